Background: an optimization exercise with open tools, aiming at small area, a short achievable clock period and few clock cycles. Do not read the settings as production practice. Where RTL was checked, it was by simulation tests only, not by an equivalence proof against the original. Runs are listed by start time; runs that overlapped did not see each other's results, and the first one shown may already differ from the original design. The series may have gaps, and a smaller design here may also do less where the tests do not look. Function not checked in runs 2 to 13: the RTL went through the layout flow alone. Power figures rest on the tool's default switching activity, not on a simulated workload.

==> flow/design.v <==
module bgfc_catalog_lookup (
    input  wire       is_event,
    input  wire [7:0] class_id,
    input  wire [7:0] command_id,
    output reg        hit,
    output reg  [4:0] idx
);
    always @(*) begin
        hit = 1'b1;
        idx = 5'd0;
        case ({is_event, class_id, command_id})
            {1'b0, 8'h04, 8'h01}: idx = 5'd0;   
            {1'b1, 8'h04, 8'h02}: idx = 5'd1;   
            {1'b0, 8'h00, 8'h01}: idx = 5'd2;   
            {1'b1, 8'h06, 8'h00}: idx = 5'd3;   
            {1'b1, 8'h07, 8'h03}: idx = 5'd4;   
            {1'b0, 8'h00, 8'h00}: idx = 5'd5;   
            {1'b0, 8'h00, 8'h02}: idx = 5'd6;   
            {1'b0, 8'h00, 8'h03}: idx = 5'd7;   
            {1'b1, 8'h00, 8'h00}: idx = 5'd8;   
            {1'b0, 8'h01, 8'h00}: idx = 5'd9;   
            {1'b0, 8'h01, 8'h01}: idx = 5'd10;   
            {1'b1, 8'h01, 8'h00}: idx = 5'd11;   
            {1'b0, 8'h02, 8'h00}: idx = 5'd12;   
            {1'b1, 8'h02, 8'h00}: idx = 5'd13;   
            {1'b0, 8'h03, 8'h00}: idx = 5'd14;   
            {1'b1, 8'h03, 8'h00}: idx = 5'd15;   
            {1'b1, 8'h03, 8'h04}: idx = 5'd16;   
            {1'b0, 8'h04, 8'h00}: idx = 5'd17;   
            {1'b1, 8'h04, 8'h00}: idx = 5'd18;   
            {1'b1, 8'h06, 8'h01}: idx = 5'd19;   
            {1'b0, 8'h06, 8'h03}: idx = 5'd20;   
            {1'b1, 8'h06, 8'h04}: idx = 5'd21;   
            {1'b0, 8'h05, 8'h00}: idx = 5'd22;   
            {1'b1, 8'h05, 8'h00}: idx = 5'd23;   
            {1'b0, 8'h07, 8'h00}: idx = 5'd24;   
            {1'b1, 8'h07, 8'h01}: idx = 5'd25;   
            {1'b0, 8'h08, 8'h02}: idx = 5'd26;   
            {1'b1, 8'h08, 8'h02}: idx = 5'd27;   
            {1'b0, 8'hFF, 8'h00}: idx = 5'd28;   
            {1'b1, 8'h0A, 8'h05}: idx = 5'd29;   
            {1'b0, 8'h0A, 8'h05}: idx = 5'd30;   
            {1'b1, 8'hFE, 8'hFE}: idx = 5'd31;   
            default: hit = 1'b0;
        endcase
    end
endmodule
module bgfc_catalog_desc (
    input  wire [4:0]  idx,
    output reg  [3:0]  nfields,
    output reg  [31:0] types
);
    always @(*) begin
        nfields = 4'd0;
        types   = 32'd0;
        case (idx)
            5'd0: begin nfields = 4'd1; types = 32'h00000002; end
            5'd1: begin nfields = 4'd4; types = 32'h00008610; end
            5'd2: begin nfields = 4'd0; types = 32'h00000000; end
            5'd3: begin nfields = 4'd1; types = 32'h00000009; end
            5'd4: begin nfields = 4'd3; types = 32'h00000543; end
            5'd5: begin nfields = 4'd2; types = 32'h00000082; end
            5'd6: begin nfields = 4'd1; types = 32'h00000004; end
            5'd7: begin nfields = 4'd5; types = 32'h00082200; end
            5'd8: begin nfields = 4'd5; types = 32'h00080224; end
            5'd9: begin nfields = 4'd1; types = 32'h00000002; end
            5'd10: begin nfields = 4'd2; types = 32'h00000082; end
            5'd11: begin nfields = 4'd3; types = 32'h00000820; end
            5'd12: begin nfields = 4'd1; types = 32'h00000001; end
            5'd13: begin nfields = 4'd1; types = 32'h00000000; end
            5'd14: begin nfields = 4'd2; types = 32'h00000020; end
            5'd15: begin nfields = 4'd6; types = 32'h00022200; end
            5'd16: begin nfields = 4'd2; types = 32'h00000020; end
            5'd17: begin nfields = 4'd2; types = 32'h00000020; end
            5'd18: begin nfields = 4'd5; types = 32'h00081060; end
            5'd19: begin nfields = 4'd6; types = 32'h00800601; end
            5'd20: begin nfields = 4'd1; types = 32'h00000007; end
            5'd21: begin nfields = 4'd3; types = 32'h00000072; end
            5'd22: begin nfields = 4'd2; types = 32'h00000080; end
            5'd23: begin nfields = 4'd5; types = 32'h00090020; end
            5'd24: begin nfields = 4'd7; types = 32'h00113355; end
            5'd25: begin nfields = 4'd8; types = 32'h00224444; end
            5'd26: begin nfields = 4'd0; types = 32'h00000000; end
            5'd27: begin nfields = 4'd2; types = 32'h00000077; end
            5'd28: begin nfields = 4'd4; types = 32'h00008000; end
            5'd29: begin nfields = 4'd1; types = 32'h00000009; end
            5'd30: begin nfields = 4'd2; types = 32'h00000066; end
            5'd31: begin nfields = 4'd3; types = 32'h00000531; end
            default: ;
        endcase
    end
endmodule
module bgfc_rx (
    input  wire        clk,
    input  wire        rst,
    input  wire        unknown_fatal,
    input  wire        rx_valid,
    input  wire [7:0]  rx_data,
    output wire        rx_ready,
    input  wire        reg_valid,
    input  wire        reg_unreg,
    input  wire [1:0]  reg_dir,
    input  wire [7:0]  reg_class,
    input  wire [7:0]  reg_cmd,
    input  wire [7:0]  reg_tag,
    output reg         reg_done,
    output reg         reg_err,
    output reg         fld_valid,
    output reg  [3:0]  fld_index,
    output reg  [3:0]  fld_type,
    output reg         fld_elem,
    output reg  [47:0] fld_data,
    output reg         done_valid,
    output reg  [3:0]  done_status,
    output reg         done_event,
    output reg  [7:0]  done_class,
    output reg  [7:0]  done_cmd,
    output reg  [10:0] done_len,
    output reg         done_handled,
    output reg  [7:0]  done_tag,
    output reg  [10:0] done_cur,
    output reg  [3:0]  done_fidx,
    output reg  [8:0]  done_need,
    output wire        halted
);
    localparam [3:0] T_U8 = 4'd0, T_I8 = 4'd1, T_U16 = 4'd2, T_I16 = 4'd3,
                     T_U32 = 4'd4, T_I32 = 4'd5, T_ADDR6 = 4'd6, T_NOPAY = 4'd7,
                     T_U8ARR = 4'd8, T_U16ARR = 4'd9;
    localparam [3:0] OC_OK = 4'd0, OC_UNKNOWN = 4'd3, OC_MALFORMED = 4'd4;
    localparam [2:0] S_HDR = 3'd0, S_LOOK = 3'd1, S_PAY = 3'd2, S_FIN = 3'd3,
                     S_HALT = 3'd4;
    reg  [2:0]  state;
    reg  [1:0]  hcnt;
    reg         hdr_event;
    reg  [10:0] hdr_len;
    reg  [7:0]  hdr_class;
    reg  [7:0]  hdr_cmd;
    reg         hit;
    reg  [4:0]  cidx;
    reg  [10:0] cur;         
    reg  [3:0]  fidx;        
    reg  [2:0]  fpos;        
    reg  [10:0] fstart;      
    reg  [47:0] val;         
    reg         arr_body;    
    reg  [7:0]  arr_rem;     
    reg         arr_odd;     
    reg  [7:0]  arr_lo;
    reg         err;
    reg  [10:0] err_cur;
    reg  [3:0]  err_fidx;
    reg  [8:0]  err_need;
    reg  [31:0] slot_valid;
    reg  [7:0]  slot_tag [0:31];
    wire        lk_hit;
    wire [4:0]  lk_idx;
    bgfc_catalog_lookup u_lookup (
        .is_event   (hdr_event),
        .class_id   (hdr_class),
        .command_id (hdr_cmd),
        .hit        (lk_hit),
        .idx        (lk_idx)
    );
    wire [3:0]  nfields;
    wire [31:0] types;
    bgfc_catalog_desc u_desc (
        .idx     (cidx),
        .nfields (nfields),
        .types   (types)
    );
    wire        rg_hit;
    wire [4:0]  rg_idx;
    bgfc_catalog_lookup u_reg_lookup (
        .is_event   (reg_dir == 2'd2),
        .class_id   (reg_class),
        .command_id (reg_cmd),
        .hit        (rg_hit),
        .idx        (rg_idx)
    );
    wire        fields_left = (fidx < nfields);
    wire [3:0]  ftype       = types[fidx[2:0]*4 +: 4];
    wire        is_array    = (ftype == T_U8ARR) || (ftype == T_U16ARR);
    wire        bytes_left  = (cur != hdr_len);
    reg  [2:0]  fwidth;
    always @(*) begin
        case (ftype)
            T_U8, T_I8:    fwidth = 3'd1;
            T_U16, T_I16:  fwidth = 3'd2;
            T_U32, T_I32:  fwidth = 3'd4;
            T_ADDR6:       fwidth = 3'd6;
            default:       fwidth = 3'd0;
        endcase
    end
    reg  [47:0] val_next;
    always @(*) begin
        val_next = val;
        val_next[fpos*8 +: 8] = rx_data;
    end
    reg  [47:0] fval;
    always @(*) begin
        case (ftype)
            T_U8:    fval = {40'd0, val_next[7:0]};
            T_I8:    fval = {{40{val_next[7]}}, val_next[7:0]};
            T_U16:   fval = {32'd0, val_next[15:0]};
            T_I16:   fval = {{32{val_next[15]}}, val_next[15:0]};
            T_U32:   fval = {16'd0, val_next[31:0]};
            T_I32:   fval = {{16{val_next[31]}}, val_next[31:0]};
            default: fval = val_next;
        endcase
    end
    wire [10:0] remain_after = hdr_len - cur - 11'd1;
    reg take;
    always @(*) begin
        take = 1'b0;
        case (state)
            S_HDR: take = 1'b1;
            S_PAY: begin
                if (!hit || err)
                    take = bytes_left;
                else if (fields_left && ftype != T_NOPAY)
                    take = bytes_left;
            end
            default: take = 1'b0;
        endcase
    end
    assign rx_ready = take;
    assign halted   = (state == S_HALT);
    wire acc = take && rx_valid;
    always @(posedge clk) begin
        fld_valid  <= 1'b0;
        done_valid <= 1'b0;
        if (rst) begin
            state      <= S_HDR;
            hcnt       <= 2'd0;
            fld_index  <= 4'd0;
            fld_type   <= 4'd0;
            fld_elem   <= 1'b0;
            fld_data   <= 48'd0;
            done_status  <= 4'd0;
            done_event   <= 1'b0;
            done_class   <= 8'd0;
            done_cmd     <= 8'd0;
            done_len     <= 11'd0;
            done_handled <= 1'b0;
            done_tag     <= 8'd0;
            done_cur     <= 11'd0;
            done_fidx    <= 4'd0;
            done_need    <= 9'd0;
        end else begin
            case (state)
                S_HDR: begin
                    if (acc) begin
                        case (hcnt)
                            2'd0: begin
                                hdr_event     <= rx_data[7];
                                hdr_len[10:8] <= rx_data[2:0];
                            end
                            2'd1: hdr_len[7:0] <= rx_data;
                            2'd2: hdr_class    <= rx_data;
                            default: hdr_cmd   <= rx_data;
                        endcase
                        hcnt <= hcnt + 2'd1;
                        if (hcnt == 2'd3)
                            state <= S_LOOK;
                    end
                end
                S_LOOK: begin
                    hit      <= lk_hit;
                    cidx     <= lk_idx;
                    cur      <= 11'd0;
                    fidx     <= 4'd0;
                    fpos     <= 3'd0;
                    fstart   <= 11'd0;
                    arr_body <= 1'b0;
                    arr_odd  <= 1'b0;
                    err      <= 1'b0;
                    state    <= S_PAY;
                end
                S_PAY: begin
                    if (!hit || err) begin
                        if (acc)
                            cur <= cur + 11'd1;
                        else if (!bytes_left)
                            state <= S_FIN;
                    end else if (fields_left) begin
                        if (ftype == T_NOPAY) begin
                            fld_valid <= 1'b1;
                            fld_index <= fidx;
                            fld_type  <= T_NOPAY;
                            fld_elem  <= 1'b0;
                            fld_data  <= 48'd0;
                            fidx      <= fidx + 4'd1;
                        end else if (!bytes_left) begin
                            err      <= 1'b1;
                            err_cur  <= fstart;
                            err_fidx <= fidx;
                            err_need <= is_array ? 9'd1 : {6'd0, fwidth};
                        end else if (acc) begin
                            cur <= cur + 11'd1;
                            if (!is_array) begin
                                val <= val_next;
                                if (fpos == fwidth - 3'd1) begin
                                    fld_valid <= 1'b1;
                                    fld_index <= fidx;
                                    fld_type  <= ftype;
                                    fld_elem  <= 1'b0;
                                    fld_data  <= fval;
                                    fidx      <= fidx + 4'd1;
                                    fpos      <= 3'd0;
                                    fstart    <= cur + 11'd1;
                                end else begin
                                    fpos <= fpos + 3'd1;
                                end
                            end else if (!arr_body) begin
                                fld_valid <= 1'b1;
                                fld_index <= fidx;
                                fld_type  <= ftype;
                                fld_elem  <= 1'b0;
                                fld_data  <= {40'd0, rx_data};
                                if ({3'd0, rx_data} > remain_after) begin
                                    err      <= 1'b1;
                                    err_cur  <= fstart;
                                    err_fidx <= fidx;
                                    err_need <= {1'b0, rx_data} + 9'd1;
                                end else if (ftype == T_U16ARR && rx_data[0]) begin
                                    err      <= 1'b1;
                                    err_cur  <= fstart;
                                    err_fidx <= fidx;
                                    err_need <= {1'b0, rx_data} + 9'd2;
                                end else if (rx_data == 8'd0) begin
                                    fidx   <= fidx + 4'd1;
                                    fstart <= cur + 11'd1;
                                end else begin
                                    arr_body <= 1'b1;
                                    arr_rem  <= rx_data;
                                    arr_odd  <= 1'b0;
                                end
                            end else begin
                                if (ftype == T_U8ARR) begin
                                    fld_valid <= 1'b1;
                                    fld_index <= fidx;
                                    fld_type  <= ftype;
                                    fld_elem  <= 1'b1;
                                    fld_data  <= {40'd0, rx_data};
                                end else if (!arr_odd) begin
                                    arr_lo  <= rx_data;
                                    arr_odd <= 1'b1;
                                end else begin
                                    fld_valid <= 1'b1;
                                    fld_index <= fidx;
                                    fld_type  <= ftype;
                                    fld_elem  <= 1'b1;
                                    fld_data  <= {32'd0, rx_data, arr_lo};
                                    arr_odd   <= 1'b0;
                                end
                                arr_rem <= arr_rem - 8'd1;
                                if (arr_rem == 8'd1) begin
                                    arr_body <= 1'b0;
                                    fidx     <= fidx + 4'd1;
                                    fstart   <= cur + 11'd1;
                                end
                            end
                        end
                    end else if (bytes_left) begin
                        err      <= 1'b1;
                        err_cur  <= cur;
                        err_fidx <= nfields;
                        err_need <= 9'd0;
                    end else begin
                        state <= S_FIN;
                    end
                end
                S_FIN: begin
                    done_valid   <= 1'b1;
                    done_event   <= hdr_event;
                    done_class   <= hdr_class;
                    done_cmd     <= hdr_cmd;
                    done_len     <= hdr_len;
                    done_cur     <= err_cur;
                    done_fidx    <= err_fidx;
                    done_need    <= err_need;
                    done_handled <= 1'b0;
                    done_tag     <= 8'd0;
                    if (!hit) begin
                        done_status <= OC_UNKNOWN;
                    end else if (err) begin
                        done_status <= OC_MALFORMED;
                    end else begin
                        done_status  <= OC_OK;
                        done_handled <= slot_valid[cidx];
                        done_tag     <= slot_tag[cidx];
                    end
                    if (!hit && unknown_fatal)
                        state <= S_HALT;
                    else
                        state <= S_HDR;
                end
                default: ;   
            endcase
        end
    end
    wire reg_bad = !((reg_dir == 2'd1) || (reg_dir == 2'd2)) || !rg_hit;
    always @(posedge clk) begin
        if (rst) begin
            slot_valid <= 32'd0;
            reg_done   <= 1'b0;
            reg_err    <= 1'b0;
        end else begin
            reg_done <= reg_valid;
            reg_err  <= reg_valid && reg_bad;
            if (reg_valid && !reg_bad)
                slot_valid[rg_idx] <= !reg_unreg;
        end
    end
    always @(posedge clk) begin
        if (reg_valid && !reg_bad && !reg_unreg)
            slot_tag[rg_idx] <= reg_tag;
    end
endmodule
==> flow/run.sh <==
#!/bin/bash
# synth_recipe.tcl (not shown) runs the flow's synth.tcl, then flattens the netlist and writes it again
# the make line also repeats each setting of config.mk as NAME=value (left out here)
make -C /OpenROAD-flow-scripts/flow DESIGN_CONFIG=/design/flow/config.mk WORK_HOME=/design/flow/orfs CLKGATE_MAP_FILE= SYNTH_SCRIPT=/design/flow/synth_recipe.tcl finish
==> flow/config.mk <==
export PLATFORM = sky130hd
export DESIGN_NAME = bgfc_rx
export DESIGN_NICKNAME = bgfc_rx
export VERILOG_FILES = /design/flow/design.v
export SDC_FILE = /design/flow/constraint.sdc
export NUM_CORES = 4
export LEC_CHECK = 0
export CAP_MARGIN = 20
export CORE_MARGIN = 2
export CORE_UTILIZATION = 40
export SLEW_MARGIN = 20
==> flow/constraint.sdc <==
create_clock -name core_clock -period 7.0 [get_ports {clk}]
set_input_delay 1.4000 -clock core_clock [delete_from_list [all_inputs] [get_ports {clk}]]
set_output_delay 1.4000 -clock core_clock [all_outputs]
set_load 0.01 [all_outputs]
==> results.ini, run 1 <==
[status]
outcome=complete, no violations

[placement]
placed_cell_area_sq_mm=0.03025
hpwlAfterDp_um=49130
pre_cts_slack_ns=0.9280
number_of_port_buffers=166
globalplace.congestion=0.8868
numPlacedInstances=3306

[drt]
postRouteWirelength_um=73830
route.detailed.vias_per_inst=5.692
first_iter_violations=1940
route.detailed.drc=0
post_drt_wl_per_cell_um=21.52
route.vias.total=19530
final_antenna_net_count=0
firstDrtPassIters=7

[worst_setup_path]
worst_path_largest_cell_delay_ns=0.63
timing.critical_path.required_ns=7.48
worstRegToRegCells=13
worstSetupStartpointType=input port
worstPathArrival_ns=5.98
critical_path.endpoint_type=flip-flop
timing_startpoint_of_the_critical_path=reg_cmd[2]
r2r_end=fld_index[2]$_SDFFE_PP0P_
start_to_end_type_of_the_worst_setup_path=in2reg
timing.critical_path.fanout_max=10
timing.critical_path.buf_inv=2
critical_path.cell_chain=clkdlybuf4s50_1 > or4_4 > nor4_4 > nand3_2 > a41oi_4 > inv_1 > ha_1 > nand2_1 > mux2i_1 > o21ai_1 > nor4_4 > a21oi_1 > a311oi_1
timing.rr.start=fidx[0]$_SDFFCE_PN0P_
slowest_stage=sky130_fd_sc_hd__or4_4
r2r_slack_ns=2.15
cp_common_cell=sky130_fd_sc_hd__nor4_4
critical_path.top_delay_family=simple AND/OR/NAND/NOR gates

[clock_network]
tritoncts_num_sinks=600
ctsResizeCount=0
cts.hold.buffers_added=0
post_cts.repair.setup_buffers=0
cts_inserted_buffers=67
htree_levels=3
clkSlewWorstSetupHoldPaths_ns=0.06
tritoncts_clock_tree=built
clock_tree.root_cell=sky130_fd_sc_hd__clkbuf_16
clk_latency_ns=0.60
cts-root-to-sink-buffers=3

[timing]
fmax_ghz=0.1818
worst_pin_slew_ns=1.074
timing.final.crit_share_pct=78.56
final_max_slew_viol_count=0
setup_repair_after_global_routing_missed_its_margin=false
final.min_clock_period_ns=5.499
slew_headroom_pct=28.37
finalHoldViolations=0
finClkSkew_ns=0.02898
setup_viol_count_final=0
post-route-worst-setup-slack_ns=1.501
finalSetupTns_ns=0

[yosys]
syn_nets=2411
synth-async-reset-ratio_pct=0
avgSynthCellArea_sq_um=11.96
flip_flop_cell_with_the_highest_count_after_synthesis=sky130_fd_sc_hd__edfxtp_1
synth.ff_latch_count=600
synthesis.yosys.warnings=3
yosysSeqAreaShare_pct=58.14
number_of_enable_flip_flop_cells_after_synthesis=410
post_synth_inst_count=2318
synth.cell_area_sq_mm=0.02772
yosys.cell_types.count=99

[floorplan]
core_area_sq_mm=0.06859
top_level_ports=168
die_w_um=267.3
floorplan.die_area_sq_mm=0.07142
effective_utilization_at_floorplan_pct=40.42
core.rowCount=96
fp.dieH_um=267.3

[worst_hold_path]
hold_path_end=fld_data[1]$_SDFFE_PP0P_
hold_path_depth=2
hold_path.class=reg2reg
worstHoldStart=fld_data[1]$_SDFFE_PP0P_

[final_layout]
layout_commonest_cell=sky130_fd_sc_hd__edfxtp_1
syn_to_final_growth_pct=17.03
post_route_cells_drive_above_1_share_pct=12.08
mostFrequentLayoutCells=410 x sky130_fd_sc_hd__edfxtp_1, 250 x sky130_fd_sc_hd__nand2_1, 187 x sky130_fd_sc_hd__dfxtp_1
fill_cells=6133
antenna_cells=0
layout.cells.non_filler=3430
final_util_pct=47.30
final_net_count=2538
stdcell_area_sq_mm=0.03244

[global_routing]
pin_count_of_the_biggest_net_entering_global_routing=72
grt_pass1_vias=18840
grt_pass1_wl_um=112000
grt_usage_pct=20.30
antenna_found_initial=1
grt-ovfl-total=0

[power_and_ir_drop]
vdd_ir_drop_max_mv=0.2245
power_density_mw_per_mm2=231.6
leakage_power_of_the_design_nw=10.93

[flow_run]
drv.max_cap_violation_count=0

==> power by group <==
group	internal [W]	switching, W	total (W)
combinational	0.0000872	0.000180	0.000267
sequential	0.00378	0.00000971	0.00379
clock	0.00202	0.00143	0.00345
total	0.00589	0.00162	0.00751
==> worst max-delay path by stage <==
stage | to | cells after the start
after global placement | slot_valid[5]$_SDFFE_PP0P_ | 13
after detailed placement | slot_valid[30]$_SDFFE_PP0P_ | 13
final | slot_valid[30]$_SDFFE_PP0P_ | 13
after global routing | slot_valid[30]$_SDFFE_PP0P_ | 13
after CTS | slot_valid[30]$_SDFFE_PP0P_ | 13
after floorplan | val[0]$_DFFE_PP_ | 5
==> layer usage <==
layer | track usage, % | up-vias | share of wire (%)
met3 | 3.641 | 109 | 6.3
met4 | 5.223 | 2 | 2.2
met5 | 0 | - | 0.015
li1 | - | 8978 | -
met2 | 34.10 | 767 | 49
met1 | 27.15 | 9669 | 43
==> cell type report <==
| type | instances | area [sq um] | area share [%] |
|---|---|---|---|
| Clock buffer | 91 | 1898 | 5.851 |
| Clock inverter | 32 | 275.3 | 0.8485 |
| Inverter | 85 | 319.1 | 0.9835 |
| Tap cell | 931 | 1165 | 3.591 |
| Sequential cell | 600 | 16120 | 49.70 |
| Timing Repair Buffer | 203 | 1937 | 5.970 |
| Multi-Input combinational cell | 1488 | 10730 | 33.06 |
==> synthesized netlist by cell type, types with 17 or more instances <==
cell                       count  share of area (%)
sky130_fd_sc_hd__a21oi_1     125                2.3
sky130_fd_sc_hd__a22o_1       41                1.3
sky130_fd_sc_hd__a22oi_1      19               0.51
sky130_fd_sc_hd__and2_1       17               0.38
sky130_fd_sc_hd__buf_1        26               0.35
sky130_fd_sc_hd__buf_2        17               0.31
sky130_fd_sc_hd__clkbuf_1     97                1.3
sky130_fd_sc_hd__dfxtp_1     190                 14
sky130_fd_sc_hd__edfxtp_1    410                 44
sky130_fd_sc_hd__ha_1         52                2.3
sky130_fd_sc_hd__inv_1        81                1.1
sky130_fd_sc_hd__mux2i_1      27               0.97
sky130_fd_sc_hd__mux4_2       94                7.6
sky130_fd_sc_hd__nand2_1     251                3.4
sky130_fd_sc_hd__nand3_1      97                1.8
sky130_fd_sc_hd__nand4_1      28               0.63
sky130_fd_sc_hd__nor2_1      175                2.4
sky130_fd_sc_hd__nor2b_1      28               0.63
sky130_fd_sc_hd__nor3_1       31               0.56
sky130_fd_sc_hd__nor4_1       18               0.41
sky130_fd_sc_hd__o21a_1       23               0.62
sky130_fd_sc_hd__o21ai_0     125                2.3
sky130_fd_sc_hd__o32ai_1      17               0.54
sky130_fd_sc_hd__xnor2_1      35                1.1
==> cell families after synthesis <==
| family | count (synthesis) | share of synthesized area (%) |
|---|---|---|
| simple gates | 742 | 13.12 |
| flops | 600 | 58.14 |
| compound gates | 504 | 12.14 |
| buf+inv | 230 | 3.272 |
| mux | 138 | 9.316 |
| fa+ha+maj | 53 | 2.419 |
| xor+xnor | 50 | 1.580 |
| other cells | 1 | 0.01353 |
==> state kept, by name, summed over array words and instances (netlist names), 9 cells and up, named ones only <==
| register | flops |
|---|---|
| slot_tag | 256 |
| fld_data | 48 |
| val | 48 |
| slot_valid | 32 |
| types | 21 |
| cur | 11 |
| done_cur | 11 |
| done_len | 11 |
| err_cur | 11 |
| fstart | 11 |
| hdr_len | 11 |
| done_need | 9 |
| err_need | 9 |
==> tightest hold or removal path: cells and delay by family, from the launching register on <==
family        cells  cell delay, ns
flops             1            0.30
simple gates      2            0.10
==> through the flow <==
step | power [W] | hold WS, ns
2_1_floorplan | 0.004010 | 0.4585
3_3_place_gp | 0.004128 | 0.4420
3_5_place_dp | 0.004133 | 0.4441
4_1_cts | 0.007582 | 0.4518
5_1_grt | 0.007736 | 0.4756
6_report | 0.007513 | 0.4498
Testbench counts, summed over its fixed seeds: cycles 88,898.
==> run 2, diff against run 1 <==
==> flow/design.v (replaced) <==
module bgfc_catalog_class (
    input  wire [7:0] class_id,
    output wire [11:0] cd
);
    assign cd[0] = (class_id == 8'h00);
    assign cd[1] = (class_id == 8'h01);
    assign cd[2] = (class_id == 8'h02);
    assign cd[3] = (class_id == 8'h03);
    assign cd[4] = (class_id == 8'h04);
    assign cd[5] = (class_id == 8'h05);
    assign cd[6] = (class_id == 8'h06);
    assign cd[7] = (class_id == 8'h07);
    assign cd[8] = (class_id == 8'h08);
    assign cd[9] = (class_id == 8'h0A);
    assign cd[10] = (class_id == 8'hFE);
    assign cd[11] = (class_id == 8'hFF);
endmodule
module bgfc_catalog_lookup (
    input  wire       is_event,
    input  wire [11:0] cd,
    input  wire [7:0] command_id,
    input  wire [2:0] rot,      
    output wire [1:0] hit,      
    output wire [4:0] idx,
    output wire [2:0] place,    
    output wire [3:0] t0,       
    output wire       nop1,     
    output wire       nop2,     
    output wire       e21       
);
    wire [31:0] m;
    assign m[0] = ~is_event & cd[4] & (command_id == 8'h01);
    assign m[1] = is_event & cd[4] & (command_id == 8'h02);
    assign m[2] = ~is_event & cd[0] & (command_id == 8'h01);
    assign m[3] = is_event & cd[6] & (command_id == 8'h00);
    assign m[4] = is_event & cd[7] & (command_id == 8'h03);
    assign m[5] = ~is_event & cd[0] & (command_id == 8'h00);
    assign m[6] = ~is_event & cd[0] & (command_id == 8'h02);
    assign m[7] = ~is_event & cd[0] & (command_id == 8'h03);
    assign m[8] = is_event & cd[0] & (command_id == 8'h00);
    assign m[9] = ~is_event & cd[1] & (command_id == 8'h00);
    assign m[10] = ~is_event & cd[1] & (command_id == 8'h01);
    assign m[11] = is_event & cd[1] & (command_id == 8'h00);
    assign m[12] = ~is_event & cd[2] & (command_id == 8'h00);
    assign m[13] = is_event & cd[2] & (command_id == 8'h00);
    assign m[14] = ~is_event & cd[3] & (command_id == 8'h00);
    assign m[15] = is_event & cd[3] & (command_id == 8'h00);
    assign m[16] = is_event & cd[3] & (command_id == 8'h04);
    assign m[17] = ~is_event & cd[4] & (command_id == 8'h00);
    assign m[18] = is_event & cd[4] & (command_id == 8'h00);
    assign m[19] = is_event & cd[6] & (command_id == 8'h01);
    assign m[20] = ~is_event & cd[6] & (command_id == 8'h03);
    assign m[21] = is_event & cd[6] & (command_id == 8'h04);
    assign m[22] = ~is_event & cd[5] & (command_id == 8'h00);
    assign m[23] = is_event & cd[5] & (command_id == 8'h00);
    assign m[24] = ~is_event & cd[7] & (command_id == 8'h00);
    assign m[25] = is_event & cd[7] & (command_id == 8'h01);
    assign m[26] = ~is_event & cd[8] & (command_id == 8'h02);
    assign m[27] = is_event & cd[8] & (command_id == 8'h02);
    assign m[28] = ~is_event & cd[11] & (command_id == 8'h00);
    assign m[29] = is_event & cd[9] & (command_id == 8'h05);
    assign m[30] = ~is_event & cd[9] & (command_id == 8'h05);
    assign m[31] = is_event & cd[10] & (command_id == 8'hFE);
    assign hit = {|m[31:16], |m[15:0]};
    assign idx[0] = m[1] | m[3] | m[5] | m[7] | m[9] | m[11] | m[13] | m[15] | m[17] | m[19] | m[21] | m[23] | m[25] | m[27] | m[29] | m[31];
    assign idx[1] = m[2] | m[3] | m[6] | m[7] | m[10] | m[11] | m[14] | m[15] | m[18] | m[19] | m[22] | m[23] | m[26] | m[27] | m[30] | m[31];
    assign idx[2] = m[4] | m[5] | m[6] | m[7] | m[12] | m[13] | m[14] | m[15] | m[20] | m[21] | m[22] | m[23] | m[28] | m[29] | m[30] | m[31];
    assign idx[3] = m[8] | m[9] | m[10] | m[11] | m[12] | m[13] | m[14] | m[15] | m[24] | m[25] | m[26] | m[27] | m[28] | m[29] | m[30] | m[31];
    assign idx[4] = m[16] | m[17] | m[18] | m[19] | m[20] | m[21] | m[22] | m[23] | m[24] | m[25] | m[26] | m[27] | m[28] | m[29] | m[30] | m[31];
    wire [7:0] lo;
    assign lo[0] = m[0] | m[8] | m[16] | m[24];
    assign lo[1] = m[1] | m[9] | m[17] | m[25];
    assign lo[2] = m[2] | m[10] | m[18] | m[26];
    assign lo[3] = m[3] | m[11] | m[19] | m[27];
    assign lo[4] = m[4] | m[12] | m[20] | m[28];
    assign lo[5] = m[5] | m[13] | m[21] | m[29];
    assign lo[6] = m[6] | m[14] | m[22] | m[30];
    assign lo[7] = m[7] | m[15] | m[23] | m[31];
    assign place = ({3{lo[0]}} & rot)
                 | ({3{lo[1]}} & (rot + 3'd1))
                 | ({3{lo[2]}} & (rot + 3'd2))
                 | ({3{lo[3]}} & (rot + 3'd3))
                 | ({3{lo[4]}} & (rot + 3'd4))
                 | ({3{lo[5]}} & (rot + 3'd5))
                 | ({3{lo[6]}} & (rot + 3'd6))
                 | ({3{lo[7]}} & (rot + 3'd7));
    assign t0[0] = ~(m[1] | m[6] | m[7] | m[8] | m[11] | m[12] | m[13] | m[14] | m[15] | m[16] | m[17] | m[18] | m[19] | m[22] | m[23] | m[24] | m[25] | m[28] | m[31]);
    assign t0[1] = ~(m[0] | m[1] | m[3] | m[4] | m[5] | m[7] | m[9] | m[10] | m[11] | m[12] | m[13] | m[14] | m[15] | m[16] | m[17] | m[18] | m[19] | m[21] | m[22] | m[23] | m[28] | m[29] | m[31]);
    assign t0[2] = ~(m[0] | m[1] | m[3] | m[5] | m[6] | m[7] | m[8] | m[9] | m[10] | m[11] | m[13] | m[14] | m[15] | m[16] | m[17] | m[18] | m[21] | m[22] | m[23] | m[25] | m[28] | m[29] | m[30]);
    assign t0[3] = ~(m[0] | m[1] | m[4] | m[5] | m[6] | m[7] | m[8] | m[9] | m[10] | m[11] | m[12] | m[13] | m[14] | m[15] | m[16] | m[17] | m[18] | m[19] | m[21] | m[22] | m[23] | m[24] | m[25] | m[28] | m[30] | m[31]);
    assign nop1 = m[20];
    assign nop2 = m[27];
    assign e21 = m[21];
endmodule
module bgfc_catalog_next (
    input  wire [4:0] idx,
    input  wire [3:0] k,
    output reg  [3:0] nxt
);
    always @(*) begin
        nxt = 4'd15;
        if (idx == 5'd1 && k == 4'd0) nxt = 4'd4;
        if (idx == 5'd1 && k == 4'd1) nxt = 4'd3;
        if (idx == 5'd1 && k == 4'd2) nxt = 4'd8;
        if (idx == 5'd4 && k == 4'd0) nxt = 4'd2;
        if (idx == 5'd4 && k == 4'd1) nxt = 4'd6;
        if (idx == 5'd5 && k == 4'd0) nxt = 4'd8;
        if (idx == 5'd7 && k == 4'd0) nxt = 4'd0;
        if (idx == 5'd7 && k == 4'd1) nxt = 4'd1;
        if (idx == 5'd7 && k == 4'd2) nxt = 4'd1;
        if (idx == 5'd7 && k == 4'd3) nxt = 4'd8;
        if (idx == 5'd8 && k == 4'd0) nxt = 4'd1;
        if (idx == 5'd8 && k == 4'd1) nxt = 4'd1;
        if (idx == 5'd8 && k == 4'd2) nxt = 4'd0;
        if (idx == 5'd8 && k == 4'd3) nxt = 4'd8;
        if (idx == 5'd10 && k == 4'd0) nxt = 4'd8;
        if (idx == 5'd11 && k == 4'd0) nxt = 4'd1;
        if (idx == 5'd11 && k == 4'd1) nxt = 4'd8;
        if (idx == 5'd14 && k == 4'd0) nxt = 4'd1;
        if (idx == 5'd15 && k == 4'd0) nxt = 4'd0;
        if (idx == 5'd15 && k == 4'd1) nxt = 4'd1;
        if (idx == 5'd15 && k == 4'd2) nxt = 4'd1;
        if (idx == 5'd15 && k == 4'd3) nxt = 4'd1;
        if (idx == 5'd15 && k == 4'd4) nxt = 4'd0;
        if (idx == 5'd16 && k == 4'd0) nxt = 4'd1;
        if (idx == 5'd17 && k == 4'd0) nxt = 4'd1;
        if (idx == 5'd18 && k == 4'd0) nxt = 4'd3;
        if (idx == 5'd18 && k == 4'd1) nxt = 4'd0;
        if (idx == 5'd18 && k == 4'd2) nxt = 4'd4;
        if (idx == 5'd18 && k == 4'd3) nxt = 4'd8;
        if (idx == 5'd19 && k == 4'd0) nxt = 4'd0;
        if (idx == 5'd19 && k == 4'd1) nxt = 4'd3;
        if (idx == 5'd19 && k == 4'd2) nxt = 4'd0;
        if (idx == 5'd19 && k == 4'd3) nxt = 4'd0;
        if (idx == 5'd19 && k == 4'd4) nxt = 4'd8;
        if (idx == 5'd21 && k == 4'd0) nxt = 4'd0;
        if (idx == 5'd22 && k == 4'd0) nxt = 4'd8;
        if (idx == 5'd23 && k == 4'd0) nxt = 4'd1;
        if (idx == 5'd23 && k == 4'd1) nxt = 4'd0;
        if (idx == 5'd23 && k == 4'd2) nxt = 4'd0;
        if (idx == 5'd23 && k == 4'd3) nxt = 4'd9;
        if (idx == 5'd24 && k == 4'd0) nxt = 4'd6;
        if (idx == 5'd24 && k == 4'd1) nxt = 4'd5;
        if (idx == 5'd24 && k == 4'd2) nxt = 4'd5;
        if (idx == 5'd24 && k == 4'd3) nxt = 4'd4;
        if (idx == 5'd24 && k == 4'd4) nxt = 4'd4;
        if (idx == 5'd24 && k == 4'd5) nxt = 4'd0;
        if (idx == 5'd25 && k == 4'd0) nxt = 4'd2;
        if (idx == 5'd25 && k == 4'd1) nxt = 4'd2;
        if (idx == 5'd25 && k == 4'd2) nxt = 4'd2;
        if (idx == 5'd25 && k == 4'd3) nxt = 4'd1;
        if (idx == 5'd25 && k == 4'd4) nxt = 4'd1;
        if (idx == 5'd25 && k == 4'd5) nxt = 4'd0;
        if (idx == 5'd25 && k == 4'd6) nxt = 4'd0;
        if (idx == 5'd28 && k == 4'd0) nxt = 4'd0;
        if (idx == 5'd28 && k == 4'd1) nxt = 4'd0;
        if (idx == 5'd28 && k == 4'd2) nxt = 4'd8;
        if (idx == 5'd30 && k == 4'd0) nxt = 4'd3;
        if (idx == 5'd31 && k == 4'd0) nxt = 4'd5;
        if (idx == 5'd31 && k == 4'd1) nxt = 4'd6;
    end
endmodule
module bgfc_rx (
    input  wire        clk,
    input  wire        rst,
    input  wire        unknown_fatal,
    input  wire        rx_valid,
    input  wire [7:0]  rx_data,
    output wire        rx_ready,
    input  wire        reg_valid,
    input  wire        reg_unreg,
    input  wire [1:0]  reg_dir,
    input  wire [7:0]  reg_class,
    input  wire [7:0]  reg_cmd,
    input  wire [7:0]  reg_tag,
    output reg         reg_done,
    output reg         reg_err,
    output reg         fld_valid,
    output reg  [3:0]  fld_index,
    output reg  [3:0]  fld_type,
    output reg         fld_elem,
    output reg  [47:0] fld_data,
    output reg         done_valid,
    output wire [3:0]  done_status,
    output wire        done_event,
    output wire [7:0]  done_class,
    output wire [7:0]  done_cmd,
    output wire [10:0] done_len,
    output reg         done_handled,
    output reg  [7:0]  done_tag,
    output wire [10:0] done_cur,
    output wire [3:0]  done_fidx,
    output reg  [8:0]  done_need,
    output wire        halted
);
    localparam [3:0] I_U8 = 4'd0, I_END = 4'd15;
    localparam [3:0] T_U8 = 4'd0, T_NOPAY = 4'd7;
    reg        rdy;
    reg        iv;
    reg  [7:0] ib;
    wire       acc = rx_valid & rdy;
    assign rx_ready = rdy;
    reg        h0, h1, h2, h3, pl;      
    reg        ev_t;                    
    reg  [2:0] lh_t;
    reg        ev;
    reg  [10:0] len;
    reg  [7:0] cls, cmd;
    reg        z;                       
    reg  [1:0] hit2;
    wire       hit = |hit2;
    reg  [11:0] cd;                     
    reg        st_mal, st_unk;          
    reg  [4:0] idx;
    reg        err;
    reg  [3:0] ty;                      
    reg  [3:0] fidx;
    reg  [3:0] dfidx;                   
    reg  [2:0] bp;                      
    reg        abody;                   
    reg  [7:0] acnt;                    
    reg  [10:0] rem;                    
    reg  [10:0] cur;                    
    reg        inc;                     
    reg        npend;                   
    reg        spend;                   
    reg        n2;                      
    reg        fin;                     
    reg        hlt;
    reg        rop1, run, rok;          
    reg        sv [0:31];
    reg  [7:0] st [0:31];
    reg  [2:0] ph;
    reg  [4:0] pos;                     
    reg        rw;                      
    assign halted      = hlt;
    assign done_status = {1'b0, st_mal, st_unk, st_unk};
    assign done_event  = ev;
    assign done_class  = cls;
    assign done_cmd    = cmd;
    assign done_len    = len;
    assign done_cur    = cur;
    assign done_fidx   = dfidx;
    wire [1:0] lk_hit;
    wire       lk_nop1, lk_nop2, lk_e21;
    wire [4:0] lk_idx;
    wire [3:0] lk_t0;
    wire [2:0] lk_place;
    wire [11:0] cd_n;
    bgfc_catalog_class u_class (
        .class_id (reg_valid ? reg_class : ib),
        .cd       (cd_n)
    );
    bgfc_catalog_lookup u_lookup (
        .is_event   (ev_t),
        .cd         (cd),
        .command_id (ib),
        .rot        (ph + 3'd1),
        .place      (lk_place),
        .hit        (lk_hit),
        .idx        (lk_idx),
        .t0         (lk_t0),
        .nop1       (lk_nop1),
        .nop2       (lk_nop2),
        .e21        (lk_e21)
    );
    wire [3:0] nxt;
    bgfc_catalog_next u_next (
        .idx  (idx),
        .k    (fidx),
        .nxt  (nxt)
    );
    reg        e21;                     
    wire       skip = e21 & (fidx == 4'd0);
    wire       t_fix  = ~ty[3];
    wire       t_arr  = ty[3] & ~ty[2];
    wire       t_end  = ty[3] & ty[2];
    wire       t_u16a = ty[3] & ~ty[2] & ty[0];
    wire       t_sgn  = ~ty[3] & ty[2];
    wire [1:0] wc     = ty[1:0];
    wire [3:0] tw     = (wc == 2'd0) ? 4'd1 : (wc == 2'd1) ? 4'd2 :
                        (wc == 2'd2) ? 4'd4 : 4'd6;
    wire       pb     = iv & pl;                   
    wire       live   = ~err;             
    wire       last   = (rem == 11'd1);
    wire       rhz    = (rem[10:3] == 8'd0);
    wire       few    = rhz & ((wc == 2'd1) ? (rem[2:1] == 2'b00) :
                               (wc == 2'd2) ? ~rem[2] :
                               (wc == 2'd3) ? ~(rem[2] & rem[1]) : 1'b0);
    wire       cnt_big = (rem[10:8] == 3'd0) && (ib >= rem[7:0]);
    wire       cnt_odd = t_u16a & ib[0];
    wire       e_last = abody ? (~ty[0] | bp[0]) :
                        (wc == 2'd0) | ((wc == 2'd1) & bp[0]) |
                        ((wc == 2'd2) & bp[1] & bp[0]) | ((wc == 2'd3) & bp[2] & bp[0]);
    wire       x_el    = pb & (t_fix | abody);          
    wire       x_cnt   = pb & t_arr & ~abody;           
    wire       d_el    = x_el & live;
    wire       d_cnt   = x_cnt & live;
    wire       d_left  = pb & live & t_end;             
    wire       d_short = d_el & ~abody & (bp == 3'd0) & few;
    wire       d_cbad  = d_cnt & (cnt_big | cnt_odd);
    wire       e_done  = d_el & e_last;
    wire       f_done  = (e_done & (~abody | (acnt == 8'd1))) | (d_cnt & (ib == 8'd0));
    wire       d_err   = d_left | d_short | d_cbad;
    wire       nop_cls = (~ev_t & cd[6]) | (ev_t & cd[8]);
    wire       f_err   = fin & live & ~t_end;           
    integer i;
    reg [47:0] fd_n;
    reg        ext;
    always @(posedge clk) begin
        ib <= reg_valid ? reg_cmd : rx_data;
        iv <= ~rst & acc;
        if (iv & h0) begin
            ev_t <= ib[7];
            lh_t <= ib[2:0];
        end
        if (rst) begin
            ev  <= 1'b0;
            len <= 11'd0;
            cls <= 8'd0;
            cmd <= 8'd0;
        end else begin
            if (iv & h1) begin
                ev  <= ev_t;
                len <= {lh_t, ib};
            end
            if (iv & h2)
                cls <= ib;
            if (iv & h3)
                cmd <= ib;
        end
        if ((iv & h2) | reg_valid)
            cd <= cd_n;
        if (reg_valid)
            ev_t <= reg_dir[1];
        if (rst) begin
            h0 <= 1'b1; h1 <= 1'b0; h2 <= 1'b0; h3 <= 1'b0; pl <= 1'b0;
        end else if (iv) begin
            if (h0) begin h0 <= 1'b0; h1 <= 1'b1; end
            if (h1) begin h1 <= 1'b0; h2 <= 1'b1; end
            if (h2) begin h2 <= 1'b0; h3 <= 1'b1; end
            if (h3) begin h3 <= 1'b0; if (z) h0 <= 1'b1; else pl <= 1'b1; end
            if (pl & last) begin pl <= 1'b0; h0 <= 1'b1; end
        end
        if (iv & h1) begin
            rem <= {lh_t, ib};
            z   <= ({lh_t, ib} == 11'd0);
        end else if (pb)
            rem <= rem - 11'd1;
        if ((iv & h3) | rop1) begin
            hit2 <= lk_hit;
            e21  <= lk_e21;
            idx <= lk_idx;
            pos <= {lk_idx[4:3], lk_place};
        end else
            pos[2:0] <= pos[2:0] + 3'd1;
        ph <= rst ? 3'd0 : ph + 3'd1;
        inc <= pb & live;
        if (iv & h3)
            cur <= 11'd0;
        else if (inc & ~err)
            cur <= cur + 11'd1;
        if (iv & h3) begin
            err   <= 1'b0;
            fidx  <= lk_nop2 ? 4'd2 : (lk_nop1 ? 4'd1 : 4'd0);
            ty    <= lk_t0;
            bp    <= 3'd0;
            abody <= 1'b0;
            npend <= 1'b0;
        end else begin
            if (d_err | f_err)
                err <= 1'b1;
            if (d_el)
                bp <= e_last ? 3'd0 : bp + 3'd1;
            if (d_cnt & (ib != 8'd0))
                abody <= 1'b1;
            if (f_done) begin
                abody <= 1'b0;
                ty    <= nxt;
                fidx  <= skip ? 4'd2 : fidx + 4'd1;
                npend <= skip & ~last;
            end else if (pb)
                npend <= 1'b0;
        end
        if (rst)
            done_need <= 9'd0;
        else if (d_cnt) begin
            done_need[8:1] <= ({1'b0, ib} + 9'd1) >> 1;
            done_need[0]   <= ~ib[0] | (cnt_odd & ~cnt_big);
        end else if (d_left)
            done_need <= 9'd0;
        else if (d_short | f_err)
            done_need <= t_arr ? 9'd1 : {5'd0, tw};
        if (reg_valid)
            acnt <= reg_tag;
        else if (pb & npend)
            acnt <= ib;
        else if (x_cnt)
            acnt <= ib;
        else if (x_el & abody)
            acnt <= acnt - 8'd1;
        fd_n = fld_data;
        ext  = ~abody & t_sgn & ib[7];
        if (x_cnt) begin
            fd_n = {40'd0, ib};
        end else if (x_el) begin
            for (i = 0; i < 6; i = i + 1) begin
                if (bp == i)
                    fd_n[8*i +: 8] = ib;
                else if (e_last && i > bp)
                    fd_n[8*i +: 8] = {8{ext}};
            end
        end
        fld_index <= fidx;
        fld_type  <= ty[3] ? ty : {1'b0, ty[1:0], ty[2]};
        fld_elem  <= abody;
        if (pb & npend) begin
            fd_n = 48'd0;
            fld_index <= 4'd1;
            fld_type  <= T_NOPAY;
            fld_elem  <= 1'b0;
        end else if (spend) begin
            fd_n = {40'd0, acnt};
            fld_index <= 4'd2;
            fld_type  <= T_U8;
            fld_elem  <= 1'b0;
        end else if ((iv & h3) | n2) begin
            fd_n = 48'd0;
            fld_index <= {3'd0, n2};
            fld_type  <= T_NOPAY;
            fld_elem  <= 1'b0;
        end
        fld_data <= fd_n;
        spend     <= ~rst & pb & npend;
        n2        <= ~rst & iv & h3 & z & lk_nop2;
        fld_valid <= ~rst & (e_done | d_cnt | spend | (iv & h3 & z & nop_cls) | n2);
        fin        <= ~rst & ((pb & last) | (iv & h3 & z));
        done_valid <= ~rst & fin;
        dfidx      <= fidx;
        st_mal     <= hit & (err | f_err);
        st_unk     <= ~hit;
        done_handled <= sv[pos];
        done_tag     <= st[pos];
        if (rst)
            hlt <= 1'b0;
        else if (fin & ~hit & unknown_fatal)
            hlt <= 1'b1;
        if (rst)
            rdy <= 1'b1;
        else
            rdy <= ~hlt & ~(fin & ~hit & unknown_fatal)
                 & (~unknown_fatal | (~acc & ~iv & ~fin));
        rop1 <= ~rst & reg_valid;
        if (reg_valid) begin
            run <= reg_unreg;
            rok <= reg_dir[1] ^ reg_dir[0];
        end
        reg_done <= ~rst & rw & (~(hit & rok) | (pos[2:0] == 3'd7));
        reg_err  <= ~(hit & rok);
        if (rst)
            rw <= 1'b0;
        else if (rop1)
            rw <= 1'b1;
        else if (~(hit & rok) | (pos[2:0] == 3'd7))
            rw <= 1'b0;
        for (i = 0; i < 32; i = i + 1) begin
            if (i % 8 == 0 && rw && hit && rok && pos == i + 7) begin
                sv[i] <= ~rst & ~run;
                st[i] <= acnt;
            end else begin
                sv[i] <= ~rst & sv[i - i % 8 + (i + 7) % 8];
                st[i] <= st[i - i % 8 + (i + 7) % 8];
            end
        end
    end
endmodule
--- a/flow/config.mk
+++ b/flow/config.mk
@@ -8,4 +8,7 @@
 export CAP_MARGIN = 20
 export CORE_MARGIN = 2
 export CORE_UTILIZATION = 40
+export CTS_CLUSTER_DIAMETER = 60
+export CTS_CLUSTER_SIZE = 25
+export SETUP_SLACK_MARGIN = 4.5
 export SLEW_MARGIN = 20
==> run 2 against run 1 <==
Against the previous run: combinational power increased to 2.7 times the previous value; flip-flop and latch count decreased by 100; critical path depth decreased by 5; hold slack got worse by 0.13 ns; cell area decreased by 26%; synthesized cell count decreased by 13%; power decreased by 18%; critical path type is now reg2reg; largest cell class unchanged.
==> results.ini, run 2 <==
[status]
outcome=complete, no violations

[yosys]
synth_area_leader_cell=sky130_fd_sc_hd__dfxtp_1
yosysSeqAreaShare_pct=53.53
synth-async-reset-ratio_pct=0
synth_area_leaders=sky130_fd_sc_hd__dfxtp_1 45%, sky130_fd_sc_hd__edfxtp_1 8.2%, sky130_fd_sc_hd__nor2_1 3.9%
synth.ff_latch_count=500
ys_top_cells_by_count=446 x sky130_fd_sc_hd__dfxtp_1, 206 x sky130_fd_sc_hd__nor2_1, 175 x sky130_fd_sc_hd__nand2_1, 119 x sky130_fd_sc_hd__a21oi_1, 106 x sky130_fd_sc_hd__clkbuf_1
synth.cell_area_sq_mm=0.01971
synthesis.yosys.warnings=4
flip_flop_cell_with_the_highest_count_after_synthesis=sky130_fd_sc_hd__dfxtp_1
yosys.cell_types.count=85
avgSynthCellArea_sq_um=9.728
number_of_enable_flip_flop_cells_after_synthesis=54
synth_top_area_share_pct=45.30
syn_nets=2097
post_synth_inst_count=2026
synth_most_common_cell=sky130_fd_sc_hd__dfxtp_1

[power_and_ir_drop]
design_power_total_w=0.006172
power_density_mw_per_mm2=257.6
vdd_ir_drop_max_mv=0.1742
leakage_power_of_the_design_nw=9.020

[clock_network]
clock_tree.root_cell=sky130_fd_sc_hd__clkbuf_16
tritoncts_num_sinks=500
tritoncts_clock_tree=built
htree_levels=2
cts-root-to-sink-buffers=3
clkSlewWorstSetupHoldPaths_ns=0.09
clk_latency_ns=0.59
cts_inserted_buffers=38

[timing]
setup_viol_count_final=0
setup_repair_after_global_routing_missed_its_margin=true
finalHoldViolations=0
slew_headroom_pct=27.88
final_max_slew_viol_count=0
timing.final.crit_share_pct=35.57
post-route-worst-setup-slack_ns=4.510
fmax_ghz=0.4016
final.min_clock_period_ns=2.490
finClkSkew_ns=0.02735
worst_pin_slew_ns=1.077
finalSetupTns_ns=0

[floorplan]
top_level_ports=168
fp.dieH_um=226.0
core_area_sq_mm=0.04875
die_w_um=226.0
effective_utilization_at_floorplan_pct=40.43
core.rowCount=81
floorplan.die_area_sq_mm=0.05106

[placement]
globalplace.congestion=0.9235
number_of_port_buffers=166
hpwlAfterDp_um=44940
pre_cts_slack_ns=3.755
numPlacedInstances=2750
placed_cell_area_sq_mm=0.02189

[drt]
post_drt_wl_per_cell_um=23.80
firstDrtPassIters=5
route.detailed.drc=0
route.detailed.vias_per_inst=5.843
postRouteWirelength_um=68690
route.vias.total=16860
first_iter_violations=1686
final_antenna_net_count=0

[flow_run]
drv.max_cap_violation_count=0

[global_routing]
grt-ovfl-total=0
grt_usage_pct=25.90
pin_count_of_the_biggest_net_entering_global_routing=85
antenna_found_initial=4
grt_pass1_vias=16230
grt_pass1_wl_um=100700

[final_layout]
top_regs=st (256), fld_data (48), sv (32)
mostFrequentLayoutCells=361 x sky130_fd_sc_hd__dfxtp_1, 190 x sky130_fd_sc_hd__nor2_1, 172 x sky130_fd_sc_hd__nand2_1
post_route_cells_drive_above_1_share_pct=24.05
flip_flop_count_of_the_largest_register_after_layout=256
syn_to_final_growth_pct=21.58
final_net_count=2264
layout_commonest_cell=sky130_fd_sc_hd__dfxtp_1
largest_register_by_flop_count=st
layout.cells.non_filler=2886
stdcell_area_sq_mm=0.02396

[worst_setup_path]
critical_path.endpoint_type=flip-flop
critical_path.top_delay_family=simple AND/OR/NAND/NOR gates
worstSetupStartpointType=flip-flop
worstPathArrival_ns=2.98
timing.critical_path.fanout_max=11
start_to_end_type_of_the_worst_setup_path=reg2reg
critical_path.cell_chain=ha_2 > buf_4 > nand2b_1 > nor2_1 > a221oi_1 > nand4_1 > nor4_1 > a21oi_1
timing.critical_path.required_ns=7.49
worst_path_largest_cell_delay_ns=0.63
timing.critical_path.buf_inv=1
slowest_stage=sky130_fd_sc_hd__nor2_1

[worst_hold_path]
hold_path.class=reg2reg

-- run 2: path summary, 6_finish.rpt --
check / to / slack [ns] / start / cells past startpoint
min: st[26][4]$_DFF_P_ / 0.32 / st[25][4]$_DFF_P_ / 0
max: done_tag[6]$_DFF_P_ / 4.51 / pos[1]$_DFF_P_ / 8
max reg2reg: done_tag[6]$_DFF_P_ / 4.51 / pos[1]$_DFF_P_ / 8
min reg2reg: st[26][4]$_DFF_P_ / 0.32 / st[25][4]$_DFF_P_ / 0
-- run 2: logic make-up after synthesis --
group | count (synthesis) | share of synthesized area [%]
adders and majority gates | 32 | 2.019
muxes | 81 | 4.476
and+or+nand+nor | 699 | 17.49
xor gates and xnor gates | 32 | 1.422
buffers and inverters | 170 | 3.371
other | 1 | 0.01903
AOI/OAI and AO/OA | 511 | 17.67
DFF | 500 | 53.53
-- run 2: layer usage --
metal / part of all wire [%] / global-route usage (%) / wire (um) / up-vias
met5: 0 / 0 / 0 / -
met4: 4.2 / 10.15 / 2869 / 0
met3: 8.4 / 5.464 / 5789 / 189
met2: 45 / 41.08 / 30740 / 797
met1: 43 / 34.47 / 29280 / 8173
li1: - / - / - / 7704
-- run 2: through the flow --
stage	hold slack [ns]	util, %
2_1_floorplan	0.3257	-
6_report	0.3234	49.15
3_5_place_dp	0.3329	44.90
4_1_cts	0.3349	47.92
5_1_grt	0.3426	49.14
3_3_place_gp	0.3293	44.90
-- run 2: layout make-up --
type,instances,area [sq um]
diodes,2,5.005
clock buffers,42,1030
clock inverters,25,341.6
fillers,4567,24790
inverters,36,142.6
multi-input cells,1356,9004
flip-flops and latches,500,10670
well taps,664,830.8
repair buffers,261,1934
-- run 2: where the power goes --
group,total (W),switching (W),leakage (nW),internal [W]
clock network,0.00241,0.00117,0.669,0.00124
registers,0.00304,0.0000702,4.16,0.00297
logic,0.000719,0.000482,4.19,0.000236
total,0.00617,0.00173,9.02,0.00445
-- run 2: timing repair --
action                                  in CTS  in global routing
gates resized for setup                    658                 79
pin swaps                                    6                 13
endpoints found under the setup margin     248                110
setup buffers                               39                 23
hold buffers                                 0                  0
gates cloned                                 1                  4
==> run 3, diff against run 2 <==
--- a/flow/design.v
+++ b/flow/design.v
@@ -95,70 +95,93 @@
 module bgfc_catalog_next (
     input  wire [4:0] idx,
     input  wire [3:0] k,
-    output reg  [3:0] nxt
+    output wire [3:0] nxt
 );
+    reg        lastf;
+    reg  [3:0] t;
     always @(*) begin
-        nxt = 4'd15;
-        if (idx == 5'd1 && k == 4'd0) nxt = 4'd4;
-        if (idx == 5'd1 && k == 4'd1) nxt = 4'd3;
-        if (idx == 5'd1 && k == 4'd2) nxt = 4'd8;
-        if (idx == 5'd4 && k == 4'd0) nxt = 4'd2;
-        if (idx == 5'd4 && k == 4'd1) nxt = 4'd6;
-        if (idx == 5'd5 && k == 4'd0) nxt = 4'd8;
-        if (idx == 5'd7 && k == 4'd0) nxt = 4'd0;
-        if (idx == 5'd7 && k == 4'd1) nxt = 4'd1;
-        if (idx == 5'd7 && k == 4'd2) nxt = 4'd1;
-        if (idx == 5'd7 && k == 4'd3) nxt = 4'd8;
-        if (idx == 5'd8 && k == 4'd0) nxt = 4'd1;
-        if (idx == 5'd8 && k == 4'd1) nxt = 4'd1;
-        if (idx == 5'd8 && k == 4'd2) nxt = 4'd0;
-        if (idx == 5'd8 && k == 4'd3) nxt = 4'd8;
-        if (idx == 5'd10 && k == 4'd0) nxt = 4'd8;
-        if (idx == 5'd11 && k == 4'd0) nxt = 4'd1;
-        if (idx == 5'd11 && k == 4'd1) nxt = 4'd8;
-        if (idx == 5'd14 && k == 4'd0) nxt = 4'd1;
-        if (idx == 5'd15 && k == 4'd0) nxt = 4'd0;
-        if (idx == 5'd15 && k == 4'd1) nxt = 4'd1;
-        if (idx == 5'd15 && k == 4'd2) nxt = 4'd1;
-        if (idx == 5'd15 && k == 4'd3) nxt = 4'd1;
-        if (idx == 5'd15 && k == 4'd4) nxt = 4'd0;
-        if (idx == 5'd16 && k == 4'd0) nxt = 4'd1;
-        if (idx == 5'd17 && k == 4'd0) nxt = 4'd1;
-        if (idx == 5'd18 && k == 4'd0) nxt = 4'd3;
-        if (idx == 5'd18 && k == 4'd1) nxt = 4'd0;
-        if (idx == 5'd18 && k == 4'd2) nxt = 4'd4;
-        if (idx == 5'd18 && k == 4'd3) nxt = 4'd8;
-        if (idx == 5'd19 && k == 4'd0) nxt = 4'd0;
-        if (idx == 5'd19 && k == 4'd1) nxt = 4'd3;
-        if (idx == 5'd19 && k == 4'd2) nxt = 4'd0;
-        if (idx == 5'd19 && k == 4'd3) nxt = 4'd0;
-        if (idx == 5'd19 && k == 4'd4) nxt = 4'd8;
-        if (idx == 5'd21 && k == 4'd0) nxt = 4'd0;
-        if (idx == 5'd22 && k == 4'd0) nxt = 4'd8;
-        if (idx == 5'd23 && k == 4'd0) nxt = 4'd1;
-        if (idx == 5'd23 && k == 4'd1) nxt = 4'd0;
-        if (idx == 5'd23 && k == 4'd2) nxt = 4'd0;
-        if (idx == 5'd23 && k == 4'd3) nxt = 4'd9;
-        if (idx == 5'd24 && k == 4'd0) nxt = 4'd6;
-        if (idx == 5'd24 && k == 4'd1) nxt = 4'd5;
-        if (idx == 5'd24 && k == 4'd2) nxt = 4'd5;
-        if (idx == 5'd24 && k == 4'd3) nxt = 4'd4;
-        if (idx == 5'd24 && k == 4'd4) nxt = 4'd4;
-        if (idx == 5'd24 && k == 4'd5) nxt = 4'd0;
-        if (idx == 5'd25 && k == 4'd0) nxt = 4'd2;
-        if (idx == 5'd25 && k == 4'd1) nxt = 4'd2;
-        if (idx == 5'd25 && k == 4'd2) nxt = 4'd2;
-        if (idx == 5'd25 && k == 4'd3) nxt = 4'd1;
-        if (idx == 5'd25 && k == 4'd4) nxt = 4'd1;
-        if (idx == 5'd25 && k == 4'd5) nxt = 4'd0;
-        if (idx == 5'd25 && k == 4'd6) nxt = 4'd0;
-        if (idx == 5'd28 && k == 4'd0) nxt = 4'd0;
-        if (idx == 5'd28 && k == 4'd1) nxt = 4'd0;
-        if (idx == 5'd28 && k == 4'd2) nxt = 4'd8;
-        if (idx == 5'd30 && k == 4'd0) nxt = 4'd3;
-        if (idx == 5'd31 && k == 4'd0) nxt = 4'd5;
-        if (idx == 5'd31 && k == 4'd1) nxt = 4'd6;
+        case (idx)
+            5'd0: lastf = (k == 4'd0);
+            5'd1: lastf = (k == 4'd3);
+            5'd2: lastf = (k == 4'd0);
+            5'd3: lastf = (k == 4'd0);
+            5'd4: lastf = (k == 4'd2);
+            5'd5: lastf = (k == 4'd1);
+            5'd6: lastf = (k == 4'd0);
+            5'd7: lastf = (k == 4'd4);
+            5'd8: lastf = (k == 4'd4);
+            5'd9: lastf = (k == 4'd0);
+            5'd10: lastf = (k == 4'd1);
+            5'd11: lastf = (k == 4'd2);
+            5'd12: lastf = (k == 4'd0);
+            5'd13: lastf = (k == 4'd0);
+            5'd14: lastf = (k == 4'd1);
+            5'd15: lastf = (k == 4'd5);
+            5'd16: lastf = (k == 4'd1);
+            5'd17: lastf = (k == 4'd1);
+            5'd18: lastf = (k == 4'd4);
+            5'd19: lastf = (k == 4'd5);
+            5'd20: lastf = (k == 4'd0);
+            5'd21: lastf = (k == 4'd2);
+            5'd22: lastf = (k == 4'd1);
+            5'd23: lastf = (k == 4'd4);
+            5'd24: lastf = (k == 4'd6);
+            5'd25: lastf = (k == 4'd7);
+            5'd26: lastf = (k == 4'd0);
+            5'd27: lastf = (k == 4'd0);
+            5'd28: lastf = (k == 4'd3);
+            5'd29: lastf = (k == 4'd0);
+            5'd30: lastf = (k == 4'd1);
+            5'd31: lastf = (k == 4'd2);
+        endcase
     end
+    always @(*) begin
+        t = 4'd0;
+        if (idx == 5'd1 && k == 4'd0) t = t | 4'd4;
+        if (idx == 5'd1 && k == 4'd1) t = t | 4'd3;
+        if (idx == 5'd1 && k == 4'd2) t = t | 4'd8;
+        if (idx == 5'd4 && k == 4'd0) t = t | 4'd2;
+        if (idx == 5'd4 && k == 4'd1) t = t | 4'd6;
+        if (idx == 5'd5 && k == 4'd0) t = t | 4'd8;
+        if (idx == 5'd7 && k == 4'd1) t = t | 4'd1;
+        if (idx == 5'd7 && k == 4'd2) t = t | 4'd1;
+        if (idx == 5'd7 && k == 4'd3) t = t | 4'd8;
+        if (idx == 5'd8 && k == 4'd0) t = t | 4'd1;
+        if (idx == 5'd8 && k == 4'd1) t = t | 4'd1;
+        if (idx == 5'd8 && k == 4'd3) t = t | 4'd8;
+        if (idx == 5'd10 && k == 4'd0) t = t | 4'd8;
+        if (idx == 5'd11 && k == 4'd0) t = t | 4'd1;
+        if (idx == 5'd11 && k == 4'd1) t = t | 4'd8;
+        if (idx == 5'd14 && k == 4'd0) t = t | 4'd1;
+        if (idx == 5'd15 && k == 4'd1) t = t | 4'd1;
+        if (idx == 5'd15 && k == 4'd2) t = t | 4'd1;
+        if (idx == 5'd15 && k == 4'd3) t = t | 4'd1;
+        if (idx == 5'd16 && k == 4'd0) t = t | 4'd1;
+        if (idx == 5'd17 && k == 4'd0) t = t | 4'd1;
+        if (idx == 5'd18 && k == 4'd0) t = t | 4'd3;
+        if (idx == 5'd18 && k == 4'd2) t = t | 4'd4;
+        if (idx == 5'd18 && k == 4'd3) t = t | 4'd8;
+        if (idx == 5'd19 && k == 4'd1) t = t | 4'd3;
+        if (idx == 5'd19 && k == 4'd4) t = t | 4'd8;
+        if (idx == 5'd22 && k == 4'd0) t = t | 4'd8;
+        if (idx == 5'd23 && k == 4'd0) t = t | 4'd1;
+        if (idx == 5'd23 && k == 4'd3) t = t | 4'd9;
+        if (idx == 5'd24 && k == 4'd0) t = t | 4'd6;
+        if (idx == 5'd24 && k == 4'd1) t = t | 4'd5;
+        if (idx == 5'd24 && k == 4'd2) t = t | 4'd5;
+        if (idx == 5'd24 && k == 4'd3) t = t | 4'd4;
+        if (idx == 5'd24 && k == 4'd4) t = t | 4'd4;
+        if (idx == 5'd25 && k == 4'd0) t = t | 4'd2;
+        if (idx == 5'd25 && k == 4'd1) t = t | 4'd2;
+        if (idx == 5'd25 && k == 4'd2) t = t | 4'd2;
+        if (idx == 5'd25 && k == 4'd3) t = t | 4'd1;
+        if (idx == 5'd25 && k == 4'd4) t = t | 4'd1;
+        if (idx == 5'd28 && k == 4'd2) t = t | 4'd8;
+        if (idx == 5'd30 && k == 4'd0) t = t | 4'd3;
+        if (idx == 5'd31 && k == 4'd0) t = t | 4'd5;
+        if (idx == 5'd31 && k == 4'd1) t = t | 4'd6;
+    end
+    assign nxt = lastf ? 4'd15 : t;
 endmodule
 module bgfc_rx (
     input  wire        clk,
@@ -314,21 +337,14 @@
             ev_t <= ib[7];
             lh_t <= ib[2:0];
         end
-        if (rst) begin
-            ev  <= 1'b0;
-            len <= 11'd0;
-            cls <= 8'd0;
-            cmd <= 8'd0;
-        end else begin
-            if (iv & h1) begin
-                ev  <= ev_t;
-                len <= {lh_t, ib};
-            end
-            if (iv & h2)
-                cls <= ib;
-            if (iv & h3)
-                cmd <= ib;
+        if (iv & h1) begin
+            ev  <= ev_t;
+            len <= {lh_t, ib};
         end
+        if (iv & h2)
+            cls <= ib;
+        if (iv & h3)
+            cmd <= ib;
         if ((iv & h2) | reg_valid)
             cd <= cd_n;
         if (reg_valid)
@@ -382,9 +398,7 @@
             end else if (pb)
                 npend <= 1'b0;
         end
-        if (rst)
-            done_need <= 9'd0;
-        else if (d_cnt) begin
+        if (d_cnt) begin
             done_need[8:1] <= ({1'b0, ib} + 9'd1) >> 1;
             done_need[0]   <= ~ib[0] | (cnt_odd & ~cnt_big);
         end else if (d_left)
==> run 3 against run 2 <==
Against the previous run: combinational power increased by 4.0%; critical path type is now reg2out; sequential power increased by 2%; wire length decreased by 7.9%; hold slack improved by 0.0046 ns; clock skew increased by 0.017 ns; critical path depth decreased by 7.
==> results.ini, run 3 <==
[status]
outcome=complete, no violations

[yosys]
avgSynthCellArea_sq_um=10.31
synthesis.yosys.warnings=4
synth-async-reset-ratio_pct=0
yosysSeqAreaShare_pct=56.06
syn_nets=1960
post_synth_inst_count=1889
synth.cell_area_sq_mm=0.01948
ys_top_cells_by_count=409 x sky130_fd_sc_hd__dfxtp_1, 186 x sky130_fd_sc_hd__nor2_1, 133 x sky130_fd_sc_hd__nand2_1, 119 x sky130_fd_sc_hd__a21oi_1, 91 x sky130_fd_sc_hd__edfxtp_1
yosys.cell_types.count=88
flip_flop_cell_with_the_highest_count_after_synthesis=sky130_fd_sc_hd__dfxtp_1
synth_top_area_share_pct=42.03
synth_area_leaders=sky130_fd_sc_hd__dfxtp_1 42%, sky130_fd_sc_hd__edfxtp_1 14%, sky130_fd_sc_hd__nor2_1 3.6%
number_of_enable_flip_flop_cells_after_synthesis=91
synth_area_leader_cell=sky130_fd_sc_hd__dfxtp_1
synth.ff_latch_count=500
synth_most_common_cell=sky130_fd_sc_hd__dfxtp_1

[clock_network]
tritoncts_clock_tree=built
cts-root-to-sink-buffers=3
clock_tree.root_cell=sky130_fd_sc_hd__clkbuf_16
htree_levels=2
clkSlewWorstSetupHoldPaths_ns=0.09
cts.hold.buffers_added=0
cts_inserted_buffers=37
clk_latency_ns=0.59
tritoncts_num_sinks=500

[floorplan]
floorplan.die_area_sq_mm=0.05048
core.rowCount=80
fp.dieH_um=224.7
core_area_sq_mm=0.04795
top_level_ports=168
effective_utilization_at_floorplan_pct=40.63
die_w_um=224.7

[timing]
setup_viol_count_final=0
final_max_slew_viol_count=0
finalHoldViolations=0
post-route-worst-setup-slack_ns=4.469
worst_pin_slew_ns=0.9431
final.min_clock_period_ns=2.531
slew_headroom_pct=36.89
timing.final.crit_share_pct=36.16
fmax_ghz=0.3951
setup_repair_after_global_routing_missed_its_margin=true
finalSetupTns_ns=0
finClkSkew_ns=0.04459

[worst_setup_path]
timing.critical_path.required_ns=5.60
critical_path_depth=1
worst_path_largest_cell_delay_ns=0.39
critical_path.cell_chain=buf_2
worstSetupStartpointType=flip-flop
critical_path.endpoint_type=output port
worstRegToRegCells=9
slowest_stage=sky130_fd_sc_hd__edfxtp_1
start_to_end_type_of_the_worst_setup_path=reg2out
worstPathArrival_ns=1.13
timing.critical_path.fanout_max=1
critical_path.top_delay_family=flip-flops
timing.critical_path.buf_inv=1

[flow_run]
drv.max_cap_violation_count=0

[final_layout]
flip_flop_count_of_the_largest_register_after_layout=256
final_net_count=2133
layout_commonest_cell=sky130_fd_sc_hd__dfxtp_1
mostFrequentLayoutCells=346 x sky130_fd_sc_hd__dfxtp_1, 163 x sky130_fd_sc_hd__nor2_1, 128 x sky130_fd_sc_hd__nand2_1
syn_to_final_growth_pct=19.32
stdcell_area_sq_mm=0.02324
largest_register_by_flop_count=st
layout.cells.non_filler=2707
top_regs=st (256), fld_data (48), sv (32)
fill_cells=4445
seq_area_sq_mm=0.01100
multiInputGateArea_sq_mm=0.008237
post_route_cells_drive_above_1_share_pct=24.07

[drt]
postRouteWirelength_um=63270
first_iter_violations=1831
post_drt_wl_per_cell_um=23.37
firstDrtPassIters=6
route.detailed.drc=0
route.vias.total=15880
final_antenna_net_count=0
route.detailed.vias_per_inst=5.865

[power_and_ir_drop]
leakage_power_of_the_design_nw=8.766
power_density_mw_per_mm2=264.0
vdd_ir_drop_max_mv=0.1626
design_power_total_w=0.006135

[global_routing]
pin_count_of_the_biggest_net_entering_global_routing=53
grt_pass1_wl_um=94690
grt_pass1_vias=15300
grt-ovfl-total=0
antenna_found_initial=4
grt_usage_pct=24.55

[placement]
pre_cts_slack_ns=3.870
number_of_port_buffers=166
hpwlAfterDp_um=43000
numPlacedInstances=2577
placed_cell_area_sq_mm=0.02156
globalplace.congestion=0.9443

[worst_hold_path]
hold_path_depth=0
hold_path.class=reg2reg

run 3: changes by cell type after synthesis, sizes merged, moves of 36 or more:
cell    before  now
a211oi      54   18
dfxtp      446  409
edfxtp      54   91
nand2      175  135
clkbuf     107   65
o211ai       8   47
run 3: metal layers:
metal  vias to the layer above  track usage [%]  share of wire, %
met4                         6            10.15               3.4
met3                       142            5.656               9.6
met1                      7678            33.24                42
met2                       804            37.82                45
li1                       7247                -                 -
met5                         -                0             0.062
run 3: report_power, final:
group | leakage [nW] | internal [W] | switching [W]
combinational | 3.96 | 0.000264 | 0.000483
clock | 0.630 | 0.00112 | 0.00117
sequential | 4.17 | 0.00303 | 0.0000767
run 3: repair_timing:
action	4_1_cts	5_1_grt
setup buffers	31	28
resized for setup	617	70
pin swaps	5	3
endpoints found under the setup margin	225	147
cloned	0	2
run 3: worst reg2reg max path: stages (launching register included):
cell and delay (ns):
sky130_fd_sc_hd__dfxtp_1 0.30, sky130_fd_sc_hd__buf_4 0.22, sky130_fd_sc_hd__nor4_4 0.41, sky130_fd_sc_hd__buf_4 0.19, sky130_fd_sc_hd__nand2_2 0.12, sky130_fd_sc_hd__o21ai_1 0.24
sky130_fd_sc_hd__a31o_2 0.16, sky130_fd_sc_hd__a21oi_1 0.05, sky130_fd_sc_hd__and4_1 0.21, sky130_fd_sc_hd__a311o_1 0.35
run 3: cells by family (layout without fill, tap and decap cells):
logic type | after synthesis | in the layout | share of synthesized area, %
and+or+nand+nor | 620 | 620 | 15.81
DFF | 500 | 500 | 56.06
AOI/OAI and AO/OA | 483 | 484 | 17.19
buffers and inverters | 150 | 350 | 3.353
muxes | 67 | 67 | 3.905
xor gates and xnor gates | 37 | 37 | 1.664
adders and majority gates | 31 | 31 | 1.991
other | 1 | 3 | 0.01925
run 3: path summary, 6_finish.rpt:
path / from / end / slack (ns)
max: done_need[5]$_SDFFCE_PN0P_ / done_need[5] / 4.47
min reg2reg: st[2][6]$_DFF_P_ / st[3][6]$_DFF_P_ / 0.33
min: st[2][6]$_DFF_P_ / st[3][6]$_DFF_P_ / 0.33
max reg2reg: ib[5]$_DFF_P_ / ty[3]$_DFFE_PP_ / 4.48
run 3: stage by stage:
| step | hold WS (ns) | utilization [%] |
|---|---|---|
| 4_1_cts | 0.3338 | 47.58 |
| 5_1_grt | 0.3322 | 48.46 |
| 6_report | 0.3280 | 48.47 |
| 2_1_floorplan | 0.3236 | - |
| 3_3_place_gp | 0.3297 | 44.97 |
| 3_5_place_dp | 0.3355 | 44.97 |
run 3: layout make-up:
class	count	area share, %
clock inverter	27	1.464
inverter	36	0.5976
timing repair buffer	247	7.661
multi-input combinational	1240	35.44
antenna	2	0.02153
clock buffer	40	4.167
sequential	500	47.34
tap	615	3.311
==> run 4, diff against run 3 <==
--- a/flow/config.mk
+++ b/flow/config.mk
@@ -10,5 +10,5 @@
 export CORE_UTILIZATION = 40
 export CTS_CLUSTER_DIAMETER = 60
 export CTS_CLUSTER_SIZE = 25
-export SETUP_SLACK_MARGIN = 4.5
+export SETUP_SLACK_MARGIN = 5.0
 export SLEW_MARGIN = 20
==> run 4 against run 3 <==
Against the previous run: synthesized cell count unchanged; synthesized area unchanged; setup slack better by 0.0072 ns; register-to-register slack better by 0.03 ns; via count up 6.6%; flip-flop and latch count unchanged; cell area up 14%; first-iteration DRC count up 18%; maximum frequency up 0.28%; global-route usage up 1.8 points; critical path type unchanged; highest routed layer unchanged.
==> results.ini, run 4 <==
[status]
outcome=complete, no violations

[yosys]
avgSynthCellArea_sq_um=10.31
synthesis.yosys.warnings=4
post_synth_inst_count=1889
yosysSeqAreaShare_pct=56.06
synth_area_leader_cell=sky130_fd_sc_hd__dfxtp_1
synth-async-reset-ratio_pct=0
synth_most_common_cell=sky130_fd_sc_hd__dfxtp_1
yosys.cell_types.count=88
ys_top_cells_by_count=409 x sky130_fd_sc_hd__dfxtp_1, 186 x sky130_fd_sc_hd__nor2_1, 133 x sky130_fd_sc_hd__nand2_1, 119 x sky130_fd_sc_hd__a21oi_1, 91 x sky130_fd_sc_hd__edfxtp_1
synth.ff_latch_count=500
synth_area_leaders=sky130_fd_sc_hd__dfxtp_1 42%, sky130_fd_sc_hd__edfxtp_1 14%, sky130_fd_sc_hd__nor2_1 3.6%
flip_flop_cell_with_the_highest_count_after_synthesis=sky130_fd_sc_hd__dfxtp_1
number_of_enable_flip_flop_cells_after_synthesis=91
syn_nets=1960
synth_top_area_share_pct=42.03
synth.cell_area_sq_mm=0.01948

[final_layout]
largest_register_by_flop_count=st
flip_flop_count_of_the_largest_register_after_layout=256
post_route_cells_drive_above_1_share_pct=36.77
final_util_pct=55.42
syn_to_final_growth_pct=36.42
mostFrequentLayoutCells=309 x sky130_fd_sc_hd__dfxtp_1, 149 x sky130_fd_sc_hd__buf_4, 148 x sky130_fd_sc_hd__nor2_1
final_net_count=2278
top_regs=st (256), fld_data (48), sv (32)
layout_commonest_cell=sky130_fd_sc_hd__dfxtp_1

[clock_network]
htree_levels=2
clk_latency_ns=0.60
tritoncts_clock_tree=built
clkSlewWorstSetupHoldPaths_ns=0.08
cts-root-to-sink-buffers=3
clock_tree.root_cell=sky130_fd_sc_hd__clkbuf_16
cts_inserted_buffers=40
tritoncts_num_sinks=500
cts.hold.buffers_added=0

[placement]
globalplace.congestion=0.9862
hpwlAfterDp_um=43640
number_of_port_buffers=166

[worst_setup_path]
critical_path.cell_chain=buf_2
critical_path.top_delay_family=flip-flops
critical_path.endpoint_type=output port
worst_path_largest_cell_delay_ns=0.39
worstSetupStartpointType=flip-flop
worstPathArrival_ns=1.12
timing.critical_path.fanout_max=1
start_to_end_type_of_the_worst_setup_path=reg2out
slowest_stage=sky130_fd_sc_hd__edfxtp_1
timing.critical_path.buf_inv=1
timing.critical_path.required_ns=5.60

[timing]
finalSetupTns_ns=0
setup_repair_after_global_routing_missed_its_margin=true
final.min_clock_period_ns=2.524
finClkSkew_ns=0.03910
setup_viol_count_final=0
fmax_ghz=0.3962
finalHoldViolations=0
timing.final.crit_share_pct=36.06
worst_pin_slew_ns=0.6867
slew_headroom_pct=54.05
final_max_slew_viol_count=0

[global_routing]
grt-ovfl-total=0
grt_pass1_wl_um=101500
grt_pass1_vias=16380
pin_count_of_the_biggest_net_entering_global_routing=51
antenna_found_initial=5
grt_usage_pct=26.36

[drt]
route.vias.total=16920
post_drt_wl_per_cell_um=24.27
final_antenna_net_count=0
postRouteWirelength_um=69280
firstDrtPassIters=6
first_iter_violations=2166
route.detailed.drc=0
route.detailed.vias_per_inst=5.929

[floorplan]
core_area_sq_mm=0.04795
fp.dieH_um=224.7
core.rowCount=80
top_level_ports=168
effective_utilization_at_floorplan_pct=40.63
die_w_um=224.7
floorplan.die_area_sq_mm=0.05048

[worst_hold_path]
hold_path.class=reg2reg

[power_and_ir_drop]
vdd_ir_drop_max_mv=0.1865
leakage_power_of_the_design_nw=10.14
power_density_mw_per_mm2=246.6

[flow_run]
drv.max_cap_violation_count=0

==> run 4: worst reg2reg max path: stages (launching register included) <==
cell                       delay [ns]
sky130_fd_sc_hd__edfxtp_1        0.48
sky130_fd_sc_hd__buf_4           0.20
sky130_fd_sc_hd__buf_16          0.18
sky130_fd_sc_hd__a221o_1         0.35
sky130_fd_sc_hd__a32oi_1         0.26
sky130_fd_sc_hd__a21boi_1        0.16
sky130_fd_sc_hd__a211oi_4        0.24
sky130_fd_sc_hd__nor2_1          0.07
sky130_fd_sc_hd__a311o_1         0.31
==> run 4: worst paths after layout <==
kind / startpoint / end / slack, ns / cells past startpoint
worst max-delay path: done_need[6]$_SDFFCE_PN0P_ / done_need[6] / 4.48 / 1
worst min-delay path: st[29][6]$_DFF_P_ / st[30][6]$_DFF_P_ / 0.34 / 0
worst max register to register: pos[3]$_DFFE_PN_ / ty[3]$_DFFE_PP_ / 4.51 / 8
worst min register to register: st[29][6]$_DFF_P_ / st[30][6]$_DFF_P_ / 0.34 / 0
==> run 4: area by class of cell <==
cell class,instances,area [sq um]
diodes,1,2.502
clock buffers,42,1018
clock inverters,31,394.1
fillers,3999,21370
inverters,36,156.4
multi-input cells,1246,9530
flip-flops and latches,500,11080
well taps,615,769.5
repair buffers,383,3626
==> run 4: what timing repair did <==
action	CTS	global route
resized for setup	980	150
endpoints found under the setup margin	356	267
pin swaps	79	73
gates cloned	8	2
setup buffers	130	64
==> run 4: kinds of logic after synthesis <==
logic type	share of synthesized area [%]
AND/OR/NAND/NOR	15.81
multiplexers	3.905
adder cells (fa/ha/maj)	1.991
other	0.01925
flip-flops	56.06
AO/OA/AOI/OAI	17.19
XOR/XNOR	1.664
buffers and inverters	3.353
==> run 4: per-layer routing <==
layer	track usage, %	vias to the layer above	share of wire, %
li1	-	7567	-
met1	35.30	8141	41
met2	41.46	1017	45
met3	6.884	191	10
met4	8.780	4	3.4
met5	0	-	0.040
==> run 4: power by group <==
part	internal (W)	switching, W	total (W)	leakage [nW]
registers	0.00303	0.000107	0.00314	4.18
clock network	0.00116	0.00127	0.00243	0.689
logic	0.000413	0.000568	0.000981	5.27
==> run 4: metrics by stage <==
step,cell area [sq um],cells,hold slack [ns],power [W],setup slack (ns)
floorplan,19740,1889,0.3236,0.003542,4.762
global placement,21700,2576,0.3300,0.003851,3.734
detailed placement,21700,2576,0.3364,0.003856,3.621
CTS,25330,2787,0.3370,0.006440,4.440
global route,26570,2853,0.3433,0.006745,4.446
finish,26570,2854,0.3355,0.006553,4.476
==> run 5, diff against run 4 <==
--- a/flow/config.mk
+++ b/flow/config.mk
@@ -8,7 +8,7 @@
 export CAP_MARGIN = 20
 export CORE_MARGIN = 2
 export CORE_UTILIZATION = 40
-export CTS_CLUSTER_DIAMETER = 60
-export CTS_CLUSTER_SIZE = 25
-export SETUP_SLACK_MARGIN = 5.0
+export CTS_CLUSTER_DIAMETER = 55
+export CTS_CLUSTER_SIZE = 35
+export SETUP_SLACK_MARGIN = 4.5
 export SLEW_MARGIN = 20
==> run 5 against run 4 <==
Against the previous run: still clean; non-clock buffer count is 137 lower; critical path depth stayed put; count of clock-buffer cells in the layout is 2 higher; utilization is 6.2 points lower; hold slack worse by 0.0041 ns; flip-flop and latch count stayed put; die area stayed put; synthesized cell count stayed put; global-route usage is 1.8 points lower; critical path type unchanged.
==> results.ini, run 5 <==
[worst_setup_path]
timing.critical_path.buf_inv=1
timing.critical_path.fanout_max=1
timing.rr.start=pos[0]$_DFF_P_
timing.critical_path.required_ns=5.60
slowest_stage=sky130_fd_sc_hd__edfxtp_1
worstSetupStartpointType=flip-flop
worstPathArrival_ns=1.13
critical_path.cell_chain=buf_2
critical_path.endpoint_type=output port
worstRegToRegCells=10
critical_path.top_delay_family=flip-flops
worst_path_largest_cell_delay_ns=0.39
r2r_end=done_tag[5]$_DFF_P_
start_to_end_type_of_the_worst_setup_path=reg2out
r2r_slack_ns=4.49

[clock_network]
htree_levels=2
clock_tree.root_cell=sky130_fd_sc_hd__clkbuf_16
clkSlewWorstSetupHoldPaths_ns=0.09
tritoncts_clock_tree=built
tritoncts_num_sinks=500
cts_inserted_buffers=40
clk_latency_ns=0.60
cts-root-to-sink-buffers=3

[placement]
placed_cell_area_sq_mm=0.02156
numPlacedInstances=2577
number_of_port_buffers=166
globalplace.congestion=0.9443
hpwlAfterDp_um=43000
pre_cts_slack_ns=3.870

[drt]
post_drt_wl_per_cell_um=23.50
route.detailed.drc=0
firstDrtPassIters=9
final_antenna_net_count=0
postRouteWirelength_um=63710
route.vias.total=15890
first_iter_violations=1863
route.detailed.vias_per_inst=5.861

[power_and_ir_drop]
design_power_total_w=0.006302
power_density_mw_per_mm2=267.2
leakage_power_of_the_design_nw=8.868
vdd_ir_drop_max_mv=0.2143

[yosys]
synth.ff_latch_count=500
yosys.cell_types.count=88
synth-async-reset-ratio_pct=0
synthesis.yosys.warnings=4
synth_most_common_cell=sky130_fd_sc_hd__dfxtp_1
synth_area_leader_cell=sky130_fd_sc_hd__dfxtp_1
syn_nets=1960
flip_flop_cell_with_the_highest_count_after_synthesis=sky130_fd_sc_hd__dfxtp_1
post_synth_inst_count=1889
synth.cell_area_sq_mm=0.01948
synth_top_area_share_pct=42.03
avgSynthCellArea_sq_um=10.31
yosysSeqAreaShare_pct=56.06
number_of_enable_flip_flop_cells_after_synthesis=91
synth_area_leaders=sky130_fd_sc_hd__dfxtp_1 42%, sky130_fd_sc_hd__edfxtp_1 14%, sky130_fd_sc_hd__nor2_1 3.6%
ys_top_cells_by_count=409 x sky130_fd_sc_hd__dfxtp_1, 186 x sky130_fd_sc_hd__nor2_1, 133 x sky130_fd_sc_hd__nand2_1, 119 x sky130_fd_sc_hd__a21oi_1, 91 x sky130_fd_sc_hd__edfxtp_1

[floorplan]
floorplan.die_area_sq_mm=0.05048
fp.dieH_um=224.7
core_area_sq_mm=0.04795
top_level_ports=168
core.rowCount=80
effective_utilization_at_floorplan_pct=40.63
die_w_um=224.7

[timing]
post-route-worst-setup-slack_ns=4.471
setup_repair_after_global_routing_missed_its_margin=true
finalSetupTns_ns=0
finalHoldViolations=0
timing.final.crit_share_pct=36.12
finClkSkew_ns=0.05002
setup_viol_count_final=0
final_max_slew_viol_count=0
fmax_ghz=0.3955
slew_headroom_pct=32.68
final.min_clock_period_ns=2.529
worst_pin_slew_ns=1.006

[final_layout]
layout.cells.non_filler=2711
mostFrequentLayoutCells=336 x sky130_fd_sc_hd__dfxtp_1, 165 x sky130_fd_sc_hd__nor2_1, 130 x sky130_fd_sc_hd__nand2_1
flip_flop_count_of_the_largest_register_after_layout=256
largest_register_by_flop_count=st
post_route_cells_drive_above_1_share_pct=24.64
stdcell_area_sq_mm=0.02359
top_regs=st (256), fld_data (48), sv (32)
layout_commonest_cell=sky130_fd_sc_hd__dfxtp_1
final_net_count=2135
syn_to_final_growth_pct=21.09

[global_routing]
grt_pass1_vias=15320
grt_pass1_wl_um=94810
pin_count_of_the_biggest_net_entering_global_routing=53
grt-ovfl-total=0
antenna_found_initial=4
grt_usage_pct=24.60

[worst_hold_path]
hold_path.class=reg2reg
hold_path_end=st[3][6]$_DFF_P_
hold_path_depth=0
worstHoldStart=st[2][6]$_DFF_P_

[status]
outcome=complete, no violations

[flow_run]
drv.max_cap_violation_count=0

-- run 5: stage by stage --
step | utilization (%) | hold slack [ns]
after floorplan | - | 0.3236
after global placement | 44.97 | 0.3297
after detailed placement | 44.97 | 0.3355
after CTS | 47.97 | 0.3449
after global routing | 49.18 | 0.3419
final | 49.19 | 0.3314
-- run 5: cell families (layout without fill, tap and decap cells) --
kind of cell / Yosys count / in the layout / synth area share (%)
xor gates and xnor gates: 37 / 37 / 1.664
muxes: 67 / 67 / 3.905
adders and majority gates: 31 / 31 / 1.991
and+or+nand+nor: 620 / 620 / 15.81
DFF: 500 / 500 / 56.06
other: 1 / 3 / 0.01925
buffers and inverters: 150 / 354 / 3.353
AOI/OAI and AO/OA: 483 / 484 / 17.19
-- run 5: layout make-up --
type | count | area (sq um)
fill | 4365 | 24360
sequential | 500 | 11020
tap | 615 | 769.5
clock inverter | 28 | 390.4
antenna | 2 | 5.005
clock buffer | 44 | 1037
inverter | 36 | 138.9
timing repair buffer | 246 | 1939
multi-input combinational | 1240 | 8289
-- run 5: worst max path at each step --
stage	from	endpoint	slack, ns	depth (start not counted)
3_5_place_dp	pos[4]$_DFFE_PN_	done_tag[4]$_DFF_P_	3.87	8
4_1_cts	done_need[5]$_SDFFCE_PN0P_	done_need[5]	4.46	1
2_1_floorplan	reg_valid	ev_t$_DFFE_PP_	4.52	3
5_1_grt	pos[0]$_DFF_P_	done_tag[5]$_DFF_P_	4.39	9
6_report	done_need[5]$_SDFFCE_PN0P_	done_need[5]	4.47	1
3_3_place_gp	pos[4]$_DFFE_PN_	done_handled$_DFF_P_	3.93	8
-- run 5: per-layer routing --
layer  global-route usage [%]  wire [um]
met5                        0         39
met4                    9.207       2133
met3                    6.310       6078
met2                    37.84      28670
met1                    33.33      26790
-- run 5: worst reg2reg max path, stage by stage, from the launching register on --
cell and delay, ns:
sky130_fd_sc_hd__dfxtp_1 0.33, sky130_fd_sc_hd__inv_1 0.11, sky130_fd_sc_hd__ha_2 0.45, sky130_fd_sc_hd__nor4bb_2 0.68, sky130_fd_sc_hd__buf_4 0.28, sky130_fd_sc_hd__a22o_1 0.15
sky130_fd_sc_hd__a221oi_1 0.05, sky130_fd_sc_hd__nand4_1 0.14, sky130_fd_sc_hd__nor4_1 0.06, sky130_fd_sc_hd__o2111ai_1 0.10, sky130_fd_sc_hd__o21a_1 0.14
-- run 5: power by group --
part	leakage [nW]	switching, W	total (W)	internal, W
Sequential	4.18	0.0000807	0.00311	0.00303
Clock	0.686	0.00126	0.00244	0.00118
Combinational	4.01	0.000478	0.000750	0.000272
-- run 5: timing repair --
item,in CTS,in global routing
hold buffers,0,0
pin swaps,5,11
endpoints found under the setup margin,225,133
resized for setup,652,89
cloned,0,2
setup buffers,33,25
==> run 6, diff against run 5 <==
==> flow/flow/run.sh (new file) <==
#!/bin/bash
# The standard layout, with every port buffered by the smallest buffer
# cell (buffer_ports otherwise picks a 10 um2 delay buffer); the resizer then
# upsizes the port buffers on critical paths as usual.
set -euo pipefail
export BUFFER_PORTS_ARGS="-buffer_cell sky130_fd_sc_hd__buf_1"
bash standard.sh > standard.log 2>&1
==> flow/standard.sh (new file) <==
#!/bin/bash
# synth_recipe.tcl (not shown) runs the flow's synth.tcl, then flattens the netlist and writes it again
# the make line also repeats each setting of config.mk as NAME=value (left out here)
make -C /OpenROAD-flow-scripts/flow DESIGN_CONFIG=/design/flow/config.mk WORK_HOME=/design/flow/orfs CLKGATE_MAP_FILE= SYNTH_SCRIPT=/design/flow/synth_recipe.tcl "${@:-finish}"
--- a/flow/config.mk
+++ b/flow/config.mk
@@ -8,7 +8,7 @@
 export CAP_MARGIN = 20
 export CORE_MARGIN = 2
 export CORE_UTILIZATION = 40
-export CTS_CLUSTER_DIAMETER = 55
-export CTS_CLUSTER_SIZE = 35
+export CTS_CLUSTER_DIAMETER = 60
+export CTS_CLUSTER_SIZE = 25
 export SETUP_SLACK_MARGIN = 4.5
 export SLEW_MARGIN = 20
removed: flow/run.sh
==> run 6 against run 5 <==
Against the previous run: first-iteration DRC count decreased by 6.3%; global-route usage shrank 0.26 points; cell count rose by 0.15%; synthesized area is the same; register-to-register slack better by 0.04 ns; cell area decreased by 1.3%; largest cell class unchanged; power shrank 0.16%; utilization is 0.62 points lower; critical path depth unchanged; combinational power is 4.4% higher; count of clock-buffer cells in the layout down 1; synthesized cell count stayed put.
==> results.ini, run 6 <==
[worst_setup_path]
worst_path_largest_cell_delay_ns=0.42
r2r_slack_ns=4.53
timing.critical_path.required_ns=5.60
r2r_end=ty[3]$_DFFE_PP_
critical_path.endpoint_type=output port
timing.rr.start=pos[4]$_DFFE_PN_
worstSetupStartpointType=flip-flop
timing.critical_path.buf_inv=1
critical_path.cell_chain=clkbuf_2
critical_path.top_delay_family=flip-flops
worstPathArrival_ns=1.15
timing.critical_path.fanout_max=1
slowest_stage=sky130_fd_sc_hd__edfxtp_1
worstRegToRegCells=8
start_to_end_type_of_the_worst_setup_path=reg2out

[clock_network]
cts.hold.buffers_added=0
tritoncts_num_sinks=500
clk_latency_ns=0.60
htree_levels=2
clock_tree.root_cell=sky130_fd_sc_hd__clkbuf_16
cts-root-to-sink-buffers=3
cts_inserted_buffers=38
tritoncts_clock_tree=built
clkSlewWorstSetupHoldPaths_ns=0.10

[floorplan]
fp.dieH_um=224.7
core.rowCount=80
die_w_um=224.7
floorplan.die_area_sq_mm=0.05048
core_area_sq_mm=0.04795
top_level_ports=168
effective_utilization_at_floorplan_pct=40.63

[yosys]
yosysSeqAreaShare_pct=56.06
synth.ff_latch_count=500
synth.cell_area_sq_mm=0.01948
number_of_enable_flip_flop_cells_after_synthesis=91
synth_top_area_share_pct=42.03
avgSynthCellArea_sq_um=10.31
post_synth_inst_count=1889
synth-async-reset-ratio_pct=0
synth_area_leader_cell=sky130_fd_sc_hd__dfxtp_1
synth_most_common_cell=sky130_fd_sc_hd__dfxtp_1
synthesis.yosys.warnings=4
synth_area_leaders=sky130_fd_sc_hd__dfxtp_1 42%, sky130_fd_sc_hd__edfxtp_1 14%, sky130_fd_sc_hd__nor2_1 3.6%
ys_top_cells_by_count=409 x sky130_fd_sc_hd__dfxtp_1, 186 x sky130_fd_sc_hd__nor2_1, 133 x sky130_fd_sc_hd__nand2_1, 119 x sky130_fd_sc_hd__a21oi_1, 91 x sky130_fd_sc_hd__edfxtp_1
syn_nets=1960
flip_flop_cell_with_the_highest_count_after_synthesis=sky130_fd_sc_hd__dfxtp_1
yosys.cell_types.count=88

[drt]
first_iter_violations=1746
route.detailed.vias_per_inst=5.873
route.top_layer_used=met5
postRouteWirelength_um=63040
final_antenna_net_count=0
detailroute.wirelength.met3_um=6036
dr_wl_met2_um=27120
route.detailed.drc=0
post_drt_wl_per_cell_um=23.22
route.vias.total=15950
firstDrtPassIters=6
route.layer.met1.wl_um=27710

[timing]
finClkSkew_ns=0.04106
worst_pin_slew_ns=0.9665
final_max_slew_viol_count=0
final.min_clock_period_ns=2.552
slew_headroom_pct=35.57
finalHoldViolations=0
timing.final.crit_share_pct=36.46
post-route-worst-setup-slack_ns=4.448
setup_repair_after_global_routing_missed_its_margin=true
fmax_ghz=0.3918
setup_viol_count_final=0
finalSetupTns_ns=0

[final_layout]
largest_register_by_flop_count=st
layout_commonest_cell=sky130_fd_sc_hd__dfxtp_1
syn_to_final_growth_pct=19.56
mostFrequentLayoutCells=357 x sky130_fd_sc_hd__dfxtp_1, 166 x sky130_fd_sc_hd__nor2_1, 128 x sky130_fd_sc_hd__nand2_1
layout.cells.non_filler=2715
flip_flop_count_of_the_largest_register_after_layout=256
post_route_cells_drive_above_1_share_pct=23.62
final_net_count=2142
top_regs=st (256), fld_data (48), sv (32)
antenna_cells=0
final_util_pct=48.57
fill_cells=4382
stdcell_area_sq_mm=0.02329

[global_routing]
grt_pass1_vias=15280
grt-ovfl-total=0
antenna_found_initial=2
grt_usage_pct=24.34
grt_pass1_wl_um=94390
pin_count_of_the_biggest_net_entering_global_routing=54

[power_and_ir_drop]
vdd_ir_drop_max_mv=0.1945
power_density_mw_per_mm2=270.2
leakage_power_of_the_design_nw=8.780

[placement]
hpwlAfterDp_um=42820
placed_cell_area_sq_mm=0.02057
globalplace.congestion=0.9585
pre_cts_slack_ns=3.811
numPlacedInstances=2583
number_of_port_buffers=166

[worst_hold_path]
hold_path_depth=0
hold_path.class=reg2reg
worstHoldStart=st[16][6]$_DFF_P_
hold_path_end=st[17][6]$_DFF_P_

[flow_run]
drv.max_cap_violation_count=0

[status]
outcome=complete, no violations

run 6: worst max-delay path by stage:
stage / startpoint / end / slack (ns) / cells past startpoint
floorplan: reg_valid / ev_t$_DFFE_PP_ / 4.52 / 3
global placement: pos[3]$_DFFE_PN_ / ty[3]$_DFFE_PP_ / 3.82 / 8
detailed placement: pos[3]$_DFFE_PN_ / ty[3]$_DFFE_PP_ / 3.81 / 8
CTS: done_need[1]$_DFFE_PP_ / done_need[1] / 4.43 / 1
global route: done_need[1]$_DFFE_PP_ / done_need[1] / 4.41 / 1
finish: done_need[1]$_DFFE_PP_ / done_need[1] / 4.45 / 1
run 6: power breakdown:
part / switching [W] / total, W / internal, W
clock network: 0.00121 / 0.00241 / 0.00120
registers: 0.0000738 / 0.00310 / 0.00303
logic: 0.000507 / 0.000783 / 0.000276
total: 0.00179 / 0.00629 / 0.00450
run 6: cell families after synthesis:
family          share of synthesized area [%]
simple gates                            15.81
flops                                   56.06
compound gates                          17.19
fa+ha+maj                               1.991
xor+xnor                                1.664
buf+inv                                 3.353
mux                                     3.905
other cells                           0.01925
run 6: area by class of cell:
class	count	area, sq um	area share (%)
clock inverters	26	370.4	1.590
inverters	36	142.6	0.6125
multi-input cells	1240	8383	36.00
clock buffers	43	1011	4.341
repair buffers	255	1624	6.974
well taps	615	769.5	3.304
flip-flops and latches	500	10990	47.18
run 6: per-layer routing:
metal  track usage [%]  vias up
li1                  -     7262
met1             34.29     7730
met2             36.81      791
met3             5.722      161
met4             7.926        2
met5                 0        -
run 6: what timing repair did:
action	4_1_cts	5_1_grt
endpoints found under the hold margin	0	0
setup buffers	31	29
setup endpoints to repair	204	160
pin swaps	3	10
resized for setup	165	153
cloned	1	2
run 6: worst register-to-register path, cell delays in order (launching register included):
cell and delay (ns):
sky130_fd_sc_hd__edfxtp_1 0.39, sky130_fd_sc_hd__buf_8 0.24, sky130_fd_sc_hd__nor2b_1 0.23, sky130_fd_sc_hd__buf_4 0.23, sky130_fd_sc_hd__a21oi_1 0.16, sky130_fd_sc_hd__o21ai_0 0.08
sky130_fd_sc_hd__a221oi_1 0.35, sky130_fd_sc_hd__o32ai_1 0.17, sky130_fd_sc_hd__a311o_1 0.38
run 6: through the flow:
stage                     hold WS, ns  total power, W
final                          0.3323        0.006292
after global routing           0.3394        0.006491
after CTS                      0.3366        0.006228
after detailed placement       0.3345        0.003795
after global placement         0.3282        0.003792
after floorplan                0.3236        0.003530
==> run 7, diff against run 6 <==
==> flow/run.sh (new file) <==
#!/bin/bash
# synth_recipe.tcl (not shown) runs the flow's synth.tcl, then flattens the netlist and writes it again
# the make line also repeats each setting of config.mk as NAME=value (left out here)
make -C /OpenROAD-flow-scripts/flow DESIGN_CONFIG=/design/flow/config.mk WORK_HOME=/design/flow/orfs CLKGATE_MAP_FILE= SYNTH_SCRIPT=/design/flow/synth_recipe.tcl finish
--- a/flow/config.mk
+++ b/flow/config.mk
@@ -10,5 +10,5 @@
 export CORE_UTILIZATION = 40
 export CTS_CLUSTER_DIAMETER = 60
 export CTS_CLUSTER_SIZE = 25
-export SETUP_SLACK_MARGIN = 4.5
+export SETUP_SLACK_MARGIN = 4.2
 export SLEW_MARGIN = 20
removed: flow/flow/run.sh
removed: flow/standard.sh
==> run 7 against run 6 <==
Against the previous run: highest routed layer unchanged; non-clock buffer count down 59; combinational power is 13% lower; cell area fell by 1.2%; register-to-register slack worse by 0.24 ns; first-iteration DRC count is 9.7% higher; critical path depth unchanged; setup slack worse by 0.16 ns.
==> results.ini, run 7 <==
[yosys]
synth_area_leader_cell=sky130_fd_sc_hd__dfxtp_1
synth.cell_area_sq_mm=0.01948
synth-async-reset-ratio_pct=0
synth_top_area_share_pct=42.03
number_of_enable_flip_flop_cells_after_synthesis=91
post_synth_inst_count=1889
yosys.cell_types.count=88
synth_area_leaders=sky130_fd_sc_hd__dfxtp_1 42%, sky130_fd_sc_hd__edfxtp_1 14%, sky130_fd_sc_hd__nor2_1 3.6%
synthesis.yosys.warnings=4
yosysSeqAreaShare_pct=56.06
syn_nets=1960
synth.ff_latch_count=500
synth_most_common_cell=sky130_fd_sc_hd__dfxtp_1
ys_top_cells_by_count=409 x sky130_fd_sc_hd__dfxtp_1, 186 x sky130_fd_sc_hd__nor2_1, 133 x sky130_fd_sc_hd__nand2_1, 119 x sky130_fd_sc_hd__a21oi_1, 91 x sky130_fd_sc_hd__edfxtp_1
avgSynthCellArea_sq_um=10.31
flip_flop_cell_with_the_highest_count_after_synthesis=sky130_fd_sc_hd__dfxtp_1

[drt]
route.detailed.vias_per_inst=5.931
postRouteWirelength_um=63230
final_antenna_net_count=0
first_iter_violations=1916
post_drt_wl_per_cell_um=23.82
route.vias.total=15740
route.detailed.drc=0
firstDrtPassIters=7

[worst_setup_path]
worstSetupStartpointType=flip-flop
timing.critical_path.required_ns=5.60
start_to_end_type_of_the_worst_setup_path=reg2out
critical_path.endpoint_type=output port
worstPathArrival_ns=1.31
r2r_slack_ns=4.29
worstRegToRegCells=7
critical_path.cell_chain=dlygate4sd2_1
timing_startpoint_of_the_critical_path=done_tag[4]$_DFF_P_
timing.critical_path.fanout_max=1
cp-endpoint=done_tag[4]
critical_path_depth=1
timing.rr.start=pos[3]$_DFFE_PN_
slowest_stage=sky130_fd_sc_hd__dfxtp_1
r2r_end=done_tag[0]$_DFF_P_
worst_path_largest_cell_delay_ns=0.41
timing.critical_path.buf_inv=1
critical_path.top_delay_family=flip-flops

[placement]
hpwlAfterDp_um=44050
numPlacedInstances=2578
globalplace.congestion=0.9291
number_of_port_buffers=166

[power_and_ir_drop]
design_power_total_w=0.006182
leakage_power_of_the_design_nw=8.687
vdd_ir_drop_max_mv=0.1499
power_density_mw_per_mm2=268.6

[global_routing]
grt_usage_pct=24.76
grt_pass1_vias=15330
grt-ovfl-total=0
antenna_found_initial=2
pin_count_of_the_biggest_net_entering_global_routing=54
grt_pass1_wl_um=95590

[final_layout]
seq_area_sq_mm=0.01093
fill_cells=4394
mostFrequentLayoutCells=401 x sky130_fd_sc_hd__dfxtp_1, 174 x sky130_fd_sc_hd__nor2_1, 131 x sky130_fd_sc_hd__nand2_1
flip_flop_count_of_the_largest_register_after_layout=256
multiInputGateArea_sq_mm=0.008059
largest_register_by_flop_count=st
layout_commonest_cell=sky130_fd_sc_hd__dfxtp_1
top_regs=st (256), fld_data (48), sv (32)
layout.cells.non_filler=2654
final_net_count=2081
syn_to_final_growth_pct=18.16
post_route_cells_drive_above_1_share_pct=11.24

[clock_network]
htree_levels=2
tritoncts_num_sinks=500
cts-root-to-sink-buffers=3
clock_tree.root_cell=sky130_fd_sc_hd__clkbuf_16
cts_inserted_buffers=37
clk_latency_ns=0.60
clkSlewWorstSetupHoldPaths_ns=0.10
cts.hold.buffers_added=0
tritoncts_clock_tree=built

[floorplan]
core.rowCount=80
effective_utilization_at_floorplan_pct=40.63
floorplan.die_area_sq_mm=0.05048
top_level_ports=168
die_w_um=224.7
fp.dieH_um=224.7
core_area_sq_mm=0.04795

[timing]
timing.final.crit_share_pct=38.79
finalHoldViolations=0
worst_pin_slew_ns=1.130
fmax_ghz=0.3683
finalSetupTns_ns=0
final_max_slew_viol_count=0
slew_headroom_pct=24.42
finClkSkew_ns=0.05297
setup_repair_after_global_routing_missed_its_margin=true
final.min_clock_period_ns=2.715
setup_viol_count_final=0

[status]
outcome=complete, no violations

[worst_hold_path]
hold_path.class=reg2reg
worstHoldStart=st[21][4]$_DFF_P_

[flow_run]
drv.max_cap_violation_count=0

==> run 7: cell counts after synthesis <==
Identical to the previous run, type by type.
==> run 7: cell type report <==
| class | count | share of cell area [%] |
|---|---|---|
| clock buffers | 43 | 4.393 |
| multi-input cells | 1239 | 35.01 |
| well taps | 615 | 3.343 |
| repair buffers | 196 | 7.654 |
| diodes | 2 | 0.02175 |
| inverters | 36 | 0.5871 |
| clock inverters | 23 | 1.484 |
| flip-flops and latches | 500 | 47.50 |
==> run 7: how the worst min path moves through the flow <==
| stage | endpoint | slack, ns | cells past startpoint |
|---|---|---|---|
| global placement | st[31][4]$_DFF_P_ | 0.33 | 0 |
| detailed placement | st[31][4]$_DFF_P_ | 0.33 | 0 |
| global route | st[10][5]$_DFF_P_ | 0.33 | 0 |
| CTS | st[10][5]$_DFF_P_ | 0.33 | 0 |
| finish | st[22][4]$_DFF_P_ | 0.33 | 0 |
| floorplan | st[25][6]$_DFF_P_ | 0.32 | 0 |
==> run 7: logic make-up (layout without fill, tap and decap cells) <==
logic type / count (synthesis) / in the layout / share of synthesized area [%]
multiplexers: 67 / 67 / 3.905
buffers and inverters: 150 / 298 / 3.353
other: 1 / 3 / 0.01925
adder cells (fa/ha/maj): 31 / 31 / 1.991
XOR/XNOR: 37 / 37 / 1.664
AO/OA/AOI/OAI: 483 / 483 / 17.19
flip-flops: 500 / 500 / 56.06
AND/OR/NAND/NOR: 620 / 620 / 15.81
==> run 7: what timing repair did <==
action / CTS / global route
pin swaps: 0 / 1
setup buffers: 5 / 3
resized for setup: 153 / 28
endpoints found under the setup margin: 209 / 63
==> run 7: report_power, final <==
part	switching, W	internal (W)
combinational	0.000441	0.000238
sequential	0.000111	0.00302
clock	0.00118	0.00119
==> run 7: metal layers <==
metal	GRT usage, %	share of wire, %	up-vias
met2	38.25	44	797
met1	33.79	43	7648
li1	-	-	7144
met5	0	0.025	-
met3	5.852	9.1	150
met4	9.079	3.5	2
==> run 7: stage by stage <==
stage	area, sq um	util (%)	hold slack, ns	setup WS [ns]
after floorplan	19480	-	0.3236	4.407
after global placement	21560	44.96	0.3286	3.775
after detailed placement	21580	45.01	0.3347	3.682
after CTS	22890	47.74	0.3332	4.205
after global routing	23010	47.99	0.3287	4.195
final	23020	48.00	0.3289	4.285
==> run 8, diff against run 7 <==
--- a/flow/design.v
+++ b/flow/design.v
@@ -256,6 +256,7 @@
     reg  [2:0] ph;
     reg  [4:0] pos;                     
     reg        rw;                      
+    reg        wgo;                     
     assign halted      = hlt;
     assign done_status = {1'b0, st_mal, st_unk, st_unk};
     assign done_event  = ev;
@@ -337,14 +338,21 @@
             ev_t <= ib[7];
             lh_t <= ib[2:0];
         end
-        if (iv & h1) begin
-            ev  <= ev_t;
-            len <= {lh_t, ib};
+        if (rst) begin
+            ev  <= 1'b0;
+            len <= 11'd0;
+            cls <= 8'd0;
+            cmd <= 8'd0;
+        end else begin
+            if (iv & h1) begin
+                ev  <= ev_t;
+                len <= {lh_t, ib};
+            end
+            if (iv & h2)
+                cls <= ib;
+            if (iv & h3)
+                cmd <= ib;
         end
-        if (iv & h2)
-            cls <= ib;
-        if (iv & h3)
-            cmd <= ib;
         if ((iv & h2) | reg_valid)
             cd <= cd_n;
         if (reg_valid)
@@ -398,7 +406,9 @@
             end else if (pb)
                 npend <= 1'b0;
         end
-        if (d_cnt) begin
+        if (rst)
+            done_need <= 9'd0;
+        else if (d_cnt) begin
             done_need[8:1] <= ({1'b0, ib} + 9'd1) >> 1;
             done_need[0]   <= ~ib[0] | (cnt_odd & ~cnt_big);
         end else if (d_left)
@@ -469,16 +479,17 @@
             run <= reg_unreg;
             rok <= reg_dir[1] ^ reg_dir[0];
         end
-        reg_done <= ~rst & rw & (~(hit & rok) | (pos[2:0] == 3'd7));
+        wgo      <= ~rst & rw & hit & rok & (pos[2:0] == 3'd6);
+        reg_done <= ~rst & (wgo | (rw & ~(hit & rok)));
         reg_err  <= ~(hit & rok);
         if (rst)
             rw <= 1'b0;
         else if (rop1)
             rw <= 1'b1;
-        else if (~(hit & rok) | (pos[2:0] == 3'd7))
+        else if (wgo | ~(hit & rok))
             rw <= 1'b0;
         for (i = 0; i < 32; i = i + 1) begin
-            if (i % 8 == 0 && rw && hit && rok && pos == i + 7) begin
+            if (i % 8 == 0 && wgo && pos[4:3] == i / 8) begin
                 sv[i] <= ~rst & ~run;
                 st[i] <= acnt;
             end else begin
==> flow/flow/run.sh (new file) <==
#!/bin/bash
set -euo pipefail
export BUFFER_PORTS_ARGS="-buffer_cell sky130_fd_sc_hd__buf_1"
export CTS_ARGS="-sink_clustering_enable -repair_clock_nets -sink_clustering_size 25 -sink_clustering_max_diameter 60 -sink_clustering_levels 1"
bash standard.sh > standard.log 2>&1
==> flow/standard.sh (new file) <==
#!/bin/bash
# synth_recipe.tcl (not shown) runs the flow's synth.tcl, then flattens the netlist and writes it again
# the make line also repeats each setting of config.mk as NAME=value (left out here)
make -C /OpenROAD-flow-scripts/flow DESIGN_CONFIG=/design/flow/config.mk WORK_HOME=/design/flow/orfs CLKGATE_MAP_FILE= SYNTH_SCRIPT=/design/flow/synth_recipe.tcl "${@:-finish}"
--- a/flow/config.mk
+++ b/flow/config.mk
@@ -10,5 +10,5 @@
 export CORE_UTILIZATION = 40
 export CTS_CLUSTER_DIAMETER = 60
 export CTS_CLUSTER_SIZE = 25
-export SETUP_SLACK_MARGIN = 4.2
+export SETUP_SLACK_MARGIN = 4.55
 export SLEW_MARGIN = 20
removed: flow/run.sh
==> run 8 against run 7 <==
Against the previous run: die area grew 1.5%; clock power is 5% lower; non-clock buffer count is 71 higher; flip-flop and latch count is 1 higher; global-route usage is 0.077 points higher; register-to-register slack improved by 0.26 ns; via count is 6.6% higher; cell count rose by 8.3%; sequential share of layout area decreased by 3.1 points; utilization rose by 1.5 points; setup slack better by 0.26 ns; cell area is 5.1% higher; largest cell class unchanged; highest routed layer unchanged.
==> results.ini, run 8 <==
[worst_setup_path]
cp-endpoint=st[16][2]$_DFF_P_
critical_path.cell_chain=buf_4 > buf_12 > nor2b_2 > nand2_1 > mux2_2
start_to_end_type_of_the_worst_setup_path=reg2reg
slowest_stage=sky130_fd_sc_hd__nand2_1
timing.rr.start=pos[3]$_DFFE_PN_
worstRegToRegCells=5
critical_path.endpoint_type=flip-flop
timing.critical_path.required_ns=7.46
worst_path_largest_cell_delay_ns=0.65
worstPathArrival_ns=2.91
worstSetupStartpointType=flip-flop
timing_startpoint_of_the_critical_path=pos[3]$_DFFE_PN_
r2r_end=st[16][2]$_DFF_P_
timing.critical_path.fanout_max=25
r2r_slack_ns=4.55

[clock_network]
cts_inserted_buffers=36
htree_levels=2
tritoncts_clock_tree=built
cts-root-to-sink-buffers=3
cts.hold.buffers_added=0
clk_latency_ns=0.58
clock_tree.root_cell=sky130_fd_sc_hd__clkbuf_16
clkSlewWorstSetupHoldPaths_ns=0.09
tritoncts_num_sinks=501

[yosys]
yosys.cell_types.count=95
synth-async-reset-ratio_pct=0
flip_flop_cell_with_the_highest_count_after_synthesis=sky130_fd_sc_hd__dfxtp_1
synth.cell_area_sq_mm=0.01978
post_synth_inst_count=2022
synthesis.yosys.warnings=4
number_of_enable_flip_flop_cells_after_synthesis=54
yosysSeqAreaShare_pct=53.43
ys_top_cells_by_count=447 x sky130_fd_sc_hd__dfxtp_1, 194 x sky130_fd_sc_hd__nand2_1, 171 x sky130_fd_sc_hd__nor2_1, 117 x sky130_fd_sc_hd__a21oi_1, 101 x sky130_fd_sc_hd__o21ai_0
synth.ff_latch_count=501
synth_most_common_cell=sky130_fd_sc_hd__dfxtp_1
synth_area_leaders=sky130_fd_sc_hd__dfxtp_1 45%, sky130_fd_sc_hd__edfxtp_1 8.2%, sky130_fd_sc_hd__nand2_1 3.7%
syn_nets=2092
avgSynthCellArea_sq_um=9.784
synth_area_leader_cell=sky130_fd_sc_hd__dfxtp_1
synth_top_area_share_pct=45.23

[timing]
timing.final.crit_share_pct=35.07
final_max_slew_viol_count=0
setup_viol_count_final=0
final.min_clock_period_ns=2.455
finalSetupTns_ns=0
setup_repair_after_global_routing_missed_its_margin=true
finClkSkew_ns=0.02439
slew_headroom_pct=28.59
worst_pin_slew_ns=1.071
fmax_ghz=0.4073
finalHoldViolations=0
post-route-worst-setup-slack_ns=4.545

[status]
outcome=complete, no violations

[final_layout]
layout.cells.non_filler=2874
flip_flop_count_of_the_largest_register_after_layout=256
syn_to_final_growth_pct=22.32
layout_commonest_cell=sky130_fd_sc_hd__dfxtp_1
final_net_count=2252
top_regs=st (256), fld_data (48), sv (32)
mostFrequentLayoutCells=320 x sky130_fd_sc_hd__dfxtp_1, 191 x sky130_fd_sc_hd__nand2_1, 159 x sky130_fd_sc_hd__nor2_1
largest_register_by_flop_count=st
post_route_cells_drive_above_1_share_pct=25.17
fill_cells=4542

[floorplan]
fp.dieH_um=226.4
die_w_um=226.4
core_area_sq_mm=0.04885
effective_utilization_at_floorplan_pct=40.50
top_level_ports=168
floorplan.die_area_sq_mm=0.05125
core.rowCount=81

[global_routing]
antenna_found_initial=3
grt_pass1_wl_um=97410
pin_count_of_the_biggest_net_entering_global_routing=77
grt_pass1_vias=16110
grt-ovfl-total=0
grt_usage_pct=24.83

[placement]
numPlacedInstances=2732
globalplace.congestion=0.9529
pre_cts_slack_ns=3.772
hpwlAfterDp_um=43020
number_of_port_buffers=166

[drt]
route.detailed.vias_per_inst=5.839
post_drt_wl_per_cell_um=22.89
postRouteWirelength_um=65790
route.detailed.drc=0
first_iter_violations=1999
final_antenna_net_count=0
firstDrtPassIters=7
route.vias.total=16780

[power_and_ir_drop]
design_power_total_w=0.006153
leakage_power_of_the_design_nw=9.174
vdd_ir_drop_max_mv=0.1816
power_density_mw_per_mm2=254.3

[flow_run]
drv.max_cap_violation_count=0

[worst_hold_path]
hold_path.class=reg2reg

-- run 8: cell count changes after synthesis, moves of 9 or more --
cell / previous run / this run
sky130_fd_sc_hd__dfxtp_1: 409 / 447
sky130_fd_sc_hd__a2bb2oi_1: 2 / 12
sky130_fd_sc_hd__nand2_1: 133 / 194
sky130_fd_sc_hd__o211ai_1: 47 / 25
sky130_fd_sc_hd__mux2i_1: 13 / 41
sky130_fd_sc_hd__edfxtp_1: 91 / 54
sky130_fd_sc_hd__o21ai_0: 63 / 101
sky130_fd_sc_hd__clkbuf_1: 64 / 99
sky130_fd_sc_hd__nor2b_1: 68 / 55
sky130_fd_sc_hd__a22oi_1: 71 / 62
sky130_fd_sc_hd__nor2_1: 186 / 171
-- run 8: area by class of cell --
| class | count | area (sq um) | area share, % |
|---|---|---|---|
| inverter | 41 | 157.7 | 0.6515 |
| antenna | 1 | 2.502 | 0.01034 |
| timing repair buffer | 267 | 2397 | 9.906 |
| tap | 664 | 830.8 | 3.433 |
| clock inverter | 24 | 289.0 | 1.194 |
| clock buffer | 41 | 982.2 | 4.059 |
| sequential | 501 | 10730 | 44.36 |
| multi-input combinational | 1335 | 8806 | 36.39 |
-- run 8: report_power, final --
| part | total, W | switching [W] | internal, W |
|---|---|---|---|
| sequential | 0.00307 | 0.0000786 | 0.00299 |
| combinational | 0.000831 | 0.000539 | 0.000292 |
| clock | 0.00225 | 0.00114 | 0.00111 |
| total | 0.00615 | 0.00176 | 0.00440 |
-- run 8: metrics by stage --
stage                     hold WS [ns]  area (sq um)  utilization, %
final                           0.3392         24200           49.54
after detailed placement        0.3318         20830           42.64
after global placement          0.3309         20830           42.64
after floorplan                 0.3232         19790               -
after CTS                       0.3425         23420           47.95
after global routing            0.3480         24200           49.53
-- run 8: layer usage --
metal	part of all wire (%)	wire, um	GRT usage [%]	vias to the layer above
li1	-	-	-	7626
met1	42	27640	33.21	8099
met2	45	29760	39.65	855
met3	8.8	5780	4.859	196
met4	3.9	2571	9.508	6
met5	0.061	40	0	-
-- run 8: critical path, delay by kind of cell, from the launching register on --
| family | cells | cell delay (ns) |
|---|---|---|
| buffers and inverters | 2 | 0.34 |
| DFF | 1 | 0.41 |
| muxes | 1 | 0.50 |
| and+or+nand+nor | 2 | 1.08 |
-- run 8: how the worst min path moves through the flow --
| stage | start | end | slack (ns) | cells after the start |
|---|---|---|---|---|
| 2_1_floorplan | st[2][4]$_DFF_P_ | st[3][4]$_DFF_P_ | 0.32 | 0 |
| 3_3_place_gp | st[30][4]$_DFF_P_ | st[31][4]$_DFF_P_ | 0.33 | 0 |
| 3_5_place_dp | st[2][4]$_DFF_P_ | st[3][4]$_DFF_P_ | 0.33 | 0 |
| 4_1_cts | st[26][2]$_DFF_P_ | st[27][2]$_DFF_P_ | 0.34 | 0 |
| 5_1_grt | st[11][4]$_DFF_P_ | st[12][4]$_DFF_P_ | 0.35 | 0 |
| 6_report | st[26][2]$_DFF_P_ | st[27][2]$_DFF_P_ | 0.34 | 0 |
-- run 8: logic make-up (layout without fill, tap and decap cells) --
logic type | count (synthesis) | after routing | synth area share (%)
adder cells (fa/ha/maj) | 31 | 31 | 1.948
AND/OR/NAND/NOR | 664 | 664 | 16.67
AO/OA/AOI/OAI | 517 | 517 | 17.83
buffers and inverters | 186 | 373 | 3.889
XOR/XNOR | 37 | 37 | 1.638
multiplexers | 85 | 85 | 4.579
other | 1 | 2 | 0.01895
flip-flops | 501 | 501 | 53.43
-- run 8: timing repair --
action	CTS	global route
gates cloned	1	2
resized for setup	383	102
setup endpoints to repair	242	194
setup buffers	32	41
hold endpoints to repair	0	0
pin swaps	5	19
==> run 9, diff against run 8 <==
--- a/flow/design.v
+++ b/flow/design.v
@@ -256,7 +256,7 @@
     reg  [2:0] ph;
     reg  [4:0] pos;                     
     reg        rw;                      
-    reg        wgo;                     
+    reg  [3:0] wgo;                     
     assign halted      = hlt;
     assign done_status = {1'b0, st_mal, st_unk, st_unk};
     assign done_event  = ev;
@@ -338,21 +338,14 @@
             ev_t <= ib[7];
             lh_t <= ib[2:0];
         end
-        if (rst) begin
-            ev  <= 1'b0;
-            len <= 11'd0;
-            cls <= 8'd0;
-            cmd <= 8'd0;
-        end else begin
-            if (iv & h1) begin
-                ev  <= ev_t;
-                len <= {lh_t, ib};
-            end
-            if (iv & h2)
-                cls <= ib;
-            if (iv & h3)
-                cmd <= ib;
+        if (iv & h1) begin
+            ev  <= ev_t;
+            len <= {lh_t, ib};
         end
+        if (iv & h2)
+            cls <= ib;
+        if (iv & h3)
+            cmd <= ib;
         if ((iv & h2) | reg_valid)
             cd <= cd_n;
         if (reg_valid)
@@ -406,9 +399,7 @@
             end else if (pb)
                 npend <= 1'b0;
         end
-        if (rst)
-            done_need <= 9'd0;
-        else if (d_cnt) begin
+        if (d_cnt) begin
             done_need[8:1] <= ({1'b0, ib} + 9'd1) >> 1;
             done_need[0]   <= ~ib[0] | (cnt_odd & ~cnt_big);
         end else if (d_left)
@@ -479,17 +470,18 @@
             run <= reg_unreg;
             rok <= reg_dir[1] ^ reg_dir[0];
         end
-        wgo      <= ~rst & rw & hit & rok & (pos[2:0] == 3'd6);
-        reg_done <= ~rst & (wgo | (rw & ~(hit & rok)));
+        for (i = 0; i < 4; i = i + 1)
+            wgo[i] <= ~rst & rw & hit & rok & (pos == 8 * i + 6);
+        reg_done <= ~rst & ((|wgo) | (rw & ~(hit & rok)));
         reg_err  <= ~(hit & rok);
         if (rst)
             rw <= 1'b0;
         else if (rop1)
             rw <= 1'b1;
-        else if (wgo | ~(hit & rok))
+        else if ((|wgo) | ~(hit & rok))
             rw <= 1'b0;
         for (i = 0; i < 32; i = i + 1) begin
-            if (i % 8 == 0 && wgo && pos[4:3] == i / 8) begin
+            if (i % 8 == 0 && wgo[i / 8]) begin
                 sv[i] <= ~rst & ~run;
                 st[i] <= acnt;
             end else begin
--- a/flow/config.mk
+++ b/flow/config.mk
@@ -10,5 +10,5 @@
 export CORE_UTILIZATION = 40
 export CTS_CLUSTER_DIAMETER = 60
 export CTS_CLUSTER_SIZE = 25
-export SETUP_SLACK_MARGIN = 4.55
+export SETUP_SLACK_MARGIN = 4.5
 export SLEW_MARGIN = 20
==> run 9 against run 8 <==
Against the previous run: flip-flop and latch count grew 3; largest power group unchanged; still clean on timing, DRC and antenna; clock power grew 5%; first-iteration DRC count shrank 18%.
==> results.ini, run 9 <==
[status]
outcome=complete, no violations

[worst_setup_path]
timing_startpoint_of_the_critical_path=pos[3]$_DFFE_PN_
timing.critical_path.buf_inv=2
start_to_end_type_of_the_worst_setup_path=reg2reg
worstPathArrival_ns=2.88
timing.critical_path.fanout_max=3
critical_path.top_delay_family=compound AO/OA/AOI/OAI gates
timing.critical_path.required_ns=7.31
slowest_stage=sky130_fd_sc_hd__edfxtp_1
critical_path.endpoint_type=flip-flop
timing.rr.start=pos[3]$_DFFE_PN_
critical_path.cell_chain=buf_6 > clkbuf_16 > nor2b_4 > and4b_1 > o31ai_2 > a41oi_1 > or3_4 > a311oi_4 > o21ai_1
worst_path_largest_cell_delay_ns=0.47
worstSetupStartpointType=flip-flop

[timing]
worst_pin_slew_ns=0.9550
final_max_slew_viol_count=0
final.min_clock_period_ns=2.574
finalHoldViolations=0
slew_headroom_pct=36.25
fmax_ghz=0.3886
finalSetupTns_ns=0
setup_viol_count_final=0
setup_repair_after_global_routing_missed_its_margin=true
timing.final.crit_share_pct=36.76
finClkSkew_ns=0.03892

[drt]
firstDrtPassIters=6
final_antenna_net_count=0
route.detailed.vias_per_inst=5.838
first_iter_violations=1644
route.detailed.drc=0
postRouteWirelength_um=61030
post_drt_wl_per_cell_um=22.80
route.vias.total=15630

[yosys]
avgSynthCellArea_sq_um=10.44
number_of_enable_flip_flop_cells_after_synthesis=91
synth_most_common_cell=sky130_fd_sc_hd__dfxtp_1
post_synth_inst_count=1834
flip_flop_cell_with_the_highest_count_after_synthesis=sky130_fd_sc_hd__dfxtp_1
synth.cell_area_sq_mm=0.01914
synth.ff_latch_count=504
syn_nets=1904
ys_top_cells_by_count=413 x sky130_fd_sc_hd__dfxtp_1, 189 x sky130_fd_sc_hd__nor2_1, 134 x sky130_fd_sc_hd__nand2_1, 104 x sky130_fd_sc_hd__a21oi_1, 91 x sky130_fd_sc_hd__edfxtp_1
yosysSeqAreaShare_pct=57.48
synthesis.yosys.warnings=4
yosys.cell_types.count=84
synth_top_area_share_pct=43.20
synth_area_leader_cell=sky130_fd_sc_hd__dfxtp_1
synth-async-reset-ratio_pct=0
synth_area_leaders=sky130_fd_sc_hd__dfxtp_1 43%, sky130_fd_sc_hd__edfxtp_1 14%, sky130_fd_sc_hd__nor2_1 3.7%

[global_routing]
pin_count_of_the_biggest_net_entering_global_routing=53
grt-ovfl-total=0
antenna_found_initial=2
grt_pass1_vias=14750
grt_pass1_wl_um=90770
grt_usage_pct=23.81

[worst_hold_path]
hold_path.class=reg2reg
worstHoldStart=st[5][1]$_DFF_P_

[final_layout]
multiInputGateArea_sq_mm=0.007948
mostFrequentLayoutCells=361 x sky130_fd_sc_hd__dfxtp_1, 178 x sky130_fd_sc_hd__nor2_1, 127 x sky130_fd_sc_hd__nand2_1
final_net_count=2108
syn_to_final_growth_pct=20.03
layout_commonest_cell=sky130_fd_sc_hd__dfxtp_1
antenna_cells=0
fill_cells=4469
post_route_cells_drive_above_1_share_pct=21.77
layout.cells.non_filler=2677
flip_flop_count_of_the_largest_register_after_layout=256
largest_register_by_flop_count=st
top_regs=st (256), fld_data (48), sv (32)
seq_area_sq_mm=0.01109

[clock_network]
tritoncts_num_sinks=504
cts.hold.buffers_added=0
clock_tree.root_cell=sky130_fd_sc_hd__clkbuf_16
tritoncts_clock_tree=built
clk_latency_ns=0.59
cts-root-to-sink-buffers=3
htree_levels=2
cts_inserted_buffers=36
clkSlewWorstSetupHoldPaths_ns=0.09

[flow_run]
drv.max_cap_violation_count=0

[placement]
globalplace.congestion=0.8877
number_of_port_buffers=166
numPlacedInstances=2552
hpwlAfterDp_um=39910

[floorplan]
die_w_um=222.7
core_area_sq_mm=0.04745
core.rowCount=80
fp.dieH_um=222.7
top_level_ports=168
effective_utilization_at_floorplan_pct=40.34
floorplan.die_area_sq_mm=0.04962

[power_and_ir_drop]
power_density_mw_per_mm2=257.6
vdd_ir_drop_max_mv=0.1391
leakage_power_of_the_design_nw=8.891

run 9: worst reg2reg max path: cells and delay by family, from the launching register on:
kind            cells  cell delay [ns]
compound gates      4             0.81
simple gates        3             0.73
flops               1             0.47
buf+inv             2             0.29
run 9: layout make-up:
cell class	instances	area share, %
Inverter	42	0.7407
Multi-Input combinational cell	1193	34.60
Timing Repair Buffer	261	7.336
Clock buffer	40	4.215
Clock inverter	22	1.509
Sequential cell	504	48.25
Tap cell	615	3.349
run 9: worst paths after layout:
check	end	slack, ns	cells past startpoint
hold / removal	st[6][1]$_DFF_P_	0.33	0
setup / recovery	ty[2]$_DFFE_PP_	4.43	9
setup reg to reg	ty[2]$_DFFE_PP_	4.43	9
hold reg to reg	st[6][1]$_DFF_P_	0.33	0
run 9: what timing repair did:
| item | CTS | global route |
|---|---|---|
| setup buffers | 28 | 29 |
| pin swaps | 6 | 16 |
| gates cloned | 4 | 2 |
| gates resized for setup | 140 | 140 |
| setup endpoints to repair | 169 | 157 |
run 9: per-stage QoR:
step	hold WS (ns)	power (W)	utilization (%)	cell area, sq um	setup slack, ns
floorplan	0.3272	0.003361	-	19150	4.450
global placement	0.3336	0.003538	42.96	20380	3.805
detailed placement	0.3365	0.003543	42.97	20390	3.622
CTS	0.3420	0.005912	47.11	22350	4.409
global route	0.3436	0.006107	48.42	22970	4.363
finish	0.3299	0.005917	48.42	22970	4.426
run 9: metal layers:
layer / GRT usage, % / up-vias / routed length, um
met5: 0 / - / 25
met4: 6.950 / 4 / 1611
met3: 5.528 / 128 / 5802
met2: 36.20 / 771 / 26820
met1: 33.74 / 7627 / 26770
li1: - / 7098 / -
run 9: logic make-up (layout without fill, tap and decap cells):
kind of cell,Yosys count,in the layout,share of synthesized area [%]
AOI/OAI and AO/OA,451,451,16.57
xor gates and xnor gates,36,36,1.647
adders and majority gates,30,30,1.961
buffers and inverters,139,365,2.994
DFF,504,504,57.48
muxes,70,70,3.981
other,1,1,0.01959
and+or+nand+nor,603,605,15.35
run 9: report_power, final:
part | total, W | internal (W) | switching, W
clock network | 0.00236 | 0.00121 | 0.00115
registers | 0.00309 | 0.00301 | 0.0000740
logic | 0.000468 | 0.000167 | 0.000301
total | 0.00592 | 0.00439 | 0.00153
==> run 10, diff against run 9 <==
--- a/flow/design.v
+++ b/flow/design.v
@@ -28,54 +28,86 @@
     output wire       nop2,     
     output wire       e21       
 );
-    wire [31:0] m;
+    wire [31:0] m, q;
     assign m[0] = ~is_event & cd[4] & (command_id == 8'h01);
+    assign q[0] = ~is_event & cd[4] & command_id[0];
     assign m[1] = is_event & cd[4] & (command_id == 8'h02);
+    assign q[1] = is_event & cd[4] & command_id[1];
     assign m[2] = ~is_event & cd[0] & (command_id == 8'h01);
+    assign q[2] = ~is_event & cd[0] & command_id[0] & ~command_id[1];
     assign m[3] = is_event & cd[6] & (command_id == 8'h00);
+    assign q[3] = is_event & cd[6] & ~command_id[0] & ~command_id[2];
     assign m[4] = is_event & cd[7] & (command_id == 8'h03);
+    assign q[4] = is_event & cd[7] & command_id[1];
     assign m[5] = ~is_event & cd[0] & (command_id == 8'h00);
+    assign q[5] = ~is_event & cd[0] & ~command_id[0] & ~command_id[1];
     assign m[6] = ~is_event & cd[0] & (command_id == 8'h02);
+    assign q[6] = ~is_event & cd[0] & ~command_id[0] & command_id[1];
     assign m[7] = ~is_event & cd[0] & (command_id == 8'h03);
+    assign q[7] = ~is_event & cd[0] & command_id[0] & command_id[1];
     assign m[8] = is_event & cd[0] & (command_id == 8'h00);
+    assign q[8] = is_event & cd[0];
     assign m[9] = ~is_event & cd[1] & (command_id == 8'h00);
+    assign q[9] = ~is_event & cd[1] & ~command_id[0];
     assign m[10] = ~is_event & cd[1] & (command_id == 8'h01);
+    assign q[10] = ~is_event & cd[1] & command_id[0];
     assign m[11] = is_event & cd[1] & (command_id == 8'h00);
+    assign q[11] = is_event & cd[1];
     assign m[12] = ~is_event & cd[2] & (command_id == 8'h00);
+    assign q[12] = ~is_event & cd[2];
     assign m[13] = is_event & cd[2] & (command_id == 8'h00);
+    assign q[13] = is_event & cd[2];
     assign m[14] = ~is_event & cd[3] & (command_id == 8'h00);
+    assign q[14] = ~is_event & cd[3];
     assign m[15] = is_event & cd[3] & (command_id == 8'h00);
+    assign q[15] = is_event & cd[3] & ~command_id[2];
     assign m[16] = is_event & cd[3] & (command_id == 8'h04);
+    assign q[16] = is_event & cd[3] & command_id[2];
     assign m[17] = ~is_event & cd[4] & (command_id == 8'h00);
+    assign q[17] = ~is_event & cd[4] & ~command_id[0];
     assign m[18] = is_event & cd[4] & (command_id == 8'h00);
+    assign q[18] = is_event & cd[4] & ~command_id[1];
     assign m[19] = is_event & cd[6] & (command_id == 8'h01);
+    assign q[19] = is_event & cd[6] & command_id[0] & ~command_id[2];
     assign m[20] = ~is_event & cd[6] & (command_id == 8'h03);
+    assign q[20] = ~is_event & cd[6];
     assign m[21] = is_event & cd[6] & (command_id == 8'h04);
+    assign q[21] = is_event & cd[6] & ~command_id[0] & command_id[2];
     assign m[22] = ~is_event & cd[5] & (command_id == 8'h00);
+    assign q[22] = ~is_event & cd[5];
     assign m[23] = is_event & cd[5] & (command_id == 8'h00);
+    assign q[23] = is_event & cd[5];
     assign m[24] = ~is_event & cd[7] & (command_id == 8'h00);
+    assign q[24] = ~is_event & cd[7];
     assign m[25] = is_event & cd[7] & (command_id == 8'h01);
+    assign q[25] = is_event & cd[7] & ~command_id[1];
     assign m[26] = ~is_event & cd[8] & (command_id == 8'h02);
+    assign q[26] = ~is_event & cd[8];
     assign m[27] = is_event & cd[8] & (command_id == 8'h02);
+    assign q[27] = is_event & cd[8];
     assign m[28] = ~is_event & cd[11] & (command_id == 8'h00);
+    assign q[28] = ~is_event & cd[11];
     assign m[29] = is_event & cd[9] & (command_id == 8'h05);
+    assign q[29] = is_event & cd[9];
     assign m[30] = ~is_event & cd[9] & (command_id == 8'h05);
+    assign q[30] = ~is_event & cd[9];
     assign m[31] = is_event & cd[10] & (command_id == 8'hFE);
+    assign q[31] = is_event & cd[10];
     assign hit = {|m[31:16], |m[15:0]};
-    assign idx[0] = m[1] | m[3] | m[5] | m[7] | m[9] | m[11] | m[13] | m[15] | m[17] | m[19] | m[21] | m[23] | m[25] | m[27] | m[29] | m[31];
-    assign idx[1] = m[2] | m[3] | m[6] | m[7] | m[10] | m[11] | m[14] | m[15] | m[18] | m[19] | m[22] | m[23] | m[26] | m[27] | m[30] | m[31];
-    assign idx[2] = m[4] | m[5] | m[6] | m[7] | m[12] | m[13] | m[14] | m[15] | m[20] | m[21] | m[22] | m[23] | m[28] | m[29] | m[30] | m[31];
-    assign idx[3] = m[8] | m[9] | m[10] | m[11] | m[12] | m[13] | m[14] | m[15] | m[24] | m[25] | m[26] | m[27] | m[28] | m[29] | m[30] | m[31];
-    assign idx[4] = m[16] | m[17] | m[18] | m[19] | m[20] | m[21] | m[22] | m[23] | m[24] | m[25] | m[26] | m[27] | m[28] | m[29] | m[30] | m[31];
+    assign idx[0] = q[1] | q[3] | q[5] | q[7] | q[9] | q[11] | q[13] | q[15] | q[17] | q[19] | q[21] | q[23] | q[25] | q[27] | q[29] | q[31];
+    assign idx[1] = q[2] | q[3] | q[6] | q[7] | q[10] | q[11] | q[14] | q[15] | q[18] | q[19] | q[22] | q[23] | q[26] | q[27] | q[30] | q[31];
+    assign idx[2] = q[4] | q[5] | q[6] | q[7] | q[12] | q[13] | q[14] | q[15] | q[20] | q[21] | q[22] | q[23] | q[28] | q[29] | q[30] | q[31];
+    assign idx[3] = q[8] | q[9] | q[10] | q[11] | q[12] | q[13] | q[14] | q[15] | q[24] | q[25] | q[26] | q[27] | q[28] | q[29] | q[30] | q[31];
+    assign idx[4] = q[16] | q[17] | q[18] | q[19] | q[20] | q[21] | q[22] | q[23] | q[24] | q[25] | q[26] | q[27] | q[28] | q[29] | q[30] | q[31];
     wire [7:0] lo;
-    assign lo[0] = m[0] | m[8] | m[16] | m[24];
-    assign lo[1] = m[1] | m[9] | m[17] | m[25];
-    assign lo[2] = m[2] | m[10] | m[18] | m[26];
-    assign lo[3] = m[3] | m[11] | m[19] | m[27];
-    assign lo[4] = m[4] | m[12] | m[20] | m[28];
-    assign lo[5] = m[5] | m[13] | m[21] | m[29];
-    assign lo[6] = m[6] | m[14] | m[22] | m[30];
-    assign lo[7] = m[7] | m[15] | m[23] | m[31];
+    assign lo[0] = q[0] | q[8] | q[16] | q[24];
+    assign lo[1] = q[1] | q[9] | q[17] | q[25];
+    assign lo[2] = q[2] | q[10] | q[18] | q[26];
+    assign lo[3] = q[3] | q[11] | q[19] | q[27];
+    assign lo[4] = q[4] | q[12] | q[20] | q[28];
+    assign lo[5] = q[5] | q[13] | q[21] | q[29];
+    assign lo[6] = q[6] | q[14] | q[22] | q[30];
+    assign lo[7] = q[7] | q[15] | q[23] | q[31];
     assign place = ({3{lo[0]}} & rot)
                  | ({3{lo[1]}} & (rot + 3'd1))
                  | ({3{lo[2]}} & (rot + 3'd2))
@@ -84,13 +116,13 @@
                  | ({3{lo[5]}} & (rot + 3'd5))
                  | ({3{lo[6]}} & (rot + 3'd6))
                  | ({3{lo[7]}} & (rot + 3'd7));
-    assign t0[0] = ~(m[1] | m[6] | m[7] | m[8] | m[11] | m[12] | m[13] | m[14] | m[15] | m[16] | m[17] | m[18] | m[19] | m[22] | m[23] | m[24] | m[25] | m[28] | m[31]);
-    assign t0[1] = ~(m[0] | m[1] | m[3] | m[4] | m[5] | m[7] | m[9] | m[10] | m[11] | m[12] | m[13] | m[14] | m[15] | m[16] | m[17] | m[18] | m[19] | m[21] | m[22] | m[23] | m[28] | m[29] | m[31]);
-    assign t0[2] = ~(m[0] | m[1] | m[3] | m[5] | m[6] | m[7] | m[8] | m[9] | m[10] | m[11] | m[13] | m[14] | m[15] | m[16] | m[17] | m[18] | m[21] | m[22] | m[23] | m[25] | m[28] | m[29] | m[30]);
-    assign t0[3] = ~(m[0] | m[1] | m[4] | m[5] | m[6] | m[7] | m[8] | m[9] | m[10] | m[11] | m[12] | m[13] | m[14] | m[15] | m[16] | m[17] | m[18] | m[19] | m[21] | m[22] | m[23] | m[24] | m[25] | m[28] | m[30] | m[31]);
-    assign nop1 = m[20];
-    assign nop2 = m[27];
-    assign e21 = m[21];
+    assign t0[0] = ~(q[1] | q[6] | q[7] | q[8] | q[11] | q[12] | q[13] | q[14] | q[15] | q[16] | q[17] | q[18] | q[19] | q[22] | q[23] | q[24] | q[25] | q[28] | q[31]);
+    assign t0[1] = ~(q[0] | q[1] | q[3] | q[4] | q[5] | q[7] | q[9] | q[10] | q[11] | q[12] | q[13] | q[14] | q[15] | q[16] | q[17] | q[18] | q[19] | q[21] | q[22] | q[23] | q[28] | q[29] | q[31]);
+    assign t0[2] = ~(q[0] | q[1] | q[3] | q[5] | q[6] | q[7] | q[8] | q[9] | q[10] | q[11] | q[13] | q[14] | q[15] | q[16] | q[17] | q[18] | q[21] | q[22] | q[23] | q[25] | q[28] | q[29] | q[30]);
+    assign t0[3] = ~(q[0] | q[1] | q[4] | q[5] | q[6] | q[7] | q[8] | q[9] | q[10] | q[11] | q[12] | q[13] | q[14] | q[15] | q[16] | q[17] | q[18] | q[19] | q[21] | q[22] | q[23] | q[24] | q[25] | q[28] | q[30] | q[31]);
+    assign nop1 = q[20];
+    assign nop2 = q[27];
+    assign e21 = q[21];
 endmodule
 module bgfc_catalog_next (
     input  wire [4:0] idx,
==> run 10 against run 9 <==
Against the previous run: still clean; critical path depth decreased by 8; utilization decreased by 1.1 points; non-clock buffer count decreased by 28; flip-flop and latch count unchanged; sequential power about the same; die area increased by 3.0%; hold slack got worse by 0.018 ns; sequential share of layout area decreased by 0.34 points; power increased by 4.7%; critical path type is now reg2out; highest routed layer is now met4.
==> results.ini, run 10 <==
[status]
outcome=complete, no violations

[worst_setup_path]
slowest_stage=sky130_fd_sc_hd__edfxtp_1
timing.rr.start=ty[3]$_DFFE_PP_
worstRegToRegCells=6
timing.critical_path.buf_inv=1
critical_path_depth=1
critical_path.top_delay_family=flip-flops
timing_startpoint_of_the_critical_path=done_need[5]$_SDFFCE_PN0P_
worstSetupStartpointType=flip-flop
start_to_end_type_of_the_worst_setup_path=reg2out
timing.critical_path.required_ns=5.60
cp-endpoint=done_need[5]
critical_path.endpoint_type=output port
worst_path_largest_cell_delay_ns=0.39
r2r_slack_ns=4.50
worstPathArrival_ns=1.14
timing.critical_path.fanout_max=1
r2r_end=fld_data[44]$_SDFFE_PP0P_
critical_path.cell_chain=buf_2

[yosys]
synth_comb_area_leader=compound AO/OA/AOI/OAI gates
muxShareOfSynthArea_pct=5.525
synthSimpleGateAreaFrac_pct=14.60
avgSynthCellArea_sq_um=10.29
xor_and_xnor_fraction_of_the_mapped_netlist_area_pct=1.909
synth_area_leader_cell=sky130_fd_sc_hd__dfxtp_1
synthesis.yosys.warnings=4
synth.ff_latch_count=504
synth.cell_area_sq_mm=0.01972
flip_flop_cell_with_the_highest_count_after_synthesis=sky130_fd_sc_hd__dfxtp_1
synth_top_area_share_pct=41.92
synth_area_leaders=sky130_fd_sc_hd__dfxtp_1 42%, sky130_fd_sc_hd__edfxtp_1 14%, sky130_fd_sc_hd__nand2_1 3.3%
synth-compound-area-share_pct=16.47
syn_nets=1986
synth-async-reset-ratio_pct=0
synth-adder-area-share_pct=1.954
post_synth_inst_count=1916
synth_most_common_cell=sky130_fd_sc_hd__dfxtp_1
number_of_enable_flip_flop_cells_after_synthesis=91
yosys.cell_types.count=91
ys_top_cells_by_count=413 x sky130_fd_sc_hd__dfxtp_1, 173 x sky130_fd_sc_hd__nand2_1, 140 x sky130_fd_sc_hd__nor2_1, 108 x sky130_fd_sc_hd__a21oi_1, 91 x sky130_fd_sc_hd__edfxtp_1
yosysSeqAreaShare_pct=55.77

[power_and_ir_drop]
leakage_power_of_the_design_nw=8.730
power_density_mw_per_mm2=267.9
vdd_ir_drop_max_mv=0.1776

[drt]
post_drt_wl_per_cell_um=21.51
detailroute.wirelength.met3_um=5199
route.detailed.drc=0
dr_wl_met2_um=27240
route.vias.total=15570
route.layer.met1.wl_um=25120
firstDrtPassIters=5
route.top_layer_used=met4
final_antenna_net_count=0
route.detailed.vias_per_inst=5.659
postRouteWirelength_um=59200
first_iter_violations=1449

[timing]
setup_viol_count_final=0
timing.final.crit_share_pct=36.24
slew_headroom_pct=29.67
finalSetupTns_ns=0
post-route-worst-setup-slack_ns=4.463
finClkSkew_ns=0.04601
finalHoldViolations=0
worst_pin_slew_ns=1.053
final.min_clock_period_ns=2.537
final_max_slew_viol_count=0
fmax_ghz=0.3942
setup_repair_after_global_routing_missed_its_margin=true

[global_routing]
grt-ovfl-total=0
grt_pass1_vias=14890
grt_pass1_wl_um=88450
antenna_found_initial=1
pin_count_of_the_biggest_net_entering_global_routing=52
grt_usage_pct=22.52

[placement]
globalplace.congestion=0.9110
number_of_port_buffers=166
pre_cts_slack_ns=3.596
hpwlAfterDp_um=38930

[final_layout]
seq_area_sq_mm=0.01108
final_net_count=2128
largest_register_by_flop_count=st
multiInputGateArea_sq_mm=0.008124
mostFrequentLayoutCells=356 x sky130_fd_sc_hd__dfxtp_1, 170 x sky130_fd_sc_hd__nand2_1, 134 x sky130_fd_sc_hd__nor2_1
post_route_cells_drive_above_1_share_pct=20.33
fill_cells=4621
flip_flop_count_of_the_largest_register_after_layout=256
syn_to_final_growth_pct=17.22
top_regs=st (256), fld_data (48), sv (32)
layout_commonest_cell=sky130_fd_sc_hd__dfxtp_1
final_util_pct=47.33

[floorplan]
top_level_ports=168
die_w_um=226.1
core_area_sq_mm=0.04885
effective_utilization_at_floorplan_pct=40.38
core.rowCount=81
floorplan.die_area_sq_mm=0.05110
fp.dieH_um=226.1

[clock_network]
tritoncts_clock_tree=built
clk_latency_ns=0.60
cts-root-to-sink-buffers=3
cts_inserted_buffers=37
clkSlewWorstSetupHoldPaths_ns=0.09
htree_levels=2
tritoncts_num_sinks=504
clock_tree.root_cell=sky130_fd_sc_hd__clkbuf_16
cts.hold.buffers_added=0

[worst_hold_path]
hold_path_depth=0
hold_path.class=reg2reg

[flow_run]
drv.max_cap_violation_count=0

==> run 10: cell type report <==
type / count / share of cell area (%)
sequential: 504 / 47.91
multi-input combinational: 1237 / 35.14
timing repair buffer: 233 / 6.792
clock buffer: 40 / 4.189
tap: 664 / 3.593
clock inverter: 27 / 1.548
inverter: 45 / 0.8064
antenna: 2 / 0.02165
==> run 10: power breakdown <==
part / switching [W] / internal [W] / total (W) / leakage (nW)
combinational: 0.000533 / 0.000241 / 0.000774 / 3.90
clock: 0.00119 / 0.00113 / 0.00232 / 0.641
sequential: 0.0000769 / 0.00302 / 0.00310 / 4.19
total: 0.00180 / 0.00439 / 0.00619 / 8.73
==> run 10: routing by layer <==
layer | up-vias | track usage (%)
met4 | 0 | 7.831
li1 | 7239 | -
met5 | - | 0
met3 | 123 | 5.595
met2 | 710 | 35.72
met1 | 7502 | 29.91
==> run 10: how the worst min path moves through the flow <==
stage	start	to
floorplan	st[1][0]$_DFF_P_	st[2][0]$_DFF_P_
global placement	st[6][2]$_DFF_P_	st[7][2]$_DFF_P_
detailed placement	st[1][0]$_DFF_P_	st[2][0]$_DFF_P_
CTS	st[27][0]$_DFF_P_	st[28][0]$_DFF_P_
global route	st[27][0]$_DFF_P_	st[28][0]$_DFF_P_
finish	st[27][0]$_DFF_P_	st[28][0]$_DFF_P_
==> run 10: kinds of logic after synthesis <==
family          count (synthesis)
compound gates                476
xor+xnor                       43
fa+ha+maj                      31
buf+inv                       175
flops                         504
mux                            98
other cells                     1
simple gates                  588
==> run 10: per-stage QoR <==
stage	instances	total power [W]	hold slack, ns	area, sq um
finish	2752	0.006194	0.3124	23120
global route	2750	0.006393	0.3236	23110
floorplan	1916	0.003565	0.3231	19740
detailed placement	2644	0.003825	0.3312	20820
CTS	2730	0.006162	0.3105	22570
global placement	2644	0.003817	0.3328	20820
==> run 10: timing repair <==
item                                   in CTS  in global routing
endpoints found under the hold margin       0                  0
gates resized for setup                   144                137
setup buffers                              19                 18
pin swaps                                   1                  3
setup endpoints to repair                 181                168
cloned                                      0                  2
==> run 11, diff against run 10 <==
--- a/flow/design.v
+++ b/flow/design.v
@@ -264,7 +264,6 @@
     reg        z;                       
     reg  [1:0] hit2;
     wire       hit = |hit2;
-    reg  [11:0] cd;                     
     reg        st_mal, st_unk;          
     reg  [4:0] idx;
     reg        err;
@@ -302,10 +301,10 @@
     wire [4:0] lk_idx;
     wire [3:0] lk_t0;
     wire [2:0] lk_place;
-    wire [11:0] cd_n;
+    wire [11:0] cd;                     
     bgfc_catalog_class u_class (
-        .class_id (reg_valid ? reg_class : ib),
-        .cd       (cd_n)
+        .class_id (cls),
+        .cd       (cd)
     );
     bgfc_catalog_lookup u_lookup (
         .is_event   (ev_t),
@@ -378,10 +377,10 @@
             cls <= ib;
         if (iv & h3)
             cmd <= ib;
-        if ((iv & h2) | reg_valid)
-            cd <= cd_n;
-        if (reg_valid)
+        if (reg_valid) begin
             ev_t <= reg_dir[1];
+            cls  <= reg_class;
+        end
         if (rst) begin
             h0 <= 1'b1; h1 <= 1'b0; h2 <= 1'b0; h3 <= 1'b0; pl <= 1'b0;
         end else if (iv) begin
==> run 11 against run 10 <==
Against the previous run: still clean; via count fell by 1.3%; clock power fell by 9.1%; setup slack got worse by 0.092 ns; register-to-register slack lost 0.13 ns; cell count decreased by 4.1%; count of clock-buffer cells in the layout shrank 2.
==> results.ini, run 11 <==
[global_routing]
grt_pass1_vias=14670
grt_pass1_wl_um=90190
grt-ovfl-total=0
pin_count_of_the_biggest_net_entering_global_routing=52
grt_usage_pct=24.35
antenna_found_initial=4

[drt]
final_antenna_net_count=0
firstDrtPassIters=8
post_drt_wl_per_cell_um=22.89
route.detailed.vias_per_inst=5.828
postRouteWirelength_um=60390
route.detailed.drc=0
route.vias.total=15380
first_iter_violations=1424

[clock_network]
htree_levels=2
clkSlewWorstSetupHoldPaths_ns=0.09
clk_latency_ns=0.60
cts-root-to-sink-buffers=3
tritoncts_clock_tree=built
cts.hold.buffers_added=0
tritoncts_num_sinks=492
clock_tree.root_cell=sky130_fd_sc_hd__clkbuf_16
cts_inserted_buffers=34

[status]
outcome=complete, no violations

[power_and_ir_drop]
leakage_power_of_the_design_nw=8.285
intPower_w=0.004140
vdd_ir_drop_max_mv=0.1724
seqPwrFrac_pct=52.6
switchingPower_w=0.001615
design_power_total_w=0.005755
power_density_mw_per_mm2=260.1
switching_share_pct=28.06
p_comb_share_pct=10.7
share_clk_of_total_power_pct=36.7

[final_layout]
largest_register_by_flop_count=st
mostFrequentLayoutCells=383 x sky130_fd_sc_hd__dfxtp_1, 143 x sky130_fd_sc_hd__nand2_1, 142 x sky130_fd_sc_hd__nor2_1
layout_commonest_cell=sky130_fd_sc_hd__dfxtp_1
top_regs=st (256), fld_data (48), sv (32)
fill_cells=4393
syn_to_final_growth_pct=17.75
flip_flop_count_of_the_largest_register_after_layout=256
stdcell_area_sq_mm=0.02212
post_route_cells_drive_above_1_share_pct=20.00
final_net_count=2076

[worst_setup_path]
critical_path.cell_chain=buf_4 > or4_4 > buf_6 > nor3_4 > buf_4 > a22o_1 > nor4_4 > a221o_1
slowest_stage=sky130_fd_sc_hd__or4_4
worstRegToRegCells=8
critical_path.endpoint_type=flip-flop
cp_common_cell=sky130_fd_sc_hd__buf_4
cp-endpoint=ty[2]$_DFFE_PP_
timing.critical_path.fanout_max=7
start_to_end_type_of_the_worst_setup_path=reg2reg
timing.critical_path.buf_inv=3
worst_path_largest_cell_delay_ns=0.64
timing.critical_path.required_ns=7.30
worstPathArrival_ns=2.93
timing_startpoint_of_the_critical_path=cls[6]$_DFFE_PP_
r2r_slack_ns=4.37
worstSetupStartpointType=flip-flop
critical_path.top_delay_family=simple AND/OR/NAND/NOR gates
critical_path_depth=8
timing.rr.start=cls[6]$_DFFE_PP_
r2r_end=ty[2]$_DFFE_PP_

[timing]
slew_headroom_pct=34.08
setup_repair_after_global_routing_missed_its_margin=true
finalHoldViolations=0
setup_viol_count_final=0
post-route-worst-setup-slack_ns=4.371
timing.final.crit_share_pct=37.56
worst_pin_slew_ns=0.9874
finClkSkew_ns=0.04871
fmax_ghz=0.3804
final_max_slew_viol_count=0
finalSetupTns_ns=0
final.min_clock_period_ns=2.629
timing.hold.ws_ns=0.3211

[yosys]
synth_most_common_cell=sky130_fd_sc_hd__dfxtp_1
syn_nets=1913
synth-async-reset-ratio_pct=0
synthesis.yosys.warnings=4
yosys.cell_types.count=76
number_of_enable_flip_flop_cells_after_synthesis=79
yosysSeqAreaShare_pct=56.63
post_synth_inst_count=1843
synth_area_leader_cell=sky130_fd_sc_hd__dfxtp_1
flip_flop_cell_with_the_highest_count_after_synthesis=sky130_fd_sc_hd__dfxtp_1
avgSynthCellArea_sq_um=10.19
synth.ff_latch_count=492
synth.cell_area_sq_mm=0.01879
ys_top_cells_by_count=413 x sky130_fd_sc_hd__dfxtp_1, 174 x sky130_fd_sc_hd__nor2_1, 151 x sky130_fd_sc_hd__nand2_1, 129 x sky130_fd_sc_hd__a21oi_1, 79 x sky130_fd_sc_hd__edfxtp_1
synth_top_area_share_pct=44.01
synth_area_leaders=sky130_fd_sc_hd__dfxtp_1 44%, sky130_fd_sc_hd__edfxtp_1 13%, sky130_fd_sc_hd__nor2_1 3.5%

[worst_hold_path]
hold_path.class=reg2reg

[floorplan]
effective_utilization_at_floorplan_pct=40.44
floorplan.die_area_sq_mm=0.04872
top_level_ports=168
die_w_um=220.7
core_area_sq_mm=0.04646
core.rowCount=79
fp.dieH_um=220.7

[placement]
placed_cell_area_sq_mm=0.01989
hpwlAfterDp_um=40170
pre_cts_slack_ns=3.590
number_of_port_buffers=166
globalplace.congestion=0.9063

[flow_run]
drv.max_cap_violation_count=0

-- run 11: changes by cell type after synthesis, moves of 15 or more --
| cell | change |
|---|---|
| sky130_fd_sc_hd__nor2_1 | +34 |
| sky130_fd_sc_hd__o21ai_0 | -30 |
| sky130_fd_sc_hd__a22oi_1 | +26 |
| sky130_fd_sc_hd__nand2_1 | -22 |
| sky130_fd_sc_hd__a21oi_1 | +21 |
| sky130_fd_sc_hd__buf_2 | -20 |
| sky130_fd_sc_hd__a221oi_1 | +15 |
-- run 11: repair_timing --
action	4_1_cts	5_1_grt
pin swaps	4	18
endpoints found under the hold margin	0	0
setup endpoints to repair	152	124
setup buffers	31	14
gates resized for setup	158	111
-- run 11: how the worst min path moves through the flow --
stage / from / to / slack [ns] / cells after the start
5_1_grt: st[29][1]$_DFF_P_ / st[30][1]$_DFF_P_ / 0.33 / 0
6_report: st[29][1]$_DFF_P_ / st[30][1]$_DFF_P_ / 0.32 / 0
3_5_place_dp: st[20][7]$_DFF_P_ / st[21][7]$_DFF_P_ / 0.34 / 0
2_1_floorplan: st[2][6]$_DFF_P_ / st[3][6]$_DFF_P_ / 0.32 / 0
3_3_place_gp: st[20][0]$_DFF_P_ / st[21][0]$_DFF_P_ / 0.33 / 0
4_1_cts: st[29][1]$_DFF_P_ / st[30][1]$_DFF_P_ / 0.33 / 0
-- run 11: per-layer routing --
metal,global-route usage (%),up-vias,part of all wire (%)
met2,37.88,724,45
met3,4.907,166,8.2
met4,9.244,8,3.8
li1,-,7027,-
met1,33.41,7450,43
met5,0,-,0.089
-- run 11: per-stage QoR --
step | util [%] | instances
2_1_floorplan | - | 1843
3_3_place_gp | 42.80 | 2532
3_5_place_dp | 42.82 | 2532
4_1_cts | 46.69 | 2623
5_1_grt | 47.61 | 2637
6_report | 47.62 | 2638
-- run 11: area by class of cell --
cell class | count | area [sq um] | share of cell area [%]
Multi-Input combinational cell | 1215 | 8059 | 36.43
Clock buffer | 38 | 887.1 | 4.010
Antenna cell | 1 | 2.502 | 0.01131
Sequential cell | 492 | 10690 | 48.30
Tap cell | 607 | 759.5 | 3.433
Inverter | 35 | 136.4 | 0.6165
Timing Repair Buffer | 228 | 1325 | 5.989
Clock inverter | 22 | 267.8 | 1.210
-- run 11: power by group through the flow --
stage                     sequential, W  combinational, W  clock (W)
final                           0.00303          0.000617    0.00211
after global routing            0.00303          0.000649    0.00224
after CTS                       0.00302          0.000581    0.00214
after detailed placement        0.00310          0.000513          0
after global placement          0.00310          0.000508          0
after floorplan                 0.00306          0.000316          0
-- run 11: cell families (layout without fill, tap and decap cells) --
family,after synthesis,count (layout),synth area share (%)
other,1,2,0.01996
xor gates and xnor gates,39,39,1.818
AOI/OAI and AO/OA,451,451,16.18
DFF,492,492,56.63
and+or+nand+nor,616,616,15.94
adders and majority gates,31,31,2.051
buffers and inverters,136,323,2.937
muxes,77,77,4.422
==> run 12, diff against run 11 <==
--- a/flow/design.v
+++ b/flow/design.v
@@ -264,13 +264,15 @@
     reg        z;                       
     reg  [1:0] hit2;
     wire       hit = |hit2;
+    reg  [11:0] cd;                     
     reg        st_mal, st_unk;          
     reg  [4:0] idx;
     reg        err;
     reg  [3:0] ty;                      
     reg  [3:0] fidx;
     reg  [3:0] dfidx;                   
-    reg  [2:0] bp;                      
+    reg  [5:1] bt;                      
+    wire [6:0] btx = {1'b0, bt, 1'b1};
     reg        abody;                   
     reg  [7:0] acnt;                    
     reg  [10:0] rem;                    
@@ -301,10 +303,10 @@
     wire [4:0] lk_idx;
     wire [3:0] lk_t0;
     wire [2:0] lk_place;
-    wire [11:0] cd;                     
+    wire [11:0] cd_n;
     bgfc_catalog_class u_class (
-        .class_id (cls),
-        .cd       (cd)
+        .class_id (reg_valid ? reg_class : ib),
+        .cd       (cd_n)
     );
     bgfc_catalog_lookup u_lookup (
         .is_event   (ev_t),
@@ -344,15 +346,15 @@
                                (wc == 2'd3) ? ~(rem[2] & rem[1]) : 1'b0);
     wire       cnt_big = (rem[10:8] == 3'd0) && (ib >= rem[7:0]);
     wire       cnt_odd = t_u16a & ib[0];
-    wire       e_last = abody ? (~ty[0] | bp[0]) :
-                        (wc == 2'd0) | ((wc == 2'd1) & bp[0]) |
-                        ((wc == 2'd2) & bp[1] & bp[0]) | ((wc == 2'd3) & bp[2] & bp[0]);
+    wire       e_last = abody ? (~ty[0] | bt[1]) :
+                        (wc == 2'd0) | ((wc == 2'd1) & bt[1]) |
+                        ((wc == 2'd2) & bt[3]) | ((wc == 2'd3) & bt[5]);
     wire       x_el    = pb & (t_fix | abody);          
     wire       x_cnt   = pb & t_arr & ~abody;           
     wire       d_el    = x_el & live;
     wire       d_cnt   = x_cnt & live;
     wire       d_left  = pb & live & t_end;             
-    wire       d_short = d_el & ~abody & (bp == 3'd0) & few;
+    wire       d_short = d_el & ~abody & ~bt[1] & few;
     wire       d_cbad  = d_cnt & (cnt_big | cnt_odd);
     wire       e_done  = d_el & e_last;
     wire       f_done  = (e_done & (~abody | (acnt == 8'd1))) | (d_cnt & (ib == 8'd0));
@@ -377,10 +379,10 @@
             cls <= ib;
         if (iv & h3)
             cmd <= ib;
-        if (reg_valid) begin
+        if ((iv & h2) | reg_valid)
+            cd <= cd_n;
+        if (reg_valid)
             ev_t <= reg_dir[1];
-            cls  <= reg_class;
-        end
         if (rst) begin
             h0 <= 1'b1; h1 <= 1'b0; h2 <= 1'b0; h3 <= 1'b0; pl <= 1'b0;
         end else if (iv) begin
@@ -412,14 +414,14 @@
             err   <= 1'b0;
             fidx  <= lk_nop2 ? 4'd2 : (lk_nop1 ? 4'd1 : 4'd0);
             ty    <= lk_t0;
-            bp    <= 3'd0;
+            bt    <= 5'd0;
             abody <= 1'b0;
             npend <= 1'b0;
         end else begin
             if (d_err | f_err)
                 err <= 1'b1;
             if (d_el)
-                bp <= e_last ? 3'd0 : bp + 3'd1;
+                bt <= e_last ? 5'd0 : {bt[4:1], 1'b1};
             if (d_cnt & (ib != 8'd0))
                 abody <= 1'b1;
             if (f_done) begin
@@ -451,9 +453,9 @@
             fd_n = {40'd0, ib};
         end else if (x_el) begin
             for (i = 0; i < 6; i = i + 1) begin
-                if (bp == i)
+                if (btx[i] & ~btx[i + 1])
                     fd_n[8*i +: 8] = ib;
-                else if (e_last && i > bp)
+                else if (e_last & ~btx[i])
                     fd_n[8*i +: 8] = {8{ext}};
             end
         end
==> run 12 against run 11 <==
Against the previous run: still clean on timing, DRC and antenna; flip-flop and latch count increased by 14; first-iteration DRC count rose by 11%; die area up 7.0%; sequential share of layout area up 0.49 points; maximum frequency is 2.6% higher; synthesized area is 7.1% higher; cell count up 4.1%; synthesized cell count up 5.8%; via count increased by 4.1%; clock skew fell by 0.017 ns; largest power group unchanged.
==> results.ini, run 12 <==
[drt]
firstDrtPassIters=6
route.detailed.vias_per_inst=5.831
first_iter_violations=1574
final_antenna_net_count=0
post_drt_wl_per_cell_um=22.60
route.detailed.drc=0
postRouteWirelength_um=62070
route.vias.total=16010

[final_layout]
post_route_cells_drive_above_1_share_pct=15.77
largest_register_by_flop_count=st
layout.cells.non_filler=2746
final_net_count=2119
fill_cells=4756
flip_flop_count_of_the_largest_register_after_layout=256
syn_to_final_growth_pct=12.94
layout_commonest_cell=sky130_fd_sc_hd__dfxtp_1
top_regs=st (256), fld_data (48), sv (32)
mostFrequentLayoutCells=387 x sky130_fd_sc_hd__dfxtp_1, 169 x sky130_fd_sc_hd__nor2_1, 152 x sky130_fd_sc_hd__nand2_1

[worst_setup_path]
timing.critical_path.buf_inv=1
r2r_slack_ns=4.52
critical_path.top_delay_family=flip-flops
r2r_end=done_tag[4]$_DFF_P_
slowest_stage=sky130_fd_sc_hd__edfxtp_1
timing_startpoint_of_the_critical_path=done_need[0]$_DFFE_PP_
timing.critical_path.fanout_max=1
worst_path_largest_cell_delay_ns=0.44
worstRegToRegCells=8
timing.critical_path.required_ns=5.60
worstPathArrival_ns=1.16
critical_path_depth=1
critical_path.cell_chain=buf_1
worstSetupStartpointType=flip-flop
timing.rr.start=pos[0]$_DFF_P_
start_to_end_type_of_the_worst_setup_path=reg2out
cp-endpoint=done_need[0]
critical_path.endpoint_type=output port

[clock_network]
cts-root-to-sink-buffers=3
htree_levels=2
cts.hold.buffers_added=0
cts_inserted_buffers=34
clk_latency_ns=0.58
clkSlewWorstSetupHoldPaths_ns=0.10
clock_tree.root_cell=sky130_fd_sc_hd__clkbuf_16
tritoncts_clock_tree=built
tritoncts_num_sinks=506

[timing]
worst_pin_slew_ns=1.096
final.min_clock_period_ns=2.562
timing.final.crit_share_pct=36.60
finalHoldViolations=0
finalSetupTns_ns=0
final_max_slew_viol_count=0
setup_repair_after_global_routing_missed_its_margin=true
fmax_ghz=0.3903
setup_viol_count_final=0
finClkSkew_ns=0.03131
slew_headroom_pct=26.69

[placement]
numPlacedInstances=2670
number_of_port_buffers=166
hpwlAfterDp_um=41250
globalplace.congestion=0.8848

[yosys]
avgSynthCellArea_sq_um=10.32
ys_top_cells_by_count=415 x sky130_fd_sc_hd__dfxtp_1, 169 x sky130_fd_sc_hd__nor2_1, 153 x sky130_fd_sc_hd__nand2_1, 117 x sky130_fd_sc_hd__a21oi_1, 91 x sky130_fd_sc_hd__edfxtp_1
synth_most_common_cell=sky130_fd_sc_hd__dfxtp_1
number_of_enable_flip_flop_cells_after_synthesis=91
synth-async-reset-ratio_pct=0
synth_area_leaders=sky130_fd_sc_hd__dfxtp_1 41%, sky130_fd_sc_hd__edfxtp_1 14%, sky130_fd_sc_hd__mux2_2 3.5%
yosys.cell_types.count=100
synth_top_area_share_pct=41.29
flip_flop_cell_with_the_highest_count_after_synthesis=sky130_fd_sc_hd__dfxtp_1
yosysSeqAreaShare_pct=54.88
post_synth_inst_count=1949
syn_nets=2016
synthesis.yosys.warnings=4
synth_area_leader_cell=sky130_fd_sc_hd__dfxtp_1
synth.cell_area_sq_mm=0.02012
synth.ff_latch_count=506

[global_routing]
antenna_found_initial=3
grt-ovfl-total=0
grt_pass1_wl_um=94280
pin_count_of_the_biggest_net_entering_global_routing=52
grt_pass1_vias=15350
grt_usage_pct=23.06

[power_and_ir_drop]
vdd_ir_drop_max_mv=0.1537
leakage_power_of_the_design_nw=8.381
power_density_mw_per_mm2=264.9

[floorplan]
effective_utilization_at_floorplan_pct=40.35
fp.dieH_um=228.3
floorplan.die_area_sq_mm=0.05211
top_level_ports=168
core.rowCount=82
core_area_sq_mm=0.04986
die_w_um=228.3

[flow_run]
drv.max_cap_violation_count=0

[worst_hold_path]
hold_path.class=reg2reg

[status]
outcome=complete, no violations

run 12: layout make-up:
class                           count  area [sq um]  area share [%]
Timing Repair inverter              1         8.758         0.03854
Antenna cell                        1         2.502         0.01101
Inverter                           44         181.4          0.7984
Sequential cell                   506         11090           48.79
Clock inverter                     17         206.4          0.9085
Clock buffer                       40         937.1           4.124
Tap cell                          672         840.8           3.700
Multi-Input combinational cell   1257          8304           36.55
Timing Repair Buffer              208          1156           5.088
run 12: per-stage QoR:
stage | util [%] | setup slack, ns | hold slack (ns) | instance area (sq um) | power (W)
3_5_place_dp | 42.23 | 3.956 | 0.3357 | 21060 | 0.003903
6_report | 45.57 | 4.438 | 0.3421 | 22720 | 0.006019
3_3_place_gp | 42.23 | 3.987 | 0.3306 | 21060 | 0.003896
4_1_cts | 45.08 | 4.357 | 0.3456 | 22480 | 0.006006
5_1_grt | 45.57 | 4.382 | 0.3460 | 22720 | 0.006217
2_1_floorplan | - | 4.562 | 0.3231 | 20130 | 0.003621
run 12: routing by layer:
layer / track usage, % / routed length, um
met5: 0 / 30
met4: 6.556 / 1684
met3: 5.175 / 5364
met2: 36.08 / 27790
met1: 31.97 / 27200
run 12: timing repair:
| action | 4_1_cts | 5_1_grt |
|---|---|---|
| gates resized for setup | 74 | 89 |
| pin swaps | 1 | 2 |
| setup buffers | 11 | 5 |
| setup endpoints to repair | 128 | 138 |
| gates cloned | 1 | 1 |
run 12: worst min path at each step:
stage | from | endpoint | cells after the start
after floorplan | st[26][6]$_DFF_P_ | st[27][6]$_DFF_P_ | 0
after global placement | st[22][1]$_DFF_P_ | st[23][1]$_DFF_P_ | 0
after detailed placement | st[10][2]$_DFF_P_ | st[11][2]$_DFF_P_ | 0
after CTS | st[4][5]$_DFF_P_ | st[5][5]$_DFF_P_ | 0
after global routing | st[28][4]$_DFF_P_ | st[29][4]$_DFF_P_ | 0
final | st[16][3]$_DFF_P_ | st[17][3]$_DFF_P_ | 0
run 12: report_power, final:
part | switching [W] | leakage [nW] | total, W | internal (W)
sequential | 0.000104 | 4.22 | 0.00314 | 0.00304
clock | 0.00108 | 0.550 | 0.00212 | 0.00104
combinational | 0.000532 | 3.61 | 0.000760 | 0.000228
total | 0.00171 | 8.38 | 0.00602 | 0.00431
run 12: logic make-up after synthesis:
family          synth area share, %
mux                           5.659
fa+ha+maj                     1.729
xor+xnor                      1.437
other cells                 0.01864
simple gates                  14.83
buf+inv                       4.422
compound gates                17.03
flops                         54.88
==> run 13, diff against run 12 <==
--- a/flow/design.v
+++ b/flow/design.v
@@ -264,13 +264,11 @@
     reg        z;                       
     reg  [1:0] hit2;
     wire       hit = |hit2;
-    reg  [11:0] cd;                     
     reg        st_mal, st_unk;          
     reg  [4:0] idx;
     reg        err;
     reg  [3:0] ty;                      
     reg  [3:0] fidx;
-    reg  [3:0] dfidx;                   
     reg  [5:1] bt;                      
     wire [6:0] btx = {1'b0, bt, 1'b1};
     reg        abody;                   
@@ -297,16 +295,16 @@
     assign done_cmd    = cmd;
     assign done_len    = len;
     assign done_cur    = cur;
-    assign done_fidx   = dfidx;
+    assign done_fidx   = fidx;
     wire [1:0] lk_hit;
     wire       lk_nop1, lk_nop2, lk_e21;
     wire [4:0] lk_idx;
     wire [3:0] lk_t0;
     wire [2:0] lk_place;
-    wire [11:0] cd_n;
+    wire [11:0] cd;                     
     bgfc_catalog_class u_class (
-        .class_id (reg_valid ? reg_class : ib),
-        .cd       (cd_n)
+        .class_id (cls),
+        .cd       (cd)
     );
     bgfc_catalog_lookup u_lookup (
         .is_event   (ev_t),
@@ -379,10 +377,10 @@
             cls <= ib;
         if (iv & h3)
             cmd <= ib;
-        if ((iv & h2) | reg_valid)
-            cd <= cd_n;
-        if (reg_valid)
+        if (reg_valid) begin
             ev_t <= reg_dir[1];
+            cls  <= reg_class;
+        end
         if (rst) begin
             h0 <= 1'b1; h1 <= 1'b0; h2 <= 1'b0; h3 <= 1'b0; pl <= 1'b0;
         end else if (iv) begin
@@ -484,7 +482,6 @@
         fld_valid <= ~rst & (e_done | d_cnt | spend | (iv & h3 & z & nop_cls) | n2);
         fin        <= ~rst & ((pb & last) | (iv & h3 & z));
         done_valid <= ~rst & fin;
-        dfidx      <= fidx;
         st_mal     <= hit & (err | f_err);
         st_unk     <= ~hit;
         done_handled <= sv[pos];
==> run 13 against run 12 <==
Against the previous run: count of clock-buffer cells in the layout shrank 3; hold slack worse by 0.010 ns; largest power group unchanged; via count rose by 0.53%; largest cell class unchanged; synthesized area shrank 5.9%; wire length increased by 0.12%; highest routed layer unchanged.
==> results.ini, run 13 <==
[clock_network]
tritoncts_clock_tree=built
htree_levels=2
cts_inserted_buffers=35
cts-root-to-sink-buffers=3
cts.hold.buffers_added=0
clock_tree.root_cell=sky130_fd_sc_hd__clkbuf_16
clkSlewWorstSetupHoldPaths_ns=0.10
clk_latency_ns=0.60
tritoncts_num_sinks=490

[yosys]
synth-async-reset-ratio_pct=0
post_synth_inst_count=1874
synth_area_leaders=sky130_fd_sc_hd__dfxtp_1 43%, sky130_fd_sc_hd__edfxtp_1 13%, sky130_fd_sc_hd__nand2_1 3.3%
synthesis.yosys.warnings=4
number_of_enable_flip_flop_cells_after_synthesis=79
xor_and_xnor_fraction_of_the_mapped_netlist_area_pct=1.758
synth.cell_area_sq_mm=0.01894
avgSynthCellArea_sq_um=10.10
synth_top_area_share_pct=43.45
synth_area_leader_cell=sky130_fd_sc_hd__dfxtp_1
syn_nets=1941
muxShareOfSynthArea_pct=3.879
synth-compound-area-share_pct=17.23
synth_most_common_cell=sky130_fd_sc_hd__dfxtp_1
flip_flop_cell_with_the_highest_count_after_synthesis=sky130_fd_sc_hd__dfxtp_1
yosysSeqAreaShare_pct=55.98
synthSimpleGateAreaFrac_pct=16.13
synth_comb_area_leader=compound AO/OA/AOI/OAI gates
synth-adder-area-share_pct=1.837
yosys.cell_types.count=79
synth.ff_latch_count=490
ys_top_cells_by_count=411 x sky130_fd_sc_hd__dfxtp_1, 168 x sky130_fd_sc_hd__nand2_1, 158 x sky130_fd_sc_hd__nor2_1, 108 x sky130_fd_sc_hd__a21oi_1, 92 x sky130_fd_sc_hd__o21ai_0

[placement]
hpwlAfterDp_um=41870
placed_cell_area_sq_mm=0.02006
number_of_port_buffers=166
globalplace.congestion=0.9218

[power_and_ir_drop]
p_comb_share_pct=10.7
leakage_power_of_the_design_nw=8.532
seqPwrFrac_pct=51.4
vdd_ir_drop_max_mv=0.1883
switchingPower_w=0.001638
share_clk_of_total_power_pct=37.9
intPower_w=0.004231
switching_share_pct=27.91
power_density_mw_per_mm2=260.1

[timing]
setup_viol_count_final=0
slew_headroom_pct=29.19
setup_repair_after_global_routing_missed_its_margin=true
final.min_clock_period_ns=2.626
finClkSkew_ns=0.05202
finalHoldViolations=0
timing.final.crit_share_pct=37.52
timing.hold.ws_ns=0.3321
worst_pin_slew_ns=1.058
finalSetupTns_ns=0
final_max_slew_viol_count=0
fmax_ghz=0.3807

[worst_setup_path]
worst_path_largest_cell_delay_ns=0.49
r2r_slack_ns=4.45
timing.critical_path.fanout_max=2
start_to_end_type_of_the_worst_setup_path=reg2out
worstPathArrival_ns=1.23
slowest_stage=sky130_fd_sc_hd__edfxtp_1
worstSetupStartpointType=flip-flop
critical_path.top_delay_family=flip-flops
critical_path.endpoint_type=output port
timing.critical_path.buf_inv=1
critical_path.cell_chain=buf_6
timing.critical_path.required_ns=5.60

[global_routing]
grt-ovfl-total=0
grt_usage_pct=24.33
grt_pass1_vias=15230
pin_count_of_the_biggest_net_entering_global_routing=52
grt_pass1_wl_um=93200
antenna_found_initial=1

[floorplan]
fp.dieH_um=221.6
core.rowCount=79
top_level_ports=168
effective_utilization_at_floorplan_pct=40.59
die_w_um=221.6
floorplan.die_area_sq_mm=0.04910
core_area_sq_mm=0.04665

[final_layout]
stdcell_area_sq_mm=0.02256
post_route_cells_drive_above_1_share_pct=21.78
largest_register_by_flop_count=st
flip_flop_count_of_the_largest_register_after_layout=256
mostFrequentLayoutCells=364 x sky130_fd_sc_hd__dfxtp_1, 161 x sky130_fd_sc_hd__nand2_1, 142 x sky130_fd_sc_hd__nor2_1
top_regs=st (256), fld_data (48), sv (32)
fill_cells=4290
syn_to_final_growth_pct=19.16
final_net_count=2133
layout_commonest_cell=sky130_fd_sc_hd__dfxtp_1
antenna_cells=0

[drt]
route.detailed.drc=0
final_antenna_net_count=0
route.vias.total=16100
route.detailed.vias_per_inst=5.971
first_iter_violations=1988
postRouteWirelength_um=62150
firstDrtPassIters=17
post_drt_wl_per_cell_um=23.05

[status]
outcome=complete, no violations

[worst_hold_path]
hold_path.class=reg2reg

[flow_run]
drv.max_cap_violation_count=0

[run 13: final cells by class]
type / instances / area (sq um) / area share, %
clock buffers: 37 / 893.4 / 3.959
flip-flops and latches: 490 / 10670 / 47.28
well taps: 607 / 759.5 / 3.366
clock inverters: 23 / 345.3 / 1.530
repair buffers: 263 / 1670 / 7.403
inverters: 39 / 161.4 / 0.7153
multi-input cells: 1237 / 8065 / 35.74
[run 13: power groups by stage]
stage	clock, W	sequential [W]	combinational (W)
2_1_floorplan	0	0.00305	0.000311
3_3_place_gp	0	0.00309	0.000491
3_5_place_dp	0	0.00309	0.000495
4_1_cts	0.00225	0.00302	0.000560
5_1_grt	0.00234	0.00302	0.000668
6_report	0.00222	0.00302	0.000630
[run 13: logic make-up (layout without fill, tap and decap cells)]
logic type                 after synthesis  in the layout
xor gates and xnor gates                38             38
AOI/OAI and AO/OA                      480            480
DFF                                    490            490
and+or+nand+nor                        623            623
buffers and inverters                  147            362
adders and majority gates               28             28
other                                    1              1
muxes                                   67             67
[run 13: repair_timing]
action	in CTS	in global routing
endpoints found under the setup margin	180	149
cloned	0	1
hold endpoints to repair	0	0
pin swaps	1	15
gates resized for setup	157	135
setup buffers	37	33
[run 13: final timing paths]
| check | from | end | depth (start not counted) |
|---|---|---|---|
| max reg2reg | cls[6]$_DFFE_PP_ | pos[1]$_DFF_P_ | 9 |
| max | fidx[2]$_SDFFCE_PP0P_ | done_fidx[2] | 1 |
| min reg2reg | st[28][0]$_DFF_P_ | st[29][0]$_DFF_P_ | 0 |
| min | st[28][0]$_DFF_P_ | st[29][0]$_DFF_P_ | 0 |
[run 13: metal layers]
| layer | track usage, % | vias to the layer above | share of wire, % |
|---|---|---|---|
| met1 | 33.67 | 7723 | 43 |
| met4 | 8.675 | 2 | 3.6 |
| met2 | 37.00 | 937 | 43 |
| met3 | 5.924 | 186 | 11 |
| met5 | 0 | - | 0.021 |
| li1 | - | 7250 | - |
[run 13: per-stage QoR]
stage	utilization (%)	instances	total power, W	setup WS (ns)
global route	48.36	2696	0.006035	4.361
detailed placement	43.00	2565	0.003587	3.673
CTS	46.97	2662	0.005826	4.387
global placement	43.00	2565	0.003583	3.786
finish	48.36	2696	0.005868	4.374
floorplan	-	1874	0.003365	4.521

static timing again, ports no longer ideal:
In the flow no input, the clock included, has a driving cell. The finished layouts below were timed again as built, in two steps. Step 1 sets driving cells, clkbuf_16 on the clock port and buf_2 on the other inputs (assumed; they add their load-dependent delay and slew). Step 2 adds t to the input delays and takes it off the output delays; t is the mean of the earliest and latest rising clock arrival at the registers after step 1. Input paths then give back, and output paths get back, about the clock's delay inside the block. a / b / c = ideal ports / drivers / drivers and shift; a / b = the first two.
run | t, ns | setup WS [ns] | hold slack, ns | worst register clock-pin slew, ns | cell pins on the clock port's net
run 1 | 0.645 | 1.501 / 1.533 / 0.887 | 0.450 / 0.450 / 0.450 | 0.06 / 0.06 | 1
run 2 | 0.627 | 4.510 / 4.464 / 4.115 | 0.323 / 0.323 / 0.323 | 0.09 / 0.09 | 1
run 3 | 0.615 | 4.469 / 4.414 / 4.038 | 0.328 / 0.328 / 0.328 | 0.09 / 0.09 | 1
run 4 | 0.641 | 4.476 / 4.420 / 4.404 | 0.335 / 0.335 / 0.335 | 0.09 / 0.09 | 1
run 5 | 0.627 | 4.471 / 4.417 / 4.041 | 0.331 / 0.331 / 0.331 | 0.11 / 0.11 | 1
run 6 | 0.635 | 4.448 / 4.389 / 4.213 | 0.332 / 0.332 / 0.332 | 0.10 / 0.10 | 1
run 7 | 0.626 | 4.285 / 4.231 / 3.947 | 0.329 / 0.329 / 0.329 | 0.10 / 0.10 | 1
run 8 | 0.625 | 4.545 / 4.490 / 4.097 | 0.339 / 0.339 / 0.339 | 0.09 / 0.09 | 1
run 9 | 0.629 | 4.426 / 4.384 / 3.993 | 0.330 / 0.330 / 0.330 | 0.10 / 0.10 | 1
run 10 | 0.637 | 4.463 / 4.405 / 4.137 | 0.312 / 0.312 / 0.312 | 0.09 / 0.09 | 1
run 11 | 0.623 | 4.371 / 4.323 / 4.238 | 0.321 / 0.321 / 0.321 | 0.10 / 0.10 | 1
run 12 | 0.623 | 4.438 / 4.380 / 4.256 | 0.342 / 0.342 / 0.342 | 0.10 / 0.10 | 1
run 13 | 0.627 | 4.374 / 4.319 / 4.251 | 0.332 / 0.332 / 0.332 | 0.10 / 0.10 | 1
After both steps setup and hold are still met in every run listed. The setup slack of run 1, which loses most, moves by +0.032 ns with the drivers and by -0.614 ns with both steps.
